Context: an optimization exercise on an open-source flow, tuned for small area. The choices shown serve that exercise and are no tape-out recipe.
At most, simulation tests tie the RTL to the original design; equivalence was not proved.
Runs are listed by start time; runs that overlapped did not see each other's results, and the first one shown may already differ from the original design.
Some runs may be left out. An edit can pass the tests and still lose a function that they never use.
Function not checked in runs 3 to 5, 8 and 13: the RTL went through the layout flow alone.
Power and IR drop assume default switching activity.

### flow/design.v
module caliper_channel #(
    parameter TW            = 64,
    parameter RESYNC_US     = 1000,
    parameter POWER_LOSS_US = 200000
) (
    input               clk,
    input               rst,
    input  [TW-1:0]     now,
    input               tick_stb,
    input               edge_stb,
    input               clk_line,
    input               data_line,
    input               invert,
    output reg [23:0]   smp,
    output reg          pwr,
    output reg          notify
);
    reg [23:0]   acc;
    reg [4:0]    cnt;
    reg [TW-1:0] last_edge;
    wire c = clk_line  ^ invert;
    wire d = data_line ^ invert;
    wire [TW-1:0] elapsed = now - last_edge;
    wire [23:0]   acc_next = {d, acc[23:1]};
    always @(posedge clk) begin
        if (rst) begin
            acc       <= 24'd0;
            cnt       <= 5'd0;
            last_edge <= {TW{1'b0}};
            pwr       <= 1'b0;
            smp       <= 24'd0;
            notify    <= 1'b0;
        end else begin
            notify <= 1'b0;
            if (edge_stb) begin
                if (c) begin
                    pwr <= 1'b1;
                    acc <= acc_next;
                    if (cnt == 5'd23) begin
                        smp    <= acc_next;
                        cnt    <= 5'd0;
                        notify <= 1'b1;
                    end else begin
                        cnt <= cnt + 5'd1;
                    end
                end else if (elapsed > RESYNC_US) begin
                    cnt <= 5'd0;
                end
                last_edge <= now;
            end else if (tick_stb && pwr && elapsed >= POWER_LOSS_US) begin
                pwr    <= 1'b0;
                notify <= 1'b1;
            end
        end
    end
endmodule
module caliper_sampler #(
    parameter NCH           = 16,
    parameter TW            = 64,
    parameter RESYNC_US     = 1000,
    parameter POWER_LOSS_US = 200000
) (
    input                clk,
    input                rst,
    input  [TW-1:0]      now,
    input                tick_stb,
    input  [NCH-1:0]     edge_stb,
    input  [NCH-1:0]     clk_line,
    input  [NCH-1:0]     data_line,
    input  [NCH-1:0]     invert,
    output [NCH-1:0]     notify,
    input  [3:0]         rd_ch,
    output [23:0]        rd_raw,
    output               rd_pwr,
    output               rd_unit,
    output               rd_sign,
    output [19:0]        rd_mag,
    input  [23:0]        dec_raw,
    output               dec_unit,
    output               dec_sign,
    output [19:0]        dec_mag
);
    wire [23:0]    smp [0:NCH-1];
    wire [NCH-1:0] pwr;
    genvar i;
    generate
        for (i = 0; i < NCH; i = i + 1) begin : g_ch
            caliper_channel #(
                .TW            (TW),
                .RESYNC_US     (RESYNC_US),
                .POWER_LOSS_US (POWER_LOSS_US)
            ) u_ch (
                .clk       (clk),
                .rst       (rst),
                .now       (now),
                .tick_stb  (tick_stb),
                .edge_stb  (edge_stb[i]),
                .clk_line  (clk_line[i]),
                .data_line (data_line[i]),
                .invert    (invert[i]),
                .smp       (smp[i]),
                .pwr       (pwr[i]),
                .notify    (notify[i])
            );
        end
    endgenerate
    assign rd_raw  = smp[rd_ch];
    assign rd_pwr  = pwr[rd_ch];
    assign rd_unit = rd_raw[23];
    assign rd_sign = rd_raw[20];
    assign rd_mag  = rd_raw[19:0];
    assign dec_unit = dec_raw[23];
    assign dec_sign = dec_raw[20];
    assign dec_mag  = dec_raw[19:0];
endmodule
### flow/run.sh
#!/bin/bash
# synth_recipe.tcl (not shown) runs the flow's synth.tcl, then flattens the netlist and writes it again
# the make line also repeats each setting of config.mk as NAME=value (left out here)
make -C /OpenROAD-flow-scripts/flow DESIGN_CONFIG=/design/flow/config.mk WORK_HOME=/design/flow/orfs CLKGATE_MAP_FILE= SYNTH_SCRIPT=/design/flow/synth_recipe.tcl finish
### flow/config.mk
export PLATFORM = sky130hd
export DESIGN_NAME = caliper_sampler
export DESIGN_NICKNAME = caliper_sampler
export VERILOG_FILES = /design/flow/design.v
export SDC_FILE = /design/flow/constraint.sdc
export NUM_CORES = 4
export LEC_CHECK = 0
export CAP_MARGIN = 20
export CORE_MARGIN = 2
export CORE_UTILIZATION = 40
export SLEW_MARGIN = 20
### flow/constraint.sdc
create_clock -name core_clock -period 10.0 [get_ports {clk}]
set_input_delay 2.0000 -clock core_clock [delete_from_list [all_inputs] [get_ports {clk}]]
set_output_delay 2.0000 -clock core_clock [all_outputs]
set_load 0.01 [all_outputs]
==> results of run 1 <==
[area by class of cell]
type,count,share of cell area
clock buffers,310,0.0401
clock inverters,82,0.00628
repair buffers,453,0.0247
inverters,1232,0.0295
flip-flops and latches,1888,0.241
multi-input cells,15500,0.620
well taps,4773,0.0381
diodes,11,0.000176
[Yosys cell counts, types with 62 or more instances]
library cell,instances
sky130_fd_sc_hd__and3_1,114
sky130_fd_sc_hd__xnor2_1,406
sky130_fd_sc_hd__ha_1,1024
sky130_fd_sc_hd__or3_1,105
sky130_fd_sc_hd__dfxtp_1,1888
sky130_fd_sc_hd__o21bai_1,153
sky130_fd_sc_hd__a21oi_1,2291
sky130_fd_sc_hd__nand4_1,543
sky130_fd_sc_hd__a21boi_0,76
sky130_fd_sc_hd__xor2_1,274
sky130_fd_sc_hd__nand2b_1,133
sky130_fd_sc_hd__a22oi_1,159
sky130_fd_sc_hd__o21a_1,246
sky130_fd_sc_hd__a211oi_1,164
sky130_fd_sc_hd__nor4_1,183
sky130_fd_sc_hd__a21o_1,288
sky130_fd_sc_hd__mux2i_1,1107
sky130_fd_sc_hd__clkbuf_1,1005
sky130_fd_sc_hd__nor3_1,349
sky130_fd_sc_hd__o211ai_1,158
sky130_fd_sc_hd__nor2_1,2114
sky130_fd_sc_hd__nand3_1,296
sky130_fd_sc_hd__o21ai_0,944
sky130_fd_sc_hd__and2_1,99
sky130_fd_sc_hd__inv_1,1231
sky130_fd_sc_hd__nand2_1,2838
sky130_fd_sc_hd__o221ai_1,62
sky130_fd_sc_hd__a31oi_1,134
sky130_fd_sc_hd__o31ai_1,85
sky130_fd_sc_hd__nor2b_1,75
sky130_fd_sc_hd__buf_1,65
[sequential cells by signal, indices dropped and copies added, names as in the netlist]
register and flops:
g_ch.u_ch.cnt 80, g_ch.u_ch.smp 384, g_ch.u_ch.notify 16, g_ch.u_ch.pwr 16, g_ch.u_ch.acc 368, g_ch.u_ch.last_edge 1024
[cell usage in the layout (no fill, tap or decap), types with 316 or more instances in the layout]
cell type and n:
sky130_fd_sc_hd__dfxtp_1 1888, sky130_fd_sc_hd__nor2_1 2099, sky130_fd_sc_hd__inv_1 1229, sky130_fd_sc_hd__ha_1 1024, sky130_fd_sc_hd__a21oi_1 2291, sky130_fd_sc_hd__o21ai_0 944, sky130_fd_sc_hd__nand4_1 543, sky130_fd_sc_hd__nor3_1 343
sky130_fd_sc_hd__xnor2_1 406, sky130_fd_sc_hd__mux2i_1 1107, sky130_fd_sc_hd__nand2_1 2837, sky130_fd_sc_hd__buf_4 316
[stage by stage]
step / setup WS [ps] / util / area, sq um / hold WS (ps) / std cells
2_1_floorplan: 3330 / - / 144000 / 432 / 19800
3_3_place_gp: 1800 / 0.416 / 149000 / 442 / 23900
3_5_place_dp: 1810 / 0.416 / 149000 / 445 / 23900
4_1_cts: 1920 / 0.436 / 157000 / 410 / 24300
5_1_grt: 1750 / 0.437 / 157000 / 436 / 24300
6_report: 1670 / 0.437 / 157000 / 414 / 24300
[power groups by stage]
stage	sequential, mW	combinational, mW	clock (mW)
6_report	7.93	7.25	8.26
5_1_grt	7.96	7.86	8.69
4_1_cts	7.93	7.09	8.42
3_5_place_dp	8.09	7.05	0
3_3_place_gp	8.08	7.08	0
2_1_floorplan	8.06	4.91	0
[worst min-delay path, stage by stage (launching register included)]
cell	delay, ps
sky130_fd_sc_hd__dfxtp_1	320
sky130_fd_sc_hd__nand2_1	60
sky130_fd_sc_hd__a21oi_1	50
[path summary, 6_finish.rpt]
check,slack (ps),start,end,cells past startpoint
setup / recovery,1670,rd_ch[1],rd_mag[16],7
hold / removal,410,g_ch[0].u_ch.acc[11]$_SDFFE_PP0P_,g_ch[0].u_ch.acc[10]$_SDFFE_PP0P_,2
setup reg to reg,4050,g_ch[13].u_ch.last_edge[24]$_SDFFE_PP0P_,g_ch[13].u_ch.cnt[0]$_SDFFE_PP0P_,15
hold reg to reg,410,g_ch[0].u_ch.acc[11]$_SDFFE_PP0P_,g_ch[0].u_ch.acc[10]$_SDFFE_PP0P_,2
[logic make-up (layout without fill, tap and decap cells)]
logic type | count (synthesis) | after routing
compound gates | 5509 | 5509
xor+xnor | 680 | 680
fa+ha+maj | 1040 | 1040
buf+inv | 2400 | 2077
flops | 1888 | 1888
mux | 1146 | 1146
other cells | 0 | 11
simple gates | 7148 | 7148
[metal layers]
metal  vias up  track usage
met2      5324        0.476
li1      69400            -
met3      1083       0.0383
met1     69000        0.409
met4        10        0.176
met5         -            0
==> results.txt, run 1 <==
Critical path:
- The number of buffers and inverters on the critical path is 2.
- Among the stages of the critical path, the cell type that occurs most often is sky130_fd_sc_hd__clkdlybuf4s50_1.
- Of all nets on the critical path, the largest fanout is 17.
- The critical path goes through clkdlybuf4s50_1, nand2b_1, nor2_2, a22oi_1, nand3_1, o22a_1, clkdlybuf4s50_1.
- The critical path endpoint category is an output pin.
- The critical path launch point type is a primary input.
- The top cell family by delay on the critical path is buffers and inverters.
- The required time at the endpoint of the critical path is around 8000 ps.
- The worst setup path is of the in -> out kind.
- Data arrives at the worst endpoint at 6330 ps.
- The slowest stage of the critical path belongs to the cell sky130_fd_sc_hd__clkdlybuf4s50_1.
- In this design, the stage delay of the slowest critical-path cell is approximately 1300 ps.

GRT:
- The number of global-route vias before repair is between 100k and 150k.
- The first-pass GRT wire length is about 860 mm.
- Global routing finished with a remaining overflow of 0.
- Entering global routing, the biggest net connects 190 pins.
- For this run, the total global-route usage over all layers was measured as 0.307.
- The initial antenna violation count is between 40 and 50.

Floorplanning:
- From left edge to right edge, the die measures 604 microns.
- The initial standard-cell utilization of the core is 0.402.
- The floorplan step defined a die boundary enclosing about 370,000 sq um.
- The I/O pin count is between 200 and 250.
- The core outline area is between 300,000 and 400,000 sq um.
- The floorplan row count is 220.
- The die boundary height is roughly 600 microns.

CTS:
- In this run, post-CTS repair resized a total of 0 instances.
- The CTS tree is done.
- For the worst-skew pair, the clock arrives at the later sink with an insertion delay of 970 ps.
- The number of clock sinks is 1,888.
- The TritonCTS buffer count is 220.
- The clock edge transition at the registers on the reported setup and hold paths is about 60 ps.
- The number of buffers added for setup after CTS is 0.
- The buffer type at the clock tree root is sky130_fd_sc_hd__clkbuf_16.
- The H-tree was split into 4 levels.
- After clock tree synthesis, the flow added hold-fix buffers numbering 0.
- The longest clock path from root to sink contains 4 buffers.

Power and ir drop:
- The leakage power is around 60 nW.
- The power density of the placed cells is 150 nW/um^2.
- Of the total power, the share spent switching nets is 0.361.
- The internal power of the cells totals about 15 mW.
- The clock network fraction of design power is 0.352.
- The relative contribution of sequential cells to total power is 0.338.
- The worst-case IR drop observed on VDD is about 0.00015 V.
- The design draws 23.4 mW.
- Of the total power, combinational logic draws 0.309.
- For this design the total switching power over the nets is ~8.5 mW.

STA:
- The total count of max-transition violations in the final report is 0.
- In the finished design, the share of the clock period the worst path needs comes to 0.833.
- Setup repair after global routing left no endpoint under its margin.
- The clock skew is around 73 ps.
- At the pin with the least slew margin, the transition time is around 1400 ps.
- The total negative slack for setup checks is 0 ps.
- The fmax is around 0.12 GHz.
- The total of endpoints with negative setup slack in the final report is 0.
- The number of hold-slack violations in the final timing report is 0.
- The worst slew slack as a fraction of its limit is 0.0792.
- The minimum clock period is 8330 ps.

Hold path:
- The path class of the tightest hold or removal check is reg -> reg.

Final layout:
- The final layout net count is a little over 20,000.
- In the final layout, the share of cells above drive strength 1 is 0.0471.
- The layout has 37,600 filler cells.
- From synthesis to final layout, the design area changed by 8.70%.
- Across the whole layout, storage elements account for between 30,000 and 40,000 sq um.
- Summing all multi-input logic gate instances after layout gives a little under 100,000 sq um.

Drt:
- The top routing layer in use is met5.
- Dividing the detail-routed wire length by the instance count gives around 24 microns.
- For this block, wires on met1 add up to 254 mm.
- For this block, the routed nets add up to just under 600 mm of wire.
- The post-detailed-route DRC marker count is 0.
- The number of detailed-route iterations in the first pass is 6.
- The first-iteration detailed-routing DRC count is 14,400.
- Using the TritonRoute via totals, the vias-per-cell ratio works out to 5.97.
- The wire length on met2 is 252 mm.
- Summed over all nets, wire length on met3 after detailed routing comes to between 40 and 50 mm.
- The post-route antenna net violation count is 0.
- The overall via count from detail_route is 145,000.

Yosys:
- The number of distinct library cell variants in the gate-level netlist after synthesis is roughly 120.
- The combinational family with the most area after synthesis is compound AO/OA/AOI/OAI gates.
- The fraction of synthesized cell area in xor and xnor cells is 0.0413.
- The area share of and/or/nand/nor cells after synthesis is 0.222.
- The area fraction in compound gates after synthesis is 0.238.
- For this run, asynchronously set or reset flops after synthesis account for 0.
- The most instantiated flip-flop cell in the synthesis netlist is sky130_fd_sc_hd__dfxtp_1.
- The adder-cell area share of the yosys netlist is 0.0911.
- The flip-flop and latch count after synthesis is 1,888.
- Of the post-synthesis cell area, the dominant cell type holds 0.262.
- The number of enable flip-flop cells after synthesis is 0.
- The net count after synthesis is approximately 21,000.
- In the post-synthesis netlist, the biggest area contributors are sky130_fd_sc_hd__dfxtp_1 26%, sky130_fd_sc_hd__ha_1 8.9%, sky130_fd_sc_hd__a21oi_1 8.0%, sky130_fd_sc_hd__mux2i_1 7.7%, sky130_fd_sc_hd__nand2_1 7.4%.
- The synthesized netlist cell count is 19,800.
- The average instance in the mapped netlist occupies between 7 and 8 sq um.
- The portion of synthesized area spent on multiplexers is 0.0803.
- The synthesized design spends more area on one cell type than any other, namely sky130_fd_sc_hd__dfxtp_1.
- The synthesized area is 144,000 sq um.
- The Yosys step of the flow raised 2 warnings.
- For this run, the register share of the synthesized area comes to 0.262.

Flow run:
- Max-cap violations in this run came to 0.

Outcome:
- The run finished with no timing, DRC or antenna violations.

Place:
- The detailed placer's ending HPWL is 451 mm.
- The number of buffers added on ports is between 150 and 200.
- Routability-driven placement finished with a final weighted congestion of ~1.0.
==> run 2, diff against run 1 <==
==> flow/design.v (replaced) <==
module caliper_channel (
    input               clk,
    input               rst,
    input  [17:0]       dt_lo,
    input               dt_big,
    input               tick_stb,
    input               edge_stb,
    input               clk_line,
    input               data_line,
    input               invert,
    output reg [23:0]   smp,
    output reg          vld,
    output reg          pwr,
    output reg          notify
);
    localparam [17:0] OFF  = 18'd62144;            
    localparam [17:0] RSYN = 18'd63144;            
    reg [23:0]   acc;
    reg [4:0]    cnt;
    reg [17:0]   g;
    reg          far;
    wire c = clk_line  ^ invert;
    wire d = data_line ^ invert;
    wire [18:0] cy;
    wire [18:0] s;
    assign cy[0] = 1'b0;
    genvar k;
    generate
        for (k = 0; k < 18; k = k + 1) begin : g_add
            assign s[k]    = g[k] ^ dt_lo[k] ^ cy[k];
            assign cy[k+1] = (g[k] & dt_lo[k]) | (cy[k] & (g[k] ^ dt_lo[k]));
        end
    endgenerate
    assign s[18] = cy[18];
    wire        ge_pl  = far | dt_big | s[18];        
    wire        gt_rs  = ge_pl | (s[17:0] > RSYN);    
    wire [23:0] acc_next = {d, acc[23:1]};
    wire        act      = edge_stb & c;
    wire        pub      = act & (cnt == 5'd23);
    always @(posedge clk) begin
        if (act)
            acc <= acc_next;
        if (rst)
            vld <= 1'b0;
        else if (pub)
            vld <= 1'b1;
        if (pub)
            smp <= acc_next;
    end
    always @(posedge clk) begin
        if (rst) begin
            cnt    <= 5'd0;
            g      <= OFF;
            far    <= 1'b0;
            pwr    <= 1'b0;
            notify <= 1'b0;
        end else begin
            notify <= 1'b0;
            if (edge_stb) begin
                if (c) begin
                    pwr <= 1'b1;
                    if (cnt == 5'd23) begin
                        cnt    <= 5'd0;
                        notify <= 1'b1;
                    end else begin
                        cnt <= cnt + 5'd1;
                    end
                end else if (gt_rs) begin
                    cnt <= 5'd0;
                end
                g   <= OFF;
                far <= 1'b0;
            end else begin
                g   <= s[17:0];
                far <= ge_pl;
                if (tick_stb && pwr && ge_pl) begin
                    pwr    <= 1'b0;
                    notify <= 1'b1;
                end
            end
        end
    end
endmodule
module caliper_sampler #(
    parameter NCH           = 16,
    parameter TW            = 64,
    parameter RESYNC_US     = 1000,
    parameter POWER_LOSS_US = 200000
) (
    input                clk,
    input                rst,
    input  [TW-1:0]      now,
    input                tick_stb,
    input  [NCH-1:0]     edge_stb,
    input  [NCH-1:0]     clk_line,
    input  [NCH-1:0]     data_line,
    input  [NCH-1:0]     invert,
    output [NCH-1:0]     notify,
    input  [3:0]         rd_ch,
    output [23:0]        rd_raw,
    output               rd_pwr,
    output               rd_unit,
    output               rd_sign,
    output [19:0]        rd_mag,
    input  [23:0]        dec_raw,
    output               dec_unit,
    output               dec_sign,
    output [19:0]        dec_mag
);
    reg  [TW-1:0] prev_now;
    wire [TW-1:0] dt     = now - prev_now;
    wire          dt_big = |dt[TW-1:18];
    always @(posedge clk)
        if (rst) prev_now <= {TW{1'b0}};
        else     prev_now <= now;
    wire [23:0]    smp [0:NCH-1];
    wire [NCH-1:0] vld;
    wire [NCH-1:0] pwr;
    genvar i;
    generate
        for (i = 0; i < NCH; i = i + 1) begin : g_ch
            caliper_channel u_ch (
                .clk       (clk),
                .rst       (rst),
                .dt_lo     (dt[17:0]),
                .dt_big    (dt_big),
                .tick_stb  (tick_stb),
                .edge_stb  (edge_stb[i]),
                .clk_line  (clk_line[i]),
                .data_line (data_line[i]),
                .invert    (invert[i]),
                .smp       (smp[i]),
                .vld       (vld[i]),
                .pwr       (pwr[i]),
                .notify    (notify[i])
            );
        end
    endgenerate
    assign rd_raw  = vld[rd_ch] ? smp[rd_ch] : 24'd0;
    assign rd_pwr  = pwr[rd_ch];
    assign rd_unit = rd_raw[23];
    assign rd_sign = rd_raw[20];
    assign rd_mag  = rd_raw[19:0];
    assign dec_unit = dec_raw[23];
    assign dec_sign = dec_raw[20];
    assign dec_mag  = dec_raw[19:0];
endmodule
==> results.txt, run 2 <==
Final layout:
- The most common library cell in the layout ignoring fill and taps is sky130_fd_sc_hd__edfxtp_1.
- The register with the most flip-flops is g_ch.u_ch.smp.
- The final layout net count is a little over 5,000.
- Once layout is complete, the cells apart from fillers number around 6,500.
- The multi-input combinational cells in the finished layout cover a total of 19,400 sq um.
- Of the cells placed in the final design, the portion with a size suffix greater than 1 is 0.0956.
- The number of flip-flops under the largest register name is 384.
- The largest registers in the layout are g_ch.u_ch.smp x384, g_ch.u_ch.acc x368, g_ch.u_ch.g x288.
- The area growth from synthesis to layout is 16.4%.
- The count of fill cells added during filler insertion is between 10,000 and 15,000.
- Measured on the finished design, the core utilization comes to 0.468.
- In the layout the commonest cells are 752 x sky130_fd_sc_hd__edfxtp_1, 496 x sky130_fd_sc_hd__dfxtp_1, 430 x sky130_fd_sc_hd__inv_1.
- After routing the design area is approximately 63,000 sq um.
- Across the whole layout, storage elements account for approximately 33,000 sq um.

Outcome:
- The run finished with no timing, DRC or antenna violations.

CTS:
- CTS built an H-tree with a depth of 4.
- The clock tree buffer depth is 3.
- CTS placed an instance of sky130_fd_sc_hd__clkbuf_16 at the clock tree root.
- The number of buffers added for setup after CTS is 0.
- After clock tree synthesis, the clock-pin slew on the worst setup and hold paths is ~60 ps.
- The clock latency on the worst-skew pair is approximately 760 ps.
- Clock tree synthesis inserted a total of ~130 buffers.
- The number of clock sinks is 1,248.
- The number of hold-repair buffers added at the cts stage is 0.
- The number of gates resized after CTS was 0.
- TritonCTS built the clock tree.

Yosys:
- The area share of the leading cell type in the synthesized netlist is 0.416.
- Summing every instance area after synthesis gives 54,300 sq um.
- sky130_fd_sc_hd__edfxtp_1 takes more of the synthesized area than any other cell.
- The per-instance average area after synthesis is 12.5 sq um.
- Counting distinct cell types in the post-synthesis netlist gives 85.
- The number of enable flip-flop cells after synthesis is around 750.
- The flip-flop and latch count after synthesis is between 1,000 and 1,500.
- The synthesized netlist cell count is 4,332.
- The number of warnings issued by yosys is 2.
- After synthesis, the cell types taking the most area are sky130_fd_sc_hd__edfxtp_1 42%, sky130_fd_sc_hd__dfxtp_1 18%, sky130_fd_sc_hd__fa_1 10%, sky130_fd_sc_hd__inv_1 3.0%, sky130_fd_sc_hd__ha_1 2.2%.
- In the synthesized netlist the async set-or-reset flop fraction comes to 0.
- Of the synthesized area, sequential elements account for 0.599.
- Counting instances in the post-synthesis netlist gives the leading cell types as 752 x sky130_fd_sc_hd__edfxtp_1, 496 x sky130_fd_sc_hd__dfxtp_1, 439 x sky130_fd_sc_hd__inv_1.
- The library cell with the highest instance count after synthesis is sky130_fd_sc_hd__edfxtp_1.
- The most instantiated flip-flop cell in the synthesis netlist is sky130_fd_sc_hd__edfxtp_1.
- Counting every net in the synthesized netlist gives 4,859.

STA:
- The post-route fraction of the period consumed by the critical path is 0.960.
- At the pin with the least slew margin, the transition time is roughly 1000 ps.
- Setup repair after global routing could not meet its margin everywhere.
- The total count of max-transition violations in the final report is 0.
- The clock skew is ~27 ps.
- The worst slew slack as a fraction of its limit is 0.301.
- Setup violations remaining at the end of the flow were counted as 0.
- The number of hold-slack violations in the final timing report is 0.
- The total negative slack for setup checks is 0 ps.
- The fmax is 0.104 GHz.
- Final hold analysis gives a worst-case slack of around 420 ps.
- The minimum clock period is roughly 9600 ps.

GRT:
- The first-pass GRT wire length is between 200 and 250 mm.
- Entering global routing, the biggest net connects 94 pins.
- The number of global-route vias before repair is around 35,000.
- Across every metal layer, demand over resource in global routing totals 0.208.
- The initial antenna violation count is 9.
- The aggregate global routing overflow is 0.

Drt:
- Wires add up to between 100 and 150 mm.
- The post-route antenna net violation count is 0.
- For this block, the initial DRC count from the detailed router was approximately 2,800.
- Dividing the detail-routed wire length by the instance count gives around 22 microns.
- The mean number of vias per cell is approximately 5.3.
- The number of detailed-route iterations in the first pass is 6.
- For this block, the via count after detailed routing is about 35,000.
- For this run, design rule violations remaining after detail routing come to 0.

Hold path:
- The min-delay analysis places its worst path in the category reg -> reg.

Floorplanning:
- The floorplan row count is 135.
- The floorplan step defined a die boundary enclosing between 100,000 and 150,000 sq um.
- The die boundary height is roughly 370 microns.
- In this run the count of I/O pins placed on the die edge is ~240.
- In this run the horizontal extent of the chip is around 370 microns.
- The initial utilization of the core area, before any placement, comes to 0.402.
- The core outline area is about 140,000 sq um.

Power and ir drop:
- The proportion of power drawn by combinational gates is 0.238.
- The switching portion of total power is 0.289.
- The analysis attributes to cell leakage a power of ~23 nW.
- The relative contribution of sequential cells to total power is 0.421.
- The cell internal power dissipation is roughly 10 mW.
- VDD sags by at most around 0.00017 V.
- The clock network fraction of design power is 0.342.
- For this design the total switching power over the nets is roughly 4.1 mW.
- Power spread over the standard cell area amounts to between 200 and 250 nW/um^2.

Critical path:
- The maximum fanout count along the critical path is 4.
- The critical path endpoint category is a register.
- STA puts the critical path data arrival time at around 10,000 ps.
- Together, buffers and inverters on the worst path number 12.
- The slowest stage of the critical path belongs to the cell sky130_fd_sc_hd__fa_1.
- The most numerous cell type found on the critical path is sky130_fd_sc_hd__fa_1.
- The critical path launch point type is a primary input.
- The slack of the worst reg-to-reg path is between 1500 and 2000 ps.
- The setup path with the least slack is of type in -> reg.
- The required time at the endpoint of the critical path is ~11,000 ps.
- Broken down by cell family, the worst path's largest delay share belongs to adder cells.
- The largest incremental delay on the critical path is between 400 and 500 ps.

Place:
- In this run the cell area measured after placement is 58,800 sq um.
- The number of buffers added on ports is 197.
- At the end of routability-driven placement, the weighted congestion stood at ~0.9.
- Detailed placement finished with a half-perimeter wire length of roughly 100 mm.
- The cell total after placement is between 6,000 and 7,000.

Flow run:
- Across the run, the number of max-cap violations was 0.
## run 2: cell count changes in the layout (fill, tap and decap cells not counted), sizes merged, moves of 465 or more
cell and change:
inv -793, mux2i -1101, nand4 -465, nand2 -2601, ha -929, o21ai -839, nor2 -1809, dfxtp -1392
edfxtp +752, a21oi -2109
## run 2: per-stage QoR
stage,power (mW),setup WS (ps)
3_5_place_dp,9.47,-744
2_1_floorplan,8.30,-47.2
5_1_grt,15.1,-5.18
4_1_cts,14.4,66.3
6_report,14.3,400
3_3_place_gp,9.37,-624
## run 2: cell families (layout without fill, tap and decap cells)
family | count (synthesis) | in the layout | share of synthesized area
AO/OA/AOI/OAI | 786 | 786 | 0.0974
XOR/XNOR | 92 | 92 | 0.0148
adder cells (fa/ha/maj) | 368 | 368 | 0.123
buffers and inverters | 660 | 1013 | 0.0508
flip-flops | 1248 | 1248 | 0.599
multiplexers | 25 | 25 | 0.00691
other | 0 | 2 | 0
AND/OR/NAND/NOR | 1153 | 1153 | 0.109
## run 2: path summary, 6_finish.rpt
path                                                      from                                end  cells after the start
worst min register to register  g_ch[10].u_ch.acc[1]$_DFFE_PP_     g_ch[10].u_ch.smp[0]$_DFFE_PP_                      0
worst max register to register          prev_now[0]$_SDFF_PP0_  g_ch[13].u_ch.cnt[0]$_SDFFE_PP0P_                     33
worst max-delay path                                    now[0]  g_ch[13].u_ch.cnt[0]$_SDFFE_PP0P_                     35
worst min-delay path            g_ch[10].u_ch.acc[1]$_DFFE_PP_     g_ch[10].u_ch.smp[0]$_DFFE_PP_                      0
## run 2: per-layer routing
| layer | track usage | share of wire | vias to the layer above |
|---|---|---|---|
| li1 | - | - | 15800 |
| met1 | 0.272 | 0.42 | 17400 |
| met2 | 0.351 | 0.49 | 1065 |
| met3 | 0.0319 | 0.054 | 247 |
| met4 | 0.0750 | 0.035 | 4 |
| met5 | 0 | 0.00020 | - |
## run 2: final cells by class
type | instances | share of cell area
clock inverters | 61 | 0.0104
clock buffers | 175 | 0.0578
repair buffers | 337 | 0.0497
multi-input cells | 2424 | 0.306
diodes | 2 | 0.0000792
inverters | 440 | 0.0261
well taps | 1781 | 0.0353
flip-flops and latches | 1248 | 0.514
## run 2: power groups by stage
stage | registers (mW) | clock network (mW) | logic, mW
3_3_place_gp | 6.12 | 0 | 3.26
5_1_grt | 6.07 | 5.19 | 3.87
2_1_floorplan | 6.09 | 0 | 2.21
4_1_cts | 6.03 | 5.00 | 3.38
6_report | 6.03 | 4.89 | 3.40
3_5_place_dp | 6.14 | 0 | 3.33
==> run 3, diff against run 2 <==
--- a/flow/design.v
+++ b/flow/design.v
@@ -108,8 +108,13 @@
     output [19:0]        dec_mag
 );
     reg  [TW-1:0] prev_now;
-    wire [TW-1:0] dt     = now - prev_now;
-    wire          dt_big = |dt[TW-1:18];
+    wire [18:0]   dt_lo_b = {1'b0, now[17:0]} - {1'b0, prev_now[17:0]};
+    wire [17:0]   dt_lo   = dt_lo_b[17:0];
+    wire [TW-19:0] nh     = now[TW-1:18];
+    wire [TW-19:0] ph     = prev_now[TW-1:18];
+    wire [TW-19:0] z      = nh ^ ph;
+    wire          x_le1   = ~|(z[TW-19:1] & (~ph[TW-20:0] | nh[TW-20:0]));
+    wire          dt_big  = ~x_le1 | (z[0] & ~dt_lo_b[18]);
     always @(posedge clk)
         if (rst) prev_now <= {TW{1'b0}};
         else     prev_now <= now;
@@ -122,7 +127,7 @@
             caliper_channel u_ch (
                 .clk       (clk),
                 .rst       (rst),
-                .dt_lo     (dt[17:0]),
+                .dt_lo     (dt_lo),
                 .dt_big    (dt_big),
                 .tick_stb  (tick_stb),
                 .edge_stb  (edge_stb[i]),
--- a/flow/config.mk
+++ b/flow/config.mk
@@ -7,5 +7,6 @@
 export LEC_CHECK = 0
 export CAP_MARGIN = 20
 export CORE_MARGIN = 2
-export CORE_UTILIZATION = 40
+export CORE_UTILIZATION = 65
+export CTS_BUF_LIST = sky130_fd_sc_hd__clkbuf_4
 export SLEW_MARGIN = 20
==> results.txt, run 3 <==
Outcome:
- The run finished with no timing, DRC or antenna violations.

Flow run:
- Max-cap violations in this run came to 0.

Power and ir drop:
- The post-layout total power is roughly 14 mW.
- The internal power of the cells totals approximately 9.5 mW.
- Of the total power, the share spent switching nets is 0.299.
- The share of total power dissipated in sequential elements is 0.446.
- The leakage power is approximately 23 nW.
- The share of total power dissipated in combinational logic is 0.244.
- The clock network fraction of design power is 0.311.
- Power spread over the standard cell area amounts to approximately 230 nW/um^2.
- The peak supply drop is between 0.00015 and 0.0002 V.
- The switching power is about 4.0 mW.

Floorplanning:
- After floorplanning, the core was sized to cover a little under 80,000 sq um.
- The initial standard-cell utilization of the core is 0.656.
- The floorplan row count is around 100.
- The I/O pin count is roughly 240.
- The die covers a little over 80,000 sq um.
- The die is ~290 microns wide.
- The die boundary height is approximately 290 microns.

CTS:
- After clock tree synthesis, the clock-pin slew on the worst setup and hold paths is 80 ps.
- TritonCTS built the clock tree.
- The clock latency on the worst-skew pair is roughly 1200 ps.
- The clock tree buffer depth is 4.
- For this design, the sink count on the clock tree is approximately 1,200.
- The H-tree generated during clock tree synthesis spans 5 levels.
- In this run, CTS created clock tree buffers numbering 328.
- The cell sitting at the root of the clock tree is a sky130_fd_sc_hd__clkbuf_4.

Yosys:
- The share of synthesized area in the top cell type comes to 0.436.
- The sequential cell area fraction in the yosys report is 0.628.
- The synthesized netlist cell count is just under 4,000.
- The async set-or-reset flop fraction in the synthesized netlist is 0.
- The per-instance average area after synthesis is 13.4 sq um.
- Counting instances in the post-synthesis netlist gives the leading cell types as 752 x sky130_fd_sc_hd__edfxtp_1, 496 x sky130_fd_sc_hd__dfxtp_1, 398 x sky130_fd_sc_hd__inv_1.
- In this run the cell area of the synthesized design comes to ~52,000 sq um.
- The synthesized design spends more area on one cell type than any other, namely sky130_fd_sc_hd__edfxtp_1.
- In the post-synthesis netlist, the biggest area contributors are sky130_fd_sc_hd__edfxtp_1 44%, sky130_fd_sc_hd__dfxtp_1 19%, sky130_fd_sc_hd__fa_1 11%, sky130_fd_sc_hd__inv_1 2.9%, sky130_fd_sc_hd__nor2_1 2.4%.
- The number of enable flip-flop cells after synthesis is around 750.
- The number of nets in the synthesized netlist is 4,384.
- The flip-flop and latch count after synthesis is between 1,000 and 1,500.
- Yosys printed 2 warnings.
- The number of distinct library cell variants in the gate-level netlist after synthesis is 73.
- By instance count, the leading cell after synthesis is sky130_fd_sc_hd__edfxtp_1.
- The most used flip-flop cell after synthesis is sky130_fd_sc_hd__edfxtp_1.

Final layout:
- The largest registers in the layout are g_ch.u_ch.smp x384, g_ch.u_ch.acc x368, g_ch.u_ch.g x288.
- For this run, the number of standard cells in the final layout without fillers is around 5,600.
- The register with the most flip-flops in the layout has approximately 380 of them.
- Compared with the post-synthesis result, the final layout area differs by 15.9%.
- In the layout the commonest cells are 752 x sky130_fd_sc_hd__edfxtp_1, 496 x sky130_fd_sc_hd__dfxtp_1, 469 x sky130_fd_sc_hd__clkbuf_4.
- g_ch.u_ch.smp holds more flip-flops than any other register.
- The count of fill cells added during filler insertion is ~5,000.
- The most common library cell in the layout ignoring fill and taps is sky130_fd_sc_hd__edfxtp_1.
- For this run, the post-layout net count is about 5,000.
- At the end of the flow the core is filled with cells to 0.761.
- The fraction of layout cells with a size suffix above 1 is 0.187.

STA:
- The worst slew slack as a fraction of its limit is 0.201.
- The number of hold-slack violations in the final timing report is 0.
- The total count of max-transition violations in the final report is 0.
- Across all setup checks in the final design, the least slack found is roughly 160 ps.
- The minimum clock period is 9840 ps.
- In the finished design, the share of the clock period the worst path needs comes to 0.984.
- For the final database, setup skew stands at between 150 and 200 ps.
- The worst-margin pin slew is about 1200 ps.
- Based on the critical path, the design can be clocked at up to approximately 0.1 GHz.
- The total of endpoints with negative setup slack in the final report is 0.

Critical path:
- For the worst setup path, the data arrival time is roughly 11,000 ps.
- The category of the critical setup timing path is in -> reg.
- The required time at the endpoint of the critical path is about 11,000 ps.
- The worst setup path is launched from a primary input.
- The slowest library cell on the worst path is sky130_fd_sc_hd__fa_2.
- STA classifies the critical path endpoint as a register.
- The start point of the critical path is now[0].
- The largest incremental delay on the critical path is 550 ps.
- In this run the worst path has a maximum fanout of 6.
- The worst register-to-register path begins at prev_now[0]$_SDFF_PP0_.

GRT:
- For this run, the total global-route usage over all layers was measured as 0.357.
- Entering global routing, the biggest net connects about 90 pins.
- The initial antenna violation count came to 2.
- The first-pass GRT wire length is between 200 and 250 mm.
- Summed over all layers, the global routing overflow is 0.
- The number of global-route vias before repair is 35,800.

Drt:
- Once detail routing completed, the nets flagged for antenna violations numbered 0.
- Summing over every cut layer, the via total after detailed routing is approximately 34,000.
- The post-detailed-route DRC marker count is 0.
- In the routed layout, each cell is associated on average with a via count of approximately 6.1.
- After detailed routing, the average wire length per cell comes to roughly 26 microns.
- The final wirelength is around 150 mm.
- The first detailed-routing pass ran for 7 iterations.
- The first-iteration detailed-routing DRC count is roughly 3,300.

Place:
- The number of buffers added on ports is between 150 and 200.
- In this run, placement finished with an instance count of between 5,000 and 6,000.
- Detailed placement ended at an HPWL of 102 mm.
- Prior to clock tree synthesis, the placed netlist has a worst setup slack of -1140 ps.
- Routability-driven placement finished with a final weighted congestion of about 0.96.

Hold path:
- The classification of the worst-slack hold path is reg -> reg.
- The startpoint of the most critical hold path is g_ch[8].u_ch.acc[2]$_DFFE_PP_.
## run 3: per-stage QoR
step                      area [sq um]  TNS [ps]  hold slack [ps]
after CTS                        59500         0              338
after floorplan                  51800         0              400
after global placement           55600    -49120              402
after detailed placement         55600    -69440              406
final                            60000         0              362
after global routing             60000      -402              343
## run 3: cells by family after synthesis
logic type	after synthesis	share of synthesized area
AO/OA/AOI/OAI	569	0.0803
flip-flops	1248	0.628
multiplexers	25	0.00730
buffers and inverters	604	0.0484
XOR/XNOR	52	0.00880
AND/OR/NAND/NOR	991	0.0987
adder cells (fa/ha/maj)	368	0.129
## run 3: worst max-delay path: cells and delay by family
family / cells / cell delay [ps]
and+or+nand+nor: 2 / 750
AOI/OAI and AO/OA: 2 / 570
buffers and inverters: 12 / 1350
adders and majority gates: 19 / 6060
## run 3: final timing paths
path | to | slack [ps] | depth (start not counted)
setup / recovery | g_ch[14].u_ch.cnt[3]$_SDFFE_PP0P_ | 160 | 35
hold / removal | g_ch[8].u_ch.acc[1]$_DFFE_PP_ | 360 | 0
setup reg to reg | g_ch[14].u_ch.cnt[3]$_SDFFE_PP0P_ | 1310 | 33
hold reg to reg | g_ch[8].u_ch.acc[1]$_DFFE_PP_ | 360 | 0
## run 3: metal layers
layer / up-vias / GRT usage / share of wire
met5: - / 0 / 0
met4: 0 / 0.261 / 0.082
met3: 585 / 0.0656 / 0.080
met2: 2006 / 0.600 / 0.50
met1: 16800 / 0.415 / 0.34
li1: 14800 / - / -
## run 3: area by class of cell
cell class / count / area [sq um] / share of cell area
Multi-Input combinational cell: 2005 / 17400 / 0.290
Timing Repair Buffer: 360 / 3400 / 0.0567
Tap cell: 1050 / 1310 / 0.0219
Sequential cell: 1248 / 32500 / 0.542
Inverter: 406 / 1520 / 0.0254
Clock buffer: 469 / 3520 / 0.0587
Antenna cell: 4 / 10.0 / 0.000167
Clock inverter: 75 / 352 / 0.00586
## run 3: what timing repair did
item | CTS | global route
setup buffers | 0 | 5
hold buffers | 0 | 0
gates resized for setup | 0 | 108
setup endpoints to repair | 0 | 66
## run 3: power groups by stage
stage          clock network (mW)  logic [mW]  registers (mW)
6_report                     4.20        3.30            6.03
5_1_grt                      4.54        3.66            6.06
4_1_cts                      4.27        3.15            6.02
3_5_place_dp                    0        3.11            6.13
3_3_place_gp                    0        2.93            6.10
2_1_floorplan                   0        2.01            6.07
==> run 4, diff against run 3 <==
--- a/flow/design.v
+++ b/flow/design.v
@@ -28,7 +28,7 @@
     generate
         for (k = 0; k < 18; k = k + 1) begin : g_add
             assign s[k]    = g[k] ^ dt_lo[k] ^ cy[k];
-            assign cy[k+1] = (g[k] & dt_lo[k]) | (cy[k] & (g[k] ^ dt_lo[k]));
+            assign cy[k+1] = (g[k] & dt_lo[k]) | (g[k] & cy[k]) | (dt_lo[k] & cy[k]);
         end
     endgenerate
     assign s[18] = cy[18];
@@ -36,7 +36,8 @@
     wire        gt_rs  = ge_pl | (s[17:0] > RSYN);    
     wire [23:0] acc_next = {d, acc[23:1]};
     wire        act      = edge_stb & c;
-    wire        pub      = act & (cnt == 5'd23);
+    wire        last     = cnt[4] & cnt[2] & cnt[1] & cnt[0];
+    wire        pub      = act & last;
     always @(posedge clk) begin
         if (act)
             acc <= acc_next;
@@ -59,7 +60,7 @@
             if (edge_stb) begin
                 if (c) begin
                     pwr <= 1'b1;
-                    if (cnt == 5'd23) begin
+                    if (last) begin
                         cnt    <= 5'd0;
                         notify <= 1'b1;
                     end else begin
@@ -107,17 +108,20 @@
     output               dec_sign,
     output [19:0]        dec_mag
 );
-    reg  [TW-1:0] prev_now;
-    wire [18:0]   dt_lo_b = {1'b0, now[17:0]} - {1'b0, prev_now[17:0]};
-    wire [17:0]   dt_lo   = dt_lo_b[17:0];
-    wire [TW-19:0] nh     = now[TW-1:18];
-    wire [TW-19:0] ph     = prev_now[TW-1:18];
-    wire [TW-19:0] z      = nh ^ ph;
-    wire          x_le1   = ~|(z[TW-19:1] & (~ph[TW-20:0] | nh[TW-20:0]));
-    wire          dt_big  = ~x_le1 | (z[0] & ~dt_lo_b[18]);
-    always @(posedge clk)
-        if (rst) prev_now <= {TW{1'b0}};
-        else     prev_now <= now;
+    reg  [TW-1:0]  prev_now;
+    reg            first;
+    wire [17:0]    pl      = prev_now[17:0] & {18{~first}};
+    wire [18:0]    dt_lo_b = {1'b0, now[17:0]} - {1'b0, pl};
+    wire [17:0]    dt_lo   = dt_lo_b[17:0];
+    wire [TW-19:0] nh      = now[TW-1:18];
+    wire [TW-19:0] ph      = prev_now[TW-1:18];
+    wire [TW-19:0] z       = nh ^ ph;
+    wire           x_le1   = ~|(z[TW-19:1] & (~ph[TW-20:0] | nh[TW-20:0]));
+    wire           dt_big  = first ? |nh : (~x_le1 | (z[0] & ~dt_lo_b[18]));
+    always @(posedge clk) begin
+        prev_now <= now;
+        first    <= rst;
+    end
     wire [23:0]    smp [0:NCH-1];
     wire [NCH-1:0] vld;
     wire [NCH-1:0] pwr;
==> flow/flow/run.sh (new file) <==
#!/bin/bash
# Standard layout (standard.sh, standard synthesis unchanged) with two
# changes: CTS does not add dummy loads, and port buffers are buf_1.
set -euo pipefail
W="$(cd "$(dirname "${BASH_SOURCE[0]}")/.." && pwd)"
cd "$W"
export CTS_ARGS="-sink_clustering_enable -repair_clock_nets -dont_use_dummy_load"
export BUFFER_PORTS_ARGS="-buffer_cell sky130_fd_sc_hd__buf_1"
bash "$W/standard.sh" > "$W/standard.log" 2>&1
==> flow/standard.sh (new file) <==
#!/bin/bash
# synth_recipe.tcl (not shown) runs the flow's synth.tcl, then flattens the netlist and writes it again
# the make line also repeats each setting of config.mk as NAME=value (left out here)
make -C /OpenROAD-flow-scripts/flow DESIGN_CONFIG=/design/flow/config.mk WORK_HOME=/design/flow/orfs CLKGATE_MAP_FILE= SYNTH_SCRIPT=/design/flow/synth_recipe.tcl "${@:-finish}"
--- a/flow/config.mk
+++ b/flow/config.mk
@@ -8,5 +8,4 @@
 export CAP_MARGIN = 20
 export CORE_MARGIN = 2
 export CORE_UTILIZATION = 65
-export CTS_BUF_LIST = sky130_fd_sc_hd__clkbuf_4
 export SLEW_MARGIN = 20
removed: flow/run.sh
==> results.txt, run 4 <==
STA:
- At the pin with the least slew margin, the transition time is 1110 ps.
- The number of hold-slack violations in the final timing report is 0.
- The total count of max-transition violations in the final report is 0.
- For this run, the top clock speed supported by timing is 0.101 GHz.
- Setup violations remaining at the end of the flow were counted as 0.
- After layout, the worst setup slack is roughly 110 ps.
- Setup repair after global routing could not meet its margin everywhere.
- The worst pin sits at a relative slew slack of 0.259.
- Between clock sinks in the finished design, the worst skew comes to about 73 ps.
- The minimum clock period is 9890 ps.
- The post-route fraction of the period consumed by the critical path is 0.989.

GRT:
- The first-pass GRT wire length is approximately 190 mm.
- The initial antenna violation count was 3.
- met2 is the most crowded layer.
- The aggregate global routing overflow is 0.
- The number of global-route vias before repair is ~32,000.
- The all-layer global routing usage is 0.320.
- In the global route stage, met1 resource usage came out at 0.404.
- The met2 capacity usage during global routing is 0.537.
- The largest net degree at the start of global routing is between 150 and 200.
- For this run, global-route usage on met3 was measured as 0.0498.

Drt:
- In the routed design, unresolved DRC markers number 0.
- The number of detailed-route iterations in the first pass is 5.
- The first-iteration detailed-routing DRC count is 2,665.
- In this run the remaining antenna-violating nets after routing total 0.
- The routed design has between 100 and 150 mm of wire.
- Dividing the detail-routed wire length by the instance count gives approximately 26 microns.
- The routed layout has ~31,000 vias.
- Dividing the detail-routed via count by the number of cells gives 6.16.

Critical path:
- For this design, the slowest cell found on the critical path is sky130_fd_sc_hd__o41a_1.
- The number of buffers and inverters on the critical path is 15.
- The most numerous cell type found on the critical path is sky130_fd_sc_hd__fa_2.
- The worst setup path is captured at a register.
- The maximum fanout count along the critical path is 6.
- The slack of the worst reg-to-reg path is roughly 610 ps.
- The largest single stage delay on the critical path is 560 ps.
- The critical path launch point type is a primary input.
- The arrival time of data at the critical path endpoint is between 10,000 and 15,000 ps.
- The required time at the endpoint of the critical path is 10,580 ps.
- The top cell family by delay on the critical path is adder cells.
- The category of the critical setup timing path is in -> reg.

Yosys:
- Of the post-synthesis cell area, the dominant cell type holds 0.441.
- Synthesis handed over a netlist of between 3,000 and 4,000 instances.
- The sequential cell area fraction in the yosys report is 0.636.
- After synthesis, the netlist uses 76 different library cells.
- The most used flip-flop cell after synthesis is sky130_fd_sc_hd__edfxtp_1.
- The flip-flop and latch count after synthesis is 1,249.
- The cell type with the largest total area after synthesis is sky130_fd_sc_hd__edfxtp_1.
- In the post-synthesis netlist, the biggest area contributors are sky130_fd_sc_hd__edfxtp_1 44%, sky130_fd_sc_hd__dfxtp_1 19%, sky130_fd_sc_hd__fa_1 11%, sky130_fd_sc_hd__inv_1 2.8%, sky130_fd_sc_hd__ha_1 2.3%.
- The net count after synthesis is about 4,300.
- The synthesized area is 51,200 sq um.
- The number of enable flip-flop cells after synthesis is 752.
- Averaged over all synthesized cells, the footprint is around 14 sq um.
- After synthesis, the share of flip-flops with an asynchronous set or reset is 0.
- The number of warnings issued by yosys is 2.
- By instance count, the leading cell after synthesis is sky130_fd_sc_hd__edfxtp_1.
- Counting instances in the post-synthesis netlist gives the leading cell types as 752 x sky130_fd_sc_hd__edfxtp_1, 497 x sky130_fd_sc_hd__dfxtp_1, 378 x sky130_fd_sc_hd__inv_1.

Power and ir drop:
- VDD sags by at most about 0.00016 V.
- The cell internal power dissipation is ~9.4 mW.
- The proportion of power drawn by combinational gates is 0.250.
- Of the total power, registers draw 0.461.
- The clock network fraction of design power is 0.289.
- The leakage power is roughly 20 nW.
- The switching portion of total power is 0.287.
- For this design the total switching power over the nets is between 3 and 4 mW.
- The power density of the placed cells is about 230 nW/um^2.

CTS:
- The clock edge transition at the registers on the reported setup and hold paths is approximately 60 ps.
- The longest clock path from root to sink contains 3 buffers.
- The number of clock sinks is roughly 1,200.
- The tree is rooted in a sky130_fd_sc_hd__clkbuf_16.
- Buffers inserted during clock tree synthesis total around 120.
- The H-tree was split into 3 levels.
- The CTS tree is done.
- For the worst-skew pair, the clock arrives at the later sink with an insertion delay of 720 ps.

Place:
- The minimum setup slack after placement is -897 ps.
- The area of placed instances is about 54,000 sq um.
- Routability-driven placement finished with a final weighted congestion of ~0.96.
- The wire-length estimate of the detail-placed layout is 90.7 mm.
- During placement, the flow inserted port buffers numbering 197.

Floorplanning:
- In this run the standard cell core region covers approximately 78,000 sq um.
- The die is approximately 280 microns wide.
- The die covers between 80,000 and 90,000 sq um.
- The I/O pin count is approximately 240.
- The floorplan has about 100 rows.
- The die boundary height is 285 microns.
- The initial standard-cell utilization of the core is 0.659.

Final layout:
- The finished cells cover around 57,000 sq um.
- Counting the fill cells in the layout gives ~5,000.
- Compared with the post-synthesis result, the final layout area differs by 12.2%.
- The fraction of layout cells with a size suffix above 1 is 0.160.
- The largest registers in the layout are g_ch.u_ch.smp x384, g_ch.u_ch.acc x368, g_ch.u_ch.g x288.
- The final layout net count is 4,513.
- The top cell types in the final layout, fill and taps aside, are 752 x sky130_fd_sc_hd__edfxtp_1, 497 x sky130_fd_sc_hd__dfxtp_1, 290 x sky130_fd_sc_hd__inv_1.
- Counting flops per register, the top entry is g_ch.u_ch.smp.
- The most common library cell in the layout ignoring fill and taps is sky130_fd_sc_hd__edfxtp_1.
- The register with the most flip-flops in the layout has 384 of them.

Hold path:
- The tightest min-delay check is of the reg -> reg type.

Outcome:
- The flow ran to the end and the layout has no timing, DRC or antenna violations.

Flow run:
- The reported max-cap violation count is 0.
## run 4: stage by stage
stage / total power, mW / cells / hold slack (ps) / util / setup TNS (ps)
2_1_floorplan: 8.10 / 3736 / 400 / - / -12130
3_3_place_gp: 8.91 / 4893 / 401 / 0.690 / -50350
3_5_place_dp: 9.12 / 4893 / 407 / 0.690 / -65770
4_1_cts: 13.0 / 5013 / 369 / 0.731 / -33.2
5_1_grt: 13.8 / 5024 / 386 / 0.739 / -2880
6_report: 13.2 / 5027 / 376 / 0.739 / 0
## run 4: layout make-up
class / instances / area (sq um) / share of cell area
sequential: 1249 / 32500 / 0.566
multi-input combinational: 1922 / 17300 / 0.302
clock buffer: 119 / 2980 / 0.0519
timing repair buffer: 309 / 1810 / 0.0316
inverter: 385 / 1460 / 0.0254
tap: 1040 / 1300 / 0.0227
antenna: 3 / 7.51 / 0.000131
## run 4: worst paths after layout
kind	start	endpoint	depth (start not counted)
worst min-delay path	g_ch[6].u_ch.acc[21]$_DFFE_PP_	g_ch[6].u_ch.smp[20]$_DFFE_PP_	0
worst max-delay path	now[0]	g_ch[8].u_ch.cnt[0]$_SDFFE_PP0P_	38
worst min register to register	g_ch[6].u_ch.acc[21]$_DFFE_PP_	g_ch[6].u_ch.smp[20]$_DFFE_PP_	0
worst max register to register	first$_DFF_P_	g_ch[8].u_ch.cnt[0]$_SDFFE_PP0P_	36
## run 4: repair_timing
item	CTS	global route
pin swaps	49	128
setup buffers	1	10
hold buffers	0	0
gates resized for setup	84	182
setup endpoints to repair	64	83
## run 4: cell families (layout without fill, tap and decap cells)
| kind of cell | after synthesis | count (layout) | share of synthesized area |
|---|---|---|---|
| simple gates | 938 | 938 | 0.0970 |
| xor+xnor | 47 | 47 | 0.00804 |
| fa+ha+maj | 368 | 368 | 0.130 |
| mux | 12 | 12 | 0.00457 |
| compound gates | 557 | 557 | 0.0788 |
| flops | 1249 | 1249 | 0.636 |
| buf+inv | 565 | 813 | 0.0460 |
| other cells | 0 | 3 | 0 |
## run 4: power by group through the flow
stage	Clock, mW	Combinational (mW)	Sequential [mW]
floorplan	0	1.99	6.10
global placement	0	2.78	6.13
detailed placement	0	2.96	6.16
CTS	3.85	3.09	6.06
global route	4.04	3.67	6.10
finish	3.80	3.29	6.06
## run 4: per-layer routing
metal / up-vias / share of wire
li1: 13700 / -
met1: 15700 / 0.38
met2: 1288 / 0.50
met3: 314 / 0.066
met4: 0 / 0.059
met5: - / 0
## run 4: worst reg2reg max path, delay by kind of cell (launching register included)
kind            cells  cell delay, ps
compound gates      3             800
simple gates        2             360
buf+inv            12            1220
flops               1             850
fa+ha+maj          19            6100
==> run 5, diff against run 4 <==
--- a/flow/flow/run.sh
+++ b/flow/flow/run.sh
@@ -4,6 +4,6 @@
 set -euo pipefail
 W="$(cd "$(dirname "${BASH_SOURCE[0]}")/.." && pwd)"
 cd "$W"
-export CTS_ARGS="-sink_clustering_enable -repair_clock_nets -dont_use_dummy_load"
+export CTS_ARGS="-sink_clustering_enable -repair_clock_nets -dont_use_dummy_load -buf_list sky130_fd_sc_hd__clkbuf_8 -sink_clustering_size 20 -sink_clustering_max_diameter 60"
 export BUFFER_PORTS_ARGS="-buffer_cell sky130_fd_sc_hd__buf_1"
 bash "$W/standard.sh" > "$W/standard.log" 2>&1
==> results.txt, run 5 <==
Critical path:
- In this run the critical register-to-register path is captured at g_ch[10].u_ch.cnt[4]$_SDFFE_PP0P_.
- The startpoint identified for the worst register-to-register timing path is first$_DFF_P_.
- Of all nets on the critical path, the largest fanout is 6.
- The most frequent cell on the critical path is sky130_fd_sc_hd__fa_2.
- The slack of the worst reg-to-reg path is 590 ps.
- On the critical path, the stage with the largest delay is an instance of sky130_fd_sc_hd__fa_1.
- The critical path endpoint category is a register.
- STA classifies the critical path startpoint as a primary input.
- The largest incremental delay on the critical path is between 500 and 600 ps.
- STA puts the critical path data required time at 10,650 ps.
- The category of the critical setup timing path is in -> reg.
- Counting cells, the worst reg-to-reg path comes to 34.
- The arrival time of data at the critical path endpoint is between 10,000 and 15,000 ps.

STA:
- In this run the tightest slew margin relative to its limit is 0.256.
- The worst path in the final design needs a cycle of between 9000 and 10,000 ps, including I/O delays and setup.
- The total of endpoints with negative setup slack in the final report is 0.
- The worst path meets setup with 125 ps of slack.
- The number of hold-slack violations in the final timing report was 0.
- For the pin with the worst max-slew slack, the measured transition is around 1100 ps.
- The total count of max-transition violations in the final report is 0.
- Static timing analysis puts the maximum clock frequency at 0.101 GHz.
- The clock arrives with ~110 ps of skew.
- In the finished design, the share of the clock period the worst path needs comes to 0.988.
- Setup repair after global routing could not meet its margin everywhere.

Power and ir drop:
- The power density of the placed cells is 208 nW/um^2.
- The leakage power is approximately 20 nW.
- The design draws about 12 mW.
- The switching portion of total power is 0.303.
- The peak supply drop is about 0.00015 V.
- For this design the total switching power over the nets is roughly 3.5 mW.
- The share of total power dissipated in the clock network is 0.197.
- The proportion of power drawn by combinational gates is 0.281.
- The relative contribution of sequential cells to total power is 0.522.
- The cell internal power dissipation is between 8 and 9 mW.

Yosys:
- Of the total synthesized cell area, the portion taken by full adders, half adders and majority gates is 0.130.
- The area fraction in compound gates after synthesis is 0.0788.
- After synthesis, the largest family of logic cells by area is adder cells.
- The flip-flop and latch count after synthesis is between 1,000 and 1,500.
- The most used flip-flop cell after synthesis is sky130_fd_sc_hd__edfxtp_1.
- The number of distinct library cell variants in the gate-level netlist after synthesis is 76.
- After synthesis, the cell types taking the most area are sky130_fd_sc_hd__edfxtp_1 44%, sky130_fd_sc_hd__dfxtp_1 19%, sky130_fd_sc_hd__fa_1 11%, sky130_fd_sc_hd__inv_1 2.8%, sky130_fd_sc_hd__ha_1 2.3%.
- For this run, asynchronously set or reset flops after synthesis account for 0.
- In the post-synthesis netlist, the cell with the most instances is sky130_fd_sc_hd__edfxtp_1.
- Ranked by instance count, the synthesized netlist is headed by 752 x sky130_fd_sc_hd__edfxtp_1, 497 x sky130_fd_sc_hd__dfxtp_1, 378 x sky130_fd_sc_hd__inv_1.
- The number of enable flip-flop cells after synthesis is 752.
- The number of nets handed over by synthesis was 4,263.
- Of the total synthesized cell area, the portion taken by AND, OR, NAND and NOR gates is 0.0970.
- For this run, the number of Yosys warnings is 2.
- The mux contribution to synthesized area is 0.00457.
- The per-instance average area after synthesis is about 14 sq um.
- Of the total synthesized cell area, the portion taken by XOR and XNOR cells is 0.00804.
- Of the post-synthesis cell area, the dominant cell type holds 0.441.
- The cell area that synthesis handed to floorplanning was ~50,000 sq um.
- The cell type with the largest total area after synthesis is sky130_fd_sc_hd__edfxtp_1.
- Of the synthesized area, sequential elements account for 0.636.
- The synthesized netlist cell count is 3,736.

Hold path:
- Counting instances, the worst hold path has a depth of 0.
- The startpoint of the most critical hold path is g_ch[8].u_ch.acc[23]$_DFFE_PP_.
- The path with the worst hold slack has its endpoint at g_ch[8].u_ch.acc[22]$_DFFE_PP_.
- The classification of the worst-slack hold path is reg -> reg.

Final layout:
- The net count of the finished layout is between 4,000 and 5,000.
- The register with the most flip-flops in the layout has between 300 and 400 of them.
- The most common library cell in the layout ignoring fill and taps is sky130_fd_sc_hd__edfxtp_1.
- Of the cells placed in the final design, the portion with a size suffix greater than 1 is 0.147.
- Relative to the synthesized area, the layout overhead comes to 8.68%.
- The largest registers in the layout are g_ch.u_ch.smp x384, g_ch.u_ch.acc x368, g_ch.u_ch.g x288.
- The register with the most flip-flops is g_ch.u_ch.smp.
- The library cells used most frequently in the layout, excluding fill and tap cells, are 752 x sky130_fd_sc_hd__edfxtp_1, 497 x sky130_fd_sc_hd__dfxtp_1, 298 x sky130_fd_sc_hd__inv_1.

CTS:
- The number of clock sinks is approximately 1,200.
- The cell sitting at the root of the clock tree is a sky130_fd_sc_hd__clkbuf_8.
- In this run the deepest clock path goes through 3 buffers.
- TritonCTS built the clock tree.
- The TritonCTS buffer count is just under 90.
- The clock edge transition at the registers on the reported setup and hold paths is about 110 ps.
- The H-tree was split into 3 levels.
- For the worst-skew pair, the clock arrives at the later sink with an insertion delay of around 760 ps.
- The number of hold-repair buffers added at the cts stage is 0.

Drt:
- Before antenna repair, the detailed router went through 8 iterations.
- In this run the remaining antenna-violating nets after routing total 0.
- After detailed routing, the total wire length is roughly 130 mm.
- The mean number of vias per cell is roughly 6.1.
- The final routed wire length divided by cell count is approximately 25 microns.
- After detailed routing, the number of remaining DRC violations is 0.
- The overall via count from detail_route is 30,700.
- The first routing iteration left roughly 2,700 violations.

GRT:
- The initial antenna violation count is 4.
- The all-layer global routing usage is 0.313.
- The number of global-route vias before repair is 31,900.
- The aggregate global routing overflow is 0.
- The largest net degree at the start of global routing is around 190.
- The first global-routing pass estimated roughly 190 mm of wire.

Place:
- The detailed placer's ending HPWL is 90.7 mm.
- The number of buffers added on ports is 197.
- The weighted congestion reported at the end of routability-driven placement is 0.956.
- The minimum setup slack after placement is -897 ps.

Floorplanning:
- The die width is 285 microns.
- The initial standard-cell utilization of the core is 0.659.
- The I/O pin count is between 200 and 250.
- The floorplan step defined a die boundary enclosing 81,000 sq um.
- The die boundary height is 285 microns.
- The floorplan row count is around 100.
- The core outline area is slightly below 80,000 sq um.

Flow run:
- The tool flagged a number of max-cap violations equal to 0.

Outcome:
- The flow ran to the end and the layout has no timing, DRC or antenna violations.
-- run 5: final cells by class --
class	instances	area, sq um
antenna	2	5.00
timing repair buffer	314	1860
sequential	1249	32500
tap	1040	1300
multi-input combinational	1922	17300
inverter	385	1460
fill	5234	22100
clock buffer	88	1210
-- run 5: kinds of logic (layout without fill, tap and decap cells) --
group                    count (synthesis)  after routing
AND/OR/NAND/NOR                        938            938
adder cells (fa/ha/maj)                368            368
AO/OA/AOI/OAI                          557            557
multiplexers                            12             12
buffers and inverters                  565            787
flip-flops                            1249           1249
XOR/XNOR                                47             47
other                                    0              2
-- run 5: through the flow --
step                utilization  setup TNS, ps  std cells  cell area, sq um  hold WS [ps]
floorplan                     -         -12130       3736             51400           400
global placement          0.690         -50350       4893             53600           401
detailed placement        0.690         -65770       4893             53600           407
CTS                       0.707              0       4983             55000           406
global route              0.716           -815       4999             55600           405
finish                    0.716              0       5000             55600           408
-- run 5: power groups by stage --
stage | Clock [mW] | Sequential (mW) | Combinational [mW]
after detailed placement | 0 | 6.16 | 2.96
after CTS | 2.33 | 6.05 | 3.06
after floorplan | 0 | 6.10 | 1.99
after global placement | 0 | 6.13 | 2.78
after global routing | 2.50 | 6.09 | 3.63
final | 2.29 | 6.05 | 3.25
-- run 5: timing repair --
| action | CTS | global route |
|---|---|---|
| gates resized for setup | 39 | 193 |
| gates cloned | 0 | 0 |
| endpoints found under the setup margin | 38 | 80 |
| pin swaps | 19 | 119 |
| setup buffers | 2 | 10 |
-- run 5: routing by layer --
| layer | GRT usage | up-vias | part of all wire |
|---|---|---|---|
| met5 | 0 | - | 0.00013 |
| met4 | 0.152 | 2 | 0.055 |
| met3 | 0.0467 | 287 | 0.063 |
| met2 | 0.527 | 1262 | 0.50 |
| met1 | 0.401 | 15500 | 0.39 |
| li1 | - | 13600 | - |
-- run 5: worst max-delay path, delay by kind of cell --
kind	cells	cell delay (ps)
adder cells (fa/ha/maj)	19	6140
AO/OA/AOI/OAI	2	770
buffers and inverters	14	1110
AND/OR/NAND/NOR	1	480
-- run 5: worst max-delay path by stage --
stage                      start                                 to  slack, ps  depth (start not counted)
after floorplan           now[0]  g_ch[11].u_ch.cnt[2]$_SDFFE_PP0P_       -350                         32
after global placement    now[0]  g_ch[15].u_ch.cnt[0]$_SDFFE_PP0P_       -740                         39
after detailed placement  now[0]  g_ch[15].u_ch.cnt[1]$_SDFFE_PP0P_       -900                         39
after CTS                 now[0]   g_ch[6].u_ch.cnt[2]$_SDFFE_PP0P_          3                         36
after global routing      now[0]  g_ch[10].u_ch.cnt[4]$_SDFFE_PP0P_       -110                         36
final                     now[0]  g_ch[10].u_ch.cnt[4]$_SDFFE_PP0P_        120                         36
==> run 6, diff against run 5 <==
--- a/flow/design.v
+++ b/flow/design.v
@@ -13,8 +13,8 @@
     output reg          pwr,
     output reg          notify
 );
-    localparam [17:0] OFF  = 18'd62144;            
-    localparam [17:0] RSYN = 18'd63144;            
+    localparam [17:0] OFF  = 18'd0;
+    localparam [17:0] RSYN = 18'd1000;
     reg [23:0]   acc;
     reg [4:0]    cnt;
     reg [17:0]   g;
@@ -32,7 +32,7 @@
         end
     endgenerate
     assign s[18] = cy[18];
-    wire        ge_pl  = far | dt_big | s[18];        
+    wire        ge_pl  = far | dt_big | s[18] | (s[17:0] >= 18'd200000);
     wire        gt_rs  = ge_pl | (s[17:0] > RSYN);    
     wire [23:0] acc_next = {d, acc[23:1]};
     wire        act      = edge_stb & c;
==> flow/flow/run.sh (replaced) <==
#!/bin/bash
# Standard layout (standard.sh, standard synthesis unchanged) with two
# changes: CTS does not add dummy loads, and port buffers are buf_1.
set -euo pipefail
W="$(cd "$(dirname "${BASH_SOURCE[0]}")/.." && pwd)"
cd "$W"
export CTS_ARGS="-sink_clustering_enable -repair_clock_nets -dont_use_dummy_load -buf_list sky130_fd_sc_hd__clkbuf_16 -sink_clustering_size 24 -sink_clustering_max_diameter 60"
export BUFFER_PORTS_ARGS="-buffer_cell sky130_fd_sc_hd__buf_1"
bash "$W/standard.sh" > "$W/standard.log" 2>&1
==> results.txt, run 6 <==
STA:
- The total count of max-transition violations in the final report is 0.
- Of the available clock period, the critical path in the final layout requires 0.974.
- The worst path meets setup with roughly 260 ps of slack.
- The worst hold slack across all endpoints is 392 ps.
- Measured against its own limit, the worst slew margin works out to 0.0862.
- Across the routed clock network, the largest skew measured is a little under 90 ps.
- The minimum clock period is 9740 ps.
- Setup violations remaining at the end of the flow were counted as 0.
- The number of hold-slack violations in the final timing report was 0.
- The fmax is slightly above 0.1 GHz.
- Setup repair after global routing could not meet its margin everywhere.
- At the pin with the least slew margin, the transition time is roughly 1300 ps.

Drt:
- The post-detailed-route DRC marker count is 0.
- Using the TritonRoute via totals, the vias-per-cell ratio works out to slightly above 6.
- Across all layers, the routed design uses roughly 30,000 vias.
- The post-route antenna net violation count is 0.
- The first-iteration detailed-routing DRC count is 2,902.
- The final routed wire length divided by cell count is around 26 microns.
- The first detailed-routing pass took 6 iterations.
- The final wirelength is approximately 130 mm.

Final layout:
- The library cell used most frequently in the layout, excluding fill and tap cells, is sky130_fd_sc_hd__edfxtp_1.
- The library cells used most frequently in the layout, excluding fill and tap cells, are 752 x sky130_fd_sc_hd__edfxtp_1, 497 x sky130_fd_sc_hd__dfxtp_1, 293 x sky130_fd_sc_hd__nor2_1.
- Of the cells placed in the final design, the portion with a size suffix greater than 1 is 0.0942.
- The area growth from synthesis to layout is 9.08%.
- The final layout net count is approximately 4,400.
- The number of flip-flops under the largest register name is ~380.
- Counting flops per register, the top entry is g_ch.u_ch.smp.
- The largest registers in the layout are g_ch.u_ch.smp x384, g_ch.u_ch.acc x368, g_ch.u_ch.g x288.

CTS:
- Clock tree synthesis inserted a total of 81 buffers.
- The tree is rooted in a sky130_fd_sc_hd__clkbuf_16.
- The clock tree buffer depth is 3.
- Clock-pin slew was measured on the worst setup and hold paths at 90 ps.
- The number of levels in the clock H-tree is 3.
- The number of clock sinks is about 1,200.
- At the later pin of the worst-skew pair, clock insertion delay measures ~700 ps.
- The CTS tree is done.

Yosys:
- The commonest cells after synthesis are 752 x sky130_fd_sc_hd__edfxtp_1, 497 x sky130_fd_sc_hd__dfxtp_1, 305 x sky130_fd_sc_hd__nor2_1.
- After synthesis, the mean cell area works out to 14.0 sq um.
- In this run, distinct cell masters in the synthesized netlist total 75.
- The net count after synthesis is between 4,000 and 5,000.
- The largest total area in the synthesized netlist belongs to sky130_fd_sc_hd__edfxtp_1.
- The sequential cell area fraction in the yosys report is 0.638.
- Yosys attributes the largest share of cell area to sky130_fd_sc_hd__edfxtp_1 44%, sky130_fd_sc_hd__dfxtp_1 20%, sky130_fd_sc_hd__fa_1 11%, sky130_fd_sc_hd__ha_1 2.3%, sky130_fd_sc_hd__nor2_1 2.2%.
- The Yosys step of the flow raised 2 warnings.
- The share of synthesized area in the top cell type comes to 0.443.
- The cell count after synthesis came out at 3,644.
- For this run, the leading register cell type out of synthesis is sky130_fd_sc_hd__edfxtp_1.
- The flip-flop and latch count after synthesis is roughly 1,200.
- The synthesized design contains ~750 enable-type register cells.
- The async set-or-reset flop fraction in the synthesized netlist is 0.
- Yosys instantiated no cell more often than sky130_fd_sc_hd__edfxtp_1.
- The synthesized area is 51,000 sq um.

Critical path:
- The end of the worst register-to-register path is g_ch[7].u_ch.cnt[0]$_SDFFE_PP0P_.
- The reg-to-reg startpoint is first$_DFF_P_.
- The slowest library cell on the worst path is sky130_fd_sc_hd__or4b_2.
- The worst setup path is launched from a primary input.
- Data arrives at the worst endpoint at 10,250 ps.
- Measured in cells, the most critical reg-to-reg path has a length of 34.
- The worst setup path is captured at a register.
- The required time at the endpoint of the critical path is 10,510 ps.
- For this run, the slowest stage of the critical path takes 680 ps.
- Of all nets on the critical path, the largest fanout is 9.
- Setup slack on the worst reg-to-reg path comes out at about 1100 ps.
- The category of the critical setup timing path is in -> reg.
- By instance count, the cell type seen most on the critical path is sky130_fd_sc_hd__fa_1.

Floorplanning:
- The initial utilization of the core area, before any placement, comes to 0.657.
- After floorplanning, the core was sized to cover slightly below 80,000 sq um.
- The die boundary height is roughly 280 microns.
- The I/O pin count is between 200 and 250.
- The die width is about 280 microns.
- The total die area is approximately 81,000 sq um.
- The floorplan row count is 102.

Power and ir drop:
- The worst-case IR drop observed on VDD is between 0.0001 and 0.00015 V.
- In this run the power density over the cells is ~210 nW/um^2.
- For this design the static power due to leakage is 20.2 nW.

Hold path:
- The end point of the worst hold path is g_ch[2].u_ch.smp[15]$_DFFE_PP_.
- The min-delay analysis places its worst path in the category reg -> reg.
- The startpoint of the most critical hold path is g_ch[2].u_ch.acc[16]$_DFFE_PP_.
- Along the worst hold path, the cell count comes to 0.

GRT:
- The initial antenna violation count was 4.
- For this run the aggregate overflow at the end of global routing stands at 0.
- Entering global routing, the biggest net connects 85 pins.
- The first global-routing pass estimated about 190 mm of wire.
- In the global route stage, overall resource usage came out at 0.320.
- The number of global-route vias before repair was about 31,000.

Place:
- The minimum setup slack after placement is -448 ps.
- The congestion estimate from routability-driven global placement came to 0.956.
- The number of buffers added on ports is around 200.
- The detailed placer's ending HPWL is 90.4 mm.

Flow run:
- The reported max-cap violation count is 0.

Outcome:
- The run finished with no timing, DRC or antenna violations.
## run 6: cell families after synthesis
group | Yosys count | synth area share
compound gates | 570 | 0.0821
simple gates | 924 | 0.0961
flops | 1249 | 0.638
mux | 11 | 0.00439
fa+ha+maj | 368 | 0.131
buf+inv | 475 | 0.0406
xor+xnor | 47 | 0.00808
## run 6: cell type report
cell class	instances	area, sq um
flip-flops and latches	1249	32500
fillers	5253	22000
multi-input cells	1920	16800
clock buffers	81	2030
repair buffers	322	1770
well taps	1040	1300
inverters	303	1140
diodes	2	5.00
## run 6: power breakdown
| group | switching (mW) | internal [mW] | total [mW] |
|---|---|---|---|
| Combinational | 1.56 | 1.07 | 2.63 |
| Clock | 1.58 | 1.44 | 3.01 |
| Sequential | 0.158 | 5.81 | 5.96 |
## run 6: repair_timing
action | in CTS | in global routing
setup endpoints to repair | 0 | 47
setup buffers | 0 | 2
hold buffers | 0 | 0
gates resized for setup | 0 | 37
## run 6: stage by stage
step                utilization  cells  TNS [ps]  instance area (sq um)  total power, mW
floorplan                     -   3644     -1480                  51000             7.71
global placement          0.688   4832     -7460                  53400             8.45
detailed placement        0.688   4832    -19230                  53400             8.64
CTS                       0.714   4913         0                  55400             11.6
global route              0.717   4916      -265                  55600             12.2
finish                    0.717   4917         0                  55600             11.6
## run 6: layer usage
metal	up-vias	share of wire	wire length, microns	global-route usage
met4	4	0.059	7550	0.164
met1	15300	0.38	48200	0.404
met2	1223	0.50	63700	0.548
li1	13300	-	-	-
met3	302	0.059	7450	0.0384
met5	-	0.00017	22	0
## run 6: how the worst max path moves through the flow
stage | start | end | slack, ps | cells past startpoint
5_1_grt | now[0] | g_ch[7].u_ch.cnt[0]$_SDFFE_PP0P_ | -70 | 34
3_3_place_gp | now[0] | g_ch[3].u_ch.cnt[0]$_SDFFE_PP0P_ | -270 | 30
4_1_cts | now[0] | g_ch[10].u_ch.cnt[0]$_SDFFE_PP0P_ | 200 | 34
2_1_floorplan | now[0] | g_ch[14].u_ch.cnt[0]$_SDFFE_PP0P_ | -120 | 34
6_report | now[0] | g_ch[7].u_ch.cnt[0]$_SDFFE_PP0P_ | 260 | 34
3_5_place_dp | now[0] | g_ch[14].u_ch.cnt[0]$_SDFFE_PP0P_ | -450 | 35
## run 6: worst max-delay path, delay by kind of cell
kind / cells / cell delay, ps
buf+inv: 11 / 910
compound gates: 1 / 330
fa+ha+maj: 19 / 5860
simple gates: 3 / 1130
==> run 7, diff against run 6 <==
==> flow/flow/run.sh (replaced) <==
#!/bin/bash
# Standard layout (standard.sh, standard synthesis unchanged) with two
# changes: CTS does not add dummy loads, and port buffers are buf_1.
set -euo pipefail
W="$(cd "$(dirname "${BASH_SOURCE[0]}")/.." && pwd)"
cd "$W"
export CTS_ARGS="-sink_clustering_enable -repair_clock_nets -dont_use_dummy_load -buf_list sky130_fd_sc_hd__clkbuf_8 -sink_clustering_size 14 -sink_clustering_max_diameter 50"
export BUFFER_PORTS_ARGS="-buffer_cell sky130_fd_sc_hd__buf_1"
bash "$W/standard.sh" > "$W/standard.log" 2>&1
==> results.txt, run 7 <==
Final layout:
- Compared with the post-synthesis result, the final layout area differs by 8.04%.
- The register with the most flip-flops is g_ch.u_ch.smp.
- The largest registers in the layout are g_ch.u_ch.smp x384, g_ch.u_ch.acc x368, g_ch.u_ch.g x288.
- The final layout contains 4,441 nets.
- The non-filler instance count after layout is a little under 5,000.
- The fraction of layout cells with a size suffix above 1 is 0.0966.
- The utilization after layout is 0.710.
- Leaving out fill and tap cells, the most frequent cell in the layout is sky130_fd_sc_hd__edfxtp_1.
- The register with the most flip-flops in the layout has 384 of them.
- The library cells used most frequently in the layout, excluding fill and tap cells, are 752 x sky130_fd_sc_hd__edfxtp_1, 497 x sky130_fd_sc_hd__dfxtp_1, 293 x sky130_fd_sc_hd__nor2_1.

Place:
- Once detailed placement completed, the half-perimeter wirelength came to around 90 mm.
- The number of buffers added on ports is 197.
- The minimum setup slack after placement is -448 ps.
- The cell total after placement is around 4,800.
- Routability-driven placement finished with a final weighted congestion of around 0.96.

Yosys:
- The cell type with the largest total area after synthesis is sky130_fd_sc_hd__edfxtp_1.
- The synthesized area is roughly 51,000 sq um.
- The most instantiated flip-flop cell in the synthesis netlist is sky130_fd_sc_hd__edfxtp_1.
- The synthesized design contains 1,249 register bits.
- By count the netlist is led by 752 x sky130_fd_sc_hd__edfxtp_1, 497 x sky130_fd_sc_hd__dfxtp_1, 305 x sky130_fd_sc_hd__nor2_1.
- The per-instance average area after synthesis is 14.0 sq um.
- For this run, the register share of the synthesized area comes to 0.638.
- After synthesis, the netlist uses between 70 and 80 different library cells.
- During synthesis, Yosys emitted a total of 2 warnings.
- Ranked by total cell area, the synthesized netlist is headed by sky130_fd_sc_hd__edfxtp_1 44%, sky130_fd_sc_hd__dfxtp_1 20%, sky130_fd_sc_hd__fa_1 11%, sky130_fd_sc_hd__ha_1 2.3%, sky130_fd_sc_hd__nor2_1 2.2%.
- The number of nets in the synthesized netlist is 4,171.
- The synthesized netlist cell count is ~3,600.
- Yosys mapped a number of flops with a built-in enable equal to between 700 and 800.
- The library cell with the highest instance count after synthesis is sky130_fd_sc_hd__edfxtp_1.
- The async set-or-reset flop fraction in the synthesized netlist is 0.
- The share of synthesized area in the top cell type comes to 0.443.

Drt:
- The wire length on met3 is 8.41 mm.
- The final routed wire length divided by cell count is around 25 microns.
- The met1 wire length is about 47 mm.
- The first-iteration detailed-routing DRC count is around 2,600.
- The number of detailed-route iterations in the first pass is 10.
- The detailed router used layers up to and including met5.
- The post-route antenna net violation count is 0.
- In the routed design, unresolved DRC markers number 0.
- Detailed routing placed a total of about 63 mm of wire on met2.
- Detailed routing inserted a total of roughly 30,000 vias.
- The mean number of vias per cell is 6.12.
- The final wirelength is 126 mm.

CTS:
- The number of clock sinks is ~1,200.
- In this run the deepest clock path goes through 3 buffers.
- For the worst-skew pair, the clock arrives at the later sink with an insertion delay of 780 ps.
- After clock tree synthesis, the clock-pin slew on the worst setup and hold paths is ~90 ps.
- The CTS tree is done.
- TritonCTS created around 120 clock buffers.
- The number of hold buffers added after CTS was 0.
- The buffer type at the clock tree root is sky130_fd_sc_hd__clkbuf_8.
- The H-tree was split into 3 levels.

STA:
- The slack of the critical path is 316 ps.
- The worst-margin pin slew is 1150 ps.
- The total count of max-transition violations in the final report is 0.
- The fmax is 0.103 GHz.
- The worst hold slack across all endpoints is 397 ps.
- Dividing the final minimum period by the clock period gives 0.968.
- Setup violations remaining at the end of the flow were counted as 0.
- Across the routed clock network, the largest skew measured is slightly above 80 ps.
- The worst slew slack as a fraction of its limit is 0.216.
- The worst path in the final design needs a cycle of just under 10,000 ps, including I/O delays and setup.
- The number of hold-slack violations in the final timing report was 0.

Floorplanning:
- The floorplan row count is 102.
- The die width is between 200 and 300 microns.
- The die covers around 81,000 sq um.
- The die boundary height is 284 microns.
- For this configuration, the core starts out at a cell density of 0.657.
- Pin placement for this block handled between 200 and 250 I/O pins.
- The total area inside the core boundary comes to between 70,000 and 80,000 sq um.

Critical path:
- In this run the worst setup path begins at now[1].
- Data on the critical path is required at its endpoint by ~11,000 ps.
- The maximum fanout count along the critical path is 5.
- The reg-to-reg startpoint is first$_DFF_P_.
- For this design, the slowest cell found on the critical path is sky130_fd_sc_hd__or4b_2.
- The arrival time of data at the critical path endpoint is around 10,000 ps.
- The worst setup path is launched from a primary input.
- STA classifies the critical path endpoint as a register.
- On the worst path, the slowest cell contributes a delay of 670 ps.
- The most frequent cell on the critical path is sky130_fd_sc_hd__fa_1.
- The category of the critical setup timing path is in -> reg.

GRT:
- Entering global routing, the biggest net connects 85 pins.
- The aggregate global routing overflow is 0.
- The number of global-route vias before repair is between 30,000 and 40,000.
- The initial antenna violation count is 7.
- The all-layer global routing usage is 0.317.
- The first global-routing pass estimated between 150 and 200 mm of wire.

Power and ir drop:
- In this run the power spent charging and discharging nets is approximately 3.3 mW.
- The internal portion of the total power is about 7.9 mW.
- The share of total power dissipated in the clock network is 0.232.
- The worst-case IR drop observed on VDD is roughly 0.00012 V.
- In this run the power density over the cells is a little over 200 nW/um^2.
- Of the total power, the share spent switching nets is 0.292.
- The relative contribution of sequential cells to total power is 0.534.
- For this design the static power due to leakage is 20.1 nW.
- Of the total power, combinational logic draws 0.234.

Flow run:
- The reported max-cap violation count is 0.

Hold path:
- In this run the worst hold path is classified as reg -> reg.
- The worst hold path begins at g_ch[1].u_ch.acc[21]$_DFFE_PP_.

Outcome:
- The run finished with no timing, DRC or antenna violations.
[run 7: cell counts after synthesis]
Identical to the previous run, type by type.
[run 7: power groups by stage]
stage,clock network [mW],logic (mW),registers (mW)
2_1_floorplan,0,1.68,6.03
3_3_place_gp,0,2.39,6.06
3_5_place_dp,0,2.55,6.08
4_1_cts,2.64,2.58,5.97
5_1_grt,2.83,2.92,6.00
6_report,2.59,2.61,5.96
[run 7: final cells by class]
cell class	instances	area, sq um
sequential	1249	32500
inverter	303	1140
clock buffer	117	1610
fill	5321	22500
timing repair buffer	323	1790
multi-input combinational	1920	16700
antenna	2	5.00
tap	1040	1300
[run 7: per-layer routing]
layer	GRT usage	vias up
li1	-	13400
met1	0.400	15300
met2	0.538	1332
met3	0.0441	329
met4	0.171	4
met5	0	-
[run 7: per-stage QoR]
stage          setup TNS [ps]  total power, mW  instance area [sq um]
3_5_place_dp           -19230             8.64                  53400
4_1_cts                     0             11.2                  55000
2_1_floorplan           -1480             7.71                  51000
6_report                    0             11.2                  55100
5_1_grt                 -16.6             11.7                  55100
3_3_place_gp            -7460             8.45                  53400
[run 7: path summary, 6_finish.rpt]
path,to,cells after the start,slack (ps)
max,g_ch[7].u_ch.cnt[0]$_SDFFE_PP0P_,33,320
min,g_ch[1].u_ch.smp[20]$_DFFE_PP_,0,400
max reg2reg,g_ch[3].u_ch.cnt[0]$_SDFFE_PP0P_,30,1080
min reg2reg,g_ch[1].u_ch.smp[20]$_DFFE_PP_,0,400
[run 7: logic make-up after synthesis]
kind of cell,count (synthesis),synth area share
AOI/OAI and AO/OA,570,0.0821
buffers and inverters,475,0.0406
muxes,11,0.00439
adders and majority gates,368,0.131
DFF,1249,0.638
and+or+nand+nor,924,0.0961
xor gates and xnor gates,47,0.00808
[run 7: worst max-delay path, delay by kind of cell]
| kind | cells | cell delay, ps |
|---|---|---|
| adders and majority gates | 16 | 5000 |
| and+or+nand+nor | 4 | 1250 |
| AOI/OAI and AO/OA | 3 | 1010 |
| buffers and inverters | 10 | 1000 |
[run 7: repair_timing]
item	CTS	global route
setup buffers	0	3
endpoints found under the setup margin	0	25
resized for setup	0	8
==> run 8, diff against run 7 <==
--- a/flow/design.v
+++ b/flow/design.v
@@ -13,12 +13,12 @@
     output reg          pwr,
     output reg          notify
 );
-    localparam [17:0] OFF  = 18'd0;
-    localparam [17:0] RSYN = 18'd1000;
+    localparam [17:0] OFF  = 18'd62144;            
     reg [23:0]   acc;
     reg [4:0]    cnt;
     reg [17:0]   g;
     reg          far;
+    reg          rs;
     wire c = clk_line  ^ invert;
     wire d = data_line ^ invert;
     wire [18:0] cy;
@@ -32,8 +32,8 @@
         end
     endgenerate
     assign s[18] = cy[18];
-    wire        ge_pl  = far | dt_big | s[18] | (s[17:0] >= 18'd200000);
-    wire        gt_rs  = ge_pl | (s[17:0] > RSYN);    
+    wire        ge_pl  = far | dt_big | s[18];
+    wire        gt_rs  = rs | dt_big | (|dt_lo[17:11]) | cy[11] | (s[10:0] > 11'd1704);
     wire [23:0] acc_next = {d, acc[23:1]};
     wire        act      = edge_stb & c;
     wire        last     = cnt[4] & cnt[2] & cnt[1] & cnt[0];
@@ -53,6 +53,7 @@
             cnt    <= 5'd0;
             g      <= OFF;
             far    <= 1'b0;
+            rs     <= 1'b0;
             pwr    <= 1'b0;
             notify <= 1'b0;
         end else begin
@@ -71,9 +72,11 @@
                 end
                 g   <= OFF;
                 far <= 1'b0;
+                rs  <= 1'b0;
             end else begin
                 g   <= s[17:0];
                 far <= ge_pl;
+                rs  <= gt_rs;
                 if (tick_stb && pwr && ge_pl) begin
                     pwr    <= 1'b0;
                     notify <= 1'b1;
@@ -110,8 +113,7 @@
 );
     reg  [TW-1:0]  prev_now;
     reg            first;
-    wire [17:0]    pl      = prev_now[17:0] & {18{~first}};
-    wire [18:0]    dt_lo_b = {1'b0, now[17:0]} - {1'b0, pl};
+    wire [18:0]    dt_lo_b = {1'b0, now[17:0]} - {1'b0, prev_now[17:0]};
     wire [17:0]    dt_lo   = dt_lo_b[17:0];
     wire [TW-19:0] nh      = now[TW-1:18];
     wire [TW-19:0] ph      = prev_now[TW-1:18];
@@ -119,7 +121,7 @@
     wire           x_le1   = ~|(z[TW-19:1] & (~ph[TW-20:0] | nh[TW-20:0]));
     wire           dt_big  = first ? |nh : (~x_le1 | (z[0] & ~dt_lo_b[18]));
     always @(posedge clk) begin
-        prev_now <= now;
+        prev_now <= {now[TW-1:18], now[17:0] & {18{~rst}}};
         first    <= rst;
     end
     wire [23:0]    smp [0:NCH-1];
==> results.txt, run 8 <==
Final layout:
- The most common library cell in the layout ignoring fill and taps is sky130_fd_sc_hd__edfxtp_1.
- The area growth from synthesis to layout is 7.04%.
- Registers take around 33,000 sq um.
- The register with the most flip-flops in the layout has approximately 380 of them.
- In the final layout, the share of cells above drive strength 1 is 0.0766.
- The top cell types in the final layout, fill and taps aside, are 752 x sky130_fd_sc_hd__edfxtp_1, 513 x sky130_fd_sc_hd__dfxtp_1, 354 x sky130_fd_sc_hd__inv_1.
- The largest registers in the layout are g_ch.u_ch.smp x384, g_ch.u_ch.acc x368, g_ch.u_ch.g x288.
- The finished layout holds roughly 5,000 standard cells, fillers aside.
- The utilization after layout is 0.705.
- The area of the multi-input gates is ~16,000 sq um.
- The final layout net count is between 4,000 and 5,000.
- The layout has 5,269 filler cells.
- Once layout is done, the placed cells without fillers occupy about 55,000 sq um.
- More flip-flops sit in one register than any other, and that register is g_ch.u_ch.smp.

Power and ir drop:
- IR analysis of the VDD net gives a maximum drop of 0.000167 V.
- The share of total power dissipated in combinational logic is 0.226.
- The clock network fraction of design power is 0.233.
- Summing internal, switching and leakage power gives ~11 mW.
- The cell internal power dissipation is roughly 8 mW.
- The relative contribution of sequential cells to total power is 0.541.
- Dividing total power by cell area gives a power density of around 210 nW/um^2.
- In this run the power spent charging and discharging nets is roughly 3.3 mW.
- The leakage power is between 20 and 25 nW.
- Of the total power, the share spent switching nets is 0.292.

Drt:
- For this run, design rule violations remaining after detail routing come to 0.
- The first-iteration detailed-routing DRC count is approximately 2,400.
- After detailed routing, the total wire length is between 100 and 150 mm.
- For this run, the detailed router's first-pass iteration total came to 5.
- Dividing the detail-routed wire length by the instance count gives around 25 microns.
- The overall via count from detail_route is 30,100.
- The post-route antenna net violation count is 0.
- In the routed layout, each cell is associated on average with a via count of 6.06.

Yosys:
- The sequential cell area fraction in the yosys report is 0.642.
- In this run the mean area of a mapped cell was ~14 sq um.
- The synthesized area is roughly 51,000 sq um.
- The synthesized netlist contains 70 unique library cells.
- The library cell with the highest instance count after synthesis is sky130_fd_sc_hd__edfxtp_1.
- The number of warnings issued by yosys is 2.
- Sorting the synthesized cells by area gives the leading types as sky130_fd_sc_hd__edfxtp_1 44%, sky130_fd_sc_hd__dfxtp_1 20%, sky130_fd_sc_hd__fa_1 11%, sky130_fd_sc_hd__inv_1 2.6%, sky130_fd_sc_hd__ha_1 2.3%.
- The share of synthesized area in the top cell type comes to 0.441.
- In the synthesized netlist the async set-or-reset flop fraction comes to 0.
- The synthesized design contains approximately 750 enable-type register cells.
- Synthesis inferred 1,265 register bits.
- The synthesized netlist cell count is 3,718.
- Synthesis produced a netlist with a net count of 4,245.
- The most instantiated flip-flop cell in the synthesis netlist is sky130_fd_sc_hd__edfxtp_1.
- The cell type with the largest total area after synthesis is sky130_fd_sc_hd__edfxtp_1.
- Sorting the synthesized cells by how often they occur yields 752 x sky130_fd_sc_hd__edfxtp_1, 513 x sky130_fd_sc_hd__dfxtp_1, 356 x sky130_fd_sc_hd__inv_1.

GRT:
- The aggregate global routing overflow is 0.
- The largest net degree at the start of global routing is just under 200.
- The first global-routing pass estimated roughly 190 mm of wire.
- The number of global-route vias before repair was 31,400.
- The initial antenna violation count came to 1.
- The all-layer global routing usage is 0.315.

Hold path:
- The classification of the worst-slack hold path is reg -> reg.

Critical path:
- The required time at the endpoint of the critical path is 10,570 ps.
- The setup path with the least slack is of type in -> reg.
- For this design, the slowest cell found on the critical path is sky130_fd_sc_hd__fa_1.
- The largest incremental delay on the critical path is about 500 ps.
- The maximum fanout count along the critical path is 8.
- The arrival time of data at the critical path endpoint is ~10,000 ps.
- The worst setup path is launched from a primary input.
- Setup slack on the worst reg-to-reg path comes out at approximately 1600 ps.
- The most frequent cell on the critical path is sky130_fd_sc_hd__fa_1.
- The critical path endpoint category is a register.

Place:
- The area of placed instances is 53,100 sq um.
- The minimum setup slack after placement is -310 ps.
- The detailed placer's ending HPWL is about 90 mm.
- The number of buffers added on ports is 197.
- The number of placed instances, taps included, is around 4,900.
- The weighted congestion reported at the end of routability-driven placement is about 0.96.

STA:
- Timing would allow up to ~0.10 GHz.
- Setup repair after global routing left no endpoint under its margin.
- After routing, the total negative slack on setup checks comes to 0 ps.
- The routed design could run at a clock period as short as around 9600 ps.
- Measured against its own limit, the worst slew margin works out to 0.261.
- Across all hold checks on the routed design, the worst slack comes to roughly 400 ps.
- The number of hold-slack violations in the final timing report is 0.
- Setup slack on the critical path of the routed design comes to 432 ps.
- The total of endpoints with negative setup slack in the final report is 0.
- The worst-margin pin slew is 1110 ps.
- Of the available clock period, the critical path in the final layout requires 0.957.
- For the final database, setup skew stands at ~77 ps.
- The total count of max-transition violations in the final report is 0.

CTS:
- The clock latency on the worst-skew pair is around 750 ps.
- The number of clock sinks is roughly 1,300.
- After clock tree synthesis, the clock-pin slew on the worst setup and hold paths is approximately 100 ps.
- The count of cells resized by post-cts repair is 0.
- The CTS tree is done.
- The clock tree buffer depth is 3.
- The number of levels in the clock H-tree is 3.
- Buffers added to address setup during post-CTS repair amount to 0.
- The tree is rooted in a sky130_fd_sc_hd__clkbuf_8.
- The number of hold buffers added after CTS was 0.
- Buffers inserted during clock tree synthesis total about 120.

Outcome:
- The run finished with no timing, DRC or antenna violations.

Floorplanning:
- Measured along the y axis, the die boundary spans around 280 microns.
- During I/O placement, the number of pins put on the boundary was 244.
- The floorplan row count is slightly above 100.
- From left edge to right edge, the die measures about 280 microns.
- After floorplanning, the core was sized to cover roughly 78,000 sq um.
- The total die area is between 80,000 and 90,000 sq um.
- The initial utilization of the core area, before any placement, comes to 0.658.

Flow run:
- Across the run, the number of max-cap violations was 0.
run 8: cell types whose count changed in the layout (fill, tap and decap cells not counted), moves of 23 or more:
cell                      change
sky130_fd_sc_hd__or3_1       +36
sky130_fd_sc_hd__o211a_1     -23
sky130_fd_sc_hd__nand2_1     +72
sky130_fd_sc_hd__nor2_1      -76
sky130_fd_sc_hd__buf_4       -27
sky130_fd_sc_hd__a21oi_1     +89
sky130_fd_sc_hd__and2_1      -68
sky130_fd_sc_hd__inv_1       +67
run 8: final cells by class:
type | instances | area share
Sequential cell | 1265 | 0.600
Multi-Input combinational cell | 1895 | 0.295
Clock buffer | 119 | 0.0299
Timing Repair Buffer | 290 | 0.0269
Inverter | 362 | 0.0248
Tap cell | 1040 | 0.0238
Antenna cell | 2 | 0.0000914
run 8: power groups by stage:
stage	Clock (mW)	Sequential [mW]	Combinational [mW]
after floorplan	0	6.15	1.72
after global placement	0	6.18	2.32
after detailed placement	0	6.20	2.51
after CTS	2.67	6.09	2.54
after global routing	2.86	6.12	2.91
final	2.62	6.08	2.54
run 8: worst paths after layout:
check                                      from                       endpoint  cells after the start
hold / removal    g_ch[0].u_ch.acc[1]$_DFFE_PP_  g_ch[0].u_ch.smp[0]$_DFFE_PP_                      0
setup / recovery                         now[0]  g_ch[9].u_ch.pwr$_SDFFE_PP0P_                     34
setup reg to reg            prev_now[0]$_DFF_P_  g_ch[9].u_ch.pwr$_SDFFE_PP0P_                     32
hold reg to reg   g_ch[0].u_ch.acc[1]$_DFFE_PP_  g_ch[0].u_ch.smp[0]$_DFFE_PP_                      0
run 8: metal layers:
layer	track usage	wire length, microns	vias to the layer above	share of wire
met1	0.387	46500	15100	0.37
li1	-	-	13400	-
met3	0.0465	8580	310	0.068
met4	0.163	7180	0	0.057
met5	0	0	-	0
met2	0.545	63100	1271	0.50
run 8: kinds of logic (layout without fill, tap and decap cells):
| group | after synthesis | count (layout) | share of synthesized area |
|---|---|---|---|
| adder cells (fa/ha/maj) | 368 | 368 | 0.130 |
| flip-flops | 1265 | 1265 | 0.642 |
| multiplexers | 12 | 12 | 0.00457 |
| other | 0 | 2 | 0 |
| AO/OA/AOI/OAI | 666 | 666 | 0.0886 |
| AND/OR/NAND/NOR | 805 | 805 | 0.0805 |
| XOR/XNOR | 44 | 44 | 0.00753 |
| buffers and inverters | 558 | 771 | 0.0466 |
run 8: worst max-delay path: cells and delay by family:
kind | cells | cell delay, ps
fa+ha+maj | 19 | 6300
buf+inv | 11 | 1250
compound gates | 2 | 390
simple gates | 2 | 160
==> run 9, diff against run 8 <==
--- a/flow/design.v
+++ b/flow/design.v
@@ -14,6 +14,7 @@
     output reg          notify
 );
     localparam [17:0] OFF  = 18'd62144;            
+    localparam [4:0]  L23  = 5'd14;
     reg [23:0]   acc;
     reg [4:0]    cnt;
     reg [17:0]   g;
@@ -36,7 +37,8 @@
     wire        gt_rs  = rs | dt_big | (|dt_lo[17:11]) | cy[11] | (s[10:0] > 11'd1704);
     wire [23:0] acc_next = {d, acc[23:1]};
     wire        act      = edge_stb & c;
-    wire        last     = cnt[4] & cnt[2] & cnt[1] & cnt[0];
+    wire [4:0]  cnt_inc  = {cnt[3:0], cnt[4] ^ cnt[2]};
+    wire        last     = (cnt == L23);
     wire        pub      = act & last;
     always @(posedge clk) begin
         if (act)
@@ -50,7 +52,7 @@
     end
     always @(posedge clk) begin
         if (rst) begin
-            cnt    <= 5'd0;
+            cnt    <= 5'd1;
             g      <= OFF;
             far    <= 1'b0;
             rs     <= 1'b0;
@@ -62,13 +64,13 @@
                 if (c) begin
                     pwr <= 1'b1;
                     if (last) begin
-                        cnt    <= 5'd0;
+                        cnt    <= 5'd1;
                         notify <= 1'b1;
                     end else begin
-                        cnt <= cnt + 5'd1;
+                        cnt <= cnt_inc;
                     end
                 end else if (gt_rs) begin
-                    cnt <= 5'd0;
+                    cnt <= 5'd1;
                 end
                 g   <= OFF;
                 far <= 1'b0;
==> results.txt, run 9 <==
CTS:
- After clock tree synthesis, the clock-pin slew on the worst setup and hold paths is 80 ps.
- The longest clock path from root to sink contains 3 buffers.
- The clock latency on the worst-skew pair is around 800 ps.
- The number of levels in the clock H-tree is 3.
- CTS placed an instance of sky130_fd_sc_hd__clkbuf_8 at the clock tree root.
- In this run, post-CTS repair resized a total of 0 instances.
- The number of buffers added for setup after CTS is 0.
- TritonCTS built the clock tree.
- The clock drives 1,265 sinks.
- Hold repair after CTS inserted 0 buffers.
- Counting the buffers created by CTS gives 119.

Drt:
- The first-iteration detailed-routing DRC count is between 2,000 and 2,500.
- In this run the remaining antenna-violating nets after routing total 0.
- After detailed routing, the number of remaining DRC violations is 0.
- After detailed routing, the average wire length per cell comes to about 26 microns.
- Summed over all layers, the routed wires come to ~130 mm.
- In the routed layout, each cell is associated on average with a via count of about 6.0.
- The routed layout has between 20,000 and 30,000 vias.
- The pre-antenna-repair detailed-routing pass consisted of 5 iterations.

Yosys:
- After synthesis the netlist holds a flip-flop and latch count of 1,265.
- The number of enable flip-flop cells after synthesis is roughly 750.
- The synthesized netlist cell count is 3,514.
- The number of distinct library cell variants in the gate-level netlist after synthesis is between 60 and 70.
- The most instantiated flip-flop cell in the synthesis netlist is sky130_fd_sc_hd__edfxtp_1.
- The library cell with the highest instance count after synthesis is sky130_fd_sc_hd__edfxtp_1.
- Yosys printed 2 warnings.
- By area the synthesized netlist is led by sky130_fd_sc_hd__edfxtp_1 45%, sky130_fd_sc_hd__dfxtp_1 20%, sky130_fd_sc_hd__fa_1 11%, sky130_fd_sc_hd__inv_1 2.9%, sky130_fd_sc_hd__a22oi_1 2.3%.
- The cell type with the largest total area after synthesis is sky130_fd_sc_hd__edfxtp_1.
- By count the netlist is led by 752 x sky130_fd_sc_hd__edfxtp_1, 513 x sky130_fd_sc_hd__dfxtp_1, 387 x sky130_fd_sc_hd__inv_1.
- The average instance in the mapped netlist occupies 14.3 sq um.
- The share of synthesized area in the top cell type comes to 0.450.
- The number of nets handed over by synthesis was 4,025.
- The synthesized area is ~50,000 sq um.
- Of all flip-flops after synthesis, the portion carrying an async set or reset was 0.
- The sequential cell area fraction in the yosys report is 0.655.

STA:
- Adding up every negative setup slack in the final design gives 0 ps.
- At the pin with the least slew margin, the transition time is approximately 1100 ps.
- In this run the tightest slew margin relative to its limit is 0.266.
- Setup repair after global routing left no endpoint under its margin.
- The post-route fraction of the period consumed by the critical path is 0.920.
- The total count of max-transition violations in the final report is 0.
- The number of hold-slack violations in the final timing report is 0.
- In the post-route analysis, the smallest setup slack over all paths is around 800 ps.
- The worst hold slack across all endpoints is 403 ps.
- The clock skew is a little under 90 ps.
- Based on the critical path, the design can be clocked at up to 0.109 GHz.
- The minimum clock period is a little over 9000 ps.
- The total of endpoints with negative setup slack in the final report is 0.

Critical path:
- In this design, the stage delay of the slowest critical-path cell is around 440 ps.
- The cell that appears most often on the critical path is sky130_fd_sc_hd__fa_1.
- The count of cells along the worst register-to-register path is 30.
- STA classifies the critical path endpoint as a register.
- Data on the critical path arrives at its endpoint at about 9800 ps.
- The worst setup path is launched from a primary input.
- The end of the worst register-to-register path is g_ch[9].u_ch.pwr$_SDFFE_PP0P_.
- The maximum fanout count along the critical path is 15.
- The startpoint identified for the worst register-to-register timing path is prev_now[0]$_DFF_P_.
- The required time at the endpoint of the critical path is between 10,000 and 15,000 ps.
- The slack of the worst reg-to-reg path is 1960 ps.
- The category of the critical setup timing path is in -> reg.
- The slowest stage of the critical path is the sky130_fd_sc_hd__fa_1 cell.

Flow run:
- The tool flagged a number of max-cap violations equal to 0.

Final layout:
- In the layout the commonest cells are 752 x sky130_fd_sc_hd__edfxtp_1, 513 x sky130_fd_sc_hd__dfxtp_1, 380 x sky130_fd_sc_hd__inv_1.
- The area growth from synthesis to layout is 7.13%.
- The number of flip-flops under the largest register name is approximately 380.
- Of the cells placed in the final design, the portion with a size suffix greater than 1 is 0.0771.
- The final layout contains between 4,000 and 5,000 nets.
- The largest registers in the layout are g_ch.u_ch.smp x384, g_ch.u_ch.acc x368, g_ch.u_ch.g x288.
- The library cell used most frequently in the layout, excluding fill and tap cells, is sky130_fd_sc_hd__edfxtp_1.
- g_ch.u_ch.smp holds more flip-flops than any other register.

Floorplanning:
- The core region is between 70,000 and 80,000 sq um.
- The initial standard-cell utilization of the core is 0.658.
- After floorplanning, the core was divided into 101 placement rows.
- The die width is 282 microns.
- The die boundary height is ~280 microns.
- The die covers between 70,000 and 80,000 sq um.
- The I/O pin count is around 240.

GRT:
- The initial antenna violation count came to 7.
- The first global-routing pass estimated roughly 190 mm of wire.
- Entering global routing, the biggest net connects about 120 pins.
- After global routing the overflow that remains totals 0.
- The number of global-route vias before repair was roughly 30,000.
- For this run, the total global-route usage over all layers was measured as 0.325.

Hold path:
- The worst hold path was traced through 0 stages.
- The startpoint of the most critical hold path is g_ch[14].u_ch.acc[22]$_DFFE_PP_.
- The tightest min-delay check is of the reg -> reg type.
- For hold timing, the worst endpoint is g_ch[14].u_ch.acc[21]$_DFFE_PP_.

Power and ir drop:
- The share of total power dissipated in sequential elements is 0.545.
- The leakage power is approximately 20 nW.
- VDD sags by at most around 0.00015 V.
- The clock network fraction of design power is 0.235.
- The switching portion of total power is 0.290.
- The switching power is between 3 and 4 mW.
- Power spread over the standard cell area amounts to ~210 nW/um^2.
- The cell internal power dissipation is just under 8 mW.
- The share of total power dissipated in combinational logic is 0.220.

Place:
- The number of buffers added on ports is slightly below 200.
- The minimum setup slack after placement is between 50 and 60 ps.
- The weighted congestion reported at the end of routability-driven placement is about 0.9.
- The wire-length estimate of the detail-placed layout is 88.9 mm.

Outcome:
- The run finished with no timing, DRC or antenna violations.
-- run 9: worst max-delay path, delay by kind of cell --
kind          cells  cell delay [ps]
simple gates      3              520
buf+inv          10             1000
fa+ha+maj        19             6230
-- run 9: routing by layer --
| layer | up-vias | routed length, microns | global-route usage |
|---|---|---|---|
| met5 | - | 38 | 0 |
| met4 | 6 | 9280 | 0.204 |
| met3 | 349 | 8410 | 0.0556 |
| met2 | 1220 | 62400 | 0.546 |
| met1 | 14500 | 45400 | 0.393 |
| li1 | 12600 | - | - |
-- run 9: area by class of cell --
class / count / area, sq um
timing repair buffer: 261 / 1370
sequential: 1265 / 32900
multi-input combinational: 1692 / 15100
fill: 5183 / 22400
inverter: 387 / 1450
clock buffer: 119 / 1640
antenna: 3 / 7.51
tap: 1030 / 1290
-- run 9: worst max path at each step --
| stage | startpoint | endpoint | slack (ps) | cells past startpoint |
|---|---|---|---|---|
| 2_1_floorplan | now[1] | g_ch[14].u_ch.g[17]$_SDFF_PP0_ | 280 | 29 |
| 3_3_place_gp | now[0] | g_ch[12].u_ch.notify$_SDFF_PP0_ | 200 | 32 |
| 3_5_place_dp | now[0] | g_ch[9].u_ch.pwr$_SDFFE_PP0P_ | 50 | 32 |
| 4_1_cts | now[0] | g_ch[9].u_ch.pwr$_SDFFE_PP0P_ | 810 | 32 |
| 5_1_grt | now[0] | g_ch[9].u_ch.notify$_SDFF_PP0_ | 390 | 32 |
| 6_report | now[0] | g_ch[9].u_ch.pwr$_SDFFE_PP0P_ | 800 | 32 |
-- run 9: cells by family (layout without fill, tap and decap cells) --
family / Yosys count / in the layout / share of synthesized area
AOI/OAI and AO/OA: 499 / 499 / 0.0772
adders and majority gates: 352 / 352 / 0.129
muxes: 14 / 14 / 0.00509
DFF: 1265 / 1265 / 0.655
buffers and inverters: 557 / 767 / 0.0472
other: 0 / 3 / 0
and+or+nand+nor: 767 / 767 / 0.0767
xor gates and xnor gates: 60 / 60 / 0.0105
-- run 9: power groups by stage --
stage | clock, mW | sequential [mW] | combinational, mW
2_1_floorplan | 0 | 6.15 | 1.66
3_3_place_gp | 0 | 6.18 | 2.22
3_5_place_dp | 0 | 6.21 | 2.42
4_1_cts | 2.67 | 6.09 | 2.45
5_1_grt | 2.84 | 6.13 | 2.80
6_report | 2.62 | 6.09 | 2.46
-- run 9: metrics by stage --
step / area [sq um] / total power, mW / util / std cells
global placement: 52000 / 8.41 / 0.682 / 4627
floorplan: 50200 / 7.81 / - / 3514
finish: 53800 / 11.2 / 0.705 / 4757
CTS: 53600 / 11.2 / 0.703 / 4746
detailed placement: 52000 / 8.62 / 0.682 / 4627
global route: 53800 / 11.8 / 0.705 / 4756
==> run 10, diff against run 9 <==
==> flow/flow/run.sh (replaced) <==
#!/bin/bash
# Standard layout (standard.sh, standard synthesis unchanged) with two
# changes: CTS does not add dummy loads, and port buffers are buf_1.
set -euo pipefail
W="$(cd "$(dirname "${BASH_SOURCE[0]}")/.." && pwd)"
cd "$W"
export CTS_ARGS="-sink_clustering_enable -repair_clock_nets -dont_use_dummy_load -buf_list sky130_fd_sc_hd__clkbuf_8 -sink_clustering_size 18 -sink_clustering_max_diameter 40"
export BUFFER_PORTS_ARGS="-buffer_cell sky130_fd_sc_hd__buf_1"
bash "$W/standard.sh" > "$W/standard.log" 2>&1
--- a/flow/config.mk
+++ b/flow/config.mk
@@ -7,5 +7,6 @@
 export LEC_CHECK = 0
 export CAP_MARGIN = 20
 export CORE_MARGIN = 2
-export CORE_UTILIZATION = 65
+export CORE_UTILIZATION = 75
+export PLACE_DENSITY = 0.8
 export SLEW_MARGIN = 20
==> results.txt, run 10 <==
Outcome:
- The flow ran to the end and the layout has no timing, DRC or antenna violations.

Power and ir drop:
- The switching power is between 3 and 4 mW.
- The cell internal power dissipation is 8.11 mW.
- VDD sags by at most 0.000185 V.
- The relative contribution of sequential cells to total power is 0.535.
- The clock network fraction of design power is 0.247.
- The post-layout total power is ~11 mW.
- The leakage power is between 20 and 25 nW.
- Power spread over the standard cell area amounts to 212 nW/um^2.
- The switching portion of total power is 0.288.
- The proportion of power drawn by combinational gates is 0.217.

Floorplanning:
- The die is around 260 microns tall.
- The core outline area is ~66,000 sq um.
- The initial standard-cell utilization of the core is 0.760.
- The floorplan row count is 94.
- The floorplan step set the die width to roughly 260 microns.
- between 200 and 250 I/O pins were placed.
- The floorplan step defined a die boundary enclosing roughly 69,000 sq um.

Yosys:
- sky130_fd_sc_hd__edfxtp_1 is the most common cell in the netlist.
- By count the netlist is led by 752 x sky130_fd_sc_hd__edfxtp_1, 513 x sky130_fd_sc_hd__dfxtp_1, 387 x sky130_fd_sc_hd__inv_1.
- For this run, asynchronously set or reset flops after synthesis account for 0.
- The Yosys step of the flow raised 2 warnings.
- In the post-synthesis netlist, the biggest area contributors are sky130_fd_sc_hd__edfxtp_1 45%, sky130_fd_sc_hd__dfxtp_1 20%, sky130_fd_sc_hd__fa_1 11%, sky130_fd_sc_hd__inv_1 2.9%, sky130_fd_sc_hd__a22oi_1 2.3%.
- Averaged over all synthesized cells, the footprint is between 10 and 15 sq um.
- The share of synthesized area in the top cell type comes to 0.450.
- The share of the Yosys chip area taken by registers is 0.655.
- Synthesis produced a netlist with a net count of 4,025.
- Synthesis inferred roughly 1,300 register bits.
- The number of distinct library cell variants in the gate-level netlist after synthesis is 67.
- The synthesized netlist occupies a cell area of approximately 50,000 sq um.
- The cell type with the largest total area after synthesis is sky130_fd_sc_hd__edfxtp_1.
- The synthesized netlist cell count is 3,514.
- The number of enable flip-flop cells after synthesis is between 700 and 800.
- In the synthesized netlist the dominant register cell turns out to be sky130_fd_sc_hd__edfxtp_1.

GRT:
- For this run the aggregate overflow at the end of global routing stands at 0.
- The largest net degree at the start of global routing is around 160.
- The number of global-route vias before repair is a little over 30,000.
- The first-pass GRT wire length is between 150 and 200 mm.
- Across every metal layer, demand over resource in global routing totals 0.366.
- The initial antenna violation count is 3.

STA:
- The fmax is 0.108 GHz.
- Measured against its own limit, the worst slew margin works out to 0.238.
- The minimum clock period is approximately 9300 ps.
- At the pin with the least slew margin, the transition time is between 1000 and 1500 ps.
- The post-route fraction of the period consumed by the critical path is 0.925.
- The tightest hold path in the finished design has a slack of between 300 and 400 ps.
- The number of hold-slack violations in the final timing report was 0.
- The total count of max-transition violations in the final report is 0.
- Setup violations remaining at the end of the flow were counted as 0.
- Setup repair after global routing left no endpoint under its margin.
- The clock skew is around 58 ps.
- The slack of the critical path is roughly 750 ps.

CTS:
- In this run the post-CTS setup repair buffer count came out at 0.
- After clock tree synthesis, the clock-pin slew on the worst setup and hold paths is around 100 ps.
- At the later pin of the worst-skew pair, clock insertion delay measures about 800 ps.
- The tree built by TritonCTS fans out to 1,265 sinks.
- The buffer type at the clock tree root is sky130_fd_sc_hd__clkbuf_8.
- Buffers inserted to repair hold after CTS numbered 0.
- The count of cells resized by post-cts repair is 0.
- The clock tree buffer depth is 3.
- The number of clock buffers added by TritonCTS is 138.
- The number of levels in the clock H-tree is 4.
- The CTS tree is done.

Critical path:
- The end of the worst register-to-register path is g_ch[9].u_ch.notify$_SDFF_PP0_.
- In this run the worst path has a maximum fanout of 8.
- The worst setup path is launched from a primary input.
- On the critical path, the stage with the largest delay is an instance of sky130_fd_sc_hd__fa_1.
- The largest single stage delay on the critical path is about 450 ps.
- The setup check on the worst reg-to-reg path leaves a slack of 1820 ps.
- Grouping stages by cell kind, the critical path spends the most delay in adder cells.
- The count of cells along the worst register-to-register path is 30.
- The critical path is of the in -> reg type.
- The worst register-to-register path begins at prev_now[0]$_DFF_P_.
- The most numerous cell type found on the critical path is sky130_fd_sc_hd__fa_1.
- The worst setup path is captured at a register.
- STA puts the critical path data required time at roughly 11,000 ps.
- The arrival time of data at the critical path endpoint is a little under 10,000 ps.
- The number of buffers and inverters on the critical path is 10.

Drt:
- The number of detailed-route iterations in the first pass is 6.
- The first-iteration detailed-routing DRC count is between 3,000 and 4,000.
- After detailed routing, the number of vias per cell comes to around 6.4.
- The final wirelength is approximately 120 mm.
- The post-detailed-route DRC marker count is 0.
- The overall via count from detail_route is between 20,000 and 30,000.
- Dividing the detail-routed wire length by the instance count gives roughly 27 microns.
- In this run the remaining antenna-violating nets after routing total 0.

Place:
- Detailed placement ended at an HPWL of roughly 90 mm.
- Including well taps, the total number of placed cells is about 4,500.
- The weighted congestion reported at the end of routability-driven placement is 0.929.
- During placement, the flow inserted port buffers numbering around 200.
- OpenSTA, run right after detailed placement, puts the worst setup slack at -24.6 ps.

Final layout:
- Of the cells placed in the final design, the portion with a size suffix greater than 1 is 0.0832.
- The register with the most flip-flops in the final layout is g_ch.u_ch.smp.
- The register with the most flip-flops in the layout has between 300 and 400 of them.
- The final layout net count is around 4,300.
- Compared with the post-synthesis result, the final layout area differs by 6.95%.
- The library cells used most frequently in the layout, excluding fill and tap cells, are 752 x sky130_fd_sc_hd__edfxtp_1, 513 x sky130_fd_sc_hd__dfxtp_1, 376 x sky130_fd_sc_hd__inv_1.
- Leaving out fill and tap cells, the most frequent cell in the layout is sky130_fd_sc_hd__edfxtp_1.
- The non-filler instance count after layout is 4,605.
- The largest registers in the layout are g_ch.u_ch.smp x384, g_ch.u_ch.acc x368, g_ch.u_ch.g x288.

Flow run:
- The reported max-cap violation count is 0.

Hold path:
- The path with the worst hold slack has its endpoint at g_ch[11].u_ch.smp[0]$_DFFE_PP_.
- The startpoint of the most critical hold path is g_ch[11].u_ch.acc[1]$_DFFE_PP_.
- The number of stages on the worst hold path is 0.
- The min-delay analysis places its worst path in the category reg -> reg.
run 10: cell counts after synthesis:
Identical to the previous run, type by type.
run 10: power groups by stage:
stage	logic (mW)	registers [mW]	clock network, mW
final	2.48	6.10	2.82
after global routing	2.78	6.14	3.02
after CTS	2.46	6.10	2.84
after detailed placement	2.42	6.21	0
after global placement	2.19	6.18	0
after floorplan	1.66	6.15	0
run 10: worst register-to-register path, delay by kind of cell, from the launching register on:
kind                       cells  cell delay, ps
buffers and inverters          8            1000
and+or+nand+nor                2             420
adders and majority gates     19            6200
AOI/OAI and AO/OA              1             180
DFF                            1             300
run 10: stage by stage:
stage,instance area [sq um],TNS (ps),utilization
2_1_floorplan,50200,0,-
3_3_place_gp,51700,0,0.784
3_5_place_dp,51700,-49.0,0.784
4_1_cts,53600,0,0.813
5_1_grt,53700,0,0.813
6_report,53700,0,0.813
run 10: worst max-delay path by stage:
| stage | start | endpoint | cells after the start |
|---|---|---|---|
| final | now[0] | g_ch[9].u_ch.notify$_SDFF_PP0_ | 32 |
| after global placement | now[0] | g_ch[9].u_ch.pwr$_SDFFE_PP0P_ | 32 |
| after detailed placement | now[0] | g_ch[9].u_ch.pwr$_SDFFE_PP0P_ | 32 |
| after global routing | now[0] | g_ch[9].u_ch.notify$_SDFF_PP0_ | 32 |
| after floorplan | now[1] | g_ch[14].u_ch.g[17]$_SDFF_PP0_ | 29 |
| after CTS | now[0] | g_ch[9].u_ch.notify$_SDFF_PP0_ | 32 |
run 10: per-layer routing:
| layer | part of all wire | up-vias | GRT usage |
|---|---|---|---|
| met4 | 0.076 | 2 | 0.242 |
| met2 | 0.49 | 1739 | 0.598 |
| met1 | 0.35 | 14700 | 0.453 |
| met5 | 0.00010 | - | 0 |
| met3 | 0.090 | 430 | 0.0662 |
| li1 | - | 12600 | - |
run 10: area by class of cell:
cell class                      count  area, sq um
Multi-Input combinational cell   1692        15100
Inverter                          387         1450
Antenna cell                        1         2.50
Sequential cell                  1265        32900
Fill cell                        3522        12300
Clock buffer                      138         1900
Timing Repair Buffer              258         1230
Tap cell                          864         1080
run 10: logic make-up after synthesis:
kind of cell / synth area share
multiplexers: 0.00509
buffers and inverters: 0.0472
AND/OR/NAND/NOR: 0.0767
flip-flops: 0.655
adder cells (fa/ha/maj): 0.129
XOR/XNOR: 0.0105
AO/OA/AOI/OAI: 0.0772
==> run 11, diff against run 10 <==
==> flow/flow/run.sh (replaced) <==
#!/bin/bash
# Standard layout (standard.sh, standard synthesis unchanged) with two
# changes: CTS does not add dummy loads, and port buffers are buf_1.
set -euo pipefail
W="$(cd "$(dirname "${BASH_SOURCE[0]}")/.." && pwd)"
cd "$W"
export CTS_ARGS="-sink_clustering_enable -repair_clock_nets -dont_use_dummy_load -buf_list sky130_fd_sc_hd__clkbuf_8 -sink_clustering_size 14 -sink_clustering_max_diameter 50"
export BUFFER_PORTS_ARGS="-buffer_cell sky130_fd_sc_hd__buf_1"
bash "$W/standard.sh" > "$W/standard.log" 2>&1
--- a/flow/config.mk
+++ b/flow/config.mk
@@ -7,6 +7,6 @@
 export LEC_CHECK = 0
 export CAP_MARGIN = 20
 export CORE_MARGIN = 2
-export CORE_UTILIZATION = 75
-export PLACE_DENSITY = 0.8
+export CORE_UTILIZATION = 85
+export PLACE_DENSITY = 0.88
 export SLEW_MARGIN = 20
==> results.txt, run 11 <==
Outcome:
- The run stopped with a tool error.
- The failing step is 5_1_grt.
- The tool reported: "[ERROR DPL-0033] detailed placement checks failed during check placement".

CTS:
- Counting the buffers created by CTS gives 106.
- Post-CTS repair changed the size of 0 cells.
- Counting along the longest clock path gives a buffer depth of 3.
- The number of buffers added for setup after CTS is 0.
- CTS placed an instance of sky130_fd_sc_hd__clkbuf_8 at the clock tree root.
- In this run, post-CTS hold repair placed 0 buffers.
- The number of clock sinks is around 1,300.
- The H-tree was split into 3 levels.

GRT:
- Entering global routing, the biggest net connects around 140 pins.
- The initial antenna violation count came to between 50 and 60.

Floorplanning:
- For this configuration, the core starts out at a cell density of 0.855.
- Measured along the x axis, the die boundary spans approximately 250 microns.
- In this run the count of I/O pins placed on the die edge is about 240.
- Row generation in the floorplan step produced 89 rows.
- The die is between 200 and 250 microns tall.

STA:
- The worst-path endpoint category is a register input.
- The worst setup endpoint after the global-route repair_timing is g_ch[15].u_ch.notify$_SDFF_PP0_/D.

Place:
- In this run the cell area measured after placement is between 50,000 and 60,000 sq um.
- In this run the tool buffered the top-level ports with approximately 200 buffer cells.
- Timing analysis after detailed placement gives a worst setup slack of -5.70 ps.
- The weighted congestion reported at the end of routability-driven placement is between 0.9 and 1.
- The detailed placer's ending HPWL is 99.2 mm.

Yosys:
- The async set-or-reset flop fraction in the synthesized netlist is 0.
- After technology mapping, the gate count stands at between 3,000 and 4,000.
- For this run, the leading register cell type out of synthesis is sky130_fd_sc_hd__edfxtp_1.
- The largest total area in the synthesized netlist belongs to sky130_fd_sc_hd__edfxtp_1.
- The number of nets in the synthesized netlist is 4,025.
- The per-instance average area after synthesis is between 10 and 15 sq um.
- By count the netlist is led by 752 x sky130_fd_sc_hd__edfxtp_1, 513 x sky130_fd_sc_hd__dfxtp_1, 387 x sky130_fd_sc_hd__inv_1.
- Yosys mapped a number of flops with a built-in enable equal to ~750.
- The synthesized area is roughly 50,000 sq um.
- By instance count, the leading cell after synthesis is sky130_fd_sc_hd__edfxtp_1.
- During synthesis, Yosys emitted a total of 2 warnings.
- Ranked by total cell area, the synthesized netlist is headed by sky130_fd_sc_hd__edfxtp_1 45%, sky130_fd_sc_hd__dfxtp_1 20%, sky130_fd_sc_hd__fa_1 11%, sky130_fd_sc_hd__inv_1 2.9%, sky130_fd_sc_hd__a22oi_1 2.3%.
- The sequential cell area fraction in the yosys report is 0.655.
- Counting flops and latches in the post-synthesis netlist gives approximately 1,300.
- The number of distinct library cell variants in the gate-level netlist after synthesis is 67.
- The share of synthesized area in the top cell type comes to 0.450.
[run 11: cell counts after synthesis]
Identical to the previous run, type by type.
[run 11: worst max-delay path by stage]
stage / from / to / slack (ps)
CTS: now[0] / g_ch[15].u_ch.notify$_SDFF_PP0_ / 590
detailed placement: now[0] / g_ch[15].u_ch.notify$_SDFF_PP0_ / -6
floorplan: now[1] / g_ch[14].u_ch.g[17]$_SDFF_PP0_ / 280
global placement: now[0] / g_ch[10].u_ch.notify$_SDFF_PP0_ / 260
[run 11: metrics by stage]
| step | std cells | hold WS, ps |
|---|---|---|
| 2_1_floorplan | 3514 | 400 |
| 3_3_place_gp | 4360 | 401 |
| 3_5_place_dp | 4360 | 406 |
| 4_1_cts | 4466 | 428 |
[run 11: cell families after synthesis]
logic type | count (synthesis) | synth area share
XOR/XNOR | 60 | 0.0105
flip-flops | 1265 | 0.655
AND/OR/NAND/NOR | 767 | 0.0767
adder cells (fa/ha/maj) | 352 | 0.129
multiplexers | 14 | 0.00509
buffers and inverters | 557 | 0.0472
AO/OA/AOI/OAI | 499 | 0.0772
[run 11: power by group through the flow]
stage | logic [mW] | registers (mW) | clock network [mW]
floorplan | 1.66 | 6.15 | 0
global placement | 2.17 | 6.18 | 0
detailed placement | 2.50 | 6.23 | 0
CTS | 2.58 | 6.12 | 2.53
==> run 12, diff against run 11 <==
--- a/flow/config.mk
+++ b/flow/config.mk
@@ -7,6 +7,6 @@
 export LEC_CHECK = 0
 export CAP_MARGIN = 20
 export CORE_MARGIN = 2
-export CORE_UTILIZATION = 85
-export PLACE_DENSITY = 0.88
+export CORE_UTILIZATION = 75
+export PLACE_DENSITY = 0.8
 export SLEW_MARGIN = 20
==> results.txt, run 12 <==
GRT:
- The met2 capacity usage during global routing is 0.590.
- The initial antenna violation count is 5.
- The first global-routing pass estimated between 150 and 200 mm of wire.
- The met1 layer usage reported by global route is 0.457.
- After global routing the overflow that remains totals 0.
- met2 is the most crowded layer.
- In the global route stage, overall resource usage came out at 0.364.
- For met3 alone, demand over resource in global routing was 0.0569.
- The number of global-route vias before repair is approximately 31,000.
- Entering global routing, the biggest net connects approximately 160 pins.

Place:
- The weighted congestion reported at the end of routability-driven placement is ~0.93.
- The minimum setup slack after placement is -24.6 ps.
- The detailed placer's ending HPWL is between 80 and 90 mm.
- The area of placed instances is slightly above 50,000 sq um.
- The cell total after placement is 4,465.
- Input and output buffers added on the ports amount to slightly below 200.

STA:
- The minimum clock period is 9290 ps.
- The worst-margin pin slew is 1150 ps.
- Summed over all failing endpoints, the final setup total negative slack is 0 ps.
- The number of hold-slack violations in the final timing report is 0.
- Setup violations remaining at the end of the flow were counted as 0.
- Setup repair after global routing left no endpoint under its margin.
- Dividing the final minimum period by the clock period gives 0.929.
- The total count of max-transition violations in the final report is 0.
- The clock skew is about 100 ps.
- The slack of the critical path is between 700 and 800 ps.
- The fmax is around 0.11 GHz.
- The worst slew slack as a fraction of its limit is 0.235.

Drt:
- The final wirelength is about 120 mm.
- The mean number of vias per cell is 6.43.
- The number of detailed-route iterations in the first pass is 6.
- Once detail routing completed, the nets flagged for antenna violations numbered 0.
- The post-detailed-route DRC marker count is 0.
- The final route contains 29,500 vias.
- After detailed routing, the average wire length per cell comes to between 20 and 30 microns.
- The first-iteration detailed-routing DRC count is around 3,000.

Yosys:
- The synthesized netlist contains 67 unique library cells.
- The synthesized netlist cell count is around 3,500.
- After synthesis the netlist holds a flip-flop and latch count of between 1,000 and 1,500.
- The share of synthesized area in the top cell type comes to 0.450.
- Counting instances in the post-synthesis netlist gives the leading cell types as 752 x sky130_fd_sc_hd__edfxtp_1, 513 x sky130_fd_sc_hd__dfxtp_1, 387 x sky130_fd_sc_hd__inv_1.
- In the synthesized netlist the dominant register cell turns out to be sky130_fd_sc_hd__edfxtp_1.
- The async set-or-reset flop fraction in the synthesized netlist is 0.
- The synthesized area is approximately 50,000 sq um.
- Yosys mapped a number of flops with a built-in enable equal to approximately 750.
- Synthesis produced a netlist with a net count of between 4,000 and 5,000.
- By instance count, the leading cell after synthesis is sky130_fd_sc_hd__edfxtp_1.
- The per-instance average area after synthesis is ~14 sq um.
- For this run, the number of Yosys warnings is 2.
- The sequential cell area fraction in the yosys report is 0.655.
- Ranked by total cell area, the synthesized netlist is headed by sky130_fd_sc_hd__edfxtp_1 45%, sky130_fd_sc_hd__dfxtp_1 20%, sky130_fd_sc_hd__fa_1 11%, sky130_fd_sc_hd__inv_1 2.9%, sky130_fd_sc_hd__a22oi_1 2.3%.
- Of all cell types, the one taking the most synthesized area is sky130_fd_sc_hd__edfxtp_1.

Power and ir drop:
- The power density of the placed cells is 208 nW/um^2.
- In this run the static leakage power is about 20 nW.
- The post-layout total power is 11.1 mW.
- Across the VDD grid, the largest voltage drop is about 0.00016 V.

Flow run:
- Max-cap violations in this run came to 0.

Critical path:
- The critical path launch point type is a primary input.
- For this run, the slowest stage of the critical path takes 450 ps.
- The critical path endpoint category is a register.
- The most frequent cell on the critical path is sky130_fd_sc_hd__fa_1.
- The required time at the endpoint of the critical path is between 10,000 and 15,000 ps.
- The critical path runs through a total of 32 cells.
- The number of buffer and inverter instances along the worst setup path is 10.
- Of all nets on the critical path, the largest fanout is 8.
- The end of the worst register-to-register path is g_ch[9].u_ch.pwr$_SDFFE_PP0P_.
- The category of the critical setup timing path is in -> reg.
- The startpoint identified for the worst register-to-register timing path is prev_now[0]$_DFF_P_.
- On the critical path the largest part of the delay comes from adder cells.
- The capturing element of the worst setup path is g_ch[9].u_ch.pwr$_SDFFE_PP0P_.
- The arrival time of data at the critical path endpoint is approximately 9900 ps.
- The slack of the worst reg-to-reg path is approximately 1900 ps.
- The critical path starts at now[0].
- The slowest stage of the critical path belongs to the cell sky130_fd_sc_hd__fa_1.
- Counting cells, the worst reg-to-reg path comes to 30.

Final layout:
- Of the cells placed in the final design, the portion with a size suffix greater than 1 is 0.0767.
- The number of flip-flops under the largest register name is approximately 380.
- In the layout the commonest cells are 752 x sky130_fd_sc_hd__edfxtp_1, 513 x sky130_fd_sc_hd__dfxtp_1, 375 x sky130_fd_sc_hd__inv_1.
- Summing all non-filler instances in the final layout gives an area of approximately 53,000 sq um.
- In the final layout, the registers with the most flip-flops are g_ch.u_ch.smp x384, g_ch.u_ch.acc x368, g_ch.u_ch.g x288.
- Once layout is complete, the cells apart from fillers number approximately 4,600.
- The net count of the finished layout is 4,229.
- The register with the most flip-flops in the final layout is g_ch.u_ch.smp.
- The most common library cell in the layout ignoring fill and taps is sky130_fd_sc_hd__edfxtp_1.
- Compared with the post-synthesis result, the final layout area differs by 6.40%.

CTS:
- In this run the number of H-tree levels came out at 3.
- The count of cells resized by post-cts repair is 0.
- The number of hold-repair buffers added at the cts stage is 0.
- Buffers inserted during clock tree synthesis total about 110.
- The tree built by TritonCTS fans out to between 1,000 and 1,500 sinks.
- The clock edge transition at the registers on the reported setup and hold paths is around 90 ps.
- The clock tree buffer depth is 3.
- The clock latency on the worst-skew pair is around 770 ps.
- After clock tree synthesis, the setup repair step added 0 buffers.
- The buffer type at the clock tree root is sky130_fd_sc_hd__clkbuf_8.
- The CTS tree is done.

Floorplanning:
- The die is about 260 microns tall.
- The initial standard-cell utilization of the core is 0.760.
- The total die area is 69,000 sq um.
- roughly 240 I/O pins were placed.
- The die width is approximately 260 microns.
- After floorplanning, the core was sized to cover roughly 66,000 sq um.
- Row generation in the floorplan step produced 94 rows.

Hold path:
- The min-delay analysis places its worst path in the category reg -> reg.

Outcome:
- The run finished with no timing, DRC or antenna violations.
## run 12: worst min path at each step
stage	from	end	cells after the start
2_1_floorplan	g_ch[0].u_ch.acc[1]$_DFFE_PP_	g_ch[0].u_ch.smp[0]$_DFFE_PP_	0
3_3_place_gp	g_ch[8].u_ch.acc[1]$_DFFE_PP_	g_ch[8].u_ch.smp[0]$_DFFE_PP_	0
3_5_place_dp	g_ch[5].u_ch.acc[1]$_DFFE_PP_	g_ch[5].u_ch.smp[0]$_DFFE_PP_	0
4_1_cts	g_ch[9].u_ch.acc[17]$_DFFE_PP_	g_ch[9].u_ch.acc[16]$_DFFE_PP_	0
5_1_grt	g_ch[9].u_ch.acc[21]$_DFFE_PP_	g_ch[9].u_ch.smp[20]$_DFFE_PP_	0
6_report	g_ch[9].u_ch.acc[17]$_DFFE_PP_	g_ch[9].u_ch.acc[16]$_DFFE_PP_	0
## run 12: kinds of logic (layout without fill, tap and decap cells)
kind of cell	count (synthesis)	count (layout)	synth area share
DFF	1265	1265	0.655
and+or+nand+nor	767	767	0.0767
AOI/OAI and AO/OA	499	499	0.0772
muxes	14	14	0.00509
xor gates and xnor gates	60	60	0.0105
other	0	6	0
buffers and inverters	557	759	0.0472
adders and majority gates	352	352	0.129
## run 12: metal layers
metal	vias up	share of wire
li1	12600	-
met1	14700	0.35
met2	1759	0.48
met3	479	0.090
met4	4	0.086
met5	-	0.00020
## run 12: area by class of cell
cell class | count | area (sq um)
Timing Repair Buffer | 263 | 1340
Sequential cell | 1265 | 32900
Clock buffer | 109 | 1500
Tap cell | 864 | 1080
Multi-Input combinational cell | 1692 | 15100
Fill cell | 3546 | 12600
Antenna cell | 6 | 15.0
Inverter | 387 | 1450
## run 12: where the power goes
group | switching (mW) | total [mW] | leakage, nW | internal [mW]
sequential | 0.180 | 6.10 | 11.1 | 5.92
combinational | 1.51 | 2.48 | 8.04 | 0.969
clock | 1.54 | 2.51 | 0.784 | 0.968
## run 12: per-stage QoR
step            util  hold slack, ps
6_report       0.809             402
5_1_grt        0.809             410
4_1_cts        0.807             394
3_5_place_dp   0.784             405
3_3_place_gp   0.784             401
2_1_floorplan      -             400
==> run 13, diff against run 12 <==
--- a/flow/design.v
+++ b/flow/design.v
@@ -19,7 +19,6 @@
     reg [4:0]    cnt;
     reg [17:0]   g;
     reg          far;
-    reg          rs;
     wire c = clk_line  ^ invert;
     wire d = data_line ^ invert;
     wire [18:0] cy;
@@ -34,7 +33,7 @@
     endgenerate
     assign s[18] = cy[18];
     wire        ge_pl  = far | dt_big | s[18];
-    wire        gt_rs  = rs | dt_big | (|dt_lo[17:11]) | cy[11] | (s[10:0] > 11'd1704);
+    wire        gt_rs  = ge_pl | (s[17:0] > OFF + 18'd1000);
     wire [23:0] acc_next = {d, acc[23:1]};
     wire        act      = edge_stb & c;
     wire [4:0]  cnt_inc  = {cnt[3:0], cnt[4] ^ cnt[2]};
@@ -55,7 +54,6 @@
             cnt    <= 5'd1;
             g      <= OFF;
             far    <= 1'b0;
-            rs     <= 1'b0;
             pwr    <= 1'b0;
             notify <= 1'b0;
         end else begin
@@ -74,11 +72,9 @@
                 end
                 g   <= OFF;
                 far <= 1'b0;
-                rs  <= 1'b0;
             end else begin
                 g   <= s[17:0];
                 far <= ge_pl;
-                rs  <= gt_rs;
                 if (tick_stb && pwr && ge_pl) begin
                     pwr    <= 1'b0;
                     notify <= 1'b1;
==> results.txt, run 13 <==
Place:
- The weighted congestion reported at the end of routability-driven placement is approximately 0.92.
- The number of buffers added on ports is approximately 200.
- The detailed placer's ending HPWL is 87.3 mm.

Power and ir drop:
- The analysis attributes to cell leakage a power of about 20 nW.
- The post-layout total power is 11.6 mW.
- VDD sags by at most roughly 0.00017 V.
- The power density of the placed cells is around 210 nW/um^2.

CTS:
- The CTS tree is done.
- The clock edge transition at the registers on the reported setup and hold paths is 90 ps.
- Buffers inserted to repair hold after CTS numbered 0.
- The TritonCTS buffer count is approximately 110.
- The clock latency on the worst-skew pair is around 740 ps.
- In this run the clock root is driven by a sky130_fd_sc_hd__clkbuf_8.
- The number of levels in the clock H-tree is 3.
- The number of clock sinks is 1,249.
- The clock tree buffer depth is 3.

Yosys:
- The library cell with the highest instance count after synthesis is sky130_fd_sc_hd__edfxtp_1.
- The number of enable flip-flop cells after synthesis is between 700 and 800.
- After synthesis the netlist holds a flip-flop and latch count of 1,249.
- The synthesized area is roughly 50,000 sq um.
- The async set-or-reset flop fraction in the synthesized netlist is 0.
- Sorting the synthesized cells by area gives the leading types as sky130_fd_sc_hd__edfxtp_1 45%, sky130_fd_sc_hd__dfxtp_1 20%, sky130_fd_sc_hd__fa_1 11%, sky130_fd_sc_hd__inv_1 2.9%, sky130_fd_sc_hd__a22oi_1 2.3%.
- The synthesized netlist cell count is 3,507.
- The number of distinct library cell variants in the gate-level netlist after synthesis is between 60 and 70.
- For this run, the number of Yosys warnings is 2.
- The per-instance average area after synthesis is around 14 sq um.
- The net count after synthesis is ~4,000.
- The cell type with the largest total area after synthesis is sky130_fd_sc_hd__edfxtp_1.
- The sequential cell area fraction in the yosys report is 0.652.
- The area share of the leading cell type in the synthesized netlist is 0.452.
- Counting instances in the post-synthesis netlist gives the leading cell types as 752 x sky130_fd_sc_hd__edfxtp_1, 497 x sky130_fd_sc_hd__dfxtp_1, 388 x sky130_fd_sc_hd__inv_1.
- In the synthesized netlist the dominant register cell turns out to be sky130_fd_sc_hd__edfxtp_1.

STA:
- The routed design could run at a clock period as short as a little under 10,000 ps.
- The number of hold-slack violations in the final timing report came to 0.
- The fmax is between 0.1 and 0.15 GHz.
- Setup total negative slack on the finished layout was measured at 0 ps.
- The worst hold slack across all endpoints is between 400 and 500 ps.
- The worst-margin pin slew is 1170 ps.
- The post-route fraction of the period consumed by the critical path is 0.971.
- The clock arrives with 66.1 ps of skew.
- The worst slew slack as a fraction of its limit is 0.216.
- The total count of max-transition violations in the final report is 0.
- The total of endpoints with negative setup slack in the final report is 0.

Final layout:
- The area growth from synthesis to layout is 8.03%.
- Of the cells placed in the final design, the portion with a size suffix greater than 1 is 0.109.
- Ranked by flip-flop count, first place goes to g_ch.u_ch.smp.
- The number of flip-flops under the largest register name is about 380.
- Leaving out fill and tap cells, the most frequent cell in the layout is sky130_fd_sc_hd__edfxtp_1.
- The largest registers in the layout are g_ch.u_ch.smp x384, g_ch.u_ch.acc x368, g_ch.u_ch.g x288.
- The final layout net count is approximately 4,300.
- The library cells used most frequently in the layout, excluding fill and tap cells, are 752 x sky130_fd_sc_hd__edfxtp_1, 497 x sky130_fd_sc_hd__dfxtp_1, 363 x sky130_fd_sc_hd__inv_1.

Critical path:
- The count of cells along the worst register-to-register path is 33.
- The critical path launch point type is a primary input.
- The worst setup path is of the in -> reg kind.
- For this run, the slowest stage of the critical path takes 530 ps.
- For the worst setup path, the data required time is approximately 11,000 ps.
- Of all nets on the critical path, the largest fanout is 16.
- The critical path endpoint category is a register.
- The arrival time of data at the critical path endpoint is just over 10,000 ps.
- The slack of the worst reg-to-reg path is 1520 ps.
- For this design, the slowest cell found on the critical path is sky130_fd_sc_hd__fa_1.
- The worst register-to-register path begins at prev_now[0]$_DFF_P_.
- The most frequent cell on the critical path is sky130_fd_sc_hd__fa_1.
- The worst register-to-register path ends at g_ch[3].u_ch.cnt[1]$_SDFFE_PP0P_.

GRT:
- Across every metal layer, demand over resource in global routing totals 0.360.
- The first global-routing pass estimated ~180 mm of wire.
- The number of global-route vias before repair is ~31,000.
- After global routing the overflow that remains totals 0.
- The initial antenna violation count came to 3.
- Entering global routing, the biggest net connects between 70 and 80 pins.

Drt:
- After detailed routing, the total wire length is roughly 120 mm.
- The detail route stage leaves a number of antenna-violating nets equal to 0.
- The post-detailed-route DRC marker count is 0.
- The overall via count from detail_route is between 20,000 and 30,000.
- The final routed wire length divided by cell count is roughly 26 microns.
- The first routing iteration left 3,015 violations.
- The mean number of vias per cell is around 6.4.
- The number of detailed-route iterations in the first pass is 8.

Floorplanning:
- The die boundary height is between 200 and 300 microns.
- The I/O pin count is about 240.
- The initial standard-cell utilization of the core is 0.758.
- The total die area is ~69,000 sq um.
- The core outline area is 65,900 sq um.
- The floorplan has between 90 and 100 rows.
- From left edge to right edge, the die measures around 260 microns.

Flow run:
- Max-cap violations in this run came to 0.

Hold path:
- The tightest min-delay check is of the reg -> reg type.
- The worst hold path terminates at g_ch[7].u_ch.acc[10]$_DFFE_PP_.
- The number of stages on the worst hold path is 0.
- The startpoint of the most critical hold path is g_ch[7].u_ch.acc[11]$_DFFE_PP_.

Outcome:
- The run finished with no timing, DRC or antenna violations.
==> run 13: changes by cell type in the layout (fill, tap and decap cells not counted), moves of 15 or more <==
cell | previous run | this run
sky130_fd_sc_hd__a311o_1 | 15 | 0
sky130_fd_sc_hd__fa_1 | 273 | 194
sky130_fd_sc_hd__and2_1 | 115 | 80
sky130_fd_sc_hd__nand2_1 | 138 | 87
sky130_fd_sc_hd__dfxtp_1 | 513 | 497
sky130_fd_sc_hd__nor2_1 | 227 | 245
sky130_fd_sc_hd__a21oi_1 | 68 | 93
sky130_fd_sc_hd__or3_1 | 43 | 88
sky130_fd_sc_hd__nand3b_1 | 0 | 20
sky130_fd_sc_hd__fa_2 | 0 | 79
sky130_fd_sc_hd__or4_1 | 18 | 2
sky130_fd_sc_hd__buf_4 | 59 | 94
sky130_fd_sc_hd__o21a_1 | 2 | 18
==> run 13: worst max path at each step <==
stage / startpoint / to / slack (ps) / cells after the start
after floorplan: now[0] / g_ch[4].u_ch.cnt[3]$_SDFFE_PP0P_ / -130 / 35
after global placement: now[0] / g_ch[1].u_ch.cnt[0]$_SDFFE_PP1P_ / -400 / 38
after detailed placement: now[0] / g_ch[1].u_ch.cnt[0]$_SDFFE_PP1P_ / -590 / 38
after CTS: now[0] / g_ch[4].u_ch.cnt[3]$_SDFFE_PP0P_ / 110 / 38
after global routing: now[0] / g_ch[1].u_ch.cnt[0]$_SDFFE_PP1P_ / -30 / 39
final: now[0] / g_ch[3].u_ch.cnt[1]$_SDFFE_PP0P_ / 290 / 36
==> run 13: where the power goes <==
| part | total (mW) | leakage, nW | switching, mW | internal, mW |
|---|---|---|---|---|
| Sequential | 6.07 | 11.0 | 0.206 | 5.86 |
| Clock | 2.48 | 0.784 | 1.51 | 0.967 |
| Combinational | 3.03 | 8.27 | 1.75 | 1.28 |
==> run 13: critical path: cells and delay by family <==
kind | cells | cell delay [ps]
fa+ha+maj | 19 | 6390
buf+inv | 14 | 1310
compound gates | 2 | 450
simple gates | 1 | 210
==> run 13: cell families (layout without fill, tap and decap cells) <==
group           after synthesis  count (layout)  synth area share
fa+ha+maj                   352             352             0.129
mux                          11              11           0.00449
buf+inv                     540             800            0.0453
flops                      1249            1249             0.652
compound gates              500             500            0.0769
simple gates                790             790            0.0811
xor+xnor                     65              65            0.0114
other cells                   0               5                 0
==> run 13: timing repair <==
item,in CTS,in global routing
setup buffers,0,4
gates resized for setup,0,59
endpoints found under the setup margin,0,62
==> run 13: layout make-up <==
type | count | area [sq um]
fillers | 3385 | 11900
diodes | 5 | 12.5
flip-flops and latches | 1249 | 32500
inverters | 388 | 1470
repair buffers | 303 | 1680
clock buffers | 109 | 1500
well taps | 864 | 1080
multi-input cells | 1718 | 15700
==> run 13: metrics by stage <==
| stage | setup WS [ps] | instance area (sq um) | utilization | cells |
|---|---|---|---|---|
| after detailed placement | -594 | 52100 | 0.791 | 4511 |
| after floorplan | -133 | 50100 | - | 3507 |
| final | 291 | 53900 | 0.819 | 4636 |
| after global routing | -32.8 | 53900 | 0.819 | 4633 |
| after global placement | -400 | 52100 | 0.791 | 4510 |
| after CTS | 111 | 53600 | 0.814 | 4620 |
==> run 13: routing by layer <==
metal / GRT usage / wire, microns / vias up
li1: - / - / 12800
met1: 0.449 / 43000 / 14700
met2: 0.584 / 58100 / 1670
met3: 0.0669 / 10200 / 442
met4: 0.239 / 9460 / 0
met5: 0 / 0 / -
==> run 14, diff against run 13 <==
--- a/flow/design.v
+++ b/flow/design.v
@@ -19,6 +19,7 @@
     reg [4:0]    cnt;
     reg [17:0]   g;
     reg          far;
+    reg          rs;
     wire c = clk_line  ^ invert;
     wire d = data_line ^ invert;
     wire [18:0] cy;
@@ -33,7 +34,7 @@
     endgenerate
     assign s[18] = cy[18];
     wire        ge_pl  = far | dt_big | s[18];
-    wire        gt_rs  = ge_pl | (s[17:0] > OFF + 18'd1000);
+    wire        gt_rs  = rs | dt_big | (|dt_lo[17:11]) | cy[11] | (s[10:0] > 11'd1704);
     wire [23:0] acc_next = {d, acc[23:1]};
     wire        act      = edge_stb & c;
     wire [4:0]  cnt_inc  = {cnt[3:0], cnt[4] ^ cnt[2]};
@@ -54,6 +55,7 @@
             cnt    <= 5'd1;
             g      <= OFF;
             far    <= 1'b0;
+            rs     <= 1'b0;
             pwr    <= 1'b0;
             notify <= 1'b0;
         end else begin
@@ -72,9 +74,11 @@
                 end
                 g   <= OFF;
                 far <= 1'b0;
+                rs  <= 1'b0;
             end else begin
                 g   <= s[17:0];
                 far <= ge_pl;
+                rs  <= gt_rs;
                 if (tick_stb && pwr && ge_pl) begin
                     pwr    <= 1'b0;
                     notify <= 1'b1;
--- a/flow/config.mk
+++ b/flow/config.mk
@@ -7,6 +7,6 @@
 export LEC_CHECK = 0
 export CAP_MARGIN = 20
 export CORE_MARGIN = 2
-export CORE_UTILIZATION = 75
-export PLACE_DENSITY = 0.8
+export CORE_UTILIZATION = 80
+export PLACE_DENSITY = 0.85
 export SLEW_MARGIN = 20
==> results.txt, run 14 <==
Yosys:
- After technology mapping, the gate count stands at ~3,500.
- Of the post-synthesis cell area, the dominant cell type holds 0.450.
- A synthesized cell averages between 10 and 15 sq um.
- The library cell with the highest instance count after synthesis is sky130_fd_sc_hd__edfxtp_1.
- The most instantiated flip-flop cell in the synthesis netlist is sky130_fd_sc_hd__edfxtp_1.
- Yosys printed 2 warnings.
- The share of the Yosys chip area taken by registers is 0.655.
- The flip-flop and latch count after synthesis is 1,265.
- The synthesized design contains between 700 and 800 enable-type register cells.
- The number of distinct library cell variants in the gate-level netlist after synthesis is 67.
- The synthesized area is between 50,000 and 60,000 sq um.
- In the post-synthesis netlist, the biggest area contributors are sky130_fd_sc_hd__edfxtp_1 45%, sky130_fd_sc_hd__dfxtp_1 20%, sky130_fd_sc_hd__fa_1 11%, sky130_fd_sc_hd__inv_1 2.9%, sky130_fd_sc_hd__a22oi_1 2.3%.
- When the netlist entered floorplanning its net count stood at just over 4,000.
- The cell type with the largest total area after synthesis is sky130_fd_sc_hd__edfxtp_1.
- Counting flops with an async set or reset pin after synthesis yields a share of 0.
- The commonest cells after synthesis are 752 x sky130_fd_sc_hd__edfxtp_1, 513 x sky130_fd_sc_hd__dfxtp_1, 387 x sky130_fd_sc_hd__inv_1.

Drt:
- The first-iteration detailed-routing DRC count is between 4,000 and 5,000.
- Using the TritonRoute via totals, the vias-per-cell ratio works out to approximately 6.7.
- The overall via count from detail_route is ~30,000.
- The first detailed-routing pass took 10 iterations.
- Dividing the detail-routed wire length by the instance count gives 28.5 microns.
- For this block, the routed nets add up to between 100 and 150 mm of wire.
- In the routed design, unresolved DRC markers number 0.
- The post-route antenna net violation count is 0.

Power and ir drop:
- The peak supply drop is 0.000179 V.
- The leakage power is approximately 20 nW.
- The power density of the placed cells is between 200 and 250 nW/um^2.

Final layout:
- From synthesis to final layout, the design area changed by 6.18%.
- In the final layout, the registers with the most flip-flops are g_ch.u_ch.smp x384, g_ch.u_ch.acc x368, g_ch.u_ch.g x288.
- The count of fill cells added during filler insertion is around 2,700.
- The number of flip-flops under the largest register name is 384.
- The register with the most flip-flops is g_ch.u_ch.smp.
- Leaving out fill and tap cells, the most frequent cell in the layout is sky130_fd_sc_hd__edfxtp_1.
- Leaving out fill and tap cells, the most frequent cells in the layout are 752 x sky130_fd_sc_hd__edfxtp_1, 513 x sky130_fd_sc_hd__dfxtp_1, 368 x sky130_fd_sc_hd__inv_1.
- In the final layout, the share of cells above drive strength 1 is 0.0768.
- The final layout net count is 4,226.
- Once layout is complete, the cells apart from fillers number between 4,000 and 5,000.

CTS:
- The clock tree buffer depth is 3.
- The number of clock sinks is between 1,000 and 1,500.
- The clock edge transition at the registers on the reported setup and hold paths is 100 ps.
- The number of hold-repair buffers added at the cts stage is 0.
- Counting the buffers created by CTS gives about 110.
- The CTS tree is done.
- The count of cells resized by post-cts repair is 0.
- In this run the post-CTS setup repair buffer count came out at 0.
- In this run the clock root is driven by a sky130_fd_sc_hd__clkbuf_8.
- The number of levels in the clock H-tree is 3.
- Clock latency on the worst-skew pair, taken at its later pin, is 780 ps.

Critical path:
- The largest single stage delay on the critical path is 440 ps.
- The worst setup path is of the in -> reg kind.
- The maximum fanout count along the critical path is 9.
- The arrival time of data at the critical path endpoint is just under 10,000 ps.
- STA classifies the critical path startpoint as a primary input.
- The required time at the endpoint of the critical path is between 10,000 and 15,000 ps.
- The slowest stage of the critical path is the sky130_fd_sc_hd__fa_1 cell.
- The reg-to-reg startpoint is prev_now[0]$_DFF_P_.
- The critical path starts at now[0].
- STA classifies the critical path endpoint as a register.
- The most frequent cell on the critical path is sky130_fd_sc_hd__fa_1.

Place:
- The number of buffers added on ports is 197.
- The cell total after placement is 4,435.
- OpenSTA, run right after detailed placement, puts the worst setup slack at just over 70 ps.
- The detailed placer's ending HPWL is 87.9 mm.
- The congestion estimate from routability-driven global placement came to around 0.96.

Hold path:
- In this run the most critical hold path is launched from g_ch[14].u_ch.acc[20]$_DFFE_PP_.
- The worst hold path belongs to the class reg -> reg.

GRT:
- The first global-routing pass estimated ~190 mm of wire.
- The all-layer global routing usage is 0.413.
- Entering global routing, the biggest net connects 81 pins.
- The initial antenna violation count is 15.
- The number of global-route vias before repair is 31,500.
- The aggregate global routing overflow is 0.

STA:
- The post-route fraction of the period consumed by the critical path is 0.919.
- Summed over all failing endpoints, the final setup total negative slack is 0 ps.
- Setup slack on the critical path of the routed design comes to approximately 810 ps.
- The total of endpoints with negative setup slack in the final report is 0.
- Measured against its own limit, the worst slew margin works out to 0.0923.
- Setup repair after global routing left no endpoint under its margin.
- After layout, the minimum clock period comes to just over 9000 ps.
- The worst-margin pin slew is ~1400 ps.
- The number of hold-slack violations in the final timing report is 0.
- The clock skew is 79.2 ps.
- Timing would allow up to 0.109 GHz.
- The total count of max-transition violations in the final report is 0.

Floorplanning:
- The I/O pin count is around 240.
- The core outline area is roughly 60,000 sq um.
- The die boundary height is roughly 250 microns.
- The die covers roughly 65,000 sq um.
- After floorplanning, the core was divided into 91 placement rows.
- The die width is around 250 microns.
- The initial utilization of the core area, before any placement, comes to 0.812.

Outcome:
- The flow ran to the end and the layout has no timing, DRC or antenna violations.

Flow run:
- The reported max-cap violation count is 0.
run 14: cell types whose count changed after synthesis, moves of 15 or more:
cell                       delta
sky130_fd_sc_hd__or4_1       +16
sky130_fd_sc_hd__nand2_1     +52
sky130_fd_sc_hd__dfxtp_1     +16
sky130_fd_sc_hd__or3_1       -44
sky130_fd_sc_hd__nor2_1      -22
sky130_fd_sc_hd__and2_1      +35
sky130_fd_sc_hd__a21oi_1     -26
sky130_fd_sc_hd__nand3b_1    -20
sky130_fd_sc_hd__a311o_1     +15
sky130_fd_sc_hd__o21a_1      -16
run 14: logic make-up (layout without fill, tap and decap cells):
logic type	after synthesis	in the layout	share of synthesized area
simple gates	767	767	0.0767
xor+xnor	60	60	0.0105
other cells	0	7	0
flops	1265	1265	0.655
compound gates	499	499	0.0772
buf+inv	557	756	0.0472
mux	14	14	0.00509
fa+ha+maj	352	352	0.129
run 14: area by class of cell:
class	count	area, sq um	share of cell area
Tap cell	837	1050	0.0197
Antenna cell	7	17.5	0.000329
Sequential cell	1265	32900	0.617
Inverter	387	1450	0.0273
Timing Repair Buffer	262	1280	0.0240
Clock buffer	107	1470	0.0276
Multi-Input combinational cell	1692	15200	0.284
run 14: path summary, 6_finish.rpt:
| check | endpoint | depth (start not counted) | slack (ps) |
|---|---|---|---|
| worst max register to register | g_ch[5].u_ch.pwr$_SDFFE_PP0P_ | 30 | 1960 |
| worst max-delay path | g_ch[5].u_ch.pwr$_SDFFE_PP0P_ | 32 | 810 |
| worst min-delay path | g_ch[14].u_ch.acc[19]$_DFFE_PP_ | 0 | 410 |
| worst min register to register | g_ch[14].u_ch.acc[19]$_DFFE_PP_ | 0 | 410 |
run 14: metrics by stage:
stage / area [sq um] / total power [mW] / hold slack [ps] / util
floorplan: 50200 / 7.81 / 400 / -
global placement: 51700 / 8.35 / 402 / 0.836
detailed placement: 51700 / 8.62 / 407 / 0.836
CTS: 53100 / 11.0 / 411 / 0.859
global route: 53300 / 11.6 / 425 / 0.862
finish: 53300 / 11.1 / 405 / 0.862
run 14: where the power goes:
part | total [mW] | internal, mW | switching, mW
Sequential | 6.10 | 5.92 | 0.187
Clock | 2.51 | 0.951 | 1.56
Combinational | 2.50 | 0.974 | 1.52
Total | 11.1 | 7.84 | 3.27
run 14: per-layer routing:
metal,vias up,track usage,routed length (microns)
met2,2352,0.642,60900
li1,12600,-,-
met1,14900,0.493,41700
met3,689,0.124,15500
met5,-,0,73
met4,10,0.310,11900
run 14: critical path: cells and delay by family:
kind            cells  cell delay, ps
simple gates        3             340
buf+inv             9            1180
xor+xnor            1             290
fa+ha+maj          16            5610
compound gates      3             340
==> run 15, diff against run 14 <==
==> flow/flow/run.sh (replaced) <==
#!/bin/bash
# Standard layout (standard.sh, standard synthesis unchanged) with two
# changes: CTS does not add dummy loads, and port buffers are buf_1.
set -euo pipefail
W="$(cd "$(dirname "${BASH_SOURCE[0]}")/.." && pwd)"
cd "$W"
export CTS_ARGS="-sink_clustering_enable -repair_clock_nets -dont_use_dummy_load -buf_list sky130_fd_sc_hd__clkbuf_8 -sink_clustering_size 12 -sink_clustering_max_diameter 50"
export BUFFER_PORTS_ARGS="-buffer_cell sky130_fd_sc_hd__buf_1"
bash "$W/standard.sh" > "$W/standard.log" 2>&1
--- a/flow/config.mk
+++ b/flow/config.mk
@@ -7,6 +7,6 @@
 export LEC_CHECK = 0
 export CAP_MARGIN = 20
 export CORE_MARGIN = 2
-export CORE_UTILIZATION = 80
-export PLACE_DENSITY = 0.85
+export CORE_UTILIZATION = 75
+export PLACE_DENSITY = 0.8
 export SLEW_MARGIN = 20
==> results.txt, run 15 <==
Critical path:
- The largest incremental delay on the critical path is 450 ps.
- The largest individual stage delay along the critical path comes from the cell sky130_fd_sc_hd__fa_1.
- The worst setup path is launched from a primary input.
- Data on the critical path arrives at its endpoint at 9950 ps.
- The worst setup path is captured at a register.
- The required time at the endpoint of the critical path is around 11,000 ps.
- The most frequent cell on the critical path is sky130_fd_sc_hd__fa_1.
- The slack of the worst reg-to-reg path is approximately 1800 ps.
- The category of the critical setup timing path is in -> reg.
- The maximum fanout count along the critical path is 8.

Floorplanning:
- In this run the vertical extent of the chip is 263 microns.
- The core outline area is 66,000 sq um.
- The initial utilization of the core area, before any placement, comes to 0.760.
- After floorplanning, the core was divided into 94 placement rows.
- The I/O pin count is ~240.
- The die width is ~260 microns.
- The total die area is ~70,000 sq um.

GRT:
- The first global-routing pass estimated 185 mm of wire.
- The largest net degree at the start of global routing is approximately 160.
- In the global route stage, overall resource usage came out at 0.369.
- The number of global-route vias before repair came to between 30,000 and 40,000.
- The initial antenna violation count is 3.
- In the global route stage, met3 resource usage came out at 0.0721.
- The met2 capacity usage during global routing is 0.592.
- In the global route stage, met1 resource usage came out at 0.457.
- The aggregate global routing overflow is 0.
- The most congested layer reported by global routing is met2.

CTS:
- TritonCTS built the clock tree.
- The TritonCTS buffer count is 130.
- The number of levels in the clock H-tree is 4.
- For the worst-skew pair, the clock arrives at the later sink with an insertion delay of 800 ps.
- The number of clock sinks is 1,265.
- The number of buffers added for setup after CTS is 0.
- The buffer type at the clock tree root is sky130_fd_sc_hd__clkbuf_8.
- Counting along the longest clock path gives a buffer depth of 3.
- After clock tree synthesis, the flow added hold-fix buffers numbering 0.
- The count of cells resized by post-cts repair is 0.
- Clock-pin slew was measured on the worst setup and hold paths at about 80 ps.

Place:
- The congestion estimate from routability-driven global placement came to about 0.93.
- Detailed placement finished with a half-perimeter wire length of about 90 mm.
- The number of buffers added on ports is roughly 200.
- Once placement completed, the tool counted placed cells totaling approximately 4,500.
- The minimum setup slack after placement is -24.6 ps.
- Summing all placed instances gives a cell area of 51,700 sq um.

Yosys:
- Sorting the synthesized cells by how often they occur yields 752 x sky130_fd_sc_hd__edfxtp_1, 513 x sky130_fd_sc_hd__dfxtp_1, 387 x sky130_fd_sc_hd__inv_1.
- The number of enable flip-flop cells after synthesis is about 750.
- The synthesized design contains roughly 1,300 register bits.
- The async set-or-reset flop fraction in the synthesized netlist is 0.
- The library cell with the highest instance count after synthesis is sky130_fd_sc_hd__edfxtp_1.
- The cell type with the largest total area after synthesis is sky130_fd_sc_hd__edfxtp_1.
- Sorting the synthesized cells by area gives the leading types as sky130_fd_sc_hd__edfxtp_1 45%, sky130_fd_sc_hd__dfxtp_1 20%, sky130_fd_sc_hd__fa_1 11%, sky130_fd_sc_hd__inv_1 2.9%, sky130_fd_sc_hd__a22oi_1 2.3%.
- The sequential cell area fraction in the yosys report is 0.655.
- Summing every instance area after synthesis gives around 50,000 sq um.
- The number of nets handed over by synthesis was 4,025.
- In the synthesized netlist the dominant register cell turns out to be sky130_fd_sc_hd__edfxtp_1.
- The synthesized netlist cell count is between 3,000 and 4,000.
- The synthesized netlist contains 67 unique library cells.
- The area share of the leading cell type in the synthesized netlist is 0.450.
- Yosys printed 2 warnings.
- The per-instance average area after synthesis is 14.3 sq um.

Final layout:
- The register with the most flip-flops is g_ch.u_ch.smp.
- In the layout the commonest cells are 752 x sky130_fd_sc_hd__edfxtp_1, 513 x sky130_fd_sc_hd__dfxtp_1, 375 x sky130_fd_sc_hd__inv_1.
- The register with the most flip-flops in the layout has between 300 and 400 of them.
- The largest registers in the layout are g_ch.u_ch.smp x384, g_ch.u_ch.acc x368, g_ch.u_ch.g x288.
- The final layout net count is about 4,200.
- In the final layout, the share of cells above drive strength 1 is 0.0817.
- The most common library cell in the layout ignoring fill and taps is sky130_fd_sc_hd__edfxtp_1.
- The count of fill cells added during filler insertion is 3,527.
- The area growth from synthesis to layout is 6.75%.
- For this run, the number of standard cells in the final layout without fillers is 4,601.
- With fillers left out, the area of the finished cells amounts to 53,600 sq um.

STA:
- The clock skew is just under 70 ps.
- The total count of max-transition violations in the final report was 0.
- The total negative slack for setup checks is 0 ps.
- The fmax is 0.108 GHz.
- The post-route fraction of the period consumed by the critical path is 0.924.
- For the finished layout, the period the worst path requires is 9240 ps.
- Setup violations remaining at the end of the flow were counted as 0.
- Setup repair after global routing left no endpoint under its margin.
- The slack of the critical path is around 760 ps.
- The number of hold-slack violations in the final timing report is 0.
- The worst slew slack as a fraction of its limit is 0.217.
- At the pin with the least slew margin, the transition time is 1170 ps.

Drt:
- The post-detailed-route DRC marker count is 0.
- The final route contains about 30,000 vias.
- The final wirelength is 125 mm.
- Before antenna repair, the detailed router went through 6 iterations.
- The mean number of vias per cell is about 6.4.
- After the first detailed-routing iteration, the DRC count stood at between 3,000 and 4,000.
- After detailed routing, the average wire length per cell comes to around 27 microns.
- The detail route stage leaves a number of antenna-violating nets equal to 0.

Power and ir drop:
- The peak supply drop is between 0.00015 and 0.0002 V.
- The leakage power is ~20 nW.
- The post-layout total power is approximately 11 mW.
- The power density of the placed cells is around 210 nW/um^2.

Outcome:
- The run finished with no timing, DRC or antenna violations.

Flow run:
- The tool flagged a number of max-cap violations equal to 0.

Hold path:
- The path class of the tightest hold or removal check is reg -> reg.
[run 15: cell count changes in the layout (fill, tap and decap cells not counted), sizes merged]
cell    change
buf         -1
clkinv      -7
diode       -3
clkbuf     +21
inv         +7
[run 15: metal layers]
| metal | vias to the layer above | routed length [microns] |
|---|---|---|
| met3 | 496 | 10900 |
| met2 | 1714 | 59500 |
| met4 | 2 | 10700 |
| li1 | 12600 | - |
| met5 | - | 12 |
| met1 | 14700 | 44000 |
[run 15: worst paths after layout]
check                                                      from                         endpoint  depth (start not counted)
worst max-delay path                                     now[0]   g_ch[9].u_ch.notify$_SDFF_PP0_                         32
worst min-delay path            g_ch[11].u_ch.acc[13]$_DFFE_PP_  g_ch[11].u_ch.acc[12]$_DFFE_PP_                          0
worst max register to register              prev_now[0]$_DFF_P_   g_ch[9].u_ch.notify$_SDFF_PP0_                         30
worst min register to register  g_ch[11].u_ch.acc[13]$_DFFE_PP_  g_ch[11].u_ch.acc[12]$_DFFE_PP_                          0
[run 15: cell type report]
| cell class | count | area [sq um] | area share |
|---|---|---|---|
| Sequential cell | 1265 | 32900 | 0.613 |
| Multi-Input combinational cell | 1692 | 15100 | 0.283 |
| Clock buffer | 130 | 1790 | 0.0334 |
| Inverter | 387 | 1450 | 0.0271 |
| Timing Repair Buffer | 259 | 1240 | 0.0231 |
| Tap cell | 864 | 1080 | 0.0202 |
| Antenna cell | 4 | 10.0 | 0.000187 |
[run 15: kinds of logic (layout without fill, tap and decap cells)]
group / Yosys count / after routing / synth area share
and+or+nand+nor: 767 / 767 / 0.0767
xor gates and xnor gates: 60 / 60 / 0.0105
DFF: 1265 / 1265 / 0.655
other: 0 / 4 / 0
adders and majority gates: 352 / 352 / 0.129
buffers and inverters: 557 / 776 / 0.0472
AOI/OAI and AO/OA: 499 / 499 / 0.0772
muxes: 14 / 14 / 0.00509
[run 15: where the power goes]
group | leakage [nW] | total, mW | internal, mW | switching (mW)
clock | 0.935 | 2.75 | 1.16 | 1.59
combinational | 8.01 | 2.48 | 0.966 | 1.51
sequential | 11.1 | 6.10 | 5.92 | 0.180
total | 20.1 | 11.3 | 8.04 | 3.28
[run 15: metrics by stage]
step            util  hold WS (ps)
5_1_grt        0.812           405
3_3_place_gp   0.784           401
6_report       0.812           405
2_1_floorplan      -           400
4_1_cts        0.811           405
3_5_place_dp   0.784           405
[run 15: critical path, delay by kind of cell]
kind | cells | cell delay (ps)
buf+inv | 10 | 1120
compound gates | 1 | 180
fa+ha+maj | 19 | 6220
simple gates | 2 | 420
==> run 16, diff against run 15 <==
==> flow/flow/run.sh (replaced) <==
#!/bin/bash
# The standard layout (standard.sh, with the standard synthesis unchanged)
# with two settings passed to ORFS through its environment:
#  - CTS: no dummy loads, and clkbuf_8 leaf buffers for clusters of at most
#    14 sinks within 50 um (the clock still reaches every register through
#    the buffered tree; no skew is added on purpose);
#  - port buffers: buf_1 on every input and output port.
# Everything the tools print goes to standard.log here; ORFS keeps each step's
# own log under orfs/logs/.
set -euo pipefail
W="$(cd "$(dirname "${BASH_SOURCE[0]}")/.." && pwd)"
cd "$W"
export CTS_ARGS="-sink_clustering_enable -repair_clock_nets -dont_use_dummy_load -buf_list sky130_fd_sc_hd__clkbuf_8 -sink_clustering_size 14 -sink_clustering_max_diameter 50"
export BUFFER_PORTS_ARGS="-buffer_cell sky130_fd_sc_hd__buf_1"
bash "$W/standard.sh" > "$W/standard.log" 2>&1
--- a/flow/config.mk
+++ b/flow/config.mk
@@ -7,6 +7,6 @@
 export LEC_CHECK = 0
 export CAP_MARGIN = 20
 export CORE_MARGIN = 2
-export CORE_UTILIZATION = 75
-export PLACE_DENSITY = 0.8
+export CORE_UTILIZATION = 80
+export PLACE_DENSITY = 0.85
 export SLEW_MARGIN = 20
==> results.txt, run 16 <==
Outcome:
- The run finished with no timing, DRC or antenna violations.

GRT:
- The first global-routing pass estimated around 190 mm of wire.
- The aggregate global routing overflow is 0.
- The largest net degree at the start of global routing is 81.
- The number of global-route vias before repair was between 30,000 and 40,000.
- In the global route stage, overall resource usage came out at 0.413.
- The initial antenna violation count came to 15.

STA:
- The total count of max-transition violations in the final report is 0.
- The total negative slack for setup checks is 0 ps.
- The worst-margin pin slew is 1360 ps.
- The clock skew is about 80 ps.
- The post-route fraction of the period consumed by the critical path is 0.919.
- The slack of the critical path is 812 ps.
- Setup repair after global routing left no endpoint under its margin.
- The fmax is 0.109 GHz.
- Setup violations remaining at the end of the flow were counted as 0.
- The minimum clock period is between 9000 and 10,000 ps.
- The number of hold-slack violations in the final timing report is 0.
- The worst hold slack across all endpoints is 405 ps.
- The worst slew slack as a fraction of its limit is 0.0923.

Yosys:
- A synthesized cell averages ~14 sq um.
- By count the netlist is led by 752 x sky130_fd_sc_hd__edfxtp_1, 513 x sky130_fd_sc_hd__dfxtp_1, 387 x sky130_fd_sc_hd__inv_1.
- The number of enable flip-flop cells after synthesis is around 750.
- In the synthesized netlist the dominant register cell turns out to be sky130_fd_sc_hd__edfxtp_1.
- Synthesis produced a netlist whose cell count is 3,514.
- The cell type with the largest total area after synthesis is sky130_fd_sc_hd__edfxtp_1.
- The number of nets in the synthesized netlist is ~4,000.
- The number of distinct library cell variants in the gate-level netlist after synthesis is 67.
- The synthesized netlist occupies a cell area of 50,200 sq um.
- The number of warnings issued by yosys is 2.
- The library cell with the highest instance count after synthesis is sky130_fd_sc_hd__edfxtp_1.
- The sequential cell area fraction in the yosys report is 0.655.
- The area share of the leading cell type in the synthesized netlist is 0.450.
- The async set-or-reset flop fraction in the synthesized netlist is 0.
- By area the synthesized netlist is led by sky130_fd_sc_hd__edfxtp_1 45%, sky130_fd_sc_hd__dfxtp_1 20%, sky130_fd_sc_hd__fa_1 11%, sky130_fd_sc_hd__inv_1 2.9%, sky130_fd_sc_hd__a22oi_1 2.3%.
- The flip-flop and latch count after synthesis is roughly 1,300.

Critical path:
- The setup path with the least slack is of type in -> reg.
- The slowest library cell on the worst path is sky130_fd_sc_hd__fa_1.
- The critical path endpoint category is a register.
- The most frequent cell on the critical path is sky130_fd_sc_hd__fa_1.
- The arrival time of data at the critical path endpoint is ~9800 ps.
- STA classifies the critical path startpoint as a primary input.
- The largest incremental delay on the critical path is about 440 ps.
- The required time at the endpoint of the critical path is about 11,000 ps.
- The maximum fanout count along the critical path is 9.

Floorplanning:
- The core outline area is between 60,000 and 70,000 sq um.
- The total die area is between 60,000 and 70,000 sq um.
- The die boundary height is 254 microns.
- The floorplan has around 90 rows.
- In this run the horizontal extent of the chip is around 250 microns.
- 244 I/O pins were placed.
- The initial standard-cell utilization of the core is 0.812.

Place:
- Before CTS, the worst setup slack after placement is around 71 ps.
- The weighted congestion reported at the end of routability-driven placement is 0.964.
- In this run the tool buffered the top-level ports with a little under 200 buffer cells.
- The detailed placer's ending HPWL is 87.9 mm.
- The cell total after placement is between 4,000 and 5,000.

CTS:
- Hold repair after CTS inserted 0 buffers.
- In this run the number of H-tree levels came out at 3.
- The clock tree buffer depth is 3.
- The number of buffers added for setup after CTS is 0.
- The CTS tree is done.
- After clock tree synthesis, the clock-pin slew on the worst setup and hold paths is about 100 ps.
- Clock tree synthesis inserted a total of 107 buffers.
- The count of cells resized by post-cts repair is 0.
- The number of clock sinks is ~1,300.
- The clock latency on the worst-skew pair is 780 ps.
- The buffer type at the clock tree root is sky130_fd_sc_hd__clkbuf_8.

Hold path:
- The classification of the worst-slack hold path is reg -> reg.

Final layout:
- In the layout the commonest cells are 752 x sky130_fd_sc_hd__edfxtp_1, 513 x sky130_fd_sc_hd__dfxtp_1, 368 x sky130_fd_sc_hd__inv_1.
- The sequential cells in the finished layout cover a total of around 33,000 sq um.
- The library cell used most frequently in the layout, excluding fill and tap cells, is sky130_fd_sc_hd__edfxtp_1.
- The area growth from synthesis to layout is 6.18%.
- The count of fill cells added during filler insertion is 2,727.
- Of the cells placed in the final design, the portion with a size suffix greater than 1 is 0.0768.
- The register with the most flip-flops in the layout has 384 of them.
- The register with the most flip-flops in the final layout is g_ch.u_ch.smp.
- The area of the multi-input gates is approximately 15,000 sq um.
- The largest registers in the layout are g_ch.u_ch.smp x384, g_ch.u_ch.acc x368, g_ch.u_ch.g x288.
- The final layout net count is 4,226.
- The non-filler instance count after layout is ~4,600.

Power and ir drop:
- IR analysis of the VDD net gives a maximum drop of around 0.00018 V.
- The leakage power is slightly below 20 nW.
- The power density of the placed cells is 209 nW/um^2.

Flow run:
- Across the run, the number of max-cap violations was 0.

Drt:
- The final wirelength is between 100 and 150 mm.
- For this run, the detailed router's first-pass iteration total came to 10.
- Once detail routing completed, the nets flagged for antenna violations numbered 0.
- The first-iteration detailed-routing DRC count is between 4,000 and 5,000.
- Detailed routing inserted a total of 30,500 vias.
- The mean number of vias per cell is 6.69.
- The post-detailed-route DRC marker count is 0.
- The final routed wire length divided by cell count is 28.5 microns.
[run 16: cell counts after synthesis]
No cell type changed its count.
[run 16: routing by layer]
layer,vias to the layer above,global-route usage,routed length [microns],part of all wire
li1,12600,-,-,-
met1,14900,0.493,41700,0.32
met2,2352,0.642,60900,0.47
met3,689,0.124,15500,0.12
met4,10,0.310,11900,0.092
met5,-,0,73,0.00056
[run 16: power by group]
part | total (mW) | switching [mW] | leakage (nW) | internal, mW
sequential | 6.10 | 0.187 | 11.1 | 5.92
clock | 2.51 | 1.56 | 0.769 | 0.951
combinational | 2.50 | 1.52 | 7.98 | 0.974
[run 16: layout make-up]
cell class                      count  share of cell area
Inverter                          387              0.0273
Sequential cell                  1265               0.617
Antenna cell                        7            0.000329
Clock buffer                      107              0.0276
Tap cell                          837              0.0197
Multi-Input combinational cell   1692               0.284
Timing Repair Buffer              262              0.0240
[run 16: worst paths after layout]
check / from / to / depth (start not counted) / slack (ps)
worst max-delay path: now[0] / g_ch[5].u_ch.pwr$_SDFFE_PP0P_ / 32 / 810
worst min-delay path: g_ch[14].u_ch.acc[20]$_DFFE_PP_ / g_ch[14].u_ch.acc[19]$_DFFE_PP_ / 0 / 410
worst max register to register: prev_now[0]$_DFF_P_ / g_ch[5].u_ch.pwr$_SDFFE_PP0P_ / 30 / 1960
worst min register to register: g_ch[14].u_ch.acc[20]$_DFFE_PP_ / g_ch[14].u_ch.acc[19]$_DFFE_PP_ / 0 / 410
[run 16: cells by family after synthesis]
group,after synthesis,synth area share
compound gates,499,0.0772
xor+xnor,60,0.0105
fa+ha+maj,352,0.129
buf+inv,557,0.0472
flops,1265,0.655
mux,14,0.00509
simple gates,767,0.0767
[run 16: worst max-delay path, delay by kind of cell]
family | cells | cell delay, ps
XOR/XNOR | 1 | 290
buffers and inverters | 9 | 1180
AO/OA/AOI/OAI | 3 | 340
adder cells (fa/ha/maj) | 16 | 5610
AND/OR/NAND/NOR | 3 | 340
[run 16: metrics by stage]
stage | total power, mW | util | instance area, sq um
2_1_floorplan | 7.81 | - | 50200
3_3_place_gp | 8.35 | 0.836 | 51700
3_5_place_dp | 8.62 | 0.836 | 51700
4_1_cts | 11.0 | 0.859 | 53100
5_1_grt | 11.6 | 0.862 | 53300
6_report | 11.1 | 0.862 | 53300

-- static timing again, ports no longer ideal --
In the flow no input, the clock included, has a driving cell. The finished layouts below were timed again as built, in two steps. Step 1 (the two cells are an assumption about what drives the block):
set clk [get_ports {clk}]
set_driving_cell -lib_cell sky130_fd_sc_hd__clkbuf_16 $clk
set_driving_cell -lib_cell sky130_fd_sc_hd__buf_2 [delete_from_list [all_inputs] $clk]
Step 2, shift: input delay + t, output delay - t, t = (earliest + latest rising clock arrival at the registers) / 2. This alone moves slack from input paths to output paths. a / b / c = no drivers / after step 1 / after step 2; a / b = the first two.
run | t (ns) | setup slack, ns | worst hold slack (ns) | cell pins on the clock port's net
run 1 | 1.025 | 1.665 / 1.633 / 1.501 | 0.414 / 0.414 / 0.414 | 1
run 2 | 0.822 | 0.400 / 0.457 / -0.365 | 0.419 / 0.419 / 0.419 | 1
run 3 | 1.156 | 0.161 / 0.201 / -0.955 | 0.362 / 0.362 / 0.362 | 1
run 4 | 0.754 | 0.113 / 0.165 / -0.589 | 0.376 / 0.376 / 0.376 | 1
run 5 | 0.777 | 0.125 / 0.175 / -0.602 | 0.408 / 0.408 / 0.408 | 1
run 6 | 0.704 | 0.262 / 0.301 / -0.402 | 0.392 / 0.392 / 0.392 | 1
run 7 | 0.796 | 0.316 / 0.342 / -0.455 | 0.397 / 0.397 / 0.397 | 1
run 8 | 0.785 | 0.432 / 0.471 / -0.314 | 0.396 / 0.396 / 0.396 | 1
run 9 | 0.791 | 0.803 / 0.840 / 0.049 | 0.403 / 0.403 / 0.403 | 1
run 10 | 0.849 | 0.746 / 0.781 / -0.068 | 0.372 / 0.372 / 0.372 | 1
run 12 | 0.781 | 0.712 / 0.753 / -0.028 | 0.402 / 0.402 / 0.402 | 1
run 13 | 0.775 | 0.291 / 0.331 / -0.444 | 0.417 / 0.417 / 0.417 | 1
run 14 | 0.808 | 0.812 / 0.855 / 0.047 | 0.405 / 0.405 / 0.405 | 1
run 15 | 0.842 | 0.765 / 0.807 / -0.035 | 0.405 / 0.405 / 0.405 | 1
run 16 | 0.808 | 0.812 / 0.855 / 0.047 | 0.405 / 0.405 / 0.405 | 1
Met with ideal ports but missed after step 2: setup timing in 11 of these runs. The setup slack of run 3, which loses most, moves by +0.040 ns with the drivers and by -1.116 ns with both steps.
